This is an optimization exercise on Yosys and OpenROAD, whose aim is small area, not a production implementation.
At most, simulation tests tie the RTL to the original design; equivalence was not proved.
Order is by start time. A run may have started before the one above it ended, and the first run may already hold edits.
Not every run is shown, and edits may drop behaviour that the tests do not exercise.
The RTL of run 5 was laid out without a check of its function.
In runs 14 to 23 the design's own scripts or RTL, not TritonCTS, make the clock network.
The clock input has no modelled driver; a real chip could not lean on it and would need a root buffer or a full tree.
No activity file was given, so power comes from the tool's default toggle rates.

[flow/constraint.sdc]
create_clock -name core_clock -period 4.0 [get_ports {clk}]
set_input_delay 0.8000 -clock core_clock [delete_from_list [all_inputs] [get_ports {clk}]]
set_output_delay 0.8000 -clock core_clock [all_outputs]
set_load 0.01 [all_outputs]
[flow/run.sh]
#!/bin/bash
# synth_recipe.tcl (not shown) runs the flow's synth.tcl, then flattens the netlist and writes it again
# the make line also repeats each setting of config.mk as NAME=value (left out here)
make -C /OpenROAD-flow-scripts/flow DESIGN_CONFIG=/design/flow/config.mk WORK_HOME=/design/flow/orfs CLKGATE_MAP_FILE= SYNTH_SCRIPT=/design/flow/synth_recipe.tcl finish
[flow/config.mk]
export PLATFORM = sky130hd
export DESIGN_NAME = cmux_rx
export DESIGN_NICKNAME = cmux_rx
export VERILOG_FILES = /design/flow/design.v
export SDC_FILE = /design/flow/constraint.sdc
export NUM_CORES = 4
export LEC_CHECK = 0
export CAP_MARGIN = 20
export CORE_MARGIN = 2
export CORE_UTILIZATION = 40
export SLEW_MARGIN = 20
[flow/design.v]
module cmux_rx (
    input             clk,
    input             rst,
    input             in_valid,
    input      [7:0]  in_data,
    output reg        pay_valid,
    output reg [7:0]  pay_data,
    output reg        rec_valid,
    output reg [1:0]  rec_kind,
    output reg [31:0] rec_w0,
    output reg [31:0] rec_w1
);
    localparam [7:0] FLAG      = 8'hF9;
    localparam [7:0] MAX_INNER = 8'd131;
    localparam [1:0] KIND_FIELDS   = 2'd0;
    localparam [1:0] KIND_FORMAT   = 2'd1;
    localparam [1:0] KIND_OVERSIZE = 2'd2;
    localparam [7:0] FMT_TOO_SHORT       = 8'h20;
    localparam [7:0] FMT_EXT_LENGTH      = 8'h23;
    localparam [7:0] FMT_LENGTH_MISMATCH = 8'h24;
    localparam [1:0] HUNT     = 2'd0;
    localparam [1:0] OPEN     = 2'd1;
    localparam [1:0] OVERFLOW = 2'd2;
    function [7:0] crc8_byte(input [7:0] crc_in, input [7:0] b);
        integer k;
        reg [7:0] c;
        begin
            c = crc_in ^ b;
            for (k = 0; k < 8; k = k + 1)
                c = c[0] ? ((c >> 1) ^ 8'hE0) : (c >> 1);
            crc8_byte = c;
        end
    endfunction
    reg [1:0]  mode;
    reg [7:0]  held;         
    reg [15:0] seen;         
    reg [7:0]  addr, ctrl, len;
    reg [7:0]  last;         
    reg [7:0]  crc;
    wire       is_flag = in_valid && (in_data == FLAG);
    wire       is_byte = in_valid && (in_data != FLAG);
    wire [6:0] plen   = len[7:1];
    wire       is_uih = ((ctrl & 8'hEF) == 8'hEF);
    wire       prev_is_pay = (held >= 8'd4) && ({1'b0, held} <= {2'd0, plen} + 9'd3);
    reg  [2:0] kind_code;
    always @(*) begin
        casez (ctrl & 8'hEF)
            8'h2F:   kind_code = 3'd0;
            8'h63:   kind_code = 3'd1;
            8'h0F:   kind_code = 3'd2;
            8'hEF:   kind_code = 3'd3;
            default: kind_code = 3'd4;
        endcase
    end
    wire [7:0] fcs_calc = ~crc;
    wire       fcs_ok   = (last == fcs_calc);
    always @(posedge clk) begin
        if (rst) begin
            mode      <= HUNT;
            pay_valid <= 1'b0;
            rec_valid <= 1'b0;
        end else begin
            pay_valid <= 1'b0;
            rec_valid <= 1'b0;
            case (mode)
                HUNT: begin
                    if (is_flag) begin
                        mode <= OPEN;
                        held <= 8'd0;
                        crc  <= 8'hFF;
                    end
                end
                OPEN: begin
                    if (is_flag) begin
                        mode      <= HUNT;
                        rec_valid <= 1'b1;
                        if (held < 8'd4) begin
                            rec_kind <= KIND_FORMAT;
                            rec_w0   <= {24'h0, FMT_TOO_SHORT};
                            rec_w1   <= 32'h0;
                        end else if (!len[0]) begin
                            rec_kind <= KIND_FORMAT;
                            rec_w0   <= {24'h0, FMT_EXT_LENGTH};
                            rec_w1   <= 32'h0;
                        end else if ({1'b0, held} != {2'd0, plen} + 9'd4) begin
                            rec_kind <= KIND_FORMAT;
                            rec_w0   <= {24'h0, FMT_LENGTH_MISMATCH};
                            rec_w1   <= 32'h0;
                        end else begin
                            rec_kind <= KIND_FIELDS;
                            rec_w0   <= {last, len, ctrl, addr};
                            rec_w1   <= {1'b0, plen, fcs_calc, 3'b000, fcs_ok, ctrl[4],
                                         kind_code, addr[0], addr[1], addr[7:2]};
                        end
                    end else if (is_byte) begin
                        if (held == MAX_INNER) begin
                            mode <= OVERFLOW;
                            seen <= {8'h00, MAX_INNER} + 16'd1;
                        end else begin
                            held <= held + 8'd1;
                            last <= in_data;
                            case (held)
                                8'd0: addr <= in_data;
                                8'd1: ctrl <= in_data;
                                8'd2: len  <= in_data;
                                default: ;
                            endcase
                            if (held <= 8'd2)
                                crc <= crc8_byte(crc, in_data);
                            if (prev_is_pay) begin
                                pay_valid <= 1'b1;
                                pay_data  <= last;
                                if (!is_uih)
                                    crc <= crc8_byte(crc, last);
                            end
                        end
                    end
                end
                default: begin   
                    if (is_flag) begin
                        mode      <= HUNT;
                        rec_valid <= 1'b1;
                        rec_kind  <= KIND_OVERSIZE;
                        rec_w0    <= {16'h0000, seen};
                        rec_w1    <= 32'h0;
                    end else if (is_byte) begin
                        if (seen != 16'hFFFF)
                            seen <= seen + 16'd1;
                    end
                end
            endcase
        end
    end
endmodule
==> results of run 1 <==
[Yosys cell counts (2+ instances only)]
library cell | instances | share of area
buf_6 | 3 | 0.0054
and3_4 | 3 | 0.0054
nand3_1 | 15 | 0.012
a21oi_1 | 15 | 0.012
and3_1 | 20 | 0.020
a21o_1 | 7 | 0.0083
mux2i_1 | 3 | 0.0048
nand2_1 | 22 | 0.013
buf_2 | 3 | 0.0024
and2_1 | 6 | 0.0060
nand4_1 | 6 | 0.0060
o211ai_1 | 2 | 0.0024
o31ai_1 | 3 | 0.0036
xor2_1 | 29 | 0.040
nor4_1 | 4 | 0.0040
edfxtp_1 | 127 | 0.60
ha_1 | 16 | 0.032
dfxtp_1 | 4 | 0.013
a211oi_1 | 6 | 0.0071
buf_4 | 11 | 0.013
or3_1 | 10 | 0.0099
clkbuf_1 | 9 | 0.0054
inv_1 | 8 | 0.0048
nor3_1 | 8 | 0.0063
nand2b_1 | 2 | 0.0020
a22o_1 | 7 | 0.0097
nor2b_1 | 3 | 0.0030
o21ai_0 | 13 | 0.010
xnor2_1 | 40 | 0.056
and3_2 | 3 | 0.0036
a31oi_1 | 7 | 0.0069
nand3b_1 | 2 | 0.0024
nor2_1 | 49 | 0.029
[report_power, final]
group / total, uW / internal [uW] / switching, uW
registers: 1490 / 1490 / 0.344
logic: 56.7 / 25.7 / 31.0
clock network: 1460 / 904 / 560
total: 3010 / 2420 / 591
[worst paths after layout]
check / endpoint / slack [ns]
max: crc[7] / 0.86
max reg2reg: crc[7] / 0.86
min reg2reg: pay_data[7] / 0.52
min: pay_data[7] / 0.52
[registers in the layout (all words and copies together), names as in the netlist]
name / flops
addr: 8
crc: 8
ctrl: 8
held: 8
last: 8
len: 8
mode: 2
pay_data: 8
pay_valid: 1
rec_kind: 2
rec_valid: 1
rec_w0: 32
rec_w1: 21
seen: 16
[worst max-delay path: stages (launching register included)]
cell	delay, ns
edfxtp_1	0.51
ha_1	0.26
nor2b_1	0.22
nand2_1	0.10
xor2_1	0.15
ha_1	0.30
nand4_1	0.13
nor2_1	0.17
a21oi_1	0.07
or3_1	0.47
nor2_1	0.35
o211ai_1	0.15
[cell families after synthesis]
| kind of cell | Yosys count | synth area share |
|---|---|---|
| flip-flops | 131 | 0.617 |
| AND/OR/NAND/NOR | 165 | 0.141 |
| XOR/XNOR | 69 | 0.0958 |
| AO/OA/AOI/OAI | 69 | 0.0724 |
| adder cells (fa/ha/maj) | 16 | 0.0317 |
| other | 1 | 0.000595 |
| buffers and inverters | 38 | 0.0339 |
| multiplexers | 4 | 0.00655 |
[area by class of cell]
type / instances / area [um2]
sequential: 131 / 3890
inverter: 10 / 37.5
timing repair buffer: 94 / 911
clock inverter: 11 / 113
clock buffer: 20 / 437
fill: 1356 / 7420
multi-input combinational: 327 / 2230
tap: 211 / 264
[through the flow]
| stage | power [uW] | utilization |
|---|---|---|
| after global routing | 3090 | 0.515 |
| after detailed placement | 1570 | 0.479 |
| after floorplan | 1550 | - |
| after CTS | 3030 | 0.515 |
| final | 3010 | 0.515 |
| after global placement | 1570 | 0.479 |
[routing by layer]
| layer | global-route usage | vias to the layer above | part of all wire |
|---|---|---|---|
| li1 | - | 1996 | - |
| met1 | 0.245 | 2065 | 0.45 |
| met2 | 0.284 | 122 | 0.49 |
| met3 | 0.0363 | 15 | 0.045 |
| met4 | 0.0696 | 0 | 0.015 |
| met5 | 0 | - | 0 |
==> metrics.cfg, run 1 <==
[floorplan]
io_pins=87
std_cell_rows=45
die_h_um=130
start_util=0.412
die_area_um2=16800
core-area_um2=15300
fp.dieW_um=130

[timing]
rsz0062_at_grt=no
worst_pin_slew_ns=0.841
slew_violations=0
period_share=0.784
hold_ws_ns=0.517
setup_viol=0
relSlewSlack=0.436
skew_ns=0.00711
setup_slack_ns=0.862
final.min_clock_period_ns=3.14
finalSetupTns_ns=0
hold_viol_final=0
fmax_ghz=0.319

[finish]
final_area_um2=7890
final_common_cell=edfxtp_1
diodes=0
fin_nets=608
drive_gt1_frac=0.0944
layout_common_cells=edfxtp_1, clkdlybuf4s50_1, nor2_1
area_delta_synth_final_pct=25.1
final_cells=804

[yosys]
syn_area_um2=6310
yosysSeqAreaShare=0.617
avgSynthCellArea_um2=12.8
async_reset_ff_frac=0
synth_edf_count=127
synth.distinct_cells=60
synthFlopType=edfxtp_1
synth-seq-cells=131
ys_warn_count=1
syn_inst=493

[place]
gp_congestion=0.866
port_buffers=82
dp_hpwl_um=10300
dp.cells=773
placed_cell_area_um2=7340
post-place-ws_ns=0.677

[worst_setup_path]
startpoint_type=flip-flop
r2r_start=len[3]
required_ns=4.15
critPathCaptureType=flip-flop
r2r_cells=11
critical_path.max_fanout=7
crit_type=reg2reg
startpoint=len[3]
critPathArrivalTime_ns=3.29

[global_route]
overflow=0
grt_pass1_vias=4030
track_usage=0.180
grt_pass1_wl_um=22400
antenna_found_initial=0
grt_max_degree=35

[clock_tree]
numClockSinks=131
postCtsSetupBuffers=0
clk_latency_ns=0.42
h-tree-depth=4
cts.path.max_buffers=2
post_cts_resize_count=0
path_clk_slew_ns=0.06
tritoncts=built
root_buffer=clkbuf_16
cts_made_buffers=17
ctsHoldBuffers=0

[routing]
drc=0
post_drt_wl_per_cell_um=18.0
routed_wl_um=14500
drt_iter0_drc=395
via_per_inst=5.22
dr.pass1.iters=5
route.vias.total=4198
ant_nets=0

[run]
cap_violations=0

[worst_hold_path]
min_delay_path_depth=0
hold_path.class=reg2reg
hold_start=last[7]

[run_status]
status=finished clean

[power_and_ir_drop]
leakagePower_uw=0.00280
ir_drop_mv=0.329
p_per_area_nw_per_um2=381

==> inputs of run 2 (changes only) <==
==> flow/design.v (replaced) <==
module cmux_rx (
    input             clk,
    input             rst,
    input             in_valid,
    input      [7:0]  in_data,
    output            pay_valid,
    output     [7:0]  pay_data,
    output            rec_valid,
    output     [1:0]  rec_kind,
    output     [31:0] rec_w0,
    output     [31:0] rec_w1
);
    localparam [7:0] FLAG = 8'hF9;
    function [7:0] crc8_byte(input [7:0] crc_in, input [7:0] b);
        integer k;
        reg [7:0] c;
        begin
            c = crc_in ^ b;
            for (k = 0; k < 8; k = k + 1)
                c = c[0] ? ((c >> 1) ^ 8'hE0) : (c >> 1);
            crc8_byte = c;
        end
    endfunction
    reg        act;          
    reg        ovf;          
    reg  [7:0] held;         
    reg  [7:0] addr, ctrl, len;
    reg  [7:0] last;         
    reg  [7:0] crc;
    wire       v      = in_valid & ~rst;
    wire       flag   = (in_data == FLAG);
    wire       inner  = v & ~flag & act;
    wire       close  = v & flag & act;
    wire [6:0] plen   = len[7:1];
    wire       is_uih = ((ctrl & 8'hEF) == 8'hEF);
    wire [7:0] hm3    = held - 8'd3;
    wire       is_pay = (held >= 8'd3) && (hm3 < {1'b0, plen});
    wire       frame  = ~ovf & len[0] & (held == {1'b0, plen} + 8'd4);
    reg  [2:0] kind_code;
    always @(*) begin
        case (ctrl & 8'hEF)
            8'h2F:   kind_code = 3'd0;
            8'h63:   kind_code = 3'd1;
            8'h0F:   kind_code = 3'd2;
            8'hEF:   kind_code = 3'd3;
            default: kind_code = 3'd4;
        endcase
    end
    wire [7:0] fcs_calc = ~crc;
    wire       fcs_ok   = (last == fcs_calc);
    wire [7:0] code     = (held < 8'd4) ? 8'h20 : (!len[0] ? 8'h23 : 8'h24);
    assign pay_valid = inner & ~ovf & is_pay;
    assign pay_data  = in_data;
    assign rec_valid = close;
    assign rec_kind  = ovf ? 2'd2 : (frame ? 2'd0 : 2'd1);
    assign rec_w0    = frame ? {last, len, ctrl, addr}
                     : ovf   ? {16'h0000, ctrl, held}
                     :         {24'h0, code};
    assign rec_w1    = frame ? {1'b0, plen, fcs_calc, 3'b000, fcs_ok, ctrl[4],
                                kind_code, addr[0], addr[1], addr[7:2]}
                     : 32'h0;
    always @(posedge clk) begin
        if (in_valid)
            last <= in_data;
        if (rst) begin
            act <= 1'b0;
        end else if (v) begin
            if (!act) begin
                if (flag) begin
                    act  <= 1'b1;
                    ovf  <= 1'b0;
                    held <= 8'd0;
                    crc  <= 8'hFF;
                end
            end else if (flag) begin
                act <= 1'b0;
            end else if (!ovf) begin
                case (held)
                    8'd0: addr <= in_data;
                    8'd1: ctrl <= in_data;
                    8'd2: len  <= in_data;
                    default: ;
                endcase
                if (held < 8'd3 || (is_pay && !is_uih))
                    crc <= crc8_byte(crc, in_data);
                held <= held + 8'd1;
                if (held == 8'd131) begin
                    ovf  <= 1'b1;
                    ctrl <= 8'h00;
                end
            end else if ({ctrl, held} != 16'hFFFF) begin
                {ctrl, held} <= {ctrl, held} + 16'd1;
            end
        end
    end
endmodule
==> run 2 against run 1 <==
Net effect:
- critical endpoint is now rec_w0[5]
- non-clock buffer count increased by 16
- first-iteration DRC count decreased by 43%
- sequential cell count decreased by 81
- global-route usage grew 1.3 points
- still clean
- sequential power fell by 61%
- highest routed layer unchanged
- critical path depth decreased by 3
- register-to-register slack improved by 0.58 ns
- largest cell class is now multi-input gates
==> metrics.cfg, run 2 <==
[run_status]
status=finished clean

[worst_setup_path]
startpoint=len[3]
crit_buf_inv=2
cp_common_cell=and2_1
crit_type=reg2out
required_ns=3.20
crit_slowest_cell=clkdlybuf4s50_1
crit_family=compound AO/OA/AOI/OAI gates
startpoint_type=flip-flop
cpPeakStageDelay_ns=0.59
critPathArrivalTime_ns=3.06
r2r-end=crc[6]
path_cells=ha_1, and2_1, and2_1, o311a_1, o2111a_1, buf_4, a2bb2oi_1, clkdlybuf4s50_1
regToRegSetupSlack_ns=1.44
critPathCaptureType=output port
r2r_start=held[0]
critical_path.max_fanout=36
r2r_cells=8

[yosys]
async_reset_ff_frac=0
synth_compound_area_frac=0.0905
synth.distinct_cells=51
synth_xor_area_frac=0.125
synthSimpleGateAreaFrac=0.210
synth_comb_area_leader=simple AND/OR/NAND/NOR gates
syn_inst=361
yosysSeqAreaShare=0.418
synth_fa_ha_area_frac=0.0526
yosysMostFrequentCell=edfxtp_1
ys_warn_count=1
synth_edf_count=49
synthFlopType=edfxtp_1
ys_top_cells_by_area=edfxtp_1, xnor2_1, and2_1
avgSynthCellArea_um2=9.88
synth_top_cells_by_count=edfxtp_1, xnor2_1, and2_1, nand2_1, buf_4
syn_area_um2=3570
yosysTopAreaCell=edfxtp_1
synth-seq-cells=50
muxShareOfSynthArea=0.0130
synth_top_area_frac=0.412

[clock_tree]
cts.path.max_buffers=2
clk_latency_ns=0.31
root_buffer=clkbuf_8
ctsHoldBuffers=0
post_cts_resize_count=0
tritoncts=built
postCtsSetupBuffers=0
h-tree-depth=2
cts_made_buffers=5
numClockSinks=50
path_clk_slew_ns=0.10

[place]
gp_congestion=0.853
dp_hpwl_um=7000
port_buffers=82

[timing]
slew_violations=0
worst_pin_slew_ns=0.537
finalSetupTns_ns=0
skew_ns=0.0103
period_share=0.965
rsz0062_at_grt=no
fmax_ghz=0.259
final.min_clock_period_ns=3.86
hold_viol_final=0
relSlewSlack=0.641
setup_viol=0

[finish]
diodes=0
fillerInstances=797
layout_common_cells=clkdlybuf4s50_1, edfxtp_1, xnor2_1
fin_nets=464
area_delta_synth_final_pct=28.3
drive_gt1_frac=0.0982
final_common_cell=clkdlybuf4s50_1
utilization=0.527

[power_and_ir_drop]
p_per_area_nw_per_um2=224
leakagePower_uw=0.00166
ir_drop_mv=0.126

[floorplan]
io_pins=87
die_area_um2=9690
std_cell_rows=34
start_util=0.411
fp.dieW_um=98.4
die_h_um=98.4
core-area_um2=8680

[routing]
dr.pass1.iters=4
drt_iter0_drc=224
drc=0
route.vias.total=2848
post_drt_wl_per_cell_um=17.1
ant_nets=0
routed_wl_um=9310
via_per_inst=5.22

[worst_hold_path]
min_delay_path_depth=1
hold_end=crc[5]
hold_start=act
hold_path.class=reg2reg

[global_route]
grt_pass1_wl_um=14900
antenna_found_initial=0
track_usage=0.193
overflow=0
grt_pass1_vias=2758
grt_max_degree=37

[run]
cap_violations=0

run 2: cell count changes in the layout (fill, tap and decap cells not counted), sizes merged, moves of 8 or more:
cell,delta
a21oi,-8
edfxtp,-78
xor2,-11
buf,+15
nor2,-29
and3,-23
nand2,+9
and2,+25
clkbuf,-14
run 2: worst reg2reg max path, stage by stage (launching register included):
cell and delay [ns]:
edfxtp_1 0.51, and2_1 0.26, nor4_1 0.26, xor2_1 0.18, ha_1 0.25, a21oi_1 0.15
a21boi_0 0.16, o31ai_1 0.26, buf_4 0.23
run 2: layer usage:
| layer | vias to the layer above | share of wire | track usage |
|---|---|---|---|
| met3 | 8 | 0.063 | 0.0291 |
| met5 | - | 0 | 0 |
| met4 | 0 | 0.012 | 0.0369 |
| met2 | 95 | 0.47 | 0.312 |
| li1 | 1383 | - | - |
| met1 | 1362 | 0.46 | 0.279 |
run 2: where the power goes:
group | total [uW] | internal, uW | switching (uW)
clock network | 360 | 184 | 176
logic | 81.4 | 40.9 | 40.5
registers | 583 | 578 | 4.83
run 2: worst max path at each step:
stage | end | slack [ns] | cells past startpoint
final | rec_w0[5] | 0.14 | 8
after detailed placement | pay_valid | 0.46 | 7
after global routing | pay_valid | 0.006 | 8
after global placement | pay_valid | 0.46 | 8
after CTS | pay_valid | 0.11 | 7
after floorplan | crc[0] | 0.97 | 6
run 2: cells by family (layout without fill, tap and decap cells):
group | count (synthesis) | count (layout)
compound gates | 45 | 45
flops | 50 | 50
mux | 4 | 4
fa+ha+maj | 15 | 15
xor+xnor | 51 | 51
buf+inv | 55 | 129
simple gates | 140 | 140
other cells | 1 | 4
run 2: stage by stage:
step           setup WS (ns)  power [uW]  area (um2)  hold slack, ns  instances
4_1_cts                0.114        1030        4510           0.710        537
3_3_place_gp           0.458         676        4400           0.699        530
5_1_grt              0.00620        1050        4580           0.743        546
2_1_floorplan          0.972         638        3580           0.650        364
3_5_place_dp           0.460         675        4400           0.701        530
6_report               0.139        1020        4580           0.702        546
run 2: final cells by class:
cell class              count  area, um2  area share
clock buffers               5       68.8      0.0150
well taps                 108        135      0.0295
multi-input cells         259       1770       0.386
clock inverters             2       38.8     0.00848
repair buffers            110       1030       0.225
flip-flops and latches     50       1490       0.326
inverters                  12       45.0     0.00984
==> inputs of run 3 (changes only) <==
--- a/flow/design.v
+++ b/flow/design.v
@@ -35,5 +35,5 @@
     wire       is_uih = ((ctrl & 8'hEF) == 8'hEF);
-    wire [7:0] hm3    = held - 8'd3;
-    wire       is_pay = (held >= 8'd3) && (hm3 < {1'b0, plen});
-    wire       frame  = ~ovf & len[0] & (held == {1'b0, plen} + 8'd4);
+    wire [7:0] p3     = {1'b0, plen} + 8'd3;
+    wire       is_pay = (held >= 8'd3) && (held < p3);
+    reg        frame;        
     reg  [2:0] kind_code;
@@ -73,2 +73,3 @@
                     crc  <= 8'hFF;
+                    frame <= 1'b0;
                 end
@@ -86,2 +87,3 @@
                 held <= held + 8'd1;
+                frame <= len[0] & (held == p3);
                 if (held == 8'd131) begin
==> run 3 against run 2 <==
Net effect:
- hold slack lost 0.0034 ns
- wire length fell by 3.9%
- sequential power is 2% higher
- clock skew is essentially flat
- cell count shrank 5.9%
- combinational power increased by 6.8%
- die area down 6.5%
- global-route usage grew 1.5 points
- via count is 8.5% lower
- first-iteration DRC count fell by 46%
- highest routed layer unchanged
==> metrics.cfg, run 3 <==
[timing]
finalSetupTns_ns=0
slew_violations=0
worst_pin_slew_ns=0.817
rsz0062_at_grt=no
setup_slack_ns=0.256
fmax_ghz=0.267
period_share=0.936
setup_viol=0
final.min_clock_period_ns=3.74
skew_ns=0.0103
relSlewSlack=0.450
hold_viol_final=0

[global_route]
overflow=0
antenna_found_initial=0
track_usage=0.208
grt_max_degree=19
grt_pass1_wl_um=13900
grt_pass1_vias=2517

[finish]
diodes=0
layout_common_cells=clkdlybuf4s50_1, edfxtp_1, nor2_1
final_common_cell=clkdlybuf4s50_1
fillerInstances=768
area_delta_synth_final_pct=28.7
utilization=0.526
fin_nets=436
drive_gt1_frac=0.0685

[routing]
ant_nets=0
post_drt_wl_per_cell_um=17.4
drt_iter0_drc=120
via_per_inst=5.07
routed_wl_um=8950
drc=0
dr.pass1.iters=4
route.vias.total=2607

[run_status]
status=finished clean

[worst_hold_path]
min_delay_path_depth=2
hold_path.class=reg2reg
hold_end=ctrl[4]
hold_start=ctrl[4]

[power_and_ir_drop]
leakagePower_uw=0.00154
ir_drop_mv=0.123
p_per_area_nw_per_um2=228
power.total_uw=975

[worst_setup_path]
r2r_start=len[1]
r2r_cells=9
required_ns=3.20
critPathArrivalTime_ns=2.94
crit_family=buffers and inverters
path_cells=clkdlybuf4s50_1, nand4_1, or4_1, buf_4, o21ai_2, nor4_1, clkdlybuf4s50_1
regToRegSetupSlack_ns=1.34
cpPeakStageDelay_ns=0.56
crit_slowest_cell=clkdlybuf4s50_1
crit_buf_inv=3
r2r-end=crc[7]
startpoint_type=input port
crit_type=in2out
critical_path.max_fanout=7
cp_common_cell=clkdlybuf4s50_1
critPathCaptureType=output port

[clock_tree]
clk_latency_ns=0.31
path_clk_slew_ns=0.10
cts.path.max_buffers=2
h-tree-depth=2
ctsHoldBuffers=0
cts_made_buffers=5
post_cts_resize_count=0
postCtsSetupBuffers=0
tritoncts=built
root_buffer=clkbuf_8
numClockSinks=51

[yosys]
ys_top_cells_by_area=edfxtp_1, xnor2_1, ha_1
synth-seq-cells=51
synth_top_cells_by_count=edfxtp_1, nor2_1, xnor2_1
synth.distinct_cells=43
synthFlopType=edfxtp_1
ys_warn_count=1
synth_top_area_frac=0.451
avgSynthCellArea_um2=9.99
async_reset_ff_frac=0
yosysTopAreaCell=edfxtp_1
syn_area_um2=3330
yosysSeqAreaShare=0.457
yosysMostFrequentCell=edfxtp_1
synth_edf_count=50
syn_inst=333

[place]
gp_congestion=0.839
post-place-ws_ns=0.264
port_buffers=82
dp_hpwl_um=6710

[floorplan]
die_area_um2=9060
fp.dieW_um=95.2
io_pins=87
std_cell_rows=33
die_h_um=95.2
start_util=0.409
core-area_um2=8130

[run]
cap_violations=0

-- run 3: cell types whose count changed in the layout (fill, tap and decap cells not counted), moves of 3 or more --
| cell | previous run | this run |
|---|---|---|
| buf_4 | 27 | 13 |
| nand3_1 | 11 | 8 |
| xor2_1 | 18 | 14 |
| and2_1 | 32 | 26 |
| nor2_1 | 19 | 38 |
| a21o_1 | 1 | 4 |
| nor4_1 | 7 | 3 |
| a22o_1 | 6 | 0 |
| o21a_1 | 8 | 0 |
| nor2b_1 | 10 | 7 |
-- run 3: cell families after synthesis --
group           count (synthesis)  synth area share
simple gates                  138             0.209
other cells                     1           0.00113
fa+ha+maj                      16            0.0602
buf+inv                        41            0.0711
mux                             1           0.00301
compound gates                 37            0.0718
xor+xnor                       48             0.126
flops                          51             0.457
-- run 3: layer usage --
layer	vias up	part of all wire	global-route usage
li1	1275	-	-
met5	-	0	0
met3	10	0.056	0.0387
met4	0	0.015	0.0531
met1	1227	0.45	0.287
met2	95	0.48	0.339
-- run 3: power breakdown --
| group | total [uW] | internal [uW] | switching (uW) | leakage (uW) |
|---|---|---|---|---|
| Sequential | 593 | 589 | 4.26 | 0.000475 |
| Combinational | 86.9 | 44.2 | 42.8 | 0.00103 |
| Clock | 295 | 117 | 177 | 0.0000414 |
| Total | 975 | 751 | 224 | 0.00154 |
-- run 3: worst max-delay path by stage --
stage | slack (ns) | start | endpoint | cells past startpoint
floorplan | 1.34 | in_data[2] | held[0] | 5
global placement | 0.27 | in_data[4] | rec_valid | 7
detailed placement | 0.26 | in_data[4] | rec_valid | 7
CTS | 0.26 | in_data[4] | rec_valid | 7
global route | 0.06 | len[1] | pay_valid | 9
finish | 0.26 | in_data[4] | pay_valid | 7
-- run 3: area by class of cell --
class                   instances  area [um2]  share of cell area
repair buffers                 95         918               0.215
flip-flops and latches         51        1520               0.355
inverters                      12        45.0              0.0105
multi-input cells             244        1590               0.371
clock inverters                 2        8.76             0.00205
clock buffers                   5        68.8              0.0161
well taps                     105         131              0.0307
-- run 3: metrics by stage --
stage	cell area (um2)	hold slack (ns)	instances
3_5_place_dp	4200	0.659	507
3_3_place_gp	4200	0.654	507
6_report	4280	0.698	514
5_1_grt	4280	0.729	514
4_1_cts	4270	0.697	514
2_1_floorplan	3340	0.558	336
-- run 3: tightest hold or removal path: stages (launching register included) --
cell and delay (ns):
edfxtp_1 0.37, xnor2_1 0.08, o21ai_0 0.14
==> inputs of run 4 (changes only) <==
==> flow/flow/run.sh (new file) <==
#!/bin/bash
# Standard layout, with the port buffers made of the smallest buffer cell and
# the buffers Yosys/ABC inserted removed before placement.
bash standard.sh "BUFFER_PORTS_ARGS=-buffer_cell sky130_fd_sc_hd__buf_1" REMOVE_ABC_BUFFERS=1 finish > standard.log 2>&1
==> flow/standard.sh (new file) <==
#!/bin/bash
# synth_recipe.tcl (not shown) runs the flow's synth.tcl, then flattens the netlist and writes it again
# the make line also repeats each setting of config.mk as NAME=value (left out here)
make -C /OpenROAD-flow-scripts/flow DESIGN_CONFIG=/design/flow/config.mk WORK_HOME=/design/flow/orfs CLKGATE_MAP_FILE= SYNTH_SCRIPT=/design/flow/synth_recipe.tcl "${@:-finish}"
removed: flow/run.sh
==> run 4 against run 3 <==
Net effect:
- still clean
- count of clock-buffer cells in the layout did not move
- sequential share of layout area rose by 5.2 points
- via count fell by 2.2%
- clock power rose by about 10%
- cell count fell by 0.97%
- worst setup slack improved by 0.55 ns
- critical path depth rose by 2
- area after synthesis did not move
- wire length fell by 11%
==> metrics.cfg, run 4 <==
[run_status]
status=finished clean

[timing]
worst_pin_slew_ns=1.08
period_share=0.798
finalSetupTns_ns=0
hold_ws_ns=0.683
skew_ns=0.00888
relSlewSlack=0.279
slew_violations=0
fmax_ghz=0.313
rsz0062_at_grt=no
final.min_clock_period_ns=3.19
hold_viol_final=0
setup_viol=0

[worst_setup_path]
critPathCaptureType=output port
worstSetupPathDepth=9
crit_type=reg2out
critPathArrivalTime_ns=2.39
cpPeakStageDelay_ns=0.35
required_ns=3.20
crit_family=simple AND/OR/NAND/NOR gates
cp_common_cell=ha_1
crit_buf_inv=2
startpoint_type=flip-flop
r2r_cells=9
critical_path.max_fanout=4
crit_slowest_cell=edfxtp_1
path_cells=inv_1, ha_1, nor3b_1, xnor2_1, ha_1, nand4_1, a21oi_1, nor4_1, buf_1

[yosys]
synth_top_cells_by_count=edfxtp_1, nor2_1, xnor2_1
synth-seq-cells=51
synthFlopType=edfxtp_1
yosysTopAreaCell=edfxtp_1
synth_top_area_frac=0.451
synthSimpleGateAreaFrac=0.209
synth_compound_area_frac=0.0718
syn_inst=333
ys_top_cells_by_area=edfxtp_1, xnor2_1, ha_1
ys_warn_count=1
yosysSeqAreaShare=0.457
synth_xor_area_frac=0.126
async_reset_ff_frac=0
synth_edf_count=50
muxShareOfSynthArea=0.00301
avgSynthCellArea_um2=9.99
yosysMostFrequentCell=edfxtp_1
synth_comb_area_leader=simple AND/OR/NAND/NOR gates
synth.distinct_cells=43
synth_fa_ha_area_frac=0.0602
syn_area_um2=3330

[floorplan]
fp.dieW_um=95.2
std_cell_rows=33
core-area_um2=8130
die_h_um=95.2
die_area_um2=9060
io_pins=87
start_util=0.409

[power_and_ir_drop]
p_switching_uw=238
p_int_uw=746
seqPwrFrac=0.603
swShare=0.242
power.share.clock=0.330
leakagePower_uw=0.00132
power.total_uw=985
ir_drop_mv=0.145
power_frac_comb=0.066
p_per_area_nw_per_um2=264

[global_route]
grt_pass1_wl_um=12100
antenna_found_initial=0
track_usage=0.177
grt_max_degree=28
grt_pass1_vias=2287
grt.busiest_layer=met2
grt.met1_usage=0.246
grt.met3_usage=0.0308
grt_use_met2=0.294
overflow=0

[finish]
area_delta_synth_final_pct=12.3
drive_gt1_frac=0.0569
layout_common_cells=buf_1, edfxtp_1, nor2_1
fin_nets=430
final_common_cell=buf_1
fillerInstances=821
final_cells=509
diodes=0

[clock_tree]
clk_latency_ns=0.32
h-tree-depth=2
ctsHoldBuffers=0
postCtsSetupBuffers=0
cts_made_buffers=5
post_cts_resize_count=0
cts.path.max_buffers=2
root_buffer=clkbuf_8
numClockSinks=51
tritoncts=built
path_clk_slew_ns=0.11

[routing]
drc=0
drt_iter0_drc=120
route.vias.total=2550
via_per_inst=5.01
dr.pass1.iters=4
routed_wl_um=7920
ant_nets=0
post_drt_wl_per_cell_um=15.6

[worst_hold_path]
hold_path.class=reg2reg
min_delay_path_depth=2

[run]
cap_violations=0

[place]
dp_hpwl_um=5970
gp_congestion=0.810
port_buffers=82
dp.cells=501

-- run 4: path summary, 6_finish.rpt --
check        startpoint         to  slack (ns)
max              len[1]  pay_valid        0.81
min             ctrl[4]    ctrl[4]        0.68
max reg2reg      len[1]     crc[0]        1.44
min reg2reg     ctrl[4]    ctrl[4]        0.68
-- run 4: layout make-up --
cell class	count	area (um2)	area share
clock buffer	5	68.8	0.0184
timing repair buffer	89	360	0.0965
tap	105	131	0.0352
inverter	12	45.0	0.0121
sequential	51	1520	0.407
clock inverter	3	28.8	0.00770
multi-input combinational	244	1580	0.423
-- run 4: worst reg2reg max path: cells and delay by family, from the launching register on --
| kind | cells | cell delay, ns |
|---|---|---|
| buffers and inverters | 1 | 0.09 |
| AND/OR/NAND/NOR | 3 | 0.67 |
| adder cells (fa/ha/maj) | 2 | 0.51 |
| AO/OA/AOI/OAI | 2 | 0.47 |
| XOR/XNOR | 1 | 0.15 |
| flip-flops | 1 | 0.35 |
-- run 4: metal layers --
metal,wire length (um),share of wire
met1,3670,0.46
met2,3670,0.46
met3,505,0.064
met4,72,0.0091
met5,0,0
-- run 4: stage by stage --
stage / worst slack [ns] / utilization / instance area (um2)
final: 0.807 / 0.459 / 3740
after global routing: 0.622 / 0.459 / 3740
after CTS: 0.748 / 0.459 / 3740
after detailed placement: 0.795 / 0.447 / 3640
after global placement: 0.842 / 0.447 / 3640
after floorplan: 1.34 / - / 3150
-- run 4: cells by family after synthesis --
family                     Yosys count
other                                1
buffers and inverters               41
DFF                                 51
AOI/OAI and AO/OA                   37
adders and majority gates           16
muxes                                1
xor gates and xnor gates            48
and+or+nand+nor                    138
-- run 4: power groups by stage --
| stage | logic (uW) | registers [uW] | clock network (uW) |
|---|---|---|---|
| global placement | 64.8 | 606 | 0 |
| detailed placement | 65.5 | 606 | 0 |
| CTS | 66.2 | 594 | 330 |
| global route | 72.9 | 595 | 344 |
| finish | 65.5 | 594 | 325 |
| floorplan | 36.3 | 605 | 0 |
==> inputs of run 5 (changes only) <==
==> flow/design.v (replaced) <==
module cmux_rx (
    input             clk,
    input             rst,
    input             in_valid,
    input      [7:0]  in_data,
    output            pay_valid,
    output     [7:0]  pay_data,
    output            rec_valid,
    output     [1:0]  rec_kind,
    output     [31:0] rec_w0,
    output     [31:0] rec_w1
);
    localparam [7:0] FLAG = 8'hF9;
    function [7:0] crc8_step(input [7:0] x);
        integer k;
        reg [7:0] c;
        begin
            c = x;
            for (k = 0; k < 8; k = k + 1)
                c = c[0] ? ((c >> 1) ^ 8'hE0) : (c >> 1);
            crc8_step = c;
        end
    endfunction
    reg        act;          
    reg        ovf;          
    reg  [7:0] pos;          
    reg  [7:0] addr, ctrl, len;
    reg  [7:0] last;         
    reg  [7:0] crc;
    reg        frame;        
    reg        fok;          
    wire       v      = in_valid & ~rst;
    wire       flag   = (in_data == FLAG);
    wire       inner  = v & ~flag & act;
    wire       close  = v & flag & act;
    wire [6:0] plen   = len[7:1];
    wire       is_uih = ((ctrl & 8'hEF) == 8'hEF);
    wire       is_hdr = pos[7] & (pos[6:2] == 5'b11111);    
    wire       is_pay = (pos < {1'b0, plen});
    wire       at_fcs = (pos == {1'b0, plen});
    wire [7:0] cx     = crc ^ in_data;
    reg  [2:0] kind_code;
    always @(*) begin
        case (ctrl & 8'hEF)
            8'h2F:   kind_code = 3'd0;
            8'h63:   kind_code = 3'd1;
            8'h0F:   kind_code = 3'd2;
            8'hEF:   kind_code = 3'd3;
            default: kind_code = 3'd4;
        endcase
    end
    wire       short    = (pos == 8'd0) | (pos[7] & (pos[6:0] != 7'd0));
    wire [7:0] code     = short ? 8'h20 : (!len[0] ? 8'h23 : 8'h24);
    assign pay_valid = inner & ~ovf & is_pay;
    assign pay_data  = in_data;
    assign rec_valid = close;
    assign rec_kind  = ovf ? 2'd2 : (frame ? 2'd0 : 2'd1);
    assign rec_w0    = frame ? {last, len, ctrl, addr}
                     : ovf   ? {16'h0000, ctrl, pos}
                     :         {24'h0, code};
    assign rec_w1    = frame ? {1'b0, plen, ~crc, 3'b000, fok, ctrl[4],
                                kind_code, addr[0], addr[1], addr[7:2]}
                     : 32'h0;
    always @(posedge clk) begin
        if (in_valid)
            last <= in_data;
        if (rst) begin
            act <= 1'b0;
        end else if (v) begin
            if (!act) begin
                if (flag) begin
                    act   <= 1'b1;
                    ovf   <= 1'b0;
                    pos   <= 8'hFD;
                    crc   <= 8'hFF;
                    frame <= 1'b0;
                end
            end else if (flag) begin
                act <= 1'b0;
            end else if (!ovf) begin
                case (pos)
                    8'hFD: addr <= in_data;
                    8'hFE: ctrl <= in_data;
                    8'hFF: len  <= in_data;
                    default: ;
                endcase
                if (is_hdr || (is_pay && !is_uih))
                    crc <= crc8_step(cx);
                frame <= len[0] & at_fcs;
                fok   <= (cx == 8'hFF);
                if (pos == 8'h80) begin
                    ovf  <= 1'b1;
                    pos  <= 8'h84;
                    ctrl <= 8'h00;
                end else begin
                    pos  <= pos + 8'd1;
                end
            end else if ({ctrl, pos} != 16'hFFFF) begin
                {ctrl, pos} <= {ctrl, pos} + 16'd1;
            end
        end
    end
endmodule
==> run 5 against run 4 <==
Net effect:
- critical endpoint is now rec_w0[0]
- sequential power rose by 1%
- design area is 1.8% higher
- still clean on timing, DRC and antenna
- wire length rose by 0.25%
- total power shrank 0.56%
- die area grew 2.6%
- via count is 0.82% higher
- cell count down 2.9%
- worst setup slack better by 0.15 ns
- fmax is 4.8% higher
- critical path depth down 2
- sequential share of layout area grew 0.079 points
==> metrics.cfg, run 5 <==
[run_status]
status=finished clean

[worst_setup_path]
crit_type=reg2out
required_ns=3.20
path_cells=inv_1, ha_1, nor2b_1, nand3_1, nor2b_1, a221o_1, buf_1
cp_common_cell=nor2b_1
cpPeakStageDelay_ns=0.55
critPathArrivalTime_ns=2.25
critical_path.max_fanout=9
critPathCaptureType=output port
startpoint_type=flip-flop
crit_slowest_cell=edfxtp_1

[floorplan]
start_util=0.414
io_pins=87
die_area_um2=9290
die_h_um=96.4
core-area_um2=8260
std_cell_rows=33
fp.dieW_um=96.4

[yosys]
synth_edf_count=51
synth_comb_area_leader=simple AND/OR/NAND/NOR gates
synth_xor_area_frac=0.0832
synth_compound_area_frac=0.0846
ys_top_cells_by_area=edfxtp_1, ha_1, and2_1
synth-seq-cells=52
synthSimpleGateAreaFrac=0.226
avgSynthCellArea_um2=10.6
muxShareOfSynthArea=0.00293
yosysTopAreaCell=edfxtp_1
yosysMostFrequentCell=edfxtp_1
synth_fa_ha_area_frac=0.0623
synth_top_cells_by_count=edfxtp_1, and2_1, nand2_1
synthFlopType=edfxtp_1
syn_area_um2=3420
synth_top_area_frac=0.448
syn_inst=322
async_reset_ff_frac=0
synth.distinct_cells=55
yosysSeqAreaShare=0.454
ys_warn_count=1

[place]
dp_hpwl_um=6010
gp_congestion=0.868
post-place-ws_ns=0.882
placed_cell_area_um2=3710
port_buffers=82
dp.cells=486

[global_route]
track_usage=0.175
grt_max_degree=32
overflow=0
grt_pass1_wl_um=12000
antenna_found_initial=0
grt_pass1_vias=2265

[routing]
drc=0
routed_wl_um=7940
dr.pass1.iters=4
post_drt_wl_per_cell_um=16.1
drt_iter0_drc=203
via_per_inst=5.20
ant_nets=0
route.vias.total=2571

[power_and_ir_drop]
p_per_area_nw_per_um2=258
swShare=0.217
seqPwrFrac=0.615
p_int_uw=766
power.share.clock=0.317
leakagePower_uw=0.00138
ir_drop_mv=0.149
power_frac_comb=0.067
p_switching_uw=213

[timing]
relSlewSlack=0.520
hold_viol_final=0
worst_pin_slew_ns=0.720
period_share=0.762
skew_ns=0.0101
final.min_clock_period_ns=3.05
setup_viol=0
finalSetupTns_ns=0
rsz0062_at_grt=no
fmax_ghz=0.328
slew_violations=0
setup_slack_ns=0.953

[finish]
area_delta_synth_final_pct=11.3
fin_nets=416
final_common_cell=buf_1
layout_common_cells=buf_1, edfxtp_1, and2_1
drive_gt1_frac=0.0746
diodes=0
final_cells=494
final_area_um2=3800

[clock_tree]
post_cts_resize_count=0
root_buffer=clkbuf_8
cts_made_buffers=5
h-tree-depth=2
numClockSinks=52
path_clk_slew_ns=0.10
clk_latency_ns=0.30
postCtsSetupBuffers=0
ctsHoldBuffers=0
tritoncts=built
cts.path.max_buffers=2

[run]
cap_violations=0

[worst_hold_path]
hold_path.class=in2reg

==> run 5: cell count changes in the layout (fill, tap and decap cells not counted), sizes merged, moves of 4 or more <==
cell / change
nor2: -26
xnor2: -17
nor2b: +13
nand2: -9
a22o: +7
o21ai: -7
nor4: +4
==> run 5: cell type report <==
class / instances / area [um2]
Clock buffer: 6 / 82.6
Multi-Input combinational cell: 221 / 1580
Clock inverter: 2 / 10.0
Tap cell: 105 / 131
Inverter: 16 / 60.1
Timing Repair Buffer: 92 / 383
Fill cell: 838 / 4460
Sequential cell: 52 / 1550
==> run 5: logic make-up after synthesis <==
kind of cell,count (synthesis)
and+or+nand+nor,130
DFF,52
buffers and inverters,52
AOI/OAI and AO/OA,39
xor gates and xnor gates,30
adders and majority gates,17
other,1
muxes,1
==> run 5: critical path, delay by kind of cell, from the launching register on <==
kind,cells,cell delay [ns]
AND/OR/NAND/NOR,3,0.63
flip-flops,1,0.55
AO/OA/AOI/OAI,1,0.30
buffers and inverters,2,0.31
adder cells (fa/ha/maj),1,0.16
==> run 5: path summary, 6_finish.rpt <==
| path | start | to | slack, ns | cells past startpoint |
|---|---|---|---|---|
| max | pos[0] | rec_w0[0] | 0.95 | 7 |
| min | rst | act | 0.74 | 2 |
| max reg2reg | act | crc[5] | 1.51 | 7 |
| min reg2reg | len[0] | frame | 0.75 | 2 |
==> run 5: power groups by stage <==
stage / Clock, uW / Combinational, uW / Sequential (uW)
floorplan: 0 / 34.4 / 614
detailed placement: 0 / 65.8 / 615
finish: 311 / 66.1 / 602
global placement: 0 / 64.4 / 615
global route: 338 / 72.9 / 603
CTS: 314 / 66.3 / 603
==> run 5: through the flow <==
step	power (uW)	hold WS, ns	util
global placement	680	0.722	0.449
CTS	983	0.740	0.460
global route	1010	0.733	0.460
finish	979	0.742	0.460
floorplan	648	0.595	-
detailed placement	681	0.732	0.449
==> run 5: layer usage <==
layer,up-vias,GRT usage,part of all wire
li1,1238,-,-
met1,1224,0.259,0.49
met2,99,0.267,0.44
met3,10,0.0287,0.054
met4,0,0.0458,0.016
met5,-,0,0
==> inputs of run 6 (changes only) <==
==> flow/design.v: back to that of run 3 <==
--- a/flow/config.mk
+++ b/flow/config.mk
@@ -10,2 +10,3 @@
 export CORE_UTILIZATION = 40
+export GPL_TIMING_DRIVEN = 0
 export SLEW_MARGIN = 20
==> run 6 against run 5 <==
Net effect:
- critical path depth is 2 higher
- area after synthesis is 2.6% lower
- wire length is 1.7% higher
- design area is 2.7% lower
- via count is 1.3% lower
- non-clock buffer count is 10 lower
- worst setup slack worse by 0.26 ns
- largest cell class unchanged
- largest power group unchanged
- highest routed layer unchanged
==> metrics.cfg, run 6 <==
[run_status]
status=finished clean

[clock_tree]
clk_latency_ns=0.30
cts_made_buffers=5
h-tree-depth=2
tritoncts=built
numClockSinks=51
postCtsSetupBuffers=0
path_clk_slew_ns=0.09
post_cts_resize_count=0
root_buffer=clkbuf_8
ctsHoldBuffers=0
cts.path.max_buffers=2

[place]
port_buffers=82
post-place-ws_ns=0.641
dp_hpwl_um=5830
gp_congestion=0.841
placed_cell_area_um2=3590

[power_and_ir_drop]
swShare=0.213
seqPwrFrac=0.586
leakagePower_uw=0.00129
power.total_uw=1010
p_switching_uw=216
p_per_area_nw_per_um2=274
p_int_uw=797
power_frac_comb=0.062
ir_drop_mv=0.130
power.share.clock=0.351

[routing]
via_per_inst=5.07
routed_wl_um=8080
post_drt_wl_per_cell_um=16.1
dr.pass1.iters=4
drt_iter0_drc=96
route.vias.total=2538
ant_nets=0
drc=0

[yosys]
synth_top_cells_by_count=edfxtp_1, nor2_1, xnor2_1
yosysTopAreaCell=edfxtp_1
synth_top_area_frac=0.451
syn_inst=333
async_reset_ff_frac=0
syn_area_um2=3330
synth-seq-cells=51
synthFlopType=edfxtp_1
synth.distinct_cells=43
yosysSeqAreaShare=0.457
yosysMostFrequentCell=edfxtp_1
avgSynthCellArea_um2=9.99
synth_edf_count=50
ys_top_cells_by_area=edfxtp_1, xnor2_1, ha_1
ys_warn_count=1

[global_route]
grt_max_degree=31
track_usage=0.180
grt_pass1_wl_um=12200
grt_pass1_vias=2258
overflow=0
antenna_found_initial=0

[worst_setup_path]
critPathArrivalTime_ns=2.51
critical_path.max_fanout=4
path_cells=inv_1, ha_1, nor3b_1, xnor2_1, ha_1, nand2_1, o21ai_0, nor4_1, buf_1
required_ns=3.20
critPathCaptureType=output port
startpoint_type=flip-flop
cp_common_cell=ha_1
crit_type=reg2out
crit_slowest_cell=nor4_1
cpPeakStageDelay_ns=0.41

[timing]
relSlewSlack=0.322
period_share=0.827
final.min_clock_period_ns=3.31
slew_violations=0
worst_pin_slew_ns=1.01
skew_ns=0.00676
setup_viol=0
hold_viol_final=0
fmax_ghz=0.302
setup_slack_ns=0.693
finalSetupTns_ns=0
rsz0062_at_grt=no

[finish]
diodes=0
final_common_cell=buf_1
drive_gt1_frac=0.0404
layout_common_cells=buf_1, edfxtp_1, nor2_1
fin_nets=423
fillerInstances=807
utilization=0.455
final_area_um2=3700
area_delta_synth_final_pct=11.2

[floorplan]
die_area_um2=9060
die_h_um=95.2
start_util=0.409
std_cell_rows=33
io_pins=87
core-area_um2=8130
fp.dieW_um=95.2

[run]
cap_violations=0

[worst_hold_path]
hold_path.class=reg2reg

==> run 6: power by group through the flow <==
stage | Sequential [uW] | Clock [uW] | Combinational [uW]
after global routing | 594 | 381 | 70.3
after CTS | 594 | 364 | 63.3
after detailed placement | 606 | 0 | 62.4
final | 594 | 356 | 63.1
after floorplan | 605 | 0 | 36.3
after global placement | 606 | 0 | 62.3
==> run 6: kinds of logic after synthesis <==
family                   count (synthesis)  share of synthesized area
XOR/XNOR                                48                      0.126
multiplexers                             1                    0.00301
AO/OA/AOI/OAI                           37                     0.0718
other                                    1                    0.00113
AND/OR/NAND/NOR                        138                      0.209
buffers and inverters                   41                     0.0711
flip-flops                              51                      0.457
adder cells (fa/ha/maj)                 16                     0.0602
==> run 6: path summary, 6_finish.rpt <==
check / depth (start not counted) / slack [ns] / start / endpoint
setup / recovery: 9 / 0.69 / len[1] / pay_valid
hold reg to reg: 1 / 0.69 / held[0] / held[0]
hold / removal: 1 / 0.69 / held[0] / held[0]
setup reg to reg: 4 / 1.10 / held[3] / ctrl[0]
==> run 6: final cells by class <==
type | count | area (um2) | share of cell area
multi-input cells | 244 | 1590 | 0.429
inverters | 12 | 45.0 | 0.0122
flip-flops and latches | 51 | 1520 | 0.411
clock buffers | 5 | 68.8 | 0.0186
repair buffers | 82 | 308 | 0.0832
clock inverters | 2 | 37.5 | 0.0101
well taps | 105 | 131 | 0.0355
==> run 6: critical path, delay by kind of cell (launching register included) <==
family                     cells  cell delay, ns
DFF                            1            0.35
and+or+nand+nor                3            0.74
adders and majority gates      2            0.52
AOI/OAI and AO/OA              1            0.15
buffers and inverters          2            0.30
xor gates and xnor gates       1            0.15
==> run 6: per-stage QoR <==
step,hold WS (ns),instances
after detailed placement,0.668,494
after floorplan,0.599,307
final,0.689,501
after global placement,0.652,494
after global routing,0.721,501
after CTS,0.686,501
==> run 6: per-layer routing <==
layer | up-vias | track usage | part of all wire
met3 | 5 | 0.0261 | 0.042
met5 | - | 0 | 0
met2 | 76 | 0.295 | 0.48
li1 | 1242 | - | -
met1 | 1215 | 0.257 | 0.47
met4 | 0 | 0.0326 | 0.0054
==> inputs of run 7 (changes only) <==
==> flow/design.v (replaced) <==
module cmux_rx (
    input             clk,
    input             rst,
    input             in_valid,
    input      [7:0]  in_data,
    output            pay_valid,
    output     [7:0]  pay_data,
    output            rec_valid,
    output     [1:0]  rec_kind,
    output     [31:0] rec_w0,
    output     [31:0] rec_w1
);
    localparam [7:0] FLAG = 8'hF9;
    function [7:0] crc8_step(input [7:0] x);
        integer k;
        reg [7:0] c;
        begin
            c = x;
            for (k = 0; k < 8; k = k + 1)
                c = c[0] ? ((c >> 1) ^ 8'hE0) : (c >> 1);
            crc8_step = c;
        end
    endfunction
    reg        act;          
    reg        ovf;          
    reg  [7:0] pos;          
    reg  [7:0] addr, ctrl, len;
    reg  [7:0] last;         
    reg  [7:0] crc;
    reg        frame;        
    reg        fok;          
    wire       v      = in_valid & ~rst;
    wire       flag   = (in_data == FLAG);
    wire       inner  = v & ~flag & act;
    wire       close  = v & flag & act;
    wire [6:0] plen   = len[7:1];
    wire       is_uih = ((ctrl & 8'hEF) == 8'hEF);
    wire       is_hdr = pos[7] & (pos[6:2] == 5'b11111);    
    wire       is_pay = (pos < {1'b0, plen});
    wire       at_fcs = (pos == {1'b0, plen});
    wire [7:0] cx     = crc ^ in_data;
    wire [16:0] cnt_inc = {1'b0, ctrl, pos} + 17'd1;
    reg  [2:0] kind_code;
    always @(*) begin
        case (ctrl & 8'hEF)
            8'h2F:   kind_code = 3'd0;
            8'h63:   kind_code = 3'd1;
            8'h0F:   kind_code = 3'd2;
            8'hEF:   kind_code = 3'd3;
            default: kind_code = 3'd4;
        endcase
    end
    wire       short    = (pos == 8'd0) | (pos[7] & (pos[6:0] != 7'd0));
    wire [7:0] code     = short ? 8'h20 : (!len[0] ? 8'h23 : 8'h24);
    assign pay_valid = inner & ~ovf & is_pay;
    assign pay_data  = in_data;
    assign rec_valid = close;
    assign rec_kind  = {ovf, ~ovf & ~frame};
    assign rec_w0[31:17] = frame ? {last, len[7:1]} : 15'h0;
    assign rec_w0[16]    = frame;
    assign rec_w0[15:0]  = frame ? {ctrl, addr}
                         : ovf   ? {ctrl, pos}
                         :         {8'h00, code};
    assign rec_w1    = frame ? {1'b0, plen, ~crc, 3'b000, fok, ctrl[4],
                                kind_code, addr[0], addr[1], addr[7:2]}
                     : 32'h0;
    always @(posedge clk) begin
        if (in_valid)
            last <= in_data;
        if (rst) begin
            act <= 1'b0;
        end else if (v) begin
            if (!act) begin
                if (flag) begin
                    act   <= 1'b1;
                    ovf   <= 1'b0;
                    pos   <= 8'hFD;
                    crc   <= 8'hFF;
                    frame <= 1'b0;
                end
            end else if (flag) begin
                act <= 1'b0;
            end else if (!ovf) begin
                case (pos)
                    8'hFD: addr <= in_data;
                    8'hFE: ctrl <= in_data;
                    8'hFF: len  <= in_data;
                    default: ;
                endcase
                if (is_hdr || (is_pay && !is_uih))
                    crc <= crc8_step(cx);
                frame <= len[0] & at_fcs;
                fok   <= (cx == 8'hFF);
                if (pos == 8'h80) begin
                    ovf  <= 1'b1;
                    pos  <= 8'h84;
                    ctrl <= 8'h00;
                end else begin
                    pos  <= pos + 8'd1;
                end
            end else if (!cnt_inc[16]) begin
                {ctrl, pos} <= cnt_inc[15:0];
            end
        end
    end
endmodule
==> run 7 against run 6 <==
Net effect:
- core utilization rose by 0.71 points
- hold slack improved by 0.033 ns
- largest power group unchanged
- total power fell by 1.8%
- sequential power up 1%
- wire length shrank 5.0%
- count of clock-buffer cells in the layout unchanged
- sequential share of layout area is 2.1 points higher
- still clean
- synthesized cell count down 8.4%
- non-clock buffer count is 1 higher
- fmax shrank 5.3%
- critical path type unchanged
==> metrics.cfg, run 7 <==
[clock_tree]
postCtsSetupBuffers=0
path_clk_slew_ns=0.11
post_cts_resize_count=0
h-tree-depth=2
cts_made_buffers=5
root_buffer=clkbuf_8
numClockSinks=52
tritoncts=built
ctsHoldBuffers=0
clk_latency_ns=0.31
cts.path.max_buffers=2

[timing]
period_share=0.873
setup_viol=0
hold_viol_final=0
relSlewSlack=0.440
fmax_ghz=0.286
worst_pin_slew_ns=0.840
skew_ns=0.0119
rsz0062_at_grt=no
final.min_clock_period_ns=3.49
slew_violations=0

[routing]
route.vias.total=2392
post_drt_wl_per_cell_um=16.3
ant_nets=0
via_per_inst=5.08
drc=0
dr.pass1.iters=4
drt_iter0_drc=111
routed_wl_um=7670

[finish]
area.sequential_um2=1550
multiInputGateArea_um2=1440
fin_nets=396
fillerInstances=775
drive_gt1_frac=0.0407
area_delta_synth_final_pct=11.8
final_common_cell=buf_1
final_area_um2=3590
diodes=0
layout_common_cells=buf_1, edfxtp_1, nor2_1

[yosys]
synth_top_cells_by_count=edfxtp_1, nor2_1, nand2_1
synthFlopType=edfxtp_1
ys_top_cells_by_area=edfxtp_1, ha_1, xnor2_1
synth_top_area_frac=0.477
syn_inst=305
synth_edf_count=51
synth.distinct_cells=40
yosysTopAreaCell=edfxtp_1
async_reset_ff_frac=0
yosysSeqAreaShare=0.484
avgSynthCellArea_um2=10.5
ys_warn_count=1
synth-seq-cells=52
yosysMostFrequentCell=edfxtp_1
syn_area_um2=3210

[worst_setup_path]
cpPeakStageDelay_ns=0.91
crit_type=reg2out
startpoint_type=flip-flop
r2r_start=pos[0]
crit_family=buffers and inverters
required_ns=3.20
critPathCaptureType=output port
path_cells=clkinv_1, a211oi_1, buf_1
critical_path.max_fanout=25
crit_slowest_cell=edfxtp_1
critPathArrivalTime_ns=2.69
crit_buf_inv=2
startpoint=frame

[floorplan]
io_pins=87
std_cell_rows=32
die_h_um=93.6
core-area_um2=7770
die_area_um2=8750
start_util=0.413
fp.dieW_um=93.6

[worst_hold_path]
hold_start=rst
hold_path.class=in2reg

[place]
placed_cell_area_um2=3480
port_buffers=82
gp_congestion=0.811
dp_hpwl_um=5560

[power_and_ir_drop]
power.share.clock=0.335
p_per_area_nw_per_um2=277
leakagePower_uw=0.00130
ir_drop_mv=0.160
power_frac_comb=0.060
p_int_uw=754
seqPwrFrac=0.605
swShare=0.242
power.total_uw=995
p_switching_uw=240

[global_route]
grt_pass1_vias=2254
antenna_found_initial=0
track_usage=0.179
grt_pass1_wl_um=11800
grt_max_degree=26
overflow=0

[run]
cap_violations=0

[run_status]
status=finished clean

==> run 7: cell types whose count changed after synthesis, sizes merged, moves of 6 or more <==
cell	previous run	this run
and3	1	8
nand2	30	24
o21ai	14	7
xnor2	34	20
a22o	0	7
nor2	38	26
==> run 7: power groups by stage <==
stage | Sequential, uW | Clock [uW] | Combinational, uW
6_report | 602 | 333 | 59.3
5_1_grt | 603 | 356 | 65.4
4_1_cts | 602 | 335 | 60.1
3_5_place_dp | 615 | 0 | 59.6
3_3_place_gp | 614 | 0 | 58.8
2_1_floorplan | 614 | 0 | 32.2
==> run 7: worst paths after layout <==
| path | slack (ns) | to | depth (start not counted) |
|---|---|---|---|
| max | 0.51 | rec_w1[9] | 3 |
| min | 0.72 | act | 2 |
| max reg2reg | 1.18 | ctrl[7] | 6 |
| min reg2reg | 0.73 | pos[5] | 2 |
==> run 7: final cells by class <==
cell class              count  area share
flip-flops and latches     52       0.433
multi-input cells         212       0.401
repair buffers             83      0.0872
well taps                 102      0.0356
clock buffers               5      0.0192
inverters                  14      0.0146
clock inverters             3     0.00942
==> run 7: stage by stage <==
step           TNS, ns  setup slack [ns]  instances   util  hold slack (ns)
2_1_floorplan        0             0.455        278      -            0.616
3_3_place_gp     -5.21            -0.652        462  0.446            0.701
3_5_place_dp         0             0.562        463  0.448            0.705
4_1_cts              0             0.524        471  0.461            0.712
5_1_grt              0             0.349        471  0.462            0.725
6_report             0             0.508        471  0.462            0.723
==> run 7: cells by family (layout without fill, tap and decap cells) <==
kind of cell	Yosys count	in the layout	synth area share
mux	1	1	0.00312
xor+xnor	33	33	0.0901
fa+ha+maj	17	17	0.0663
other cells	1	4	0.00117
flops	52	52	0.484
buf+inv	44	105	0.0761
compound gates	36	36	0.0796
simple gates	121	121	0.200
==> run 7: routing by layer <==
metal | global-route usage | share of wire
met5 | 0 | 0
met3 | 0.0274 | 0.056
met2 | 0.296 | 0.47
met4 | 0.0471 | 0.010
met1 | 0.245 | 0.46
==> inputs of run 8 (changes only) <==
==> flow/flow/run.sh (replaced) <==
#!/bin/bash
# Standard layout (standard.sh), except:
#  - synthesis maps the logic with an area-oriented ABC script (flow/synth.tcl);
#  - the port buffers use the smallest buffer cell;
#  - buffers ABC may have inserted are removed before placement.
# Every tool's log stays under orfs/logs/; make's output goes to standard.log.
set -euo pipefail
here=$(pwd)
export FLOW_ABC_SCRIPT=$here/flow/abc_area.script
bash standard.sh SYNTH_SCRIPT=$here/flow/synth.tcl \
  "BUFFER_PORTS_ARGS=-buffer_cell sky130_fd_sc_hd__buf_1" REMOVE_ABC_BUFFERS=1 \
  finish > standard.log 2>&1
==> flow/flow/abc_area.script (new file) <==
&get -n
&st
&dch
&nf -R 1000 -p
&st
&syn2
&dch
&nf -R 1000 -p
&st
&syn2
&dch
&nf -R 1000 -p
&st
&syn2
&dch
&nf -R 1000 -p
&st
&syn2
&dch
&nf -R 1000 -p
&put
==> flow/flow/synth.tcl (new file) <==
# The standard synthesis (synth_recipe.tcl), with ABC's combinational
# mapping run by flow/abc_area.script instead of ORFS's speed script.
# Registers, flattening and renaming are exactly the standard ones.
proc synth {args} { yosys synth -nofsm -noshare {*}$args }
proc abc {args} {
  set i [lsearch -exact $args -script]
  if {$i >= 0} { lset args [expr {$i + 1}] $::env(FLOW_ABC_SCRIPT) }
  yosys abc {*}$args
}
source $::env(SCRIPTS_DIR)/synth.tcl
# left out here: clear keep_hierarchy, flatten, clean up, hide names made inside functions, write 1_2_yosys.v
==> run 8 against run 7 <==
Net effect:
- sequential share of layout area increased by 1.0 points
- total power down 2.5%
- fmax decreased by 1.8%
- first-iteration DRC count rose by 53%
- design area decreased by 2.3%
- largest cell class unchanged
- area after synthesis shrank 3.0%
- worst setup slack got worse by 0.065 ns
- die area down 2.8%
- core utilization is 0.37 points lower
- via count is 0.50% lower
- clock power down 6.0%
- critical endpoint is now pay_valid
- wire length is 0.74% lower
==> metrics.cfg, run 8 <==
[routing]
dr.pass1.iters=4
routed_wl_um=7620
post_drt_wl_per_cell_um=16.3
drc=0
via_per_inst=5.10
route.vias.total=2380
ant_nets=0
drt_iter0_drc=170

[timing]
final.min_clock_period_ns=3.56
relSlewSlack=0.468
setup_slack_ns=0.443
fmax_ghz=0.281
slew_violations=0
worst_pin_slew_ns=0.798
setup_viol=0
rsz0062_at_grt=no
hold_viol_final=0
period_share=0.889
finalSetupTns_ns=0
skew_ns=0.00710

[floorplan]
die_h_um=92.2
fp.dieW_um=92.2
die_area_um2=8500
std_cell_rows=32
start_util=0.407
io_pins=87
core-area_um2=7650

[worst_setup_path]
startpoint=pos[1]
r2r_cells=8
regToRegSetupSlack_ns=0.86
crit_slowest_cell=a2111oi_0
crit_type=reg2out
critPathArrivalTime_ns=2.76
r2r-end=crc[3]
critical_path.max_fanout=7
r2r_start=pos[1]
cp_common_cell=nor2_1
critPathCaptureType=output port
required_ns=3.20
cpPeakStageDelay_ns=0.62
path_cells=ha_1, a21oi_1, nor2_1, a211oi_1, nor2_1, a2111oi_0, and2_0, buf_1
startpoint_type=flip-flop

[yosys]
ys_top_cells_by_area=edfxtp_1, ha_1, buf_4
yosysTopAreaCell=edfxtp_1
synth.distinct_cells=37
synth_top_area_frac=0.492
ys_warn_count=1
async_reset_ff_frac=0
synth-seq-cells=52
syn_area_um2=3110
syn_inst=293
yosysSeqAreaShare=0.498
synth_edf_count=51
synthFlopType=edfxtp_1
avgSynthCellArea_um2=10.6
synth_top_cells_by_count=edfxtp_1, nor2_1, nand2_1
yosysMostFrequentCell=edfxtp_1

[clock_tree]
ctsHoldBuffers=0
numClockSinks=52
clk_latency_ns=0.31
root_buffer=clkbuf_8
h-tree-depth=2
tritoncts=built
path_clk_slew_ns=0.10
cts_made_buffers=5
postCtsSetupBuffers=0
post_cts_resize_count=0
cts.path.max_buffers=2

[place]
gp_congestion=0.849
port_buffers=82
dp_hpwl_um=5490
post-place-ws_ns=0.668

[global_route]
overflow=0
antenna_found_initial=0
grt_pass1_vias=2290
grt_max_degree=26
grt_pass1_wl_um=12100
track_usage=0.186

[finish]
utilization=0.458
final_common_cell=buf_1
area_delta_synth_final_pct=12.5
fin_nets=392
diodes=0
layout_common_cells=buf_1, edfxtp_1, nor2_1
fillerInstances=749
drive_gt1_frac=0.0274

[run_status]
status=finished clean

[worst_hold_path]
hold_end=act
hold_path.class=in2reg
hold_start=rst
min_delay_path_depth=2

[power_and_ir_drop]
leakagePower_uw=0.00120
ir_drop_mv=0.138
p_per_area_nw_per_um2=277

[run]
cap_violations=0

## run 8: cell types whose count changed after synthesis, moves of 3 or more
cell,before,now
and2_0,0,22
clkbuf_1,9,0
inv_1,13,0
xnor2_1,20,13
a21oi_1,5,12
and3_1,8,4
clkinv_1,1,12
o21ai_0,7,10
nand3_1,8,5
nor2b_1,11,15
and2_1,21,0
## run 8: report_power, final
part           switching [uW]  internal (uW)  leakage, uW  total (uW)
clock network             187            126    0.0000485         313
registers                1.62            600     0.000471         602
logic                    36.6           18.4     0.000684        55.0
## run 8: worst max-delay path, delay by kind of cell (launching register included)
| kind | cells | cell delay, ns |
|---|---|---|
| buffers and inverters | 1 | 0.16 |
| flip-flops | 1 | 0.54 |
| AND/OR/NAND/NOR | 3 | 0.40 |
| AO/OA/AOI/OAI | 3 | 0.98 |
| adder cells (fa/ha/maj) | 1 | 0.37 |
## run 8: final cells by class
type | count | area (um2) | area share
Sequential cell | 52 | 1550 | 0.443
Clock inverter | 3 | 22.5 | 0.00643
Multi-Input combinational cell | 211 | 1380 | 0.394
Tap cell | 102 | 128 | 0.0364
Timing Repair Buffer | 82 | 308 | 0.0879
Clock buffer | 5 | 68.8 | 0.0196
Inverter | 12 | 45.0 | 0.0129
## run 8: cells by family after synthesis
| group | share of synthesized area |
|---|---|
| multiplexers | 0.00322 |
| AO/OA/AOI/OAI | 0.0941 |
| XOR/XNOR | 0.0760 |
| flip-flops | 0.498 |
| buffers and inverters | 0.0651 |
| other | 0.00120 |
| adder cells (fa/ha/maj) | 0.0683 |
| AND/OR/NAND/NOR | 0.194 |
## run 8: how the worst max path moves through the flow
stage                      endpoint  slack, ns  cells past startpoint
after floorplan           pay_valid       1.38                      7
after global placement    pay_valid       0.67                      7
after detailed placement  pay_valid       0.67                      7
after CTS                 pay_valid       0.38                      8
after global routing      pay_valid       0.22                     10
final                     pay_valid       0.44                      8
## run 8: routing by layer
metal  global-route usage  vias up  wire length, um
met5                    0        -                0
met4               0.0435        0               42
met3               0.0296        4              306
met2                0.299       68             3590
met1                0.264     1148             3680
li1                     -     1160                -
## run 8: through the flow
| step | instances | total power, uW | instance area [um2] | hold slack (ns) |
|---|---|---|---|---|
| 6_report | 467 | 970 | 3500 | 0.674 |
| 3_3_place_gp | 459 | 669 | 3400 | 0.683 |
| 5_1_grt | 467 | 1000 | 3500 | 0.669 |
| 4_1_cts | 467 | 978 | 3500 | 0.667 |
| 3_5_place_dp | 459 | 670 | 3410 | 0.713 |
| 2_1_floorplan | 275 | 641 | 2970 | 0.595 |
==> inputs of run 9 (changes only) <==
--- a/flow/design.v
+++ b/flow/design.v
@@ -37,4 +37,3 @@
     wire       is_uih = ((ctrl & 8'hEF) == 8'hEF);
-    wire       is_hdr = pos[7] & (pos[6:2] == 5'b11111);    
-    wire       is_pay = (pos < {1'b0, plen});
+    wire       is_hdr = pos[7];
     wire       at_fcs = (pos == {1'b0, plen});
@@ -52,5 +51,5 @@
     end
-    wire       short    = (pos == 8'd0) | (pos[7] & (pos[6:0] != 7'd0));
+    wire       short    = (pos == 8'd0) | (is_hdr & (pos[1:0] != 2'd0));
     wire [7:0] code     = short ? 8'h20 : (!len[0] ? 8'h23 : 8'h24);
-    assign pay_valid = inner & ~ovf & is_pay;
+    assign pay_valid = inner & ~is_hdr & ~at_fcs;
     assign pay_data  = in_data;
@@ -83,9 +82,11 @@
             end else if (!ovf) begin
-                case (pos)
-                    8'hFD: addr <= in_data;
-                    8'hFE: ctrl <= in_data;
-                    8'hFF: len  <= in_data;
-                    default: ;
-                endcase
-                if (is_hdr || (is_pay && !is_uih))
+                if (is_hdr) begin
+                    case (pos[1:0])
+                        2'd1: addr <= in_data;
+                        2'd2: ctrl <= in_data;
+                        2'd3: len  <= in_data;
+                        default: ;
+                    endcase
+                end
+                if (is_hdr || (!at_fcs && !is_uih))
                     crc <= crc8_step(cx);
@@ -93,3 +94,3 @@
                 fok   <= (cx == 8'hFF);
-                if (pos == 8'h80) begin
+                if (is_hdr && pos[1:0] == 2'd0) begin    
                     ovf  <= 1'b1;
==> flow/flow/abc_area.script (replaced) <==
&get -n
&st
&dch
&nf -R 1000 -p -C 32
&st
&syn3
&dch
&nf -R 1000 -p -C 32
&st
&syn3
&dch
&nf -R 1000 -p -C 32
&st
&syn3
&dch
&nf -R 1000 -p -C 32
&st
&syn3
&dch
&nf -R 1000 -p -C 32
&put
==> run 9 against run 8 <==
Net effect:
- design area fell by 1.9%
- sequential power is essentially flat
- die area down 2.4%
- worst setup slack better by 0.35 ns
- sequential cell count unchanged
- non-clock buffer count unchanged
- largest power group unchanged
- wire length is 2.4% lower
- hold slack got worse by 0.0095 ns
- combinational power is 2% lower
==> metrics.cfg, run 9 <==
[run_status]
status=finished clean

[clock_tree]
clk_latency_ns=0.31
postCtsSetupBuffers=0
numClockSinks=52
ctsHoldBuffers=0
post_cts_resize_count=0
cts.path.max_buffers=2
cts_made_buffers=5
path_clk_slew_ns=0.10
h-tree-depth=2
tritoncts=built
root_buffer=clkbuf_8

[finish]
diodes=0
final_area_um2=3440
fillerInstances=694
multiInputGateArea_um2=1310
layout_common_cells=buf_1, edfxtp_1, nor2_1, and2_0, xnor2_1
area.sequential_um2=1550
final_common_cell=buf_1
area_delta_synth_final_pct=13.2
final_cells=447
drive_gt1_frac=0.0230
utilization=0.471
fin_nets=368

[floorplan]
start_util=0.416
io_pins=87
fp.dieW_um=91.1
core-area_um2=7290
die_area_um2=8300
die_h_um=91.1
std_cell_rows=31

[worst_setup_path]
critPathCaptureType=output port
critPathArrivalTime_ns=2.41
required_ns=3.20
critical_path.max_fanout=10
startpoint_type=input port
crit_type=in2out

[power_and_ir_drop]
power_frac_comb=0.052
power.share.clock=0.363
ir_drop_mv=0.166
p_int_uw=807
seqPwrFrac=0.585
leakagePower_uw=0.00115
p_switching_uw=222
p_per_area_nw_per_um2=300
swShare=0.216

[timing]
rsz0062_at_grt=no
final.min_clock_period_ns=3.21
relSlewSlack=0.416
skew_ns=0.00250
fmax_ghz=0.312
setup_viol=0
hold_ws_ns=0.664
worst_pin_slew_ns=0.876
hold_viol_final=0
slew_violations=0
period_share=0.802
finalSetupTns_ns=0

[worst_hold_path]
hold_path.class=in2reg

[place]
port_buffers=82
dp.cells=439
placed_cell_area_um2=3320
gp_congestion=0.854
dp_hpwl_um=5390

[yosys]
syn_area_um2=3040
yosysMostFrequentCell=edfxtp_1
syn_inst=276
async_reset_ff_frac=0
yosysTopAreaCell=edfxtp_1
synthFlopType=edfxtp_1
synth.distinct_cells=35
synth-seq-cells=52
avgSynthCellArea_um2=11.0
synth_edf_count=51
yosysSeqAreaShare=0.511
ys_top_cells_by_area=edfxtp_1, xnor2_1, and2_0
synth_top_area_frac=0.505
ys_warn_count=1
synth_top_cells_by_count=edfxtp_1, and2_0, nor2_1

[global_route]
overflow=0
track_usage=0.180
grt_pass1_wl_um=11600
grt_pass1_vias=2105
antenna_found_initial=0
grt_max_degree=32

[routing]
dr.pass1.iters=5
route.vias.total=2343
ant_nets=0
routed_wl_um=7430
drc=0
drt_iter0_drc=164
via_per_inst=5.24
post_drt_wl_per_cell_um=16.6

[run]
cap_violations=0

[run 9: cell count changes after synthesis, moves of 3 or more]
cell and change:
nor4_1 +3, a21oi_1 -4, nor2b_1 -3, ha_1 -7, clkinv_1 -5, and2_0 +4, xnor2_1 +6, nand2_1 -11
[run 9: critical path, cell delays in order]
cell and delay (ns):
buf_1 0.56, nor2b_1 0.38, nand3_1 0.19, nor3_1 0.29
buf_1 0.18
[run 9: metrics by stage]
| step | setup slack (ns) | power, uW |
|---|---|---|
| 6_report | 0.793 | 1030 |
| 5_1_grt | 0.607 | 1060 |
| 3_5_place_dp | 0.592 | 669 |
| 4_1_cts | 0.762 | 1040 |
| 2_1_floorplan | 1.34 | 642 |
| 3_3_place_gp | 0.615 | 668 |
[run 9: power groups by stage]
stage	sequential [uW]	combinational (uW)	clock, uW
2_1_floorplan	614	27.7	0
4_1_cts	602	54.7	381
3_5_place_dp	615	54.3	0
6_report	602	54.0	373
3_3_place_gp	614	53.4	0
5_1_grt	603	59.8	399
[run 9: path summary, 6_finish.rpt]
path             from         to  slack [ns]  cells past startpoint
min reg2reg    len[0]      frame        0.68                      1
max          in_valid  pay_valid        0.79                      5
max reg2reg    pos[0]    ctrl[1]        1.31                      7
min               rst        act        0.66                      2
[run 9: area by class of cell]
cell class | count | area share
inverters | 7 | 0.00765
repair buffers | 82 | 0.0896
flip-flops and latches | 52 | 0.452
well taps | 99 | 0.0361
clock inverters | 3 | 0.0135
multi-input cells | 199 | 0.382
clock buffers | 5 | 0.0200
[run 9: kinds of logic (layout without fill, tap and decap cells)]
kind of cell    Yosys count  in the layout  synth area share
mux                       1              1           0.00330
fa+ha+maj                10             10            0.0412
other cells               1              4           0.00124
xor+xnor                 35             35             0.101
flops                    52             52             0.511
buf+inv                  28             97            0.0606
simple gates            109            109             0.190
compound gates           40             40            0.0915
[run 9: per-layer routing]
metal	wire length, um	GRT usage
met1	3500	0.261
met3	405	0.0299
met4	21	0.0253
met2	3510	0.292
met5	0	0
==> inputs of run 10 (changes only) <==
--- a/flow/flow/run.sh
+++ b/flow/flow/run.sh
@@ -11,2 +11,3 @@
   "BUFFER_PORTS_ARGS=-buffer_cell sky130_fd_sc_hd__buf_1" REMOVE_ABC_BUFFERS=1 \
+  "CTS_ARGS=-sink_clustering_enable -repair_clock_nets -dont_use_dummy_load -buf_list sky130_fd_sc_hd__clkbuf_16 -sink_clustering_size 60 -sink_clustering_max_diameter 500" \
   finish > standard.log 2>&1
==> run 10 against run 9 <==
Net effect:
- still clean on timing, DRC and antenna
- first-iteration DRC count fell by 1.2%
- area after synthesis stayed put
- fmax increased by 0.84%
- total power increased by 1.7%
- non-clock buffer count is the same
- synthesized cell count stayed put
- hold slack gained 0.011 ns
- worst setup slack gained 0.027 ns
- cell count is 0.67% lower
- via count fell by 0.81%
- largest cell class unchanged
- highest routed layer unchanged
==> metrics.cfg, run 10 <==
[clock_tree]
h-tree-depth=2
cts_made_buffers=5
path_clk_slew_ns=0.06
post_cts_resize_count=0
numClockSinks=52
root_buffer=clkbuf_16
cts.path.max_buffers=2
ctsHoldBuffers=0
postCtsSetupBuffers=0
clk_latency_ns=0.29
tritoncts=built

[yosys]
synth_top_area_frac=0.505
syn_inst=276
syn_area_um2=3040
synth_edf_count=51
yosysMostFrequentCell=edfxtp_1
avgSynthCellArea_um2=11.0
ys_warn_count=1
ys_top_cells_by_area=edfxtp_1, xnor2_1, and2_0
yosysTopAreaCell=edfxtp_1
synth-seq-cells=52
async_reset_ff_frac=0
yosysSeqAreaShare=0.511
synthFlopType=edfxtp_1
synth.distinct_cells=35
synth_top_cells_by_count=edfxtp_1, and2_0, nor2_1

[worst_setup_path]
crit_buf_inv=2
path_cells=buf_1, nor2b_1, nand3_1, nor3_1, buf_1
critPathCaptureType=output port
r2r_cells=7
regToRegSetupSlack_ns=1.31
cpPeakStageDelay_ns=0.54
r2r_start=pos[0]
required_ns=3.20
endpoint=pay_valid
crit_family=simple AND/OR/NAND/NOR gates
r2r-end=ctrl[0]
cp_common_cell=buf_1
critPathArrivalTime_ns=2.38
startpoint=in_valid
critical_path.max_fanout=10
startpoint_type=input port
worstSetupPathDepth=5
crit_type=in2out
crit_slowest_cell=buf_1

[floorplan]
core-area_um2=7290
die_area_um2=8300
die_h_um=91.1
start_util=0.416
fp.dieW_um=91.1
io_pins=87
std_cell_rows=31

[timing]
relSlewSlack=0.402
fmax_ghz=0.314
period_share=0.795
finalSetupTns_ns=0
setup_viol=0
slew_violations=0
hold_viol_final=0
rsz0062_at_grt=no
final.min_clock_period_ns=3.18
skew_ns=0.0113
worst_pin_slew_ns=0.897

[finish]
fin_nets=368
diodes=0
layout_common_cells=buf_1, edfxtp_1, nor2_1, and2_0, xnor2_1
final_area_um2=3450
fillerInstances=692
area_delta_synth_final_pct=13.5
drive_gt1_frac=0.0145
final_cells=444
final_common_cell=buf_1

[global_route]
grt_pass1_vias=2096
antenna_found_initial=0
grt_pass1_wl_um=11600
overflow=0
track_usage=0.180
grt_max_degree=32

[power_and_ir_drop]
p_per_area_nw_per_um2=304
ir_drop_mv=0.222
leakagePower_uw=0.00116

[routing]
via_per_inst=5.23
post_drt_wl_per_cell_um=16.6
dr.pass1.iters=4
routed_wl_um=7360
route.vias.total=2324
drc=0
ant_nets=0
drt_iter0_drc=162

[place]
dp.cells=439
placed_cell_area_um2=3320
dp_hpwl_um=5390
port_buffers=82
gp_congestion=0.854

[run_status]
status=finished clean

[run]
cap_violations=0

[worst_hold_path]
hold_path.class=reg2reg

## run 10: cell counts after synthesis
No cell type changed its count.
## run 10: how the worst min path moves through the flow
stage,slack (ns),depth (start not counted),from,endpoint
floorplan,0.58,1,len[0],frame
global placement,0.63,1,len[0],frame
detailed placement,0.65,1,len[0],frame
CTS,0.67,1,len[0],frame
global route,0.69,1,len[0],frame
finish,0.67,1,len[0],frame
## run 10: cell families after synthesis
group	share of synthesized area
other	0.00124
buffers and inverters	0.0606
flip-flops	0.511
XOR/XNOR	0.101
adder cells (fa/ha/maj)	0.0412
multiplexers	0.00330
AND/OR/NAND/NOR	0.190
AO/OA/AOI/OAI	0.0915
## run 10: area by class of cell
cell class / count / area (um2) / area share
inverter: 7 / 26.3 / 0.00763
sequential: 52 / 1550 / 0.450
tap: 99 / 124 / 0.0359
clock buffer: 5 / 125 / 0.0363
multi-input combinational: 199 / 1310 / 0.381
timing repair buffer: 82 / 308 / 0.0893
## run 10: stage by stage
stage               worst slack (ns)  power, uW  hold slack [ns]  utilization
floorplan                       1.34        642            0.582            -
global placement               0.615        668            0.630        0.455
detailed placement             0.592        669            0.652        0.455
CTS                            0.786       1060            0.671        0.473
global route                   0.651       1080            0.695        0.473
finish                         0.820       1050            0.675        0.473
## run 10: where the power goes
group | switching, uW | internal [uW] | total [uW] | leakage, uW
clock | 169 | 221 | 390 | 0.0000616
sequential | 1.61 | 601 | 603 | 0.000469
combinational | 35.5 | 18.4 | 53.9 | 0.000625
total | 206 | 841 | 1050 | 0.00116
## run 10: metal layers
| layer | global-route usage | share of wire | up-vias |
|---|---|---|---|
| met4 | 0.0290 | 0.0026 | 0 |
| met3 | 0.0299 | 0.078 | 2 |
| met5 | 0 | 0 | - |
| li1 | - | - | 1112 |
| met2 | 0.291 | 0.48 | 114 |
| met1 | 0.260 | 0.44 | 1096 |
==> inputs of run 11 (changes only) <==
--- a/flow/flow/run.sh
+++ b/flow/flow/run.sh
@@ -11,3 +11,3 @@
   "BUFFER_PORTS_ARGS=-buffer_cell sky130_fd_sc_hd__buf_1" REMOVE_ABC_BUFFERS=1 \
-  "CTS_ARGS=-sink_clustering_enable -repair_clock_nets -dont_use_dummy_load -buf_list sky130_fd_sc_hd__clkbuf_16 -sink_clustering_size 60 -sink_clustering_max_diameter 500" \
+  "CTS_ARGS=-sink_clustering_enable -repair_clock_nets -dont_use_dummy_load -buf_list sky130_fd_sc_hd__clkbuf_8 -sink_clustering_size 26 -sink_clustering_max_diameter 500" \
   finish > standard.log 2>&1
==> run 11 against run 10 <==
Net effect:
- still clean
- clock power shrank about 30%
- count of clock-buffer cells in the layout stayed put
- cell count stayed put
- non-clock buffer count is the same
- first-iteration DRC count up 1.9%
- die area is the same
- critical path depth stayed put
- hold slack better by 0.0072 ns
- global-route usage barely moved
- largest cell class unchanged
- largest power group unchanged
==> metrics.cfg, run 11 <==
[run_status]
status=finished clean

[routing]
route.vias.total=2323
ant_nets=0
drc=0
routed_wl_um=7390
via_per_inst=5.23
post_drt_wl_per_cell_um=16.6
drt_iter0_drc=165
dr.pass1.iters=4

[worst_setup_path]
crit_type=in2out
crit_family=simple AND/OR/NAND/NOR gates
cpPeakStageDelay_ns=0.55
cp_common_cell=buf_1
critPathCaptureType=output port
required_ns=3.20
critPathArrivalTime_ns=2.39
crit_buf_inv=2
path_cells=buf_1, nor2b_1, nand3_1, nor3_1, buf_1
startpoint_type=input port
crit_slowest_cell=buf_1
critical_path.max_fanout=10

[yosys]
synthFlopType=edfxtp_1
yosysTopAreaCell=edfxtp_1
synth.distinct_cells=35
synth-seq-cells=52
synth_top_area_frac=0.505
yosysMostFrequentCell=edfxtp_1
avgSynthCellArea_um2=11.0
synth_top_cells_by_count=edfxtp_1, and2_0, nor2_1
ys_warn_count=1
syn_area_um2=3040
synth_edf_count=51
ys_top_cells_by_area=edfxtp_1, xnor2_1, and2_0
syn_inst=276
async_reset_ff_frac=0
yosysSeqAreaShare=0.511

[power_and_ir_drop]
ir_drop_mv=0.158
leakagePower_uw=0.00113
power.share.clock=0.294
swShare=0.212
power.total_uw=929
power_frac_comb=0.058
p_int_uw=732
p_switching_uw=197
seqPwrFrac=0.648
p_per_area_nw_per_um2=274

[clock_tree]
post_cts_resize_count=0
numClockSinks=52
ctsHoldBuffers=0
root_buffer=clkbuf_8
cts_made_buffers=5
postCtsSetupBuffers=0
cts.path.max_buffers=2
clk_latency_ns=0.31
h-tree-depth=2
path_clk_slew_ns=0.09
tritoncts=built

[place]
dp_hpwl_um=5390
port_buffers=82
placed_cell_area_um2=3320
gp_congestion=0.854

[run]
cap_violations=0

[worst_hold_path]
hold_path.class=reg2reg

[floorplan]
die_area_um2=8300
core-area_um2=7290
io_pins=87
die_h_um=91.1
start_util=0.416
std_cell_rows=31
fp.dieW_um=91.1

[timing]
slew_violations=0
skew_ns=0.0180
final.min_clock_period_ns=3.19
worst_pin_slew_ns=0.888
fmax_ghz=0.313
hold_viol_final=0
rsz0062_at_grt=no
finalSetupTns_ns=0
period_share=0.798
setup_viol=0
relSlewSlack=0.408

[global_route]
overflow=0
track_usage=0.180
antenna_found_initial=0
grt_pass1_wl_um=11600
grt_max_degree=32
grt_pass1_vias=2100

[finish]
drive_gt1_frac=0.0145
fin_nets=368
layout_common_cells=buf_1, edfxtp_1, nor2_1, and2_0, xnor2_1
final_area_um2=3390
final_common_cell=buf_1
diodes=0
area_delta_synth_final_pct=11.7

[run 11: cell counts after synthesis]
No cell type changed its count.
[run 11: cell type report]
| class | instances | area (um2) |
|---|---|---|
| fillers | 700 | 3900 |
| flip-flops and latches | 52 | 1550 |
| multi-input cells | 199 | 1310 |
| repair buffers | 82 | 308 |
| well taps | 99 | 124 |
| clock buffers | 5 | 68.8 |
| inverters | 7 | 26.3 |
[run 11: metrics by stage]
stage          setup slack (ns)  instances  utilization  hold slack (ns)
5_1_grt                   0.625        444        0.465            0.703
3_3_place_gp              0.615        439        0.455            0.630
2_1_floorplan              1.34        258            -            0.582
4_1_cts                   0.780        444        0.465            0.678
3_5_place_dp              0.592        439        0.455            0.652
6_report                  0.806        444        0.465            0.682
[run 11: final timing paths]
check,startpoint,endpoint,slack (ns),cells past startpoint
max reg2reg,pos[0],ctrl[1],1.32,7
max,in_valid,pay_valid,0.81,5
min reg2reg,len[0],frame,0.68,1
min,len[0],frame,0.68,1
[run 11: logic make-up (layout without fill, tap and decap cells)]
kind of cell | Yosys count | count (layout) | share of synthesized area
adder cells (fa/ha/maj) | 10 | 10 | 0.0412
XOR/XNOR | 35 | 35 | 0.101
buffers and inverters | 28 | 94 | 0.0606
AO/OA/AOI/OAI | 40 | 40 | 0.0915
AND/OR/NAND/NOR | 109 | 109 | 0.190
flip-flops | 52 | 52 | 0.511
other | 1 | 4 | 0.00124
multiplexers | 1 | 1 | 0.00330
[run 11: power by group through the flow]
stage,clock (uW),sequential (uW),combinational (uW)
3_3_place_gp,0,614,53.4
4_1_cts,280,602,54.7
2_1_floorplan,0,614,27.7
6_report,273,602,54.1
3_5_place_dp,0,615,54.3
5_1_grt,297,603,59.8
[run 11: metal layers]
layer / vias up / global-route usage / part of all wire / routed length [um]
met5: - / 0 / 0 / 0
met4: 0 / 0.0253 / 0.0034 / 25
met3: 2 / 0.0299 / 0.068 / 504
met2: 104 / 0.292 / 0.48 / 3540
met1: 1108 / 0.260 / 0.45 / 3320
li1: 1109 / - / - / -
==> inputs of run 12 (changes only) <==
--- a/flow/flow/run.sh
+++ b/flow/flow/run.sh
@@ -11,3 +11,3 @@
   "BUFFER_PORTS_ARGS=-buffer_cell sky130_fd_sc_hd__buf_1" REMOVE_ABC_BUFFERS=1 \
-  "CTS_ARGS=-sink_clustering_enable -repair_clock_nets -dont_use_dummy_load -buf_list sky130_fd_sc_hd__clkbuf_8 -sink_clustering_size 26 -sink_clustering_max_diameter 500" \
+  "CTS_ARGS=-sink_clustering_enable -repair_clock_nets -dont_use_dummy_load" \
   finish > standard.log 2>&1
==> run 12 against run 11 <==
Net effect:
- still clean
- first-iteration DRC count unchanged
- combinational power about the same
- via count unchanged
- cell count unchanged
- global-route usage unchanged
- sequential share of layout area unchanged
- non-clock buffer count unchanged
- register-to-register slack about the same
- hold slack unchanged
- count of clock-buffer cells in the layout unchanged
- clock skew unchanged
- sequential power about the same
==> metrics.cfg, run 12 <==
[power_and_ir_drop]
ir_drop_mv=0.158
power.total_uw=929
p_per_area_nw_per_um2=274
leakagePower_uw=0.00113

[worst_setup_path]
critPathCaptureType=output port
startpoint_type=input port
critical_path.max_fanout=10
required_ns=3.20
crit_type=in2out
critPathArrivalTime_ns=2.39

[finish]
diodes=0
fin_nets=368
final_common_cell=buf_1
drive_gt1_frac=0.0145
layout_common_cells=buf_1, edfxtp_1, nor2_1, and2_0, xnor2_1
area_delta_synth_final_pct=11.7
final_cells=444
area.sequential_um2=1550
multiInputGateArea_um2=1310
fillerInstances=700

[timing]
setup_slack_ns=0.806
hold_viol_final=0
skew_ns=0.0180
final.min_clock_period_ns=3.19
hold_ws_ns=0.682
relSlewSlack=0.408
setup_viol=0
period_share=0.798
slew_violations=0
worst_pin_slew_ns=0.888
fmax_ghz=0.313
rsz0062_at_grt=no
finalSetupTns_ns=0

[place]
post-place-ws_ns=0.592
dp.cells=439
gp_congestion=0.854
port_buffers=82
dp_hpwl_um=5390

[yosys]
synthFlopType=edfxtp_1
synth_top_area_frac=0.505
ys_top_cells_by_area=edfxtp_1, xnor2_1, and2_0
synth-seq-cells=52
ys_warn_count=1
synth.distinct_cells=35
syn_area_um2=3040
syn_inst=276
avgSynthCellArea_um2=11.0
synth_edf_count=51
yosysMostFrequentCell=edfxtp_1
async_reset_ff_frac=0
yosysSeqAreaShare=0.511
yosysTopAreaCell=edfxtp_1
synth_top_cells_by_count=edfxtp_1, and2_0, nor2_1

[worst_hold_path]
hold_path.class=reg2reg

[routing]
routed_wl_um=7390
route.vias.total=2323
ant_nets=0
dr.pass1.iters=4
drt_iter0_drc=165
post_drt_wl_per_cell_um=16.6
drc=0
via_per_inst=5.23

[clock_tree]
path_clk_slew_ns=0.09
post_cts_resize_count=0
postCtsSetupBuffers=0
tritoncts=built
ctsHoldBuffers=0
clk_latency_ns=0.31
h-tree-depth=2
numClockSinks=52
cts.path.max_buffers=2
cts_made_buffers=5
root_buffer=clkbuf_8

[floorplan]
fp.dieW_um=91.1
io_pins=87
start_util=0.416
die_area_um2=8300
std_cell_rows=31
die_h_um=91.1
core-area_um2=7290

[global_route]
track_usage=0.180
overflow=0
grt_pass1_vias=2100
grt_pass1_wl_um=11600
antenna_found_initial=0
grt_max_degree=32

[run_status]
status=finished clean

[run]
cap_violations=0

==> run 12: cell counts in the layout (fill, tap and decap cells not counted) <==
Identical to the previous run, type by type.
==> run 12: cell type report <==
class	count	share of cell area
sequential	52	0.458
multi-input combinational	199	0.387
timing repair buffer	82	0.0908
tap	99	0.0365
clock buffer	5	0.0203
inverter	7	0.00775
==> run 12: final timing paths <==
path                            startpoint         to  slack, ns  cells past startpoint
worst min register to register      len[0]      frame       0.68                      1
worst max register to register      pos[0]    ctrl[1]       1.32                      7
worst min-delay path                len[0]      frame       0.68                      1
worst max-delay path              in_valid  pay_valid       0.81                      5
==> run 12: report_power, final <==
part           internal (uW)  switching (uW)
registers                600            1.59
clock network            113             159
logic                   18.4            35.7
total                    732             197
==> run 12: logic make-up (layout without fill, tap and decap cells) <==
| family | Yosys count | in the layout | share of synthesized area |
|---|---|---|---|
| multiplexers | 1 | 1 | 0.00330 |
| buffers and inverters | 28 | 94 | 0.0606 |
| other | 1 | 4 | 0.00124 |
| adder cells (fa/ha/maj) | 10 | 10 | 0.0412 |
| AND/OR/NAND/NOR | 109 | 109 | 0.190 |
| XOR/XNOR | 35 | 35 | 0.101 |
| flip-flops | 52 | 52 | 0.511 |
| AO/OA/AOI/OAI | 40 | 40 | 0.0915 |
==> run 12: metal layers <==
metal,wire [um],GRT usage
met4,25,0.0253
met3,504,0.0299
met1,3320,0.260
met5,0,0
met2,3540,0.292
==> run 12: worst max-delay path, cell delays in order <==
cell and delay (ns):
buf_1 0.55, nor2b_1 0.37, nand3_1 0.19, nor3_1 0.30, buf_1 0.18
==> run 12: through the flow <==
step                utilization  cell area [um2]
detailed placement        0.455             3320
CTS                       0.465             3390
finish                    0.465             3390
global route              0.465             3390
global placement          0.455             3320
floorplan                     -             2890
==> inputs of run 13 (changes only) <==
--- a/flow/design.v
+++ b/flow/design.v
@@ -26,3 +26,3 @@
     reg  [7:0] pos;          
-    reg  [7:0] addr, ctrl, len;
+    reg  [7:0] addr, ctrl, len;    
     reg  [7:0] last;         
@@ -33,3 +33,2 @@
     wire       flag   = (in_data == FLAG);
-    wire       inner  = v & ~flag & act;
     wire       close  = v & flag & act;
@@ -40,2 +39,3 @@
     wire [7:0] cx     = crc ^ in_data;
+    wire       enter  = is_hdr & (pos[1:0] == 2'd0);     
     wire [16:0] cnt_inc = {1'b0, ctrl, pos} + 17'd1;
@@ -53,3 +53,3 @@
     wire [7:0] code     = short ? 8'h20 : (!len[0] ? 8'h23 : 8'h24);
-    assign pay_valid = inner & ~is_hdr & ~at_fcs;
+    assign pay_valid = v & act & ~flag & ~is_hdr & ~at_fcs;
     assign pay_data  = in_data;
@@ -57,4 +57,4 @@
     assign rec_kind  = {ovf, ~ovf & ~frame};
-    assign rec_w0[31:17] = frame ? {last, len[7:1]} : 15'h0;
-    assign rec_w0[16]    = frame;
+    assign rec_w0[31:17] = frame ? {last, plen} : 15'h0;
+    assign rec_w0[16]    = frame;            
     assign rec_w0[15:0]  = frame ? {ctrl, addr}
@@ -66,39 +66,31 @@
     always @(posedge clk) begin
-        if (in_valid)
-            last <= in_data;
-        if (rst) begin
+        if (rst)
             act <= 1'b0;
-        end else if (v) begin
+        else if (v && flag)
+            act <= ~act;
+        if (in_valid) begin
+            last  <= in_data;
+            fok   <= (cx == 8'hFF);
+            frame <= ~flag & ~ovf & len[0] & at_fcs;
             if (!act) begin
-                if (flag) begin
-                    act   <= 1'b1;
-                    ovf   <= 1'b0;
-                    pos   <= 8'hFD;
-                    crc   <= 8'hFF;
-                    frame <= 1'b0;
-                end
-            end else if (flag) begin
-                act <= 1'b0;
-            end else if (!ovf) begin
-                if (is_hdr) begin
-                    case (pos[1:0])
-                        2'd1: addr <= in_data;
-                        2'd2: ctrl <= in_data;
-                        2'd3: len  <= in_data;
-                        default: ;
-                    endcase
-                end
+                ovf <= 1'b0;
+                pos <= 8'hFD;
+                crc <= 8'hFF;
+            end else begin
+                if (is_hdr && pos[1:0] == 2'd1) addr <= in_data;
+                if (is_hdr && pos[1:0] == 2'd3) len  <= in_data;
                 if (is_hdr || (!at_fcs && !is_uih))
                     crc <= crc8_step(cx);
-                frame <= len[0] & at_fcs;
-                fok   <= (cx == 8'hFF);
-                if (is_hdr && pos[1:0] == 2'd0) begin    
-                    ovf  <= 1'b1;
-                    pos  <= 8'h84;
-                    ctrl <= 8'h00;
-                end else begin
-                    pos  <= pos + 8'd1;
+                if (!ovf) begin
+                    if (is_hdr && pos[1:0] == 2'd2) ctrl <= in_data;
+                    if (enter) begin
+                        ovf  <= 1'b1;
+                        pos  <= 8'h84;
+                        ctrl <= 8'h00;
+                    end else begin
+                        pos  <= pos + 8'd1;
+                    end
+                end else if (!cnt_inc[16]) begin
+                    {ctrl, pos} <= cnt_inc[15:0];
                 end
-            end else if (!cnt_inc[16]) begin
-                {ctrl, pos} <= cnt_inc[15:0];
             end
==> run 13 against run 12 <==
Net effect:
- still clean on timing, DRC and antenna
- non-clock buffer count did not move
- sequential share of layout area rose by 0.88 points
- clock power is 2% lower
- hold slack better by 0.043 ns
- total power grew 5.4%
- register-to-register slack lost 0.07 ns
- critical path type unchanged
- largest power group unchanged
- highest routed layer unchanged
==> metrics.cfg, run 13 <==
[global_route]
overflow=0
grt_pass1_vias=2102
antenna_found_initial=0
grt_max_degree=31
grt_pass1_wl_um=11500
track_usage=0.183

[timing]
period_share=0.829
slew_violations=0
worst_pin_slew_ns=0.930
hold_viol_final=0
skew_ns=0.0212
fmax_ghz=0.302
final.min_clock_period_ns=3.31
rsz0062_at_grt=no
finalSetupTns_ns=0
relSlewSlack=0.380
setup_viol=0
setup_slack_ns=0.685
hold_ws_ns=0.725

[finish]
area_delta_synth_final_pct=12.2
area.sequential_um2=1550
final_cells=437
layout_common_cells=buf_1, edfxtp_1, and2_0
final_common_cell=buf_1
fillerInstances=716
diodes=0
fin_nets=358
multiInputGateArea_um2=1250
drive_gt1_frac=0.0178

[power_and_ir_drop]
p_per_area_nw_per_um2=294
power.total_uw=979
leakagePower_uw=0.00105
ir_drop_mv=0.130

[place]
dp_hpwl_um=5220
post-place-ws_ns=0.656
dp.cells=432
port_buffers=82
gp_congestion=0.821

[worst_setup_path]
critical_path.max_fanout=18
critPathCaptureType=output port
crit_type=in2out
crit_family=simple AND/OR/NAND/NOR gates
path_cells=buf_1, nand2_1, or4_1, nor2_1, buf_1
cpPeakStageDelay_ns=0.68
crit_buf_inv=2
startpoint_type=input port
critPathArrivalTime_ns=2.51
crit_slowest_cell=buf_1
required_ns=3.20
cp_common_cell=buf_1

[routing]
via_per_inst=5.23
wl_met3_um=621
dr.pass1.iters=4
wl_met1_um=3350
highest_layer=met4
route.vias.total=2286
drc=0
drt_iter0_drc=171
routed_wl_um=7450
ant_nets=0
post_drt_wl_per_cell_um=17.0
dr_wl_met2_um=3410

[yosys]
async_reset_ff_frac=0
synthFlopType=edfxtp_1
synth-seq-cells=52
avgSynthCellArea_um2=11.0
synth_top_area_frac=0.516
synth.distinct_cells=39
ys_warn_count=1
synth_top_cells_by_count=edfxtp_1, and2_0, buf_4, nor2_1, nand2_1
synth_edf_count=51
yosysSeqAreaShare=0.523
ys_top_cells_by_area=edfxtp_1, and2_0, buf_4
yosysMostFrequentCell=edfxtp_1
syn_inst=269
yosysTopAreaCell=edfxtp_1
syn_area_um2=2970

[clock_tree]
cts_made_buffers=5
clk_latency_ns=0.31
ctsHoldBuffers=0
tritoncts=built
path_clk_slew_ns=0.08
h-tree-depth=2
postCtsSetupBuffers=0
cts.path.max_buffers=2
root_buffer=clkbuf_8
post_cts_resize_count=0
numClockSinks=52

[floorplan]
std_cell_rows=31
die_area_um2=8120
die_h_um=90.1
start_util=0.411
core-area_um2=7210
fp.dieW_um=90.1
io_pins=87

[run]
cap_violations=0

[run_status]
status=finished clean

[worst_hold_path]
hold_path.class=in2reg

==> run 13: per-stage QoR <==
| stage | util | instance area (um2) |
|---|---|---|
| 5_1_grt | 0.461 | 3330 |
| 2_1_floorplan | - | 2820 |
| 6_report | 0.461 | 3330 |
| 3_5_place_dp | 0.451 | 3260 |
| 3_3_place_gp | 0.451 | 3250 |
| 4_1_cts | 0.461 | 3320 |
==> run 13: cell families (layout without fill, tap and decap cells) <==
group / after synthesis / count (layout) / synth area share
and+or+nand+nor: 109 / 109 / 0.197
other: 1 / 4 / 0.00126
adders and majority gates: 7 / 7 / 0.0295
DFF: 52 / 52 / 0.523
buffers and inverters: 26 / 92 / 0.0595
AOI/OAI and AO/OA: 43 / 43 / 0.0975
xor gates and xnor gates: 31 / 31 / 0.0916
==> run 13: layout make-up <==
| class | count | area share |
|---|---|---|
| Sequential cell | 52 | 0.467 |
| Clock buffer | 5 | 0.0207 |
| Timing Repair Buffer | 82 | 0.0926 |
| Multi-Input combinational cell | 194 | 0.377 |
| Tap cell | 99 | 0.0372 |
| Inverter | 5 | 0.00564 |
==> run 13: worst paths after layout <==
check	from	endpoint	slack, ns	cells past startpoint
worst min register to register	crc[6]	fok	0.75	2
worst max-delay path	in_valid	pay_valid	0.69	5
worst max register to register	pos[1]	pos[1]	1.25	7
worst min-delay path	rst	act	0.72	2
==> run 13: worst register-to-register path: stages, from the launching register on <==
cell	delay (ns)
edfxtp_1	0.53
ha_1	0.26
and3_1	0.20
nand3_1	0.14
nor2_1	0.40
nand3_1	0.17
nor3b_1	0.35
a21boi_1	0.34
==> run 13: power breakdown <==
group,internal [uW],switching (uW),total [uW]
combinational,33.0,65.8,98.8
clock,113,154,267
sequential,606,6.96,613
==> run 13: per-layer routing <==
metal,GRT usage,vias up
met2,0.298,126
met1,0.254,1064
met5,0,-
met4,0.0385,0
li1,-,1090
met3,0.0369,6
==> inputs of run 14 (changes only) <==
--- a/flow/flow/run.sh
+++ b/flow/flow/run.sh
@@ -4,3 +4,4 @@
 #  - the port buffers use the smallest buffer cell;
-#  - buffers ABC may have inserted are removed before placement.
+#  - buffers ABC may have inserted are removed before placement;
+#  - the clock gets three clock buffers fed by the clock port instead of an H-tree (flow/cts_one_buffer.tcl).
 # Every tool's log stays under orfs/logs/; make's output goes to standard.log.
@@ -11,3 +12,3 @@
   "BUFFER_PORTS_ARGS=-buffer_cell sky130_fd_sc_hd__buf_1" REMOVE_ABC_BUFFERS=1 \
-  "CTS_ARGS=-sink_clustering_enable -repair_clock_nets -dont_use_dummy_load" \
+  PRE_CTS_TCL=$here/flow/cts_one_buffer.tcl \
   finish > standard.log 2>&1
==> flow/flow/cts_one_buffer.tcl (new file) <==
# Sourced by ORFS's cts.tcl before clock tree synthesis (PRE_CTS_TCL).
# The design has few registers, so instead of TritonCTS's H-tree (a root
# buffer and four leaf buffers) the clock port drives three clock buffers
# directly, each placed at the centre of the third of the registers it
# clocks (the registers are split into three by x position). Every register
# is one buffer away from the clock port.
rename clock_tree_synthesis __orfs_clock_tree_synthesis
proc clock_tree_synthesis {args} {
  set ngroups 3
  set cell sky130_fd_sc_hd__clkbuf_8
  set block [ord::get_db_block]
  set dbu [$block getDbUnitsPerMicron]
  set clk_net [$block findNet clk]
  set sinks {}
  foreach iterm [$clk_net getITerms] {
    set inst [$iterm getInst]
    set loc [$inst getLocation]
    lappend sinks [list [lindex $loc 0] [lindex $loc 1] \
      "[$inst getName]/[[$iterm getMTerm] getName]"]
  }
  set sinks [lsort -integer -index 0 $sinks]
  set n [llength $sinks]
  for {set g 0} {$g < $ngroups} {incr g} {
    set lo [expr {($g * $n) / $ngroups}]
    set hi [expr {(($g + 1) * $n) / $ngroups - 1}]
    set pins {}
    set sx 0
    set sy 0
    foreach s [lrange $sinks $lo $hi] {
      set sx [expr {$sx + [lindex $s 0]}]
      set sy [expr {$sy + [lindex $s 1]}]
      lappend pins [get_pins [lindex $s 2]]
    }
    set k [llength $pins]
    set x [expr {double($sx) / $k / $dbu}]
    set y [expr {double($sy) / $k / $dbu}]
    puts "Clock: buffer $g ($cell) for $k sinks at ($x, $y) um"
    insert_buffer -buffer_cell $cell -net clk -load_pins $pins \
      -location [list $x $y] -buffer_name clkbuf_$g -net_name clknet_$g
  }
  set_propagated_clock [all_clocks]
}
==> run 14 against run 13 <==
Net effect:
- still clean
- combinational power about the same
- sequential power about the same
- first-iteration DRC count down 11%
- core utilization down 0.38 points
- cell count down 0.46%
- hold slack better by 0.028 ns
- die area unchanged
- clock power down 24%
- critical endpoint unchanged
==> metrics.cfg, run 14 <==
[run_status]
status=finished clean

[place]
post-place-ws_ns=0.656
port_buffers=82
gp_congestion=0.821
dp_hpwl_um=5220

[finish]
area.sequential_um2=1550
multiInputGateArea_um2=1250
diodes=0
fin_nets=356
fillerInstances=712
layout_common_cells=buf_1, edfxtp_1, and2_0
area_delta_synth_final_pct=11.2
final_common_cell=buf_1
drive_gt1_frac=0.0119

[floorplan]
fp.dieW_um=90.1
die_area_um2=8120
core-area_um2=7210
io_pins=87
std_cell_rows=31
die_h_um=90.1
start_util=0.411

[clock_tree]
clk_latency_ns=0.16
path_clk_slew_ns=0.11
ctsHoldBuffers=0
postCtsSetupBuffers=0
post_cts_resize_count=0

[routing]
wl_met3_um=603
drt_iter0_drc=152
via_per_inst=5.26
dr.pass1.iters=4
post_drt_wl_per_cell_um=16.9
highest_layer=met4
ant_nets=0
drc=0
routed_wl_um=7370
dr_wl_met2_um=3420
route.vias.total=2286
wl_met1_um=3290

[yosys]
synth_edf_count=51
ys_top_cells_by_area=edfxtp_1, and2_0, buf_4
synth_top_cells_by_count=edfxtp_1, and2_0, buf_4, nor2_1, nand2_1
syn_inst=269
synth.distinct_cells=39
synth-seq-cells=52
async_reset_ff_frac=0
yosysMostFrequentCell=edfxtp_1
avgSynthCellArea_um2=11.0
ys_warn_count=1
syn_area_um2=2970
synthFlopType=edfxtp_1
yosysSeqAreaShare=0.523
synth_top_area_frac=0.516
yosysTopAreaCell=edfxtp_1

[worst_setup_path]
critPathArrivalTime_ns=2.54
required_ns=3.20
critPathCaptureType=output port
critical_path.max_fanout=18
r2r_cells=7
crit_type=in2out
startpoint_type=input port

[global_route]
overflow=0
grt_pass1_vias=2075
track_usage=0.175
grt_max_degree=31
grt_pass1_wl_um=11500
antenna_found_initial=0

[timing]
rsz0062_at_grt=no
setup_slack_ns=0.659
final.min_clock_period_ns=3.34
skew_ns=0.00736
slew_violations=0
hold_viol_final=0
period_share=0.835
worst_pin_slew_ns=0.936
fmax_ghz=0.299
finalSetupTns_ns=0
setup_viol=0
relSlewSlack=0.376

[run]
cap_violations=0

[worst_hold_path]
hold_path.class=reg2reg
min_delay_path_depth=2

[power_and_ir_drop]
power_frac_comb=0.108
p_switching_uw=206
swShare=0.225
leakagePower_uw=0.00104
ir_drop_mv=0.270
p_per_area_nw_per_um2=277
power.share.clock=0.222
seqPwrFrac=0.670
p_int_uw=709

==> run 14: cell counts after synthesis <==
Identical to the previous run, type by type.
==> run 14: path summary, 6_finish.rpt <==
check                start   endpoint  slack, ns
hold reg to reg    ctrl[4]    ctrl[4]       0.75
hold / removal     ctrl[4]    ctrl[4]       0.75
setup / recovery  in_valid  pay_valid       0.66
setup reg to reg    pos[1]     pos[3]       1.27
==> run 14: cell families (layout without fill, tap and decap cells) <==
kind of cell	Yosys count	after routing	synth area share
AND/OR/NAND/NOR	109	109	0.197
flip-flops	52	52	0.523
AO/OA/AOI/OAI	43	43	0.0975
XOR/XNOR	31	31	0.0916
buffers and inverters	26	90	0.0595
adder cells (fa/ha/maj)	7	7	0.0295
other	1	4	0.00126
==> run 14: worst max-delay path: stages <==
cell and delay [ns]:
buf_1 0.68, nand2_1 0.26, or4_1 0.51, nor2_1 0.12
buf_1 0.16
==> run 14: cell type report, without the clock buffers <==
type | instances | area share
Sequential cell | 52 | 0.470
Multi-Input combinational cell | 194 | 0.381
Tap cell | 99 | 0.0376
Timing Repair Buffer | 82 | 0.0933
Inverter | 5 | 0.00569
==> run 14: power by group through the flow <==
stage | registers [uW] | clock network [uW] | logic [uW]
after floorplan | 623 | 0 | 54.9
after global placement | 625 | 0 | 97.7
after detailed placement | 625 | 0 | 99.4
after CTS | 613 | 208 | 99.9
after global routing | 614 | 224 | 109
final | 613 | 203 | 98.7
==> run 14: per-layer routing <==
metal,GRT usage,up-vias
met1,0.255,1076
met2,0.296,119
li1,-,1086
met3,0.0159,5
met4,0.0154,0
met5,0,-
==> run 14: per-stage QoR <==
step | instance area, um2 | hold WS [ns] | total power, uW | util | std cells
final | 3300 | 0.752 | 915 | 0.457 | 435
after global routing | 3300 | 0.794 | 947 | 0.457 | 435
after detailed placement | 3260 | 0.713 | 725 | 0.451 | 432
after global placement | 3250 | 0.707 | 723 | 0.451 | 432
after floorplan | 2820 | 0.601 | 678 | - | 251
after CTS | 3300 | 0.748 | 920 | 0.457 | 435
==> inputs of run 15 (changes only) <==
--- a/flow/flow/run.sh
+++ b/flow/flow/run.sh
@@ -5,2 +5,3 @@
 #  - buffers ABC may have inserted are removed before placement;
+#  - the constant outputs share one tie cell;
 #  - the clock gets three clock buffers fed by the clock port instead of an H-tree (flow/cts_one_buffer.tcl).
@@ -12,3 +13,3 @@
   "BUFFER_PORTS_ARGS=-buffer_cell sky130_fd_sc_hd__buf_1" REMOVE_ABC_BUFFERS=1 \
-  PRE_CTS_TCL=$here/flow/cts_one_buffer.tcl \
+  PRE_CTS_TCL=$here/flow/cts_one_buffer.tcl SKIP_REPAIR_TIE_FANOUT=1 \
   finish > standard.log 2>&1
==> run 15 against run 14 <==
Net effect:
- hold slack better by 0.0013 ns
- clock skew is 0.0037 ns lower
- via count decreased by 1.5%
- wire length shrank 0.26%
- sequential power is essentially flat
- combinational power shrank 0.5%
- sequential share of layout area grew 0.16 points
- register-to-register slack about the same
- global-route usage is essentially flat
- clock power is 2% higher
- largest power group unchanged
==> metrics.cfg, run 15 <==
[worst_setup_path]
required_ns=3.20
critPathCaptureType=output port
crit_buf_inv=2
startpoint_type=input port
worstSetupPathDepth=5
path_cells=buf_1, nand2_1, or4_1, nor2_1, buf_1
r2r_cells=7
crit_type=in2out
crit_family=simple AND/OR/NAND/NOR gates
regToRegSetupSlack_ns=1.27
crit_slowest_cell=buf_1
critical_path.max_fanout=18
cp_common_cell=buf_1
cpPeakStageDelay_ns=0.70
critPathArrivalTime_ns=2.55

[timing]
slew_violations=0
hold_viol_final=0
finalSetupTns_ns=0
setup_slack_ns=0.648
relSlewSlack=0.352
rsz0062_at_grt=no
fmax_ghz=0.298
final.min_clock_period_ns=3.35
setup_viol=0
skew_ns=0.00364
period_share=0.838
worst_pin_slew_ns=0.972

[routing]
post_drt_wl_per_cell_um=17.0
ant_nets=0
via_per_inst=5.21
routed_wl_um=7350
drt_iter0_drc=265
route.vias.total=2252
drc=0
dr.pass1.iters=4

[place]
dp_hpwl_um=5170
port_buffers=82
post-place-ws_ns=0.659
placed_cell_area_um2=3240
gp_congestion=0.826

[floorplan]
core-area_um2=7210
io_pins=87
start_util=0.411
std_cell_rows=31
die_area_um2=8120
fp.dieW_um=90.1
die_h_um=90.1

[finish]
final_common_cell=buf_1
diodes=0
drive_gt1_frac=0.0120
fillerInstances=723
area_delta_synth_final_pct=10.8
fin_nets=353
final_area_um2=3290
layout_common_cells=buf_1, edfxtp_1, and2_0

[yosys]
yosysMostFrequentCell=edfxtp_1
synth.distinct_cells=39
ys_top_cells_by_area=edfxtp_1, and2_0, buf_4
syn_area_um2=2970
synth_top_cells_by_count=edfxtp_1, and2_0, buf_4, nor2_1, nand2_1
synth-seq-cells=52
avgSynthCellArea_um2=11.0
yosysSeqAreaShare=0.523
synthFlopType=edfxtp_1
async_reset_ff_frac=0
syn_inst=269
ys_warn_count=1
yosysTopAreaCell=edfxtp_1
synth_edf_count=51
synth_top_area_frac=0.516

[global_route]
antenna_found_initial=0
grt_pass1_vias=2117
grt_pass1_wl_um=11500
grt_max_degree=31
track_usage=0.175
overflow=0

[power_and_ir_drop]
ir_drop_mv=0.256
p_per_area_nw_per_um2=280
power.total_uw=919
leakagePower_uw=0.00103

[clock_tree]
ctsHoldBuffers=0
clk_latency_ns=0.16
post_cts_resize_count=0
postCtsSetupBuffers=0
path_clk_slew_ns=0.11

[run]
cap_violations=0

[run_status]
status=finished clean

[worst_hold_path]
min_delay_path_depth=1
hold_path.class=reg2reg

## run 15: cell counts after synthesis
Identical to the previous run, type by type.
## run 15: report_power, final
group	internal (uW)	total [uW]	switching, uW
logic	33.0	98.2	65.1
registers	606	613	6.91
clock network	70.1	208	138
## run 15: cell type report, without the clock buffers
type | count | area [um2] | area share
Sequential cell | 52 | 1550 | 0.472
Multi-Input combinational cell | 191 | 1240 | 0.378
Timing Repair Buffer | 82 | 308 | 0.0936
Tap cell | 99 | 124 | 0.0377
Inverter | 5 | 18.8 | 0.00571
## run 15: stage by stage
| stage | instances | hold slack [ns] | utilization |
|---|---|---|---|
| floorplan | 248 | 0.601 | - |
| global placement | 429 | 0.708 | 0.449 |
| detailed placement | 429 | 0.730 | 0.450 |
| CTS | 432 | 0.754 | 0.455 |
| global route | 432 | 0.780 | 0.456 |
| finish | 432 | 0.754 | 0.456 |
## run 15: worst paths after layout
| path | start | to |
|---|---|---|
| worst max register to register | pos[1] | pos[4] |
| worst max-delay path | in_valid | pay_valid |
| worst min-delay path | len[0] | frame |
| worst min register to register | len[0] | frame |
## run 15: kinds of logic (layout without fill, tap and decap cells)
logic type	Yosys count	count (layout)	share of synthesized area
AND/OR/NAND/NOR	109	109	0.197
AO/OA/AOI/OAI	43	43	0.0975
buffers and inverters	26	90	0.0595
XOR/XNOR	31	31	0.0916
adder cells (fa/ha/maj)	7	7	0.0295
other	1	1	0.00126
flip-flops	52	52	0.523
## run 15: layer usage
layer,up-vias,part of all wire,global-route usage
li1,1084,-,-
met1,1053,0.45,0.249
met2,110,0.47,0.308
met3,5,0.069,0.0134
met4,0,0.0067,0.0103
met5,-,0,0
==> inputs of run 16 (changes only) <==
--- a/flow/design.v
+++ b/flow/design.v
@@ -26,4 +26,4 @@
     reg  [7:0] pos;          
-    reg  [7:0] addr, ctrl, len;    
-    reg  [7:0] last;         
+    reg  [7:0] addr_n, ctrl_n, len_n;    
+    reg  [7:0] last_n;       
     reg  [7:0] crc;
@@ -31,2 +31,6 @@
     reg        fok;          
+    wire [7:0] addr = ~addr_n;
+    wire [7:0] ctrl = ~ctrl_n;
+    wire [7:0] len  = ~len_n;
+    wire [7:0] last = ~last_n;
     wire       v      = in_valid & ~rst;
@@ -71,5 +75,5 @@
         if (in_valid) begin
-            last  <= in_data;
-            fok   <= (cx == 8'hFF);
-            frame <= ~flag & ~ovf & len[0] & at_fcs;
+            last_n <= ~in_data;
+            fok    <= (cx == 8'hFF);
+            frame  <= ~flag & ~ovf & len[0] & at_fcs;
             if (!act) begin
@@ -79,4 +83,6 @@
             end else begin
-                if (is_hdr && pos[1:0] == 2'd1) addr <= in_data;
-                if (is_hdr && pos[1:0] == 2'd3) len  <= in_data;
+                if (is_hdr) begin        
+                    addr_n <= ctrl_n;
+                    len_n  <= ~in_data;
+                end
                 if (is_hdr || (!at_fcs && !is_uih))
@@ -84,12 +90,12 @@
                 if (!ovf) begin
-                    if (is_hdr && pos[1:0] == 2'd2) ctrl <= in_data;
+                    if (is_hdr) ctrl_n <= len_n;
                     if (enter) begin
-                        ovf  <= 1'b1;
-                        pos  <= 8'h84;
-                        ctrl <= 8'h00;
+                        ovf    <= 1'b1;
+                        pos    <= 8'h84;
+                        ctrl_n <= 8'hFF;
                     end else begin
-                        pos  <= pos + 8'd1;
+                        pos    <= pos + 8'd1;
                     end
                 end else if (!cnt_inc[16]) begin
-                    {ctrl, pos} <= cnt_inc[15:0];
+                    {ctrl_n, pos} <= {~cnt_inc[15:8], cnt_inc[7:0]};
                 end
==> flow/flow/abc_area.script (replaced) <==
&get -n
&st
&dch
&nf -R 1000 -p
&st
&syn2
&dch
&nf -R 1000 -p
&st
&syn2
&dch
&nf -R 1000 -p
&put
==> run 16 against run 15 <==
Net effect:
- clock power fell by 4%
- sequential share of layout area is 1.4 points higher
- critical path depth is the same
- design area is 2.9% lower
- synthesized cell count up 5.2%
- hold slack got worse by 0.13 ns
- highest routed layer unchanged
- sequential power shrank 0.7%
- combinational power decreased by 7.9%
- core utilization up 0.92 points
==> metrics.cfg, run 16 <==
[run_status]
status=finished clean

[clock_tree]
postCtsSetupBuffers=0
clk_latency_ns=0.16
ctsHoldBuffers=0
post_cts_resize_count=0
path_clk_slew_ns=0.10

[floorplan]
start_util=0.419
std_cell_rows=30
fp.dieW_um=88.8
core-area_um2=6870
die_h_um=88.8
die_area_um2=7890
io_pins=87

[power_and_ir_drop]
p_per_area_nw_per_um2=282
leakagePower_uw=0.00100
ir_drop_mv=0.257

[yosys]
syn_area_um2=2880
yosysSeqAreaShare=0.539
yosysTopAreaCell=edfxtp_1
synth_top_area_frac=0.532
syn_inst=283
synth_top_cells_by_count=nor2_1, edfxtp_1, buf_4
ys_top_cells_by_area=edfxtp_1, nor2_1, buf_4
avgSynthCellArea_um2=10.2
ys_warn_count=1
synth_edf_count=51
synth.distinct_cells=37
async_reset_ff_frac=0
synthFlopType=edfxtp_1
synth-seq-cells=52
yosysMostFrequentCell=nor2_1

[run]
cap_violations=0

[timing]
rsz0062_at_grt=no
period_share=0.797
final.min_clock_period_ns=3.19
skew_ns=0.00617
relSlewSlack=0.366
finalSetupTns_ns=0
hold_viol_final=0
setup_viol=0
slew_violations=0
fmax_ghz=0.314
worst_pin_slew_ns=0.945
hold_ws_ns=0.622
setup_slack_ns=0.813

[worst_setup_path]
r2r_cells=4
startpoint=ctrl_n[2]
regToRegSetupSlack_ns=1.02
endpoint=rec_w1[8]
critPathArrivalTime_ns=2.39
required_ns=3.20
r2r_start=ctrl_n[2]
startpoint_type=flip-flop
crit_type=reg2out
critPathCaptureType=output port
r2r-end=pos[7]
critical_path.max_fanout=7

[routing]
post_drt_wl_per_cell_um=14.9
via_per_inst=5.20
route.vias.total=2303
ant_nets=0
routed_wl_um=6620
drt_iter0_drc=104
drc=0
dr.pass1.iters=4

[global_route]
antenna_found_initial=0
track_usage=0.165
grt_pass1_vias=2055
overflow=0
grt_pass1_wl_um=10300
grt_max_degree=36

[worst_hold_path]
hold_path.class=reg2reg
min_delay_path_depth=0

[finish]
drive_gt1_frac=0.0115
utilization=0.465
fillerInstances=683
layout_common_cells=buf_1, nor2_1, edfxtp_1
diodes=0
area_delta_synth_final_pct=11.0
final_area_um2=3190
final_common_cell=buf_1
fin_nets=365

[place]
dp_hpwl_um=4930
post-place-ws_ns=0.837
port_buffers=82
placed_cell_area_um2=3150
gp_congestion=0.833

## run 16: how the worst min path moves through the flow
stage,from,endpoint
after global routing,ctrl_n[3],addr_n[3]
after global placement,ctrl_n[3],addr_n[3]
after CTS,ctrl_n[4],addr_n[4]
final,ctrl_n[3],addr_n[3]
after detailed placement,ctrl_n[4],addr_n[4]
after floorplan,ctrl_n[4],addr_n[4]
## run 16: cells by family after synthesis
group / after synthesis / synth area share
DFF: 52 / 0.539
other: 1 / 0.00130
and+or+nand+nor: 117 / 0.185
adders and majority gates: 5 / 0.0217
AOI/OAI and AO/OA: 46 / 0.0957
buffers and inverters: 34 / 0.0718
xor gates and xnor gates: 28 / 0.0853
## run 16: critical path, cell delays in order, from the launching register on
cell      delay (ns)
edfxtp_1        0.51
or4_1           0.62
nor4_1          0.66
a21oi_1         0.14
nor2_1          0.12
buf_1           0.18
## run 16: area by class of cell, without the clock buffers
| type | instances | area, um2 | share of cell area |
|---|---|---|---|
| timing repair buffer | 82 | 308 | 0.0964 |
| multi-input combinational | 197 | 1120 | 0.352 |
| tap | 96 | 120 | 0.0376 |
| sequential | 52 | 1550 | 0.486 |
| inverter | 13 | 48.8 | 0.0153 |
## run 16: power by group
part	internal, uW	switching, uW
logic	30.2	60.2
clock network	69.9	130
registers	604	5.73
total	704	196
## run 16: through the flow
step / std cells / power [uW]
after floorplan: 262 / 675
after global placement: 440 / 712
after detailed placement: 440 / 713
after CTS: 443 / 907
after global routing: 443 / 936
final: 443 / 900
## run 16: routing by layer
metal  global-route usage  wire [um]  vias to the layer above
li1                     -          -                     1117
met5                    0          0                        -
met1                0.228       2890                     1067
met3               0.0140        484                        9
met2                0.294       3170                      110
met4               0.0152         80                        0
==> inputs of run 17 (changes only) <==
--- a/flow/design.v
+++ b/flow/design.v
@@ -29,4 +29,6 @@
     reg  [7:0] crc;
-    reg        frame;        
-    reg        fok;          
+    reg        frame_n;      
+    wire       frame = ~frame_n;
+    reg        fok_n;        
+    wire       fok = ~fok_n;
     wire [7:0] addr = ~addr_n;
@@ -76,4 +78,4 @@
             last_n <= ~in_data;
-            fok    <= (cx == 8'hFF);
-            frame  <= ~flag & ~ovf & len[0] & at_fcs;
+            fok_n  <= (cx != 8'hFF);
+            frame_n <= flag | ovf | ~len[0] | ~at_fcs;
             if (!act) begin
==> run 17 against run 16 <==
Net effect:
- largest cell class unchanged
- still clean
- synthesized cell count up 1.1%
- area after synthesis is essentially flat
- wire length is 2.8% higher
- via count decreased by 1.3%
==> metrics.cfg, run 17 <==
[routing]
routed_wl_um=6810
dr.pass1.iters=4
route.vias.total=2274
post_drt_wl_per_cell_um=15.2
drc=0
ant_nets=0
via_per_inst=5.09
drt_iter0_drc=82

[yosys]
yosysMostFrequentCell=nor2_1
yosysSeqAreaShare=0.540
syn_area_um2=2870
async_reset_ff_frac=0
synth.distinct_cells=33
ys_top_cells_by_area=edfxtp_1, nor2_1, buf_4
synth_edf_count=51
synth_top_cells_by_count=nor2_1, edfxtp_1, buf_4
synth-seq-cells=52
avgSynthCellArea_um2=10.0
yosysTopAreaCell=edfxtp_1
syn_inst=286
synthFlopType=edfxtp_1
synth_top_area_frac=0.533
ys_warn_count=1

[worst_setup_path]
r2r_cells=7
crit_buf_inv=3
regToRegSetupSlack_ns=1.48
r2r-end=pos[4]
critical_path.max_fanout=22
critPathArrivalTime_ns=2.36
crit_family=flip-flops
crit_type=reg2out
critPathCaptureType=output port
required_ns=3.20
path_cells=buf_16, clkinv_1, nor2_1, nand3_1, nand2_1, buf_1
cpPeakStageDelay_ns=0.89
r2r_start=pos[0]
crit_slowest_cell=edfxtp_1
startpoint_type=flip-flop
startpoint=frame_n

[run]
cap_violations=0

[power_and_ir_drop]
power_frac_comb=0.079
ir_drop_mv=0.294
p_int_uw=697
swShare=0.212
leakagePower_uw=0.00100
p_per_area_nw_per_um2=275
seqPwrFrac=0.687
p_switching_uw=187
power.share.clock=0.234

[floorplan]
die_h_um=88.8
io_pins=87
std_cell_rows=30
fp.dieW_um=88.8
start_util=0.418
die_area_um2=7880
core-area_um2=6870

[worst_hold_path]
hold_path.class=reg2reg
min_delay_path_depth=0
hold_end=addr_n[3]
hold_start=ctrl_n[3]

[global_route]
grt_pass1_wl_um=10500
grt_max_degree=23
antenna_found_initial=0
track_usage=0.168
overflow=0
grt_pass1_vias=2086

[timing]
fmax_ghz=0.316
slew_violations=0
setup_viol=0
hold_viol_final=0
skew_ns=0.00807
relSlewSlack=0.433
final.min_clock_period_ns=3.16
finalSetupTns_ns=0
worst_pin_slew_ns=0.850
period_share=0.790
rsz0062_at_grt=no

[clock_tree]
postCtsSetupBuffers=0
path_clk_slew_ns=0.11
ctsHoldBuffers=0
post_cts_resize_count=0
clk_latency_ns=0.17

[finish]
fillerInstances=691
drive_gt1_frac=0.0142
fin_nets=369
final_common_cell=buf_1
layout_common_cells=buf_1, nor2_1, edfxtp_1
final_area_um2=3220
area_delta_synth_final_pct=12.0
diodes=0

[place]
dp_hpwl_um=5040
port_buffers=82
gp_congestion=0.825
placed_cell_area_um2=3170

[run_status]
status=finished clean

## run 17: cell count changes in the layout (fill, tap and decap cells not counted), sizes merged, moves of 2 or more
cell,delta
nand3,+6
nor3,+6
nor4,-5
nand4,-3
a31oi,-2
and3,+2
xor2,+2
## run 17: stage by stage
| stage | total power (uW) | utilization | instances | setup slack, ns | hold WS [ns] |
|---|---|---|---|---|---|
| floorplan | 661 | - | 265 | 1.13 | 0.504 |
| global placement | 688 | 0.458 | 443 | 0.653 | 0.558 |
| detailed placement | 690 | 0.462 | 444 | 0.887 | 0.554 |
| CTS | 888 | 0.468 | 447 | 0.786 | 0.582 |
| global route | 911 | 0.468 | 447 | 0.599 | 0.611 |
| finish | 884 | 0.468 | 447 | 0.839 | 0.585 |
## run 17: area by class of cell, without the clock buffers
cell class	count	area, um2	area share
inverter	13	48.8	0.0152
sequential	52	1550	0.482
multi-input combinational	200	1120	0.348
timing repair buffer	83	335	0.104
tap	96	120	0.0373
## run 17: kinds of logic after synthesis
group	Yosys count	share of synthesized area
other	1	0.00130
adders and majority gates	5	0.0218
AOI/OAI and AO/OA	43	0.0884
and+or+nand+nor	122	0.189
DFF	52	0.540
buffers and inverters	34	0.0718
xor gates and xnor gates	29	0.0884
## run 17: how the worst max path moves through the flow
stage | cells after the start | slack, ns | to
final | 6 | 0.84 | rec_w0[0]
after global routing | 6 | 0.60 | rec_w0[1]
after CTS | 6 | 0.79 | rec_w0[0]
after detailed placement | 5 | 0.89 | pay_valid
after global placement | 5 | 0.65 | rec_w0[1]
after floorplan | 4 | 1.13 | rec_w0[0]
## run 17: per-layer routing
layer	track usage	wire, um	vias to the layer above
li1	-	-	1118
met1	0.232	3040	1054
met2	0.299	3210	98
met3	0.0149	507	4
met4	0.0165	48	0
met5	0	0	-
## run 17: power groups by stage
stage / sequential [uW] / combinational [uW] / clock [uW]
floorplan: 619 / 42.0 / 0
global placement: 620 / 68.0 / 0
detailed placement: 620 / 69.5 / 0
CTS: 608 / 70.1 / 210
global route: 609 / 78.5 / 224
finish: 608 / 69.4 / 207
==> inputs of run 18 (changes only) <==
--- a/flow/config.mk
+++ b/flow/config.mk
@@ -7,3 +7,3 @@
 export LEC_CHECK = 0
-export CAP_MARGIN = 20
+export CAP_MARGIN = 0
 export CORE_MARGIN = 2
@@ -11,2 +11,2 @@
 export GPL_TIMING_DRIVEN = 0
-export SLEW_MARGIN = 20
+export SLEW_MARGIN = 0
==> run 18 against run 17 <==
Net effect:
- critical path type unchanged
- hold slack improved by 0.0031 ns
- critical endpoint unchanged
- largest cell class unchanged
- sequential share of layout area rose by 0.49 points
- fmax fell by 8.9%
- synthesized cell count did not move
- still clean on timing, DRC and antenna
- wire length fell by 1.3%
- register-to-register slack got worse by 0.15 ns
- global-route usage fell by 0.055 points
==> metrics.cfg, run 18 <==
[run_status]
status=finished clean

[timing]
hold_viol_final=0
slew_violations=0
relSlewSlack=0.154
final.min_clock_period_ns=3.47
rsz0062_at_grt=no
worst_pin_slew_ns=1.27
fmax_ghz=0.288
finalSetupTns_ns=0
period_share=0.867
setup_viol=0
setup_slack_ns=0.532
skew_ns=0.00525

[finish]
drive_gt1_frac=0.00857
diodes=0
fin_nets=368
multiInputGateArea_um2=1120
final_common_cell=buf_1
area_delta_synth_final_pct=10.8
layout_common_cells=buf_1, nor2_1, edfxtp_1
area.sequential_um2=1550
fillerInstances=688

[floorplan]
std_cell_rows=30
start_util=0.418
fp.dieW_um=88.8
die_area_um2=7880
die_h_um=88.8
io_pins=87
core-area_um2=6870

[global_route]
grt_max_degree=41
grt_pass1_vias=2088
grt_pass1_wl_um=10500
track_usage=0.168
antenna_found_initial=0
overflow=0

[routing]
routed_wl_um=6720
drc=0
via_per_inst=5.06
drt_iter0_drc=96
ant_nets=0
post_drt_wl_per_cell_um=15.1
route.vias.total=2258
dr.pass1.iters=4

[yosys]
synth-seq-cells=52
synthFlopType=edfxtp_1
syn_inst=286
ys_warn_count=1
synth.distinct_cells=33
yosysSeqAreaShare=0.540
synth_top_area_frac=0.533
synth_edf_count=51
yosysMostFrequentCell=nor2_1
syn_area_um2=2870
synth_top_cells_by_count=nor2_1, edfxtp_1, buf_4
async_reset_ff_frac=0
yosysTopAreaCell=edfxtp_1
ys_top_cells_by_area=edfxtp_1, nor2_1, buf_4
avgSynthCellArea_um2=10.0

[worst_setup_path]
crit_slowest_cell=edfxtp_1
critical_path.max_fanout=40
cpPeakStageDelay_ns=1.21
startpoint_type=flip-flop
required_ns=3.20
crit_type=reg2out
critPathCaptureType=output port
critPathArrivalTime_ns=2.67
path_cells=clkinv_1, nor2_1, nand3_1, nand2_1, buf_1

[place]
gp_congestion=0.825
dp_hpwl_um=4940
post-place-ws_ns=0.622
port_buffers=82

[power_and_ir_drop]
power.total_uw=883
ir_drop_mv=0.275
leakagePower_uw=0.000988
p_per_area_nw_per_um2=277

[clock_tree]
post_cts_resize_count=0
path_clk_slew_ns=0.11
clk_latency_ns=0.17
postCtsSetupBuffers=0
ctsHoldBuffers=0

[run]
cap_violations=0

[worst_hold_path]
hold_path.class=reg2reg

[run 18: logic make-up after synthesis]
group | Yosys count | share of synthesized area
fa+ha+maj | 5 | 0.0218
xor+xnor | 29 | 0.0884
compound gates | 43 | 0.0884
flops | 52 | 0.540
buf+inv | 34 | 0.0718
simple gates | 122 | 0.189
other cells | 1 | 0.00130
[run 18: worst max-delay path: cells and delay by family (launching register included)]
family | cells | cell delay [ns]
AND/OR/NAND/NOR | 3 | 0.91
buffers and inverters | 2 | 0.38
flip-flops | 1 | 1.21
[run 18: metrics by stage]
step / util / hold slack (ns) / cell area, um2 / std cells
after global placement: 0.458 / 0.558 / 3140 / 443
after detailed placement: 0.458 / 0.557 / 3140 / 443
after global routing: 0.464 / 0.608 / 3190 / 446
final: 0.464 / 0.588 / 3190 / 446
after floorplan: - / 0.504 / 2720 / 265
after CTS: 0.464 / 0.585 / 3190 / 446
[run 18: area by class of cell, without the clock buffers]
type / instances / share of cell area
Timing Repair Buffer: 82 / 0.0966
Tap cell: 96 / 0.0377
Multi-Input combinational cell: 200 / 0.350
Inverter: 13 / 0.0153
Sequential cell: 52 / 0.487
[run 18: worst paths after layout]
path	startpoint	to	slack, ns	depth (start not counted)
worst max-delay path	frame_n	rec_w0[0]	0.53	5
worst min-delay path	ctrl_n[3]	addr_n[3]	0.59	0
worst min register to register	ctrl_n[3]	addr_n[3]	0.59	0
worst max register to register	pos[0]	pos[6]	1.33	7
[run 18: report_power, final]
part           internal [uW]  total (uW)  switching, uW  leakage (uW)
Combinational           23.9        69.0           45.1      0.000528
Clock                   70.1         207            137     0.0000216
Sequential               603         608           4.75      0.000438
[run 18: metal layers]
| layer | GRT usage | wire, um | vias up |
|---|---|---|---|
| li1 | - | - | 1112 |
| met2 | 0.297 | 3170 | 84 |
| met1 | 0.231 | 3140 | 1060 |
| met4 | 0.0165 | 29 | 0 |
| met3 | 0.0159 | 387 | 2 |
| met5 | 0 | 0 | - |
==> inputs of run 19 (changes only) <==
--- a/flow/design.v
+++ b/flow/design.v
@@ -29,6 +29,4 @@
     reg  [7:0] crc;
-    reg        frame_n;      
-    wire       frame = ~frame_n;
-    reg        fok_n;        
-    wire       fok = ~fok_n;
+    reg        frame;        
+    reg        fok;          
     wire [7:0] addr = ~addr_n;
@@ -78,4 +76,4 @@
             last_n <= ~in_data;
-            fok_n  <= (cx != 8'hFF);
-            frame_n <= flag | ovf | ~len[0] | ~at_fcs;
+            fok    <= (cx == 8'hFF);
+            frame  <= ~flag & ~ovf & len[0] & at_fcs;
             if (!act) begin
--- a/flow/flow/run.sh
+++ b/flow/flow/run.sh
@@ -2,3 +2,4 @@
 # Standard layout (standard.sh), except:
-#  - synthesis maps the logic with an area-oriented ABC script (flow/synth.tcl);
+#  - synthesis maps all the logic, adders included, with an area-oriented
+#    ABC script (flow/synth.tcl, flow/abc_area.script; no adder cell mapping);
 #  - the port buffers use the smallest buffer cell;
@@ -11,3 +12,3 @@
 export FLOW_ABC_SCRIPT=$here/flow/abc_area.script
-bash standard.sh SYNTH_SCRIPT=$here/flow/synth.tcl \
+bash standard.sh SYNTH_SCRIPT=$here/flow/synth.tcl ADDER_MAP_FILE= \
   "BUFFER_PORTS_ARGS=-buffer_cell sky130_fd_sc_hd__buf_1" REMOVE_ABC_BUFFERS=1 \
==> flow/flow/abc_area.script (replaced) <==
&get -n
&st
&dch
&nf -R 1000 -p -E 10
&st
&syn2
&dch
&nf -R 1000 -p -E 10
&st
&syn2
&dch
&nf -R 1000 -p -E 10
&st
&syn2
&dch
&nf -R 1000 -p -E 10
&st
&syn2
&dch
&nf -R 1000 -p -E 10
&put
--- a/flow/config.mk
+++ b/flow/config.mk
@@ -7,3 +7,3 @@
 export LEC_CHECK = 0
-export CAP_MARGIN = 0
+export CAP_MARGIN = 20
 export CORE_MARGIN = 2
@@ -11,2 +11,2 @@
 export GPL_TIMING_DRIVEN = 0
-export SLEW_MARGIN = 0
+export SLEW_MARGIN = 20
==> run 19 against run 18 <==
Net effect:
- cell count fell by 6.3%
- die area down 3.6%
- worst setup slack better by 0.29 ns
- combinational power grew 31%
- via count is 2.4% lower
- sequential share of layout area increased by 1.9 points
- core utilization down 1.0 points
- clock skew is 0.0046 ns higher
- total power up 2.1%
- critical endpoint is now pay_valid
- highest routed layer unchanged
==> metrics.cfg, run 19 <==
[run_status]
status=finished clean

[floorplan]
die_area_um2=7600
io_pins=87
start_util=0.409
std_cell_rows=30
fp.dieW_um=87.2
die_h_um=87.2
core-area_um2=6760

[place]
gp_congestion=0.798
port_buffers=82
dp_hpwl_um=4770

[finish]
utilization=0.453
final_common_cell=buf_1
drive_gt1_frac=0.0118
diodes=0
layout_common_cells=buf_1, nor2_1, edfxtp_1
area_delta_synth_final_pct=10.7
fin_nets=351

[routing]
via_per_inst=5.27
post_drt_wl_per_cell_um=15.6
drc=0
routed_wl_um=6520
dr.pass1.iters=4
route.vias.total=2203
drt_iter0_drc=150
ant_nets=0

[yosys]
synth_compound_area_frac=0.124
synthSimpleGateAreaFrac=0.179
synth_fa_ha_area_frac=0
synth_top_area_frac=0.554
syn_inst=274
synth.distinct_cells=34
yosysMostFrequentCell=nor2_1
synth_comb_area_leader=simple AND/OR/NAND/NOR gates
yosysTopAreaCell=edfxtp_1
synthFlopType=edfxtp_1
synth_xor_area_frac=0.0633
syn_area_um2=2770
synth_edf_count=51
ys_top_cells_by_area=edfxtp_1, nor2_1, buf_4
avgSynthCellArea_um2=10.1
synth-seq-cells=52
async_reset_ff_frac=0
ys_warn_count=1
synth_top_cells_by_count=nor2_1, edfxtp_1, buf_4
yosysSeqAreaShare=0.561
muxShareOfSynthArea=0

[global_route]
grt_pass1_vias=1993
antenna_found_initial=0
overflow=0
track_usage=0.165
grt_pass1_wl_um=10100
grt_max_degree=36

[timing]
period_share=0.795
final.min_clock_period_ns=3.18
fmax_ghz=0.315
relSlewSlack=0.347
finalSetupTns_ns=0
hold_viol_final=0
skew_ns=0.00983
setup_viol=0
slew_violations=0
worst_pin_slew_ns=0.973
rsz0062_at_grt=no

[power_and_ir_drop]
leakagePower_uw=0.000944
ir_drop_mv=0.245
p_per_area_nw_per_um2=294

[worst_setup_path]
critPathArrivalTime_ns=2.38
required_ns=3.20
crit_buf_inv=2
cpPeakStageDelay_ns=0.60
r2r_cells=7
r2r_start=pos[0]
startpoint=in_valid
crit_slowest_cell=buf_1
worstSetupPathDepth=5
critical_path.max_fanout=16
path_cells=buf_1, nand2_1, or4_1, nor2_1, buf_1
cp_common_cell=buf_1
crit_family=simple AND/OR/NAND/NOR gates
critPathCaptureType=output port
crit_type=in2out
startpoint_type=input port

[run]
cap_violations=0

[worst_hold_path]
hold_start=ctrl_n[4]
hold_path.class=reg2reg
min_delay_path_depth=0

[clock_tree]
ctsHoldBuffers=0
post_cts_resize_count=0
postCtsSetupBuffers=0
path_clk_slew_ns=0.11
clk_latency_ns=0.17

run 19: cell types whose count changed after synthesis, moves of 3 or more:
cell     change
xnor2_1      -8
nor3_1       -5
nand4_1      +3
ha_1         -5
a31oi_1      +3
nand3_1      -6
run 19: where the power goes:
part	switching, uW	internal, uW	leakage [uW]	total [uW]
clock	132	69.9	0.0000216	202
combinational	61.2	29.1	0.000476	90.3
sequential	5.92	604	0.000446	610
run 19: worst reg2reg max path: cells and delay by family, from the launching register on:
family	cells	cell delay, ns
DFF	1	0.52
AOI/OAI and AO/OA	1	0.35
and+or+nand+nor	6	1.76
run 19: final timing paths:
kind / end / slack, ns
setup / recovery: pay_valid / 0.82
hold / removal: addr_n[4] / 0.57
setup reg to reg: pos[5] / 1.00
hold reg to reg: addr_n[4] / 0.57
run 19: logic make-up (layout without fill, tap and decap cells):
logic type | Yosys count | after routing
xor+xnor | 20 | 20
compound gates | 56 | 56
other cells | 1 | 1
simple gates | 113 | 113
buf+inv | 32 | 96
flops | 52 | 52
run 19: area by class of cell, without the clock buffers:
type / count / area [um2]
inverter: 11 / 41.3
sequential: 52 / 1550
multi-input combinational: 190 / 1020
tap: 80 / 100
timing repair buffer: 82 / 308
fill: 688 / 3690
run 19: per-stage QoR:
step	total power [uW]	hold WS (ns)	cell area, um2	setup WS, ns	std cells
6_report	902	0.567	3060	0.820	418
5_1_grt	939	0.577	3060	0.620	418
4_1_cts	911	0.558	3060	0.806	418
3_5_place_dp	713	0.531	3020	0.823	415
3_3_place_gp	712	0.527	3020	0.812	415
2_1_floorplan	675	0.484	2610	1.34	253
run 19: routing by layer:
layer,global-route usage,share of wire,up-vias
met4,0.0224,0.017,0
met5,0,0,-
met2,0.285,0.48,62
met3,0.00948,0.043,9
met1,0.238,0.46,1040
li1,-,-,1092
==> inputs of run 20 (changes only) <==
--- a/flow/design.v
+++ b/flow/design.v
@@ -30,3 +30,4 @@
     reg        frame;        
-    reg        fok;          
+    reg        fok_n;        
+    wire       fok = ~fok_n;
     wire [7:0] addr = ~addr_n;
@@ -76,3 +77,3 @@
             last_n <= ~in_data;
-            fok    <= (cx == 8'hFF);
+            fok_n  <= (cx != 8'hFF);
             frame  <= ~flag & ~ovf & len[0] & at_fcs;
==> flow/flow/abc_area.script (replaced) <==
&get -n
&st
&deepsyn -J 100 -T 120
&dch
&nf -R 1000 -p -C 32
&put
==> run 20 against run 19 <==
Net effect:
- critical path type is now reg2reg
- clock power rose by 2%
- hold slack got worse by 0.0015 ns
- design area rose by 0.33%
- critical endpoint is now ctrl_n[5]
- global-route usage is 0.63 points higher
- largest power group unchanged
- fmax grew 3.7%
- area after synthesis did not move
==> metrics.cfg, run 20 <==
[yosys]
synthFlopType=edfxtp_1
yosysSeqAreaShare=0.561
ys_warn_count=1
avgSynthCellArea_um2=10.2
synth_top_cells_by_count=nor2_1, edfxtp_1, buf_4
ys_top_cells_by_area=edfxtp_1, nor2_1, buf_4
yosysMostFrequentCell=nor2_1
syn_area_um2=2770
synth_top_area_frac=0.554
synth-seq-cells=52
synth_edf_count=51
syn_inst=271
async_reset_ff_frac=0
synth.distinct_cells=37
yosysTopAreaCell=edfxtp_1

[power_and_ir_drop]
p_per_area_nw_per_um2=294
p_switching_uw=202
ir_drop_mv=0.270
seqPwrFrac=0.674
power_frac_comb=0.098
leakagePower_uw=0.000940
power.share.clock=0.228
swShare=0.223
p_int_uw=702

[worst_setup_path]
startpoint=pos[0]
critPathCaptureType=flip-flop
critPathArrivalTime_ns=2.87
startpoint_type=flip-flop
required_ns=3.81
crit_type=reg2reg
r2r_start=pos[0]
critical_path.max_fanout=10

[timing]
skew_ns=0.00202
worst_pin_slew_ns=0.850
period_share=0.766
setup_viol=0
slew_violations=0
finalSetupTns_ns=0
hold_ws_ns=0.565
fmax_ghz=0.326
final.min_clock_period_ns=3.07
rsz0062_at_grt=no
hold_viol_final=0
relSlewSlack=0.428

[floorplan]
io_pins=87
start_util=0.409
std_cell_rows=30
core-area_um2=6760
fp.dieW_um=87.2
die_area_um2=7600
die_h_um=87.2

[global_route]
grt_max_degree=37
grt_pass1_wl_um=10400
track_usage=0.172
grt_pass1_vias=2071
overflow=0
antenna_found_initial=0

[routing]
routed_wl_um=6650
dr.pass1.iters=4
drc=0
route.vias.total=2214
via_per_inst=5.32
drt_iter0_drc=201
ant_nets=0
post_drt_wl_per_cell_um=16.0

[place]
gp_congestion=0.825
port_buffers=82
dp_hpwl_um=4840

[finish]
fin_nets=349
diodes=0
layout_common_cells=buf_1, nor2_1, edfxtp_1
fillerInstances=664
final_common_cell=buf_1
drive_gt1_frac=0.0119
area_delta_synth_final_pct=11.1

[run]
cap_violations=0

[clock_tree]
path_clk_slew_ns=0.11
post_cts_resize_count=0
clk_latency_ns=0.16
ctsHoldBuffers=0
postCtsSetupBuffers=0

[worst_hold_path]
hold_start=ctrl_n[4]
hold_path.class=reg2reg

[run_status]
status=finished clean

[run 20: critical path, cell delays in order, from the launching register on]
cell and delay (ns):
edfxtp_1 0.55, and3_1 0.28, and3_1 0.27, nand4_1 0.23, nand2b_1 0.18, or2_0 0.27, nand2b_1 0.18, nand2_1 0.07
a21oi_1 0.66
[run 20: cells by family (layout without fill, tap and decap cells)]
kind of cell / Yosys count / after routing / synth area share
AO/OA/AOI/OAI: 62 / 62 / 0.135
XOR/XNOR: 17 / 17 / 0.0538
buffers and inverters: 31 / 96 / 0.0706
flip-flops: 52 / 52 / 0.561
other: 1 / 1 / 0.00136
AND/OR/NAND/NOR: 108 / 108 / 0.178
[run 20: path summary, 6_finish.rpt]
| check | endpoint | depth (start not counted) | slack (ns) |
|---|---|---|---|
| min | addr_n[4] | 0 | 0.57 |
| max | ctrl_n[5] | 8 | 0.93 |
| max reg2reg | ctrl_n[5] | 8 | 0.93 |
| min reg2reg | addr_n[4] | 0 | 0.57 |
[run 20: metal layers]
metal,up-vias,share of wire,GRT usage
met5,-,0,0
met4,0,0.012,0.0252
met3,11,0.070,0.0142
met2,88,0.50,0.303
met1,1026,0.42,0.236
li1,1089,-,-
[run 20: area by class of cell, without the clock buffers]
class | count | area [um2] | share of cell area
tap | 80 | 100 | 0.0326
timing repair buffer | 83 | 323 | 0.105
sequential | 52 | 1550 | 0.505
multi-input combinational | 188 | 1020 | 0.332
inverter | 10 | 37.5 | 0.0122
[run 20: power by group through the flow]
stage	clock [uW]	sequential [uW]	combinational (uW)
after floorplan	0	620	52.4
after global placement	0	621	86.8
after detailed placement	0	621	87.9
after CTS	211	609	88.4
after global routing	230	610	98.6
final	206	609	88.6
[run 20: metrics by stage]
step,total power (uW),setup slack [ns],cells,util,area (um2)
2_1_floorplan,672,1.46,250,-,2610
3_3_place_gp,708,0.980,412,0.446,3020
3_5_place_dp,709,0.944,412,0.446,3020
4_1_cts,908,0.918,415,0.453,3060
5_1_grt,938,0.684,416,0.455,3070
6_report,903,0.934,416,0.455,3070
==> inputs of run 21 (changes only) <==
--- a/flow/config.mk
+++ b/flow/config.mk
@@ -9,3 +9,3 @@
 export CORE_MARGIN = 2
-export CORE_UTILIZATION = 40
+export CORE_UTILIZATION = 65
 export GPL_TIMING_DRIVEN = 0
==> run 21 against run 20 <==
Net effect:
- still clean on timing, DRC and antenna
- global-route usage rose by 8.5 points
- sequential cell count stayed put
- fmax shrank 0.98%
- largest cell class unchanged
==> metrics.cfg, run 21 <==
[finish]
area_delta_synth_final_pct=9.72
utilization=0.748
final_common_cell=buf_1
multiInputGateArea_um2=1020
fillerInstances=296
layout_common_cells=buf_1, nor2_1, edfxtp_1
fin_nets=349
area.sequential_um2=1550
diodes=0
final_area_um2=3040
drive_gt1_frac=0.0119

[worst_setup_path]
critPathCaptureType=flip-flop
crit_slowest_cell=a21oi_1
critPathArrivalTime_ns=2.90
r2r-end=ctrl_n[2]
startpoint_type=flip-flop
endpoint=ctrl_n[2]
startpoint=pos[0]
r2r_start=pos[0]
critical_path.max_fanout=10
regToRegSetupSlack_ns=0.90
path_cells=and3_1, and3_1, nand4_1, nand2b_1, or2_0, nand2b_1, nand2_1, a21oi_1
r2r_cells=8
required_ns=3.80
cpPeakStageDelay_ns=0.67
crit_type=reg2reg

[run]
cap_violations=0

[yosys]
syn_area_um2=2770
yosysMostFrequentCell=nor2_1
synthFlopType=edfxtp_1
syn_inst=271
ys_top_cells_by_area=edfxtp_1, nor2_1, buf_4
yosysTopAreaCell=edfxtp_1
synth_top_cells_by_count=nor2_1, edfxtp_1, buf_4
yosysSeqAreaShare=0.561
synth_top_area_frac=0.554
synth.distinct_cells=37
async_reset_ff_frac=0
synth_edf_count=51
ys_warn_count=1
avgSynthCellArea_um2=10.2
synth-seq-cells=52

[worst_hold_path]
hold_path.class=reg2reg
min_delay_path_depth=0

[routing]
routed_wl_um=6300
drt_iter0_drc=209
ant_nets=0
route.vias.total=2283
dr.pass1.iters=5
drc=0
via_per_inst=5.91
post_drt_wl_per_cell_um=16.3

[clock_tree]
post_cts_resize_count=0
path_clk_slew_ns=0.11
postCtsSetupBuffers=0
ctsHoldBuffers=0
clk_latency_ns=0.16

[floorplan]
start_util=0.682
die_area_um2=4790
fp.dieW_um=69.2
die_h_um=69.2
io_pins=87
core-area_um2=4060
std_cell_rows=23

[timing]
relSlewSlack=0.447
hold_ws_ns=0.556
setup_slack_ns=0.904
rsz0062_at_grt=no
fmax_ghz=0.323
slew_violations=0
period_share=0.774
skew_ns=0.00811
worst_pin_slew_ns=0.829
final.min_clock_period_ns=3.10
hold_viol_final=0
setup_viol=0
finalSetupTns_ns=0

[global_route]
grt_max_degree=37
grt_pass1_wl_um=10100
track_usage=0.257
grt_pass1_vias=2009
overflow=0
antenna_found_initial=0

[place]
gp_congestion=0.864
post-place-ws_ns=0.947
port_buffers=82
placed_cell_area_um2=2980
dp_hpwl_um=4590

[power_and_ir_drop]
p_per_area_nw_per_um2=297
ir_drop_mv=0.322
leakagePower_uw=0.000940

[run_status]
status=finished clean

## run 21: cell counts after synthesis
No cell type changed its count.
## run 21: cell families after synthesis
| family | synth area share |
|---|---|
| xor+xnor | 0.0538 |
| other cells | 0.00136 |
| buf+inv | 0.0706 |
| compound gates | 0.135 |
| flops | 0.561 |
| simple gates | 0.178 |
## run 21: worst min-delay path by stage
stage	start	endpoint	slack, ns
finish	ctrl_n[3]	addr_n[3]	0.56
global placement	ctrl_n[4]	addr_n[4]	0.52
detailed placement	ctrl_n[3]	addr_n[3]	0.52
global route	ctrl_n[3]	addr_n[3]	0.56
CTS	ctrl_n[3]	addr_n[3]	0.55
floorplan	ctrl_n[3]	addr_n[3]	0.48
## run 21: metal layers
metal  vias up  part of all wire  track usage
li1       1087                 -            -
met1      1068              0.40        0.358
met2       118              0.51        0.453
met3        10             0.070       0.0174
met4         0             0.012       0.0458
met5         -                 0            0
## run 21: layout make-up, without the clock buffers
class / count / area share
sequential: 52 / 0.511
multi-input combinational: 188 / 0.336
timing repair buffer: 83 / 0.106
inverter: 10 / 0.0124
tap: 50 / 0.0206
## run 21: report_power, final
part           switching (uW)  internal, uW  leakage (uW)  total, uW
logic                    60.7          28.2      0.000477       88.9
registers                5.22           603      0.000442        608
clock network             133          70.0     0.0000216        203
## run 21: metrics by stage
| stage | power (uW) | std cells |
|---|---|---|
| 4_1_cts | 897 | 385 |
| 3_3_place_gp | 706 | 382 |
| 6_report | 901 | 386 |
| 2_1_floorplan | 672 | 250 |
| 3_5_place_dp | 708 | 382 |
| 5_1_grt | 931 | 386 |
## run 21: worst max-delay path, delay by kind of cell (launching register included)
kind | cells | cell delay (ns)
flip-flops | 1 | 0.57
AND/OR/NAND/NOR | 7 | 1.50
AO/OA/AOI/OAI | 1 | 0.67
==> inputs of run 22 (changes only) <==
--- a/flow/design.v
+++ b/flow/design.v
@@ -30,4 +30,3 @@
     reg        frame;        
-    reg        fok_n;        
-    wire       fok = ~fok_n;
+    reg        fok;          
     wire [7:0] addr = ~addr_n;
@@ -77,3 +76,3 @@
             last_n <= ~in_data;
-            fok_n  <= (cx != 8'hFF);
+            fok    <= (cx == 8'hFF);
             frame  <= ~flag & ~ovf & len[0] & at_fcs;
==> flow/flow/abc_area.script (replaced) <==
&get -n
&st
&dch
&nf -R 1000 -p -E 10
&st
&syn2
&dch
&nf -R 1000 -p -E 10
&st
&syn2
&dch
&nf -R 1000 -p -E 10
&st
&syn2
&dch
&nf -R 1000 -p -E 10
&st
&syn2
&dch
&nf -R 1000 -p -E 10
&put
==> run 22 against run 21 <==
Net effect:
- sequential power hardly changed
- design area decreased by 0.33%
- critical path type is now in2out
- highest routed layer unchanged
- area after synthesis is the same
- core utilization shrank 0.25 points
- via count increased by 1.1%
- first-iteration DRC count down 16%
- sequential cell count did not move
- largest cell class unchanged
==> metrics.cfg, run 22 <==
[yosys]
synth.distinct_cells=34
syn_inst=274
syn_area_um2=2770
synth_top_cells_by_count=nor2_1, edfxtp_1, buf_4
synth_edf_count=51
ys_top_cells_by_area=edfxtp_1, nor2_1, buf_4
ys_warn_count=1
yosysMostFrequentCell=nor2_1
synth_top_area_frac=0.554
synthFlopType=edfxtp_1
yosysSeqAreaShare=0.561
avgSynthCellArea_um2=10.1
async_reset_ff_frac=0
yosysTopAreaCell=edfxtp_1
synth-seq-cells=52

[worst_setup_path]
critPathArrivalTime_ns=2.34
r2r-end=pos[7]
r2r_start=pos[0]
cpPeakStageDelay_ns=0.59
startpoint_type=input port
startpoint=in_valid
path_cells=buf_1, nand2_1, or4_1, nor2_1, buf_1
crit_slowest_cell=buf_1
crit_family=simple AND/OR/NAND/NOR gates
endpoint=pay_valid
cp_common_cell=buf_1
crit_type=in2out
required_ns=3.20
worstSetupPathDepth=5
crit_buf_inv=2
r2r_cells=7
critPathCaptureType=output port
critical_path.max_fanout=16
regToRegSetupSlack_ns=0.98

[timing]
worst_pin_slew_ns=0.999
rsz0062_at_grt=no
hold_viol_final=0
relSlewSlack=0.331
period_share=0.784
slew_violations=0
fmax_ghz=0.319
final.min_clock_period_ns=3.14
skew_ns=0.00303
setup_slack_ns=0.863
finalSetupTns_ns=0
setup_viol=0

[place]
dp_hpwl_um=4830
gp_congestion=0.825
post-place-ws_ns=0.869
port_buffers=82

[clock_tree]
clk_latency_ns=0.16
post_cts_resize_count=0
path_clk_slew_ns=0.11
ctsHoldBuffers=0
postCtsSetupBuffers=0

[worst_hold_path]
hold_path.class=reg2reg

[finish]
final_common_cell=buf_1
fin_nets=351
layout_common_cells=buf_1, nor2_1, edfxtp_1
area_delta_synth_final_pct=9.36
diodes=0
drive_gt1_frac=0.0118

[routing]
routed_wl_um=6580
post_drt_wl_per_cell_um=17.0
ant_nets=0
dr.pass1.iters=5
route.vias.total=2308
via_per_inst=5.95
drc=0
drt_iter0_drc=175

[power_and_ir_drop]
swShare=0.226
p_per_area_nw_per_um2=300
seqPwrFrac=0.671
power_frac_comb=0.101
leakagePower_uw=0.000944
power.share.clock=0.228
ir_drop_mv=0.291
p_int_uw=703
p_switching_uw=205

[global_route]
grt_pass1_vias=2103
track_usage=0.265
overflow=0
grt_pass1_wl_um=10500
grt_max_degree=36
antenna_found_initial=0

[floorplan]
std_cell_rows=23
start_util=0.682
core-area_um2=4060
fp.dieW_um=69.2
die_area_um2=4790
die_h_um=69.2
io_pins=87

[run]
cap_violations=0

[run_status]
status=finished clean

## run 22: how the worst min path moves through the flow
| stage | from | end | slack (ns) | depth (start not counted) |
|---|---|---|---|---|
| after CTS | ctrl_n[4] | addr_n[4] | 0.56 | 0 |
| final | ctrl_n[4] | addr_n[4] | 0.56 | 0 |
| after detailed placement | ctrl_n[4] | addr_n[4] | 0.53 | 0 |
| after global routing | ctrl_n[3] | addr_n[3] | 0.58 | 0 |
| after floorplan | ctrl_n[4] | addr_n[4] | 0.48 | 0 |
| after global placement | ctrl_n[4] | addr_n[4] | 0.51 | 0 |
## run 22: final cells by class, without the clock buffers
class	count	area [um2]
well taps	50	62.6
flip-flops and latches	52	1550
inverters	11	41.3
repair buffers	82	308
fillers	316	1030
multi-input cells	190	1020
## run 22: layer usage
layer	vias up	track usage	part of all wire
met4	0	0.0305	0.010
met2	114	0.487	0.52
li1	1093	-	-
met5	-	0	0
met1	1091	0.356	0.40
met3	10	0.0218	0.067
## run 22: power groups by stage
stage          Combinational (uW)  Sequential, uW  Clock, uW
6_report                     91.7             609        207
5_1_grt                       102             610        222
4_1_cts                      91.9             609        204
3_5_place_dp                 91.2             622          0
3_3_place_gp                 89.4             622          0
2_1_floorplan                54.9             620          0
## run 22: stage by stage
| step | cell area, um2 | util | power (uW) | cells | hold WS (ns) |
|---|---|---|---|---|---|
| 5_1_grt | 3030 | 0.746 | 934 | 388 | 0.585 |
| 3_3_place_gp | 2980 | 0.734 | 711 | 385 | 0.511 |
| 4_1_cts | 3030 | 0.746 | 905 | 388 | 0.556 |
| 6_report | 3030 | 0.746 | 908 | 388 | 0.560 |
| 3_5_place_dp | 2980 | 0.735 | 713 | 385 | 0.526 |
| 2_1_floorplan | 2610 | - | 675 | 253 | 0.484 |
## run 22: logic make-up (layout without fill, tap and decap cells)
kind of cell           Yosys count  in the layout  share of synthesized area
AO/OA/AOI/OAI                   56             56                      0.124
XOR/XNOR                        20             20                     0.0633
buffers and inverters           32             96                     0.0719
flip-flops                      52             52                      0.561
other                            1              1                    0.00136
AND/OR/NAND/NOR                113            113                      0.179
==> inputs of run 23 (changes only) <==
--- a/flow/design.v
+++ b/flow/design.v
@@ -30,3 +30,4 @@
     reg        frame;        
-    reg        fok;          
+    reg        fok_n;        
+    wire       fok = ~fok_n;
     wire [7:0] addr = ~addr_n;
@@ -76,3 +77,3 @@
             last_n <= ~in_data;
-            fok    <= (cx == 8'hFF);
+            fok_n  <= (cx != 8'hFF);
             frame  <= ~flag & ~ovf & len[0] & at_fcs;
==> flow/flow/abc_area.script (replaced) <==
&get -n
&st
&deepsyn -J 100 -T 120
&dch
&nf -R 1000 -p -C 32
&put
--- a/flow/config.mk
+++ b/flow/config.mk
@@ -7,6 +7,6 @@
 export LEC_CHECK = 0
-export CAP_MARGIN = 20
+export CAP_MARGIN = 10
 export CORE_MARGIN = 2
-export CORE_UTILIZATION = 65
+export CORE_UTILIZATION = 40
 export GPL_TIMING_DRIVEN = 0
-export SLEW_MARGIN = 20
+export SLEW_MARGIN = 10
==> run 23 against run 22 <==
Net effect:
- via count is 4.5% lower
- synthesized cell count is 1.1% lower
- area after synthesis stayed put
- largest cell class unchanged
- critical endpoint is now ctrl_n[7]
- cell count is 7.0% higher
==> metrics.cfg, run 23 <==
[run_status]
status=finished clean

[worst_setup_path]
r2r_start=pos[1]
startpoint_type=flip-flop
r2r-end=ctrl_n[7]
critical_path.max_fanout=10
critPathCaptureType=flip-flop
regToRegSetupSlack_ns=0.94
critPathArrivalTime_ns=2.86
r2r_cells=8
required_ns=3.80
crit_type=reg2reg

[routing]
ant_nets=0
post_drt_wl_per_cell_um=16.1
via_per_inst=5.31
routed_wl_um=6680
dr.pass1.iters=4
route.vias.total=2204
drt_iter0_drc=194
drc=0

[clock_tree]
path_clk_slew_ns=0.11
ctsHoldBuffers=0
post_cts_resize_count=0
clk_latency_ns=0.16
postCtsSetupBuffers=0

[finish]
drive_gt1_frac=0.00896
final_common_cell=buf_1
area_delta_synth_final_pct=10.5
layout_common_cells=buf_1, nor2_1, edfxtp_1
fin_nets=348
diodes=0
utilization=0.453

[worst_hold_path]
hold_start=ctrl_n[4]
hold_path.class=reg2reg
hold_end=addr_n[4]
min_delay_path_depth=0

[yosys]
yosysTopAreaCell=edfxtp_1
yosysSeqAreaShare=0.561
avgSynthCellArea_um2=10.2
yosysMostFrequentCell=nor2_1
async_reset_ff_frac=0
ys_top_cells_by_area=edfxtp_1, nor2_1, buf_4
syn_inst=271
synth_edf_count=51
syn_area_um2=2770
synthFlopType=edfxtp_1
synth-seq-cells=52
synth_top_area_frac=0.554
synth_top_cells_by_count=nor2_1, edfxtp_1, buf_4
ys_warn_count=1
synth.distinct_cells=37

[timing]
relSlewSlack=0.349
finalSetupTns_ns=0
period_share=0.764
hold_ws_ns=0.566
worst_pin_slew_ns=0.971
hold_viol_final=0
setup_slack_ns=0.944
skew_ns=0.00485
setup_viol=0
slew_violations=0
final.min_clock_period_ns=3.06
fmax_ghz=0.327
rsz0062_at_grt=no

[global_route]
grt_max_degree=37
track_usage=0.172
grt_pass1_wl_um=10400
grt_pass1_vias=2071
antenna_found_initial=0
overflow=0

[floorplan]
std_cell_rows=30
fp.dieW_um=87.2
core-area_um2=6760
die_area_um2=7600
start_util=0.409
die_h_um=87.2
io_pins=87

[power_and_ir_drop]
p_per_area_nw_per_um2=295
leakagePower_uw=0.000933
p_int_uw=701
power.share.clock=0.227
power_frac_comb=0.097
power.total_uw=901
p_switching_uw=200
swShare=0.222
seqPwrFrac=0.676
ir_drop_mv=0.270

[place]
post-place-ws_ns=0.944
dp_hpwl_um=4840
port_buffers=82
gp_congestion=0.825

[run]
cap_violations=0

-- run 23: kinds of logic (layout without fill, tap and decap cells) --
logic type,count (synthesis),in the layout,share of synthesized area
AOI/OAI and AO/OA,62,62,0.135
xor gates and xnor gates,17,17,0.0538
buffers and inverters,31,95,0.0706
DFF,52,52,0.561
other,1,1,0.00136
and+or+nand+nor,108,108,0.178
-- run 23: critical path, stage by stage (launching register included) --
cell	delay, ns
edfxtp_1	0.56
and3_1	0.26
and3_1	0.27
nand4_1	0.23
nand2b_1	0.18
or2_0	0.27
nand2b_1	0.18
nand2_1	0.07
a21oi_1	0.66
-- run 23: area by class of cell, without the clock buffers --
type,count,area (um2)
well taps,80,100
multi-input cells,188,1020
inverters,10,37.5
repair buffers,82,308
flip-flops and latches,52,1550
fillers,664,3700
-- run 23: metal layers --
| metal | global-route usage | wire length (um) | part of all wire | vias up |
|---|---|---|---|---|
| met5 | 0 | 0 | 0 | - |
| met4 | 0.0252 | 80 | 0.012 | 0 |
| met3 | 0.0142 | 356 | 0.053 | 11 |
| met2 | 0.303 | 3350 | 0.50 | 85 |
| met1 | 0.236 | 2900 | 0.43 | 1022 |
| li1 | - | - | - | 1086 |
-- run 23: power by group through the flow --
| stage | sequential (uW) | combinational, uW | clock, uW |
|---|---|---|---|
| after global placement | 621 | 86.8 | 0 |
| after CTS | 609 | 88.4 | 211 |
| final | 609 | 87.7 | 205 |
| after global routing | 610 | 97.5 | 230 |
| after floorplan | 620 | 52.4 | 0 |
| after detailed placement | 621 | 87.9 | 0 |
-- run 23: worst max-delay path by stage --
stage                      start   endpoint  cells past startpoint
after floorplan           pos[0]  ctrl_n[0]                      8
after global placement    pos[0]  ctrl_n[2]                      8
after detailed placement  pos[0]  ctrl_n[2]                      8
after CTS                  frame  rec_w0[2]                      5
after global routing       frame  rec_w0[2]                      5
final                     pos[1]  ctrl_n[7]                      8
-- run 23: stage by stage --
stage,cell area [um2],cells
final,3060,415
after global routing,3060,415
after CTS,3060,415
after detailed placement,3020,412
after global placement,3020,412
after floorplan,2610,250

## separate check: timing with driven ports
No port has a modelled driver above. Below, the same layouts with a new extraction and two added sets of constraints. Step 1 assumes that a clkbuf_16 drives the clock port and a buf_2 every other input. Step 2 times the ports against the registers' clock, not the clock port: input delays grow and output delays shrink by t, the midpoint of the rising clock arrivals with the driver on. a / b / c = no drivers / after step 1 / after step 2; a / b = the first two.
run	t (ns)	setup slack, ns	slew at the worst register clock pin (ns)	worst slew at a driven data input, ns	cell pins on the clock port's net
run 1	0.456	0.862 / 0.862 / 0.696	0.06 / 0.06	0.04	1
run 2	0.330	0.139 / 0.109 / 0.439	0.10 / 0.10	0.04	1
run 3	0.336	0.256 / 0.225 / 0.225	0.10 / 0.10	0.03	1
run 4	0.342	0.807 / 0.779 / 0.794	0.11 / 0.11	0.04	1
run 5	0.330	0.953 / 0.922 / 0.876	0.10 / 0.10	0.03	1
run 6	0.328	0.693 / 0.665 / 0.657	0.09 / 0.09	0.04	1
run 7	0.335	0.508 / 0.480 / 0.508	0.11 / 0.11	0.03	1
run 8	0.338	0.443 / 0.413 / 0.626	0.10 / 0.10	0.03	1
run 9	0.330	0.793 / 0.764 / 0.616	0.10 / 0.10	0.03	1
run 10	0.308	0.820 / 0.791 / 0.620	0.07 / 0.07	0.03	1
run 11	0.321	0.806 / 0.778 / 0.611	0.10 / 0.10	0.03	1
run 12	0.321	0.806 / 0.778 / 0.611	0.10 / 0.10	0.03	1
run 13	0.324	0.685 / 0.645 / 0.645	0.10 / 0.10	0.04	1
run 14	0.210	0.659 / 0.620 / 0.620	0.11 / 0.11	0.04	3
run 15	0.211	0.648 / 0.613 / 0.613	0.11 / 0.11	0.03	3
run 16	0.206	0.813 / 0.767 / 0.801	0.11 / 0.11	0.03	3
run 17	0.210	0.839 / 0.792 / 0.837	0.11 / 0.11	0.04	3
run 18	0.209	0.532 / 0.485 / 0.695	0.11 / 0.11	0.04	3
run 19	0.208	0.820 / 0.795 / 0.795	0.11 / 0.11	0.03	3
run 20	0.204	0.934 / 0.934 / 0.934	0.11 / 0.11	0.03	3
run 21	0.203	0.904 / 0.904 / 0.904	0.11 / 0.11	0.03	3
run 22	0.208	0.863 / 0.837 / 0.837	0.11 / 0.11	0.03	3
run 23	0.205	0.944 / 0.932 / 0.944	0.11 / 0.11	0.03	3
After both steps setup and hold are still met in every run listed. The setup slack of run 10, which loses most, moves by -0.029 ns with the drivers and by -0.200 ns with both steps.
